Context: an optimization exercise on an open-source flow, tuned for a short achievable clock period and few clock cycles. The choices shown serve that exercise and are no tape-out recipe.
Where RTL was checked, it was by simulation tests only, not by an equivalence proof against the original.
Runs are listed by start time; runs that overlapped did not see each other's results, and the first one shown may already differ from the original design.
Some runs may be left out. An edit can pass the tests and still lose a function that they never use.
No functional check of the RTL was part of runs 1 and 2.
Power figures rest on the tool's default switching activity, not on a simulated workload.

===== flow/run.sh =====
#!/bin/bash
# synth_recipe.tcl (not shown) runs the flow's synth.tcl, then flattens the netlist and writes it again
# the make line also repeats each setting of config.mk as NAME=value (left out here)
make -C /OpenROAD-flow-scripts/flow DESIGN_CONFIG=/design/flow/config.mk WORK_HOME=/design/flow/orfs CLKGATE_MAP_FILE= SYNTH_SCRIPT=/design/flow/synth_recipe.tcl finish

===== flow/config.mk =====
export PLATFORM = sky130hd
export DESIGN_NAME = ict_seq
export DESIGN_NICKNAME = ict_seq
export VERILOG_FILES = /design/flow/design.v
export SDC_FILE = /design/flow/constraint.sdc
export NUM_CORES = 4
export LEC_CHECK = 0
export CAP_MARGIN = 20
export CORE_MARGIN = 2
export CORE_UTILIZATION = 40
export PLACE_DENSITY = 0.6
export SLEW_MARGIN = 20

===== flow/constraint.sdc =====
create_clock -name core_clock -period 10.0 [get_ports {clk}]
set_input_delay 2.0000 -clock core_clock [delete_from_list [all_inputs] [get_ports {clk}]]
set_output_delay 2.0000 -clock core_clock [all_outputs]
set_load 0.01 [all_outputs]

===== flow/design.v =====
module ict_seq (
    input  wire        clk,
    input  wire        rst,
    input  wire        cmd_valid,
    output wire        cmd_ready,
    input  wire [2:0]  cmd_op,
    input  wire [23:0] cmd_addr,
    input  wire [15:0] cmd_len,
    input  wire [3:0]  cmd_step,
    input  wire        cmd_wide,
    input  wire        cmd_big,
    input  wire [31:0] cmd_seed,
    input  wire [15:0] cmd_mask,
    input  wire [31:0] cmd_crc,
    output wire        bus_req_valid,
    input  wire        bus_req_ready,
    output wire        bus_req_we,
    output wire [23:0] bus_req_addr,
    output wire [15:0] bus_req_wdata,
    output wire        bus_req_wide,
    input  wire        bus_rsp_valid,
    input  wire [15:0] bus_rsp_rdata,
    output reg         res_valid,
    output reg  [1:0]  res_code,
    output reg  [31:0] res_value,
    output reg  [23:0] res_addr,
    output reg  [15:0] res_exp,
    output reg  [15:0] res_act,
    output reg  [1:0]  res_pass
);
    localparam OP_ROMCRC   = 3'd0;
    localparam OP_ROMCHK   = 3'd1;
    localparam OP_ROMRAW   = 3'd2;
    localparam OP_RAMMARCH = 3'd3;
    localparam OP_RAMADDR  = 3'd4;
    localparam OP_RAMFILL  = 3'd5;
    localparam OP_RAMREAD  = 3'd6;
    localparam RC_SUCCESS  = 2'd0;
    localparam RC_MISMATCH = 2'd1;
    localparam RC_UNIMPL   = 2'd2;
    localparam A_CLR  = 2'd0;    
    localparam A_SETJ = 2'd1;    
    localparam A_RDQ  = 2'd2;    
    localparam A_CLRJ = 2'd3;    
    function [159:0] lcg1_s1(input [31:0] x);
        reg [31:0] s0, c0, s1, c1, s2, c2, s3, c3, s4, c4, s5, c5;
        begin
        s0 = (x << 0) ^ (~(x << 2)) ^ (x << 4);
        c0 = (((x << 0) & (~(x << 2))) | ((x << 0) & (x << 4)) | ((~(x << 2)) & (x << 4))) << 1;
        s1 = (~(x << 9)) ^ (x << 11) ^ (~(x << 13));
        c1 = (((~(x << 9)) & (x << 11)) | ((~(x << 9)) & (~(x << 13))) | ((x << 11) & (~(x << 13)))) << 1;
        s2 = (~(x << 15)) ^ (x << 17) ^ (~(x << 19));
        c2 = (((~(x << 15)) & (x << 17)) | ((~(x << 15)) & (~(x << 19))) | ((x << 17) & (~(x << 19)))) << 1;
        s3 = s0 ^ c0 ^ s1;
        c3 = ((s0 & c0) | (s0 & s1) | (c0 & s1)) << 1;
        s4 = c1 ^ s2 ^ c2;
        c4 = ((c1 & s2) | (c1 & c2) | (s2 & c2)) << 1;
        s5 = s3 ^ c3 ^ s4;
        c5 = ((s3 & c3) | (s3 & s4) | (c3 & s4)) << 1;
        lcg1_s1 = {32'h3c6ef364, (x << 21), c4, c5, s5};
        end
    endfunction
    function [159:0] lcg2_s1(input [31:0] x);
        reg [31:0] s0, c0, s1, c1, s2, c2, s3, c3, s4, c4, s5, c5, s6, c6, s7, c7;
        begin
        s0 = (x << 0) ^ (x << 3) ^ (x << 5);
        c0 = (((x << 0) & (x << 3)) | ((x << 0) & (x << 5)) | ((x << 3) & (x << 5))) << 1;
        s1 = (x << 7) ^ (~(x << 10)) ^ (~(x << 13));
        c1 = (((x << 7) & (~(x << 10))) | ((x << 7) & (~(x << 13))) | ((~(x << 10)) & (~(x << 13)))) << 1;
        s2 = (x << 15) ^ (~(x << 19)) ^ (x << 22);
        c2 = (((x << 15) & (~(x << 19))) | ((x << 15) & (x << 22)) | ((~(x << 19)) & (x << 22))) << 1;
        s3 = (~(x << 24)) ^ (~(x << 27)) ^ (x << 29);
        c3 = (((~(x << 24)) & (~(x << 27))) | ((~(x << 24)) & (x << 29)) | ((~(x << 27)) & (x << 29))) << 1;
        s4 = s0 ^ c0 ^ s1;
        c4 = ((s0 & c0) | (s0 & s1) | (c0 & s1)) << 1;
        s5 = c1 ^ s2 ^ c2;
        c5 = ((c1 & s2) | (c1 & c2) | (s2 & c2)) << 1;
        s6 = s3 ^ c3 ^ 32'h47502937;
        c6 = ((s3 & c3) | (s3 & 32'h47502937) | (c3 & 32'h47502937)) << 1;
        s7 = s4 ^ c4 ^ s5;
        c7 = ((s4 & c4) | (s4 & s5) | (c4 & s5)) << 1;
        lcg2_s1 = {c6, s6, c5, c7, s7};
        end
    endfunction
    function [159:0] lcg3_s1(input [31:0] x);
        reg [31:0] s0, c0, s1, c1, s2, c2, s3, c3, s4, c4, s5, c5, s6, c6, s7, c7;
        begin
        s0 = (x << 0) ^ (x << 2) ^ (x << 4);
        c0 = (((x << 0) & (x << 2)) | ((x << 0) & (x << 4)) | ((x << 2) & (x << 4))) << 1;
        s1 = (x << 7) ^ (x << 9) ^ (x << 11);
        c1 = (((x << 7) & (x << 9)) | ((x << 7) & (x << 11)) | ((x << 9) & (x << 11))) << 1;
        s2 = (x << 16) ^ (x << 19) ^ (x << 22);
        c2 = (((x << 16) & (x << 19)) | ((x << 16) & (x << 22)) | ((x << 19) & (x << 22))) << 1;
        s3 = (~(x << 24)) ^ (~(x << 28)) ^ (~(x << 30));
        c3 = (((~(x << 24)) & (~(x << 28))) | ((~(x << 24)) & (~(x << 30))) | ((~(x << 28)) & (~(x << 30)))) << 1;
        s4 = s0 ^ c0 ^ s1;
        c4 = ((s0 & c0) | (s0 & s1) | (c0 & s1)) << 1;
        s5 = c1 ^ s2 ^ c2;
        c5 = ((c1 & s2) | (c1 & c2) | (s2 & c2)) << 1;
        s6 = s3 ^ c3 ^ 32'hd1ccf6ec;
        c6 = ((s3 & c3) | (s3 & 32'hd1ccf6ec) | (c3 & 32'hd1ccf6ec)) << 1;
        s7 = s4 ^ c4 ^ s5;
        c7 = ((s4 & c4) | (s4 & s5) | (c4 & s5)) << 1;
        lcg3_s1 = {c6, s6, c5, c7, s7};
        end
    endfunction
    function [63:0] lcg_s2(input [159:0] v);
        reg [31:0] s0, c0, s1, c1, s2, c2;
        begin
        s0 = v[31:0] ^ v[63:32] ^ v[95:64];
        c0 = ((v[31:0] & v[63:32]) | (v[31:0] & v[95:64]) | (v[63:32] & v[95:64])) << 1;
        s1 = s0 ^ c0 ^ v[127:96];
        c1 = ((s0 & c0) | (s0 & v[127:96]) | (c0 & v[127:96])) << 1;
        s2 = s1 ^ c1 ^ v[159:128];
        c2 = ((s1 & c1) | (s1 & v[159:128]) | (c1 & v[159:128])) << 1;
        lcg_s2 = {c2, s2};
        end
    endfunction
    function [31:0] crc_byte(input [31:0] c, input [7:0] b);
        integer k;
        reg [31:0] x;
        begin
            x = c ^ {24'd0, b};
            for (k = 0; k < 8; k = k + 1)
                x = x[0] ? ((x >> 1) ^ 32'hEDB88320) : (x >> 1);
            crc_byte = x;
        end
    endfunction
    reg         cmd_rdy;
    reg         busy;
    reg  [2:0]  op;
    reg  [23:0] start;
    reg  [15:0] len;
    reg         wide;
    reg         big;
    reg  [31:0] seed;
    reg  [31:0] crc_exp;
    reg  [4:0]  stride;
    reg  [15:0] wm;         
    reg  [15:0] cm;         
    reg  [15:0] fillv;      
    assign cmd_ready    = cmd_rdy;
    assign bus_req_wide = wide;
    wire accept = cmd_valid & cmd_rdy;
    always @(posedge clk) begin
        if (cmd_rdy) begin
            op      <= cmd_op;
            start   <= cmd_addr;
            len     <= cmd_len;
            wide    <= cmd_wide;
            big     <= cmd_big;
            seed    <= cmd_seed;
            crc_exp <= cmd_crc;
            stride  <= cmd_wide ? {cmd_step, 1'b0} : {1'b0, cmd_step};
            wm      <= cmd_wide ? 16'hFFFF : 16'h00FF;
            cm      <= cmd_mask & (cmd_wide ? 16'hFFFF : 16'h00FF);
            fillv   <= cmd_seed[15:0] & (cmd_wide ? 16'hFFFF : 16'h00FF);
        end
    end
    wire is_crc   = (op == OP_ROMCRC) || (op == OP_ROMCHK);
    wire is_march = (op == OP_RAMMARCH);
    wire is_addr  = (op == OP_RAMADDR);
    wire is_cmp   = is_march || is_addr;
    wire chk_rd   = is_crc || is_cmp;       
    wire        n0  = (len == 16'd0);
    wire        n1  = (len == 16'd1);
    wire [15:0] nm1 = len - 16'd1;
    wire [15:0] hm_w;       
    genvar gi;
    generate
        for (gi = 0; gi < 16; gi = gi + 1) begin : g_hm
            assign hm_w[gi] = |(nm1 >> gi);
        end
    endgenerate
    reg         gpend;      
    reg  [1:0]  icnt;       
    reg         n1_q;
    reg  [15:0] hm;
    reg  [23:0] sps;        
    reg  [159:0] i1_a, i2_a, i3_a;
    reg  [63:0]  i1_b, i2_b, i3_b;
    reg  [31:0]  i1, i2, i3;
    always @(posedge clk) begin
        i1_a <= lcg1_s1(seed);
        i2_a <= lcg2_s1(seed);
        i3_a <= lcg3_s1(seed);
        i1_b <= lcg_s2(i1_a);
        i2_b <= lcg_s2(i2_a);
        i3_b <= lcg_s2(i3_a);
        i1   <= i1_b[31:0] + i1_b[63:32];
        i2   <= i2_b[31:0] + i2_b[63:32];
        i3   <= i3_b[31:0] + i3_b[63:32];
    end
    reg         g_valid;
    reg         g_done;     
    reg         g_we;
    reg  [23:0] g_addr;
    reg         g_bar;      
    reg         g_inv;      
    reg         g_wm;       
    reg         g_em;       
    reg  [15:0] rem;        
    reg         lh;         
    reg  [1:0]  half;       
    reg  [1:0]  asub;
    reg  [4:0]  q_t, j_t;
    reg  [23:0] qn_off, qn_addr;    
    reg  [15:0] q_h;                
    reg  [23:0] j_addr;             
    reg  [23:0] jn_off, jn_addr;    
    reg  [15:0] j_h;
    reg  [31:0]  r_out;
    reg  [63:0]  r_b;
    reg  [159:0] r_a;
    wire [15:0] pat  = (r_out[31:16] ^ {16{g_inv}}) & wm;
    wire [15:0] g_wd = is_march ? pat : (op == OP_RAMFILL) ? fillv : (g_wm ? cm : 16'd0);
    wire [15:0] g_ex = is_march ? (pat & cm) : (g_em ? cm : 16'd0);
    wire [1:0]  g_ps = is_march ? (g_inv ? 2'd2 : 2'd1) : 2'd0;
    wire q_last = ~q_h[0];
    wire j_last = ~j_h[0];
    wire g_last = is_addr ? (asub == A_CLRJ && j_last)
                          : (lh && (!is_march || half == 2'd3));
    reg         ov, o_we;
    reg  [23:0] o_addr;
    reg  [15:0] o_wd;
    reg         sv, s_we;
    reg  [23:0] s_addr;
    reg  [15:0] s_wd;
    assign bus_req_valid = ov;
    assign bus_req_we    = o_we;
    assign bus_req_addr  = o_addr;
    assign bus_req_wdata = o_wd;
    localparam FD = 16;
    reg  [41:0] fq [0:FD-1];        
    reg  [3:0]  wp, rp;
    reg  [4:0]  cnt;                
    reg  [4:0]  disc;               
    reg  [4:0]  unchk;              
    reg         killed;             
    reg         mm_q;               
    reg         rv_q;
    reg  [15:0] rd_q;
    reg  [31:0] crc;
    reg  [23:0] st_addr, m_addr;
    reg  [15:0] st_exp, st_act, m_exp, m_act;
    reg  [1:0]  st_pass, m_pass;
    wire g_blk = mm_q | killed | (g_bar & (unchk != 5'd0)) | (~g_we & (cnt == FD));
    wire xfer  = g_valid & ~sv & ~g_blk;
    wire push  = xfer & ~g_we;
    wire o_ld  = ~ov | bus_req_ready;
    wire gstart = busy & gpend & ~(op == 3'd7 || n0) &
                  (is_march ? (icnt == 2'd3) : is_addr ? (icnt != 2'd0) : 1'b1);
    always @(posedge clk) begin
        if (o_ld) begin
            o_we   <= sv ? s_we   : g_we;
            o_addr <= sv ? s_addr : g_addr;
            o_wd   <= sv ? s_wd   : g_wd;
        end
        if (~sv) begin
            s_we   <= g_we;
            s_addr <= g_addr;
            s_wd   <= g_wd;
        end
        if (rst) begin
            ov <= 1'b0;
            sv <= 1'b0;
        end else begin
            if (o_ld) ov <= sv | xfer;
            sv <= sv ? ~o_ld : (xfer & ~o_ld);
        end
    end
    always @(posedge clk) begin
        if (gstart) begin
            g_addr <= start;
            g_we   <= (op == OP_RAMFILL) || is_march || is_addr;
            g_bar  <= 1'b0;
            g_inv  <= 1'b0;
            g_wm   <= 1'b0;
            g_em   <= 1'b0;
            rem    <= len;
            lh     <= n1;
            half   <= 2'd0;
            asub   <= A_CLR;
            q_t    <= 5'd0;
            qn_off <= {19'd0, stride};
            qn_addr <= sps;
            q_h    <= hm;
            r_out  <= i1;
            r_b    <= {32'd0, i2};
            r_a    <= {128'd0, i3};
        end else if (xfer && !g_last) begin
            g_bar <= 1'b0;
            if (is_addr) begin
                case (asub)
                A_CLR: begin
                    if (q_last) begin
                        asub    <= A_SETJ;
                        g_addr  <= start;
                        g_wm    <= 1'b1;
                        j_t     <= 5'd0;
                        j_addr  <= start;
                        jn_off  <= {19'd0, stride};
                        jn_addr <= sps;
                        j_h     <= hm;
                    end else begin
                        g_addr  <= qn_addr;
                        q_t     <= q_t + 5'd1;
                        qn_off  <= qn_off << 1;
                        qn_addr <= start + (qn_off << 1);
                        q_h     <= q_h >> 1;
                    end
                end
                A_SETJ: begin
                    asub    <= A_RDQ;
                    g_we    <= 1'b0;
                    g_addr  <= start;
                    g_em    <= (j_t == 5'd0);
                    q_t     <= 5'd0;
                    qn_off  <= {19'd0, stride};
                    qn_addr <= sps;
                    q_h     <= hm;
                end
                A_RDQ: begin
                    if (q_last) begin
                        asub   <= A_CLRJ;
                        g_we   <= 1'b1;
                        g_wm   <= 1'b0;
                        g_bar  <= 1'b1;
                        g_addr <= j_addr;
                    end else begin
                        g_addr  <= qn_addr;
                        g_em    <= (q_t + 5'd1 == j_t);
                        q_t     <= q_t + 5'd1;
                        qn_off  <= qn_off << 1;
                        qn_addr <= start + (qn_off << 1);
                        q_h     <= q_h >> 1;
                    end
                end
                default: begin  
                    asub    <= A_SETJ;
                    g_wm    <= 1'b1;
                    g_addr  <= jn_addr;
                    j_t     <= j_t + 5'd1;
                    j_addr  <= jn_addr;
                    jn_off  <= jn_off << 1;
                    jn_addr <= start + (jn_off << 1);
                    j_h     <= j_h >> 1;
                end
                endcase
            end else if (!lh) begin
                g_addr <= g_addr + {19'd0, stride};
                rem    <= rem - 16'd1;
                lh     <= (rem == 16'd2);
                r_out  <= r_b[31:0] + r_b[63:32];
                r_b    <= lcg_s2(r_a);
                r_a    <= lcg3_s1(r_out);
            end else begin
                half   <= half + 2'd1;
                g_addr <= start;
                rem    <= len;
                lh     <= n1_q;
                g_we   <= half[0];
                g_bar  <= (half == 2'd1);
                g_inv  <= (half != 2'd0);
                r_out  <= i1;
                r_b    <= {32'd0, i2};
                r_a    <= {128'd0, i3};
            end
        end
        if (rst) begin
            g_valid <= 1'b0;
            g_done  <= 1'b0;
        end else if (accept) begin
            g_valid <= 1'b0;
            g_done  <= 1'b0;
        end else if (gstart) begin
            g_valid <= 1'b1;
        end else if (mm_q) begin
            g_valid <= 1'b0;
        end else if (xfer && g_last) begin
            g_valid <= 1'b0;
            g_done  <= 1'b1;
        end
    end
    wire [41:0] head    = fq[rp];
    wire        pop     = rv_q;
    wire        disc_nz = (disc != 5'd0);
    wire        proc    = pop & ~disc_nz & ~killed & ~mm_q;
    wire [15:0] actm    = rd_q & cm;
    wire        mis     = (actm != head[39:24]);
    wire [15:0] rd_w  = rd_q & wm;
    wire [31:0] crc_1 = crc_byte(crc, wide ? (big ? rd_w[15:8] : rd_w[7:0]) : rd_w[7:0]);
    wire [31:0] crc_2 = crc_byte(crc_1, big ? rd_w[7:0] : rd_w[15:8]);
    wire all_acc  = g_done & ~sv & o_ld;
    wire fin_ok   = busy & ~gpend & all_acc & (unchk == 5'd0) & ~mm_q & ~killed;
    wire fin_kill = busy & (killed | mm_q) & ~sv & o_ld;
    wire fin_imm  = busy & gpend & (op == 3'd7 || n0);
    wire fin      = fin_ok | fin_kill | fin_imm;
    wire crc_bad  = (~crc != crc_exp);
    always @(posedge clk) begin
        rv_q <= ~rst & bus_rsp_valid;
        rd_q <= bus_rsp_rdata;
        if (push) fq[wp] <= {g_ps, g_ex, g_addr};
        st_addr <= head[23:0];
        st_exp  <= head[39:24];
        st_act  <= actm;
        st_pass <= head[41:40];
        if (mm_q & ~killed) begin
            m_addr <= st_addr;
            m_exp  <= st_exp;
            m_act  <= st_act;
            m_pass <= st_pass;
        end
        if (accept)
            crc <= 32'hFFFFFFFF;
        else if (proc & is_crc)
            crc <= wide ? crc_2 : crc_1;
        n1_q <= n1;
        hm   <= hm_w;
        sps  <= start + {19'd0, stride};
        if (busy) begin
            if (op == 3'd7)
                res_code <= RC_UNIMPL;
            else if (killed | mm_q)
                res_code <= RC_MISMATCH;
            else if (op == OP_ROMCHK && crc_bad)
                res_code <= RC_MISMATCH;
            else
                res_code <= RC_SUCCESS;
            res_value <= is_crc ? ~crc : 32'd0;
            if (killed) begin
                res_addr <= m_addr;
                res_exp  <= m_exp;
                res_act  <= m_act;
                res_pass <= m_pass;
            end else if (mm_q) begin
                res_addr <= st_addr;
                res_exp  <= st_exp;
                res_act  <= st_act;
                res_pass <= st_pass;
            end else begin
                res_addr <= (op == OP_ROMCHK && crc_bad) ? start : 24'd0;
                res_exp  <= 16'd0;
                res_act  <= 16'd0;
                res_pass <= 2'd0;
            end
        end
        if (rst) begin
            cmd_rdy   <= 1'b1;
            busy      <= 1'b0;
            gpend     <= 1'b0;
            icnt      <= 2'd0;
            res_valid <= 1'b0;
            wp        <= 4'd0;
            rp        <= 4'd0;
            cnt       <= 5'd0;
            disc      <= 5'd0;
            unchk     <= 5'd0;
            killed    <= 1'b0;
            mm_q      <= 1'b0;
        end else begin
            res_valid <= fin;
            if (accept) begin
                cmd_rdy <= 1'b0;
                busy    <= 1'b1;
                gpend   <= 1'b1;
                icnt    <= 2'd0;
            end else begin
                if (fin) begin
                    cmd_rdy <= 1'b1;
                    busy    <= 1'b0;
                end
                if (gstart | fin_imm) gpend <= 1'b0;
                if (icnt != 2'd3) icnt <= icnt + 2'd1;
            end
            if (push) wp <= wp + 4'd1;
            if (pop)  rp <= rp + 4'd1;
            cnt <= cnt + {4'd0, push} - {4'd0, pop};
            if (fin)
                disc <= cnt - {4'd0, pop};
            else if (pop & disc_nz)
                disc <= disc - 5'd1;
            if (accept)
                unchk <= 5'd0;
            else
                unchk <= unchk + {4'd0, push & chk_rd} - {4'd0, proc & chk_rd};
            mm_q <= proc & is_cmp & mis;
            if (accept)
                killed <= 1'b0;
            else if (mm_q)
                killed <= 1'b1;
        end
    end
endmodule

==> qor.yml, run 1 <==
endpoint: "jn_addr[5]"
avgSynthCellArea_um2: 13.5
cts_tree: "built"
reg2reg_from: "len[5]"
grt_setup_unrepaired: "no"
synthArstFlopShare_pct: 0
finClkSkew_ps: 90.9
yosysMostFrequentCell: "edfxtp_1"
tns_ps: 0
peakVddDrop_uv: 193
core-area_um2: 248000
worstMarginPinSlew_ps: 1150
fillers: 22000
ctsResizeCount: 0
die_w_um: 503
antenna_found_initial: 40
synthToLayoutAreaGrowth_pct: 15.2
globalRouteMet1Util_pct: 29.0
grt_util_met3_pct: 3.45
synth_edf_count: 1276
synth_comb_area_leader: "adder cells"
cp-start-kind: "flip-flop"
r2r_slack_ps: 4260
power_density_nw_per_um2: 269
synth-main-ff-cell: "edfxtp_1"
fp.dieH_um: 503
slew_headroom_pct: 23.2
via_per_inst: 5.13
yosys.cell_types.count: 79
period_share_pct: 57.4
met2_usage_pct: 33.6
worst_r2r_path_depth: 9
max-clock-path-buffers: 3
ys_ff_latch: 2161
fin_util_pct: 46.3
first_pass_iters: 6
maxSlewViolCount: 0
drive_above_1_share_pct: 10.7
synthCells: 7372
synth_top_cell_area_share_pct: 38.4
clk_latency_ps: 920
path_class: "reg -> reg"
status: "complete, no violations"
place.port_buffers: 286
gp_congestion: 0.909
root_buffer: "clkbuf_16"
cts_sinks: 2161
fin_nets: 8911
synth_xor_area_share_pct: 5.04
cts_buffers: 227
synth-simple-area-share_pct: 5.47
syn_area_um2: 99700
drt_iter0_drc: 5000
hp-class: "reg -> reg"
p_leak_nw: 44.3
clkTransAtPathRegs_ps: 60
io_pins: 287
grt.busiest_layer: "met2"
yosys-top-cells-area: "edfxtp_1 (38%), dfxtp_1 (18%), fa_1 (11%), ha_1 (6.4%), mux4_2 (4.7%)"
finalSetupViolations: 0
arrival_ps: 6230
drc: 0
post_drt_wl_per_cell_um: 23.7
timing.fmax_ghz: 0.174
post_cts_buffers: 0
synth_area_leader_cell: "edfxtp_1"
hold_viol: 0
drv_cap: 0
crit_required_ps: 10500
grt_max_degree: 105
multiInputGateArea_um2: 39800
grt_pass1_wl_um: 393000
postCtsHoldBufs: 0
h-tree-depth: 4
postRouteAntennaNets: 0
synth-compound-area-share_pct: 6.36
synthMuxAreaShare_pct: 5.84
seq_area_um2: 56100
grt_overflow: 0
yosysWarnings: 1
r2r_end: "jn_addr[5]"
routed_wl_um: 267000
syn-num-nets: 8558
post-dp-hpwl_um: 189000
critPathLaunch: "len[5]"
synthTopCellsByCount: "edfxtp_1 (1276), dfxtp_1 (885), inv_1 (841)"
die_area_um2: 253000
first_global_vias: 59000
final.min_clock_period_ps: 5740
cp-end-kind: "flip-flop"
num_vias: 57900
track_usage_pct: 21.1
start_util_pct: 40.2
synth_fa_ha_area_share_pct: 17.0
yosysSeqAreaShare_pct: 56.2
cp_max_fo: 52
rows: 183
stage by stage:
step | power [mW] | setup slack (ps) | area [um^2] | instances | hold WS [ps]
final | 30.9 | 4260 | 115000 | 11300 | 326
after global routing | 33.0 | 4010 | 115000 | 11300 | 339
after CTS | 31.2 | 4280 | 115000 | 11300 | 329
after detailed placement | 22.2 | 4270 | 107000 | 10800 | 314
after global placement | 22.0 | 4420 | 107000 | 10800 | 314
after floorplan | 18.9 | 1530 | 99700 | 7372 | 310
cell usage in the layout, fill, tap and decap left out, drive strengths merged, types with 286 or more instances in the layout:
cell type and count:
inv 855, a21oi 311, dfxtp 885, ha 510
o21ai 296, xnor2 328, clkbuf 297, clkdlybuf4s50 286
nand2 470, nor2 363, fa 526, edfxtp 1276
critical path, cell delays in order, from the launching register on:
cell and delay, ps:
edfxtp_1 470, or3_1 470, or4_1 530, nor4_1 590, a31o_2 360, a2111o_1 900, nand2_1 380, a2111oi_4 350
buf_4 540, buf_4 690
layout make-up:
cell class                 instances  share of cell area (%)
sequential                      2161                    48.8
multi-input combinational       4123                    34.7
antenna                           15                  0.0327
clock inverter                   135                    1.48
clock buffer                     297                    5.53
timing repair buffer             370                    3.05
tap                             3330                    3.63
inverter                         842                    2.76
worst min-delay path by stage:
stage                     cells past startpoint  slack, ps    end     from
after detailed placement                      0        310  i3[1]  i3_b[1]
after global placement                        0        310  i1[0]  i1_b[0]
after floorplan                               0        310  i1[0]  i1_b[0]
final                                         0        330  i2[1]  i2_b[1]
after global routing                          0        340  i1[0]  i1_b[0]
after CTS                                     0        330  i1[0]  i1_b[0]
report_power, final:
part	internal (mW)	switching, mW
Sequential	10.9	0.901
Clock	5.19	3.71
Combinational	4.48	5.71
flip-flops by register name, indices dropped and copies added (netlist names), 32 cells and up, named ones only:
register   flops
fq           672
i1_a          92
i2_a          88
r_a           88
i3_a          80
i2_b          62
i3_b          62
r_b           62
i1_b          60
crc           32
crc_exp       32
i1            32
i2            32
i3            32
r_out         32
res_value     32
layer usage:
layer | vias up | share of wire (%)
met4 | 6 | 3.9
met2 | 1794 | 47
met5 | - | 0.013
met1 | 29400 | 43
met3 | 429 | 6.4
li1 | 26300 | -
kinds of logic (layout without fill, tap and decap cells):
kind of cell,count (synthesis),count (layout)
xor+xnor,537,537
compound gates,1024,1024
other cells,0,15
fa+ha+maj,1036,1036
mux,309,309
simple gates,1217,1217
buf+inv,1088,1644
flops,2161,2161
==> run 2: changes to the inputs <==
--- a/flow/design.v
+++ b/flow/design.v
@@ -177,20 +177,6 @@
     reg         n1_q;
     reg  [15:0] hm;
     reg  [23:0] sps;        
-    reg  [159:0] i1_a, i2_a, i3_a;
-    reg  [63:0]  i1_b, i2_b, i3_b;
-    reg  [31:0]  i1, i2, i3;
-    always @(posedge clk) begin
-        i1_a <= lcg1_s1(seed);
-        i2_a <= lcg2_s1(seed);
-        i3_a <= lcg3_s1(seed);
-        i1_b <= lcg_s2(i1_a);
-        i2_b <= lcg_s2(i2_a);
-        i3_b <= lcg_s2(i3_a);
-        i1   <= i1_b[31:0] + i1_b[63:32];
-        i2   <= i2_b[31:0] + i2_b[63:32];
-        i3   <= i3_b[31:0] + i3_b[63:32];
-    end
     reg         g_valid;
     reg         g_done;     
     reg         g_we;
@@ -212,6 +198,20 @@
     reg  [31:0]  r_out;
     reg  [63:0]  r_b;
     reg  [159:0] r_a;
+    reg  [31:0]  i_out;
+    reg  [63:0]  i_b;
+    reg  [159:0] i_a;
+    wire         r_init = busy & is_march & (icnt != 2'd3);
+    wire [31:0]  r_sum  = r_b[31:0] + r_b[63:32];
+    wire [63:0]  r_s2   = lcg_s2(r_a);
+    wire [159:0] r_s1i  = (icnt == 2'd0) ? lcg1_s1(seed) : (icnt == 2'd1) ? lcg2_s1(seed) : lcg3_s1(seed);
+    always @(posedge clk) begin
+        if (r_init) begin
+            i_out <= r_sum;
+            i_b   <= r_s2;
+            i_a   <= r_s1i;
+        end
+    end
     wire [15:0] pat  = (r_out[31:16] ^ {16{g_inv}}) & wm;
     wire [15:0] g_wd = is_march ? pat : (op == OP_RAMFILL) ? fillv : (g_wm ? cm : 16'd0);
     wire [15:0] g_ex = is_march ? (pat & cm) : (g_em ? cm : 16'd0);
@@ -230,11 +230,12 @@
     assign bus_req_we    = o_we;
     assign bus_req_addr  = o_addr;
     assign bus_req_wdata = o_wd;
-    localparam FD = 16;
+    localparam FAW = 2;
+    localparam FD = 1 << FAW;
     reg  [41:0] fq [0:FD-1];        
-    reg  [3:0]  wp, rp;
-    reg  [4:0]  cnt;                
-    reg  [4:0]  disc;               
+    reg  [FAW-1:0] wp, rp;
+    reg  [FAW:0]   cnt;             
+    reg  [FAW:0]   disc;            
     reg  [4:0]  unchk;              
     reg         killed;             
     reg         mm_q;               
@@ -244,7 +245,7 @@
     reg  [23:0] st_addr, m_addr;
     reg  [15:0] st_exp, st_act, m_exp, m_act;
     reg  [1:0]  st_pass, m_pass;
-    wire g_blk = mm_q | killed | (g_bar & (unchk != 5'd0)) | (~g_we & (cnt == FD));
+    wire g_blk = mm_q | killed | (g_bar & (unchk != 5'd0)) | (~g_we & cnt[FAW]);
     wire xfer  = g_valid & ~sv & ~g_blk;
     wire push  = xfer & ~g_we;
     wire o_ld  = ~ov | bus_req_ready;
@@ -285,9 +286,6 @@
             qn_off <= {19'd0, stride};
             qn_addr <= sps;
             q_h    <= hm;
-            r_out  <= i1;
-            r_b    <= {32'd0, i2};
-            r_a    <= {128'd0, i3};
         end else if (xfer && !g_last) begin
             g_bar <= 1'b0;
             if (is_addr) begin
@@ -351,8 +349,8 @@
                 g_addr <= g_addr + {19'd0, stride};
                 rem    <= rem - 16'd1;
                 lh     <= (rem == 16'd2);
-                r_out  <= r_b[31:0] + r_b[63:32];
-                r_b    <= lcg_s2(r_a);
+                r_out  <= r_sum;
+                r_b    <= r_s2;
                 r_a    <= lcg3_s1(r_out);
             end else begin
                 half   <= half + 2'd1;
@@ -362,15 +360,20 @@
                 g_we   <= half[0];
                 g_bar  <= (half == 2'd1);
                 g_inv  <= (half != 2'd0);
-                r_out  <= i1;
-                r_b    <= {32'd0, i2};
-                r_a    <= {128'd0, i3};
+                r_out  <= i_out;
+                r_b    <= i_b;
+                r_a    <= i_a;
             end
         end
+        if (r_init) begin
+            r_out <= r_sum;
+            r_b   <= r_s2;
+            r_a   <= r_s1i;
+        end
         if (rst) begin
             g_valid <= 1'b0;
             g_done  <= 1'b0;
-        end else if (accept) begin
+        end else if (cmd_rdy) begin
             g_valid <= 1'b0;
             g_done  <= 1'b0;
         end else if (gstart) begin
@@ -384,7 +387,7 @@
     end
     wire [41:0] head    = fq[rp];
     wire        pop     = rv_q;
-    wire        disc_nz = (disc != 5'd0);
+    wire        disc_nz = |disc;
     wire        proc    = pop & ~disc_nz & ~killed & ~mm_q;
     wire [15:0] actm    = rd_q & cm;
     wire        mis     = (actm != head[39:24]);
@@ -411,7 +414,7 @@
             m_act  <= st_act;
             m_pass <= st_pass;
         end
-        if (accept)
+        if (cmd_rdy)
             crc <= 32'hFFFFFFFF;
         else if (proc & is_crc)
             crc <= wide ? crc_2 : crc_1;
@@ -451,10 +454,10 @@
             gpend     <= 1'b0;
             icnt      <= 2'd0;
             res_valid <= 1'b0;
-            wp        <= 4'd0;
-            rp        <= 4'd0;
-            cnt       <= 5'd0;
-            disc      <= 5'd0;
+            wp        <= {FAW{1'b0}};
+            rp        <= {FAW{1'b0}};
+            cnt       <= {(FAW+1){1'b0}};
+            disc      <= {(FAW+1){1'b0}};
             unchk     <= 5'd0;
             killed    <= 1'b0;
             mm_q      <= 1'b0;
@@ -463,29 +466,30 @@
             if (accept) begin
                 cmd_rdy <= 1'b0;
                 busy    <= 1'b1;
-                gpend   <= 1'b1;
-                icnt    <= 2'd0;
+            end else if (fin) begin
+                cmd_rdy <= 1'b1;
+                busy    <= 1'b0;
+            end
+            if (cmd_rdy) begin
+                gpend <= 1'b1;
+                icnt  <= 2'd0;
             end else begin
-                if (fin) begin
-                    cmd_rdy <= 1'b1;
-                    busy    <= 1'b0;
-                end
                 if (gstart | fin_imm) gpend <= 1'b0;
                 if (icnt != 2'd3) icnt <= icnt + 2'd1;
             end
-            if (push) wp <= wp + 4'd1;
-            if (pop)  rp <= rp + 4'd1;
-            cnt <= cnt + {4'd0, push} - {4'd0, pop};
+            if (push) wp <= wp + 1'b1;
+            if (pop)  rp <= rp + 1'b1;
+            cnt <= cnt + push - pop;
             if (fin)
-                disc <= cnt - {4'd0, pop};
+                disc <= cnt - pop;
             else if (pop & disc_nz)
-                disc <= disc - 5'd1;
-            if (accept)
+                disc <= disc - 1'b1;
+            if (cmd_rdy)
                 unchk <= 5'd0;
             else
                 unchk <= unchk + {4'd0, push & chk_rd} - {4'd0, proc & chk_rd};
             mm_q <= proc & is_cmp & mis;
-            if (accept)
+            if (cmd_rdy)
                 killed <= 1'b0;
             else if (mm_q)
                 killed <= 1'b1;
==> flow/flow/run.sh (new file) <==
#!/bin/bash
# The standard layout (standard.sh: standard synthesis, floorplan,
# placement, CTS, routing) with a larger setup margin for ORFS's timing
# repair, so that repair keeps improving paths well past the 10 ns the
# constraints ask for. The SDC, clock period and everything else are the standard flow's.
set -euo pipefail
bash standard.sh SETUP_SLACK_MARGIN=7 finish > standard_make.log 2>&1
==> flow/standard.sh (new file) <==
#!/bin/bash
# synth_recipe.tcl (not shown) runs the flow's synth.tcl, then flattens the netlist and writes it again
# the make line also repeats each setting of config.mk as NAME=value (left out here)
make -C /OpenROAD-flow-scripts/flow DESIGN_CONFIG=/design/flow/config.mk WORK_HOME=/design/flow/orfs CLKGATE_MAP_FILE= SYNTH_SCRIPT=/design/flow/synth_recipe.tcl "${@:-finish}"
--- a/flow/config.mk
+++ b/flow/config.mk
@@ -5,6 +5,7 @@
 export SDC_FILE = /design/flow/constraint.sdc
 export NUM_CORES = 4
 export LEC_CHECK = 0
+export ABC_CLOCK_PERIOD_IN_PS = 2500
 export CAP_MARGIN = 20
 export CORE_MARGIN = 2
 export CORE_UTILIZATION = 40
removed: flow/run.sh
==> run 2 against run 1 <==
Sequential power down 45%. Power fell by 45%. Fmax increased by 61%. Clock power down 38%. Non-clock buffer count up 479. Synthesized cell count shrank 25%. Combinational power down about 50%. Design area fell by 22%. Sequential share of layout area fell by 7.0 points. Count of clock-buffer cells in the layout decreased by 115. Still clean on timing, DRC and antenna. Largest cell class unchanged. Clock skew is 25 ps lower. Critical path depth shrank 8.
==> qor.yml, run 2 <==
status: "complete, no violations"
top_regs: "fq (168), i_a (105), r_a (105)"
clk_latency_ps: 800
drc: 0
timing.fmax_ghz: 0.281
critPathLaunch: "o_wd[11]"
max-clock-path-buffers: 3
r2r_slack_ps: 6550
drt_iter0_drc: 4952
ys_ff_latch: 1323
cp.buffers_inverters: 1
syn-num-nets: 6389
worst_r2r_path_depth: 16
first_pass_iters: 5
post_drt_wl_per_cell_um: 25.0
final_cell_mix: "edfxtp_1 (1074), nand2_1 (608), fa_1 (348)"
path_class: "reg -> out"
hold_viol: 0
grt_pass1_wl_um: 310000
cts_buffers: 148
tns_ps: 0
maxSlewViolCount: 0
cp-start-kind: "flip-flop"
die_w_um: 424
postCtsHoldBufs: 0
avgSynthCellArea_um2: 12.7
crit_family: "flip-flops"
antenna_found_initial: 14
synth_edf_count: 1074
finClkSkew_ps: 65.7
crit_slowest_cell: "edfxtp_1"
yosys.cell_types.count: 72
largest_reg_flops: 168
grt_setup_unrepaired: "yes"
track_usage_pct: 23.4
worstSetupPathDepth: 1
start_util_pct: 40.4
p_leak_nw: 33.6
gp_congestion: 0.938
r2r_end: "qn_addr[15]"
peakVddDrop_uv: 154
h-tree-depth: 4
die_area_um2: 179000
fin_nets: 7160
period_share_pct: 35.5
postRouteAntennaNets: 0
critPathMaxStageDelay_ps: 550
power_density_nw_per_um2: 192
grt_max_degree: 112
final.min_clock_period_ps: 3550
post-dp-hpwl_um: 142000
root_buffer: "clkbuf_16"
clkTransAtPathRegs_ps: 60
arrival_ps: 1550
synthToLayoutAreaGrowth_pct: 26.5
synth-main-ff-cell: "edfxtp_1"
cp-end-kind: "primary output"
hp-class: "reg -> reg"
fp.dieH_um: 424
cts_sinks: 1323
yosys-top-cells-area: "edfxtp_1 (46%), fa_1 (13%), dfxtp_1 (7.1%), ha_1 (4.3%), nand2_1 (3.4%)"
io_pins: 287
final_common_cell: "edfxtp_1"
core-area_um2: 174000
drv_cap: 0
synth_top_cell_area_share_pct: 45.8
pre_cts_ws_ps: 5740
slew_headroom_pct: 25.5
path_cells: "buf_2"
yosysMostFrequentCell: "edfxtp_1"
grt_overflow: 0
yosysSeqAreaShare_pct: 52.9
synthCells: 5533
synthTopCellsByCount: "edfxtp_1 (1074), nand2_1 (637), fa_1 (466)"
finalSetupViolations: 0
worstMarginPinSlew_ps: 1110
place.port_buffers: 286
regMostFlops: "fq"
yosysWarnings: 1
endpoint: "bus_req_wdata[11]"
first_global_vias: 46300
power.total_mw: 17.1
crit_required_ps: 8000
num_vias: 47300
via_per_inst: 5.40
cp_max_fo: 1
rows: 153
routed_wl_um: 219000
cts_tree: "built"
synthArstFlopShare_pct: 0
setup_ws_ps: 6450
reg2reg_from: "start[2]"
synth_area_leader_cell: "edfxtp_1"
syn_area_um2: 70400
drive_above_1_share_pct: 25.6
[run 2: worst min-delay path by stage]
stage	from	end	slack (ps)	depth (start not counted)
final	st_addr[6]	m_addr[6]	430	0
after detailed placement	st_addr[6]	m_addr[6]	420	0
after global placement	st_addr[23]	m_addr[23]	410	0
after CTS	st_addr[6]	m_addr[6]	430	0
after global routing	st_addr[6]	m_addr[6]	440	0
after floorplan	st_addr[0]	m_addr[0]	410	0
[run 2: area by class of cell]
type / count / area, um^2
fill: 14700 / 85300
sequential: 1323 / 37300
multi-input combinational: 3553 / 33600
timing repair buffer: 849 / 8600
clock buffer: 182 / 3950
tap: 2325 / 2910
inverter: 428 / 1740
clock inverter: 91 / 990
antenna: 7 / 17.5
timing repair inverter: 1 / 8.76
[run 2: worst reg2reg max path, delay by kind of cell, from the launching register on]
kind | cells | cell delay, ps
buffers and inverters | 5 | 650
AO/OA/AOI/OAI | 9 | 1760
AND/OR/NAND/NOR | 1 | 100
adder cells (fa/ha/maj) | 1 | 370
flip-flops | 1 | 410
[run 2: what timing repair did]
item,CTS,global route
endpoints found under the hold margin,0,0
gates resized for setup,1178,351
gates cloned,20,19
pin swaps,238,217
setup buffers,328,132
setup endpoints to repair,1178,807
[run 2: through the flow]
step | cell area, um^2 | utilization (%) | hold slack [ps] | std cells
final | 89100 | 51.1 | 428 | 8759
after global routing | 89100 | 51.1 | 436 | 8756
after CTS | 86100 | 49.4 | 430 | 8600
after detailed placement | 76200 | 43.7 | 416 | 7979
after global placement | 76200 | 43.7 | 412 | 7979
after floorplan | 70700 | - | 409 | 5533
[run 2: kinds of logic after synthesis]
kind of cell / count (synthesis) / share of synthesized area, %
DFF: 1323 / 52.9
and+or+nand+nor: 1229 / 7.54
AOI/OAI and AO/OA: 916 / 7.84
adders and majority gates: 706 / 17.5
buffers and inverters: 663 / 3.54
xor gates and xnor gates: 412 / 5.71
muxes: 284 / 4.98
[run 2: report_power, final]
group	leakage, nW	internal, mW	switching, mW	total [mW]
Combinational	19.3	2.38	2.77	5.14
Clock	2.39	3.14	2.37	5.51
Sequential	12.0	6.26	0.185	6.44
Total	33.6	11.8	5.32	17.1
[run 2: routing by layer]
metal	GRT usage, %	routed length, um	vias to the layer above
li1	-	-	20900
met1	33.4	93100	23800
met2	35.4	98400	2122
met3	4.40	18600	471
met4	8.65	8840	8
met5	0	60	-
==> run 3: changes to the inputs <==
--- a/flow/design.v
+++ b/flow/design.v
@@ -128,7 +128,6 @@
     endfunction
     reg         cmd_rdy;
     reg         busy;
-    reg  [2:0]  op;
     reg  [23:0] start;
     reg  [15:0] len;
     reg         wide;
@@ -139,15 +138,28 @@
     reg  [15:0] wm;         
     reg  [15:0] cm;         
     reg  [15:0] fillv;      
+    reg         is_crc, is_chk, is_march, is_addr, is_fill, is_op7, n0, n1;
     assign cmd_ready    = cmd_rdy;
     assign bus_req_wide = wide;
     wire accept = cmd_valid & cmd_rdy;
+    wire fast_op = (cmd_op == OP_ROMCRC) || (cmd_op == OP_ROMCHK) || (cmd_op == OP_ROMRAW) ||
+                   (cmd_op == OP_RAMREAD) || (cmd_op == OP_RAMFILL);
     always @(posedge clk) begin
-        if (cmd_rdy) begin
-            op      <= cmd_op;
+        if (rst)
+            wide <= 1'b0;
+        else if (~busy)
+            wide <= cmd_wide;
+        if (~busy) begin
+            is_crc   <= (cmd_op == OP_ROMCRC) || (cmd_op == OP_ROMCHK);
+            is_chk   <= (cmd_op == OP_ROMCHK);
+            is_march <= (cmd_op == OP_RAMMARCH);
+            is_addr  <= (cmd_op == OP_RAMADDR);
+            is_fill  <= (cmd_op == OP_RAMFILL);
+            is_op7   <= (cmd_op == 3'd7);
+            n0       <= (cmd_len == 16'd0);
+            n1       <= (cmd_len == 16'd1);
             start   <= cmd_addr;
             len     <= cmd_len;
-            wide    <= cmd_wide;
             big     <= cmd_big;
             seed    <= cmd_seed;
             crc_exp <= cmd_crc;
@@ -157,13 +169,8 @@
             fillv   <= cmd_seed[15:0] & (cmd_wide ? 16'hFFFF : 16'h00FF);
         end
     end
-    wire is_crc   = (op == OP_ROMCRC) || (op == OP_ROMCHK);
-    wire is_march = (op == OP_RAMMARCH);
-    wire is_addr  = (op == OP_RAMADDR);
     wire is_cmp   = is_march || is_addr;
     wire chk_rd   = is_crc || is_cmp;       
-    wire        n0  = (len == 16'd0);
-    wire        n1  = (len == 16'd1);
     wire [15:0] nm1 = len - 16'd1;
     wire [15:0] hm_w;       
     genvar gi;
@@ -174,7 +181,6 @@
     endgenerate
     reg         gpend;      
     reg  [1:0]  icnt;       
-    reg         n1_q;
     reg  [15:0] hm;
     reg  [23:0] sps;        
     reg         g_valid;
@@ -213,7 +219,7 @@
         end
     end
     wire [15:0] pat  = (r_out[31:16] ^ {16{g_inv}}) & wm;
-    wire [15:0] g_wd = is_march ? pat : (op == OP_RAMFILL) ? fillv : (g_wm ? cm : 16'd0);
+    wire [15:0] g_wd = is_march ? pat : is_fill ? fillv : (g_wm ? cm : 16'd0);
     wire [15:0] g_ex = is_march ? (pat & cm) : (g_em ? cm : 16'd0);
     wire [1:0]  g_ps = is_march ? (g_inv ? 2'd2 : 2'd1) : 2'd0;
     wire q_last = ~q_h[0];
@@ -242,21 +248,20 @@
     reg         rv_q;
     reg  [15:0] rd_q;
     reg  [31:0] crc;
-    reg  [23:0] st_addr, m_addr;
-    reg  [15:0] st_exp, st_act, m_exp, m_act;
-    reg  [1:0]  st_pass, m_pass;
+    reg  [23:0] st_addr;            
+    reg  [15:0] st_exp, st_act;
+    reg  [1:0]  st_pass;
     wire g_blk = mm_q | killed | (g_bar & (unchk != 5'd0)) | (~g_we & cnt[FAW]);
     wire xfer  = g_valid & ~sv & ~g_blk;
     wire push  = xfer & ~g_we;
     wire o_ld  = ~ov | bus_req_ready;
-    wire gstart = busy & gpend & ~(op == 3'd7 || n0) &
-                  (is_march ? (icnt == 2'd3) : is_addr ? (icnt != 2'd0) : 1'b1);
+    wire gstart = busy & gpend & ~n0 &
+                  ((is_march & (icnt == 2'd3)) | (is_addr & (icnt != 2'd0)));
     always @(posedge clk) begin
-        if (o_ld) begin
-            o_we   <= sv ? s_we   : g_we;
-            o_addr <= sv ? s_addr : g_addr;
-            o_wd   <= sv ? s_wd   : g_wd;
-        end
+        if (rst)
+            {o_we, o_addr, o_wd} <= 41'd0;
+        else if (o_ld)
+            {o_we, o_addr, o_wd} <= sv ? {s_we, s_addr, s_wd} : {g_we, g_addr, g_wd};
         if (~sv) begin
             s_we   <= g_we;
             s_addr <= g_addr;
@@ -271,18 +276,19 @@
         end
     end
     always @(posedge clk) begin
-        if (gstart) begin
-            g_addr <= start;
-            g_we   <= (op == OP_RAMFILL) || is_march || is_addr;
+        if (~busy) begin
+            g_addr <= cmd_addr;
+            g_we   <= (cmd_op == OP_RAMFILL) || (cmd_op == OP_RAMMARCH) || (cmd_op == OP_RAMADDR);
             g_bar  <= 1'b0;
             g_inv  <= 1'b0;
             g_wm   <= 1'b0;
             g_em   <= 1'b0;
-            rem    <= len;
-            lh     <= n1;
+            rem    <= cmd_len;
+            lh     <= (cmd_len == 16'd1);
             half   <= 2'd0;
             asub   <= A_CLR;
             q_t    <= 5'd0;
+        end else if (gstart) begin
             qn_off <= {19'd0, stride};
             qn_addr <= sps;
             q_h    <= hm;
@@ -356,7 +362,7 @@
                 half   <= half + 2'd1;
                 g_addr <= start;
                 rem    <= len;
-                lh     <= n1_q;
+                lh     <= n1;
                 g_we   <= half[0];
                 g_bar  <= (half == 2'd1);
                 g_inv  <= (half != 2'd0);
@@ -373,8 +379,8 @@
         if (rst) begin
             g_valid <= 1'b0;
             g_done  <= 1'b0;
-        end else if (cmd_rdy) begin
-            g_valid <= 1'b0;
+        end else if (~busy) begin
+            g_valid <= accept & fast_op & (cmd_len != 16'd0);
             g_done  <= 1'b0;
         end else if (gstart) begin
             g_valid <= 1'b1;
@@ -395,58 +401,44 @@
     wire [31:0] crc_1 = crc_byte(crc, wide ? (big ? rd_w[15:8] : rd_w[7:0]) : rd_w[7:0]);
     wire [31:0] crc_2 = crc_byte(crc_1, big ? rd_w[7:0] : rd_w[15:8]);
     wire all_acc  = g_done & ~sv & o_ld;
-    wire fin_ok   = busy & ~gpend & all_acc & (unchk == 5'd0) & ~mm_q & ~killed;
+    wire fin_ok   = busy & all_acc & (unchk == 5'd0) & ~mm_q & ~killed;
     wire fin_kill = busy & (killed | mm_q) & ~sv & o_ld;
-    wire fin_imm  = busy & gpend & (op == 3'd7 || n0);
+    wire fin_imm  = busy & gpend & (is_op7 | n0);
     wire fin      = fin_ok | fin_kill | fin_imm;
     wire crc_bad  = (~crc != crc_exp);
     always @(posedge clk) begin
         rv_q <= ~rst & bus_rsp_valid;
         rd_q <= bus_rsp_rdata;
         if (push) fq[wp] <= {g_ps, g_ex, g_addr};
-        st_addr <= head[23:0];
-        st_exp  <= head[39:24];
-        st_act  <= actm;
-        st_pass <= head[41:40];
-        if (mm_q & ~killed) begin
-            m_addr <= st_addr;
-            m_exp  <= st_exp;
-            m_act  <= st_act;
-            m_pass <= st_pass;
+        if (proc) begin
+            st_addr <= head[23:0];
+            st_exp  <= head[39:24];
+            st_act  <= actm;
+            st_pass <= head[41:40];
         end
-        if (cmd_rdy)
+        if (~busy)
             crc <= 32'hFFFFFFFF;
         else if (proc & is_crc)
             crc <= wide ? crc_2 : crc_1;
-        n1_q <= n1;
         hm   <= hm_w;
         sps  <= start + {19'd0, stride};
-        if (busy) begin
-            if (op == 3'd7)
-                res_code <= RC_UNIMPL;
-            else if (killed | mm_q)
-                res_code <= RC_MISMATCH;
-            else if (op == OP_ROMCHK && crc_bad)
-                res_code <= RC_MISMATCH;
-            else
-                res_code <= RC_SUCCESS;
-            res_value <= is_crc ? ~crc : 32'd0;
-            if (killed) begin
-                res_addr <= m_addr;
-                res_exp  <= m_exp;
-                res_act  <= m_act;
-                res_pass <= m_pass;
-            end else if (mm_q) begin
-                res_addr <= st_addr;
-                res_exp  <= st_exp;
-                res_act  <= st_act;
-                res_pass <= st_pass;
-            end else begin
-                res_addr <= (op == OP_ROMCHK && crc_bad) ? start : 24'd0;
-                res_exp  <= 16'd0;
-                res_act  <= 16'd0;
-                res_pass <= 2'd0;
-            end
+        if (is_op7)
+            res_code <= RC_UNIMPL;
+        else if (killed | mm_q | (is_chk & crc_bad))
+            res_code <= RC_MISMATCH;
+        else
+            res_code <= RC_SUCCESS;
+        res_value <= is_crc ? ~crc : 32'd0;
+        if (killed | mm_q) begin
+            res_addr <= st_addr;
+            res_exp  <= st_exp;
+            res_act  <= st_act;
+            res_pass <= st_pass;
+        end else begin
+            res_addr <= (is_chk & crc_bad) ? start : 24'd0;
+            res_exp  <= 16'd0;
+            res_act  <= 16'd0;
+            res_pass <= 2'd0;
         end
         if (rst) begin
             cmd_rdy   <= 1'b1;
@@ -470,7 +462,7 @@
                 cmd_rdy <= 1'b1;
                 busy    <= 1'b0;
             end
-            if (cmd_rdy) begin
+            if (~busy) begin
                 gpend <= 1'b1;
                 icnt  <= 2'd0;
             end else begin
@@ -484,12 +476,12 @@
                 disc <= cnt - pop;
             else if (pop & disc_nz)
                 disc <= disc - 1'b1;
-            if (cmd_rdy)
+            if (~busy)
                 unchk <= 5'd0;
             else
                 unchk <= unchk + {4'd0, push & chk_rd} - {4'd0, proc & chk_rd};
             mm_q <= proc & is_cmp & mis;
-            if (cmd_rdy)
+            if (~busy)
                 killed <= 1'b0;
             else if (mm_q)
                 killed <= 1'b1;
==> run 3 against run 2 <==
Worst hold slack better by 11 ps. Sequential power is 1% higher. Critical endpoint is now r_out[28]. Largest power group unchanged. Highest routed layer is now met4. Still clean. Global-route usage is 0.35 points lower. Design area is 1.3% lower. Wire length is 4.1% lower. Synthesized cell count is 0.40% higher.
==> qor.yml, run 3 <==
post_drt_wl_per_cell_um: 24.0
finClkSkew_ps: 54.9
top_regs: "fq (168), i_a (105), r_a (105)"
stdcell_area_um2: 87900
drc: 0
critPathLaunch: "r_b[2]"
clkPwrFrac_pct: 30.1
hold_viol: 0
switchingPower_mw: 5.87
final.min_clock_period_ps: 3460
first_pass_iters: 8
fp.dieH_um: 420
yosysSeqAreaShare_pct: 51.2
power_density_nw_per_um2: 208
antenna_found_initial: 10
grt_pass1_wl_um: 300000
reg2reg_from: "r_b[2]"
yosys.cell_types.count: 76
cts_buffers: 144
timing.fmax_ghz: 0.289
start_util_pct: 40.3
worst_r2r_path_depth: 14
dpl_cell_area_um2: 74700
grt_max_degree: 141
gp_congestion: 0.936
slew_headroom_pct: 25.6
regMostFlops: "fq"
p_seq_share_pct: 35.6
via_per_inst: 5.28
peakVddDrop_uv: 178
drv_cap: 0
synthTopCellsByCount: "edfxtp_1 (1005), nand2_1 (668), fa_1 (466)"
maxSlewViolCount: 0
switching_share_pct: 32.1
yosys-top-cells-area: "edfxtp_1 (44%), fa_1 (13%), dfxtp_1 (7.7%), ha_1 (4.3%), nand2_1 (3.6%)"
postRouteAntennaNets: 0
die_area_um2: 176000
postCtsHoldBufs: 0
synth_comb_area_leader: "adder cells"
r2r_end: "r_out[28]"
place.port_buffers: 286
core-area_um2: 172000
synth_area_leader_cell: "edfxtp_1"
hold_ws_ps: 439
grt_setup_unrepaired: "yes"
stdcell_count: 8745
clkTransAtPathRegs_ps: 60
period_share_pct: 34.6
drt_iter0_drc: 4354
synthCells: 5555
num_vias: 46100
final_common_cell: "edfxtp_1"
syn_area_um2: 69200
synthToLayoutAreaGrowth_pct: 27.0
cp-end-kind: "flip-flop"
routed_wl_um: 210000
power.internal_mw: 12.4
synthArstFlopShare_pct: 0
endpoint: "r_out[28]"
ys_ff_latch: 1270
synth-simple-area-share_pct: 8.86
setup_ws_ps: 6540
worstMarginPinSlew_ps: 1110
max-clock-path-buffers: 3
cp-start-kind: "flip-flop"
h-tree-depth: 4
fin_util_pct: 51.2
cts_tree: "built"
r2r_slack_ps: 6540
arrival_ps: 4010
largest_reg_flops: 168
crit_required_ps: 10550
grt_overflow: 0
path_class: "reg -> reg"
track_usage_pct: 23.0
synth_fa_ha_area_share_pct: 17.8
cp_max_fo: 3
first_global_vias: 45600
dp.cells: 7968
die_w_um: 420
fin_nets: 7163
io_pins: 287
rows: 152
status: "complete, no violations"
synth_xor_area_share_pct: 5.81
synthMuxAreaShare_pct: 5.72
pre_cts_ws_ps: 5610
power.total_mw: 18.3
clk_latency_ps: 800
yosysWarnings: 1
syn-num-nets: 6408
finalSetupViolations: 0
hp-class: "reg -> reg"
cts_sinks: 1270
final_cell_mix: "edfxtp_1 (1005), nand2_1 (648), buf_4 (357)"
synth-compound-area-share_pct: 7.07
pwr-share-comb_pct: 34.2
tns_ps: 0
synth_top_cell_area_share_pct: 43.6
avgSynthCellArea_um2: 12.5
synth-main-ff-cell: "edfxtp_1"
synth_edf_count: 1005
root_buffer: "clkbuf_16"
drive_above_1_share_pct: 26.8
yosysMostFrequentCell: "edfxtp_1"
p_leak_nw: 33.4
fillers: 14500
post-dp-hpwl_um: 139000
run 3: cell count changes in the layout (fill, tap and decap cells not counted), sizes merged, moves of 21 or more:
cell,change
edfxtp,-69
a22o,-66
mux2i,+58
and2,+53
a21oi,-52
nor2b,+42
a211oi,+40
xor2,-37
nand2,+30
xnor2,+30
inv,-26
clkbuf,+21
run 3: power groups by stage:
| stage | Sequential, mW | Clock [mW] | Combinational [mW] |
|---|---|---|---|
| 6_report | 6.51 | 5.51 | 6.26 |
| 3_3_place_gp | 6.63 | 0 | 4.45 |
| 2_1_floorplan | 6.54 | 0 | 3.02 |
| 5_1_grt | 6.54 | 5.82 | 6.74 |
| 4_1_cts | 6.51 | 5.61 | 5.48 |
| 3_5_place_dp | 6.64 | 0 | 4.50 |
run 3: metal layers:
metal / vias to the layer above / global-route usage, % / share of wire (%)
li1: 20800 / - / -
met1: 23200 / 32.6 / 43
met2: 1812 / 35.6 / 46
met3: 387 / 4.06 / 7.7
met4: 0 / 8.07 / 3.7
met5: - / 0 / 0
run 3: area by class of cell:
| class | instances | area (um^2) | share of cell area [%] |
|---|---|---|---|
| timing repair inverter | 4 | 35.0 | 0.0399 |
| antenna | 2 | 5.00 | 0.00569 |
| clock buffer | 209 | 4330 | 4.93 |
| timing repair buffer | 849 | 8430 | 9.59 |
| inverter | 402 | 1680 | 1.91 |
| sequential | 1270 | 35600 | 40.5 |
| tap | 2310 | 2890 | 3.29 |
| clock inverter | 60 | 718 | 0.817 |
| multi-input combinational | 3639 | 34200 | 38.9 |
run 3: worst max-delay path, cell delays in order, from the launching register on:
cell      delay [ps]
edfxtp_1         410
ha_2             220
inv_2             50
fa_2             190
nor2b_1           50
o21a_1           190
o21ai_2          160
a311oi_2         130
o31a_1           400
o22ai_4          240
o21bai_4         120
or4_4            450
a31oi_4          240
xnor2_2          100
mux2_2           260
run 3: worst min path at each step:
stage | from | endpoint | slack [ps] | depth (start not counted)
2_1_floorplan | is_op7 | res_code[1] | 390 | 0
3_3_place_gp | st_exp[6] | res_exp[6] | 430 | 1
3_5_place_dp | st_act[3] | res_act[3] | 430 | 1
4_1_cts | r_b[1] | i_out[1] | 440 | 0
5_1_grt | r_b[1] | i_out[1] | 450 | 0
6_report | st_exp[11] | res_exp[11] | 440 | 1
run 3: logic make-up (layout without fill, tap and decap cells):
group,count (synthesis),in the layout
buf+inv,650,1524
flops,1270,1270
compound gates,823,824
mux,333,333
fa+ha+maj,703,703
other cells,0,2
xor+xnor,410,410
simple gates,1366,1369
run 3: what timing repair did:
action,CTS,global route
pin swaps,307,280
setup buffers,353,133
endpoints found under the setup margin,1263,542
gates cloned,12,8
gates resized for setup,1402,398
Testbench counts for the RTL of run 3, summed over its fixed seeds: cycles 220,563.
==> run 4: changes to the inputs <==
--- a/flow/design.v
+++ b/flow/design.v
@@ -42,8 +42,8 @@
     localparam A_SETJ = 2'd1;    
     localparam A_RDQ  = 2'd2;    
     localparam A_CLRJ = 2'd3;    
-    function [159:0] lcg1_s1(input [31:0] x);
-        reg [31:0] s0, c0, s1, c1, s2, c2, s3, c3, s4, c4, s5, c5;
+    function [127:0] lcg1_s1(input [31:0] x);
+        reg [31:0] s0, c0, s1, c1, s2, c2, s3, c3, s4, c4, s5, c5, s6, c6;
         begin
         s0 = (x << 0) ^ (~(x << 2)) ^ (x << 4);
         c0 = (((x << 0) & (~(x << 2))) | ((x << 0) & (x << 4)) | ((~(x << 2)) & (x << 4))) << 1;
@@ -57,11 +57,13 @@
         c4 = ((c1 & s2) | (c1 & c2) | (s2 & c2)) << 1;
         s5 = s3 ^ c3 ^ s4;
         c5 = ((s3 & c3) | (s3 & s4) | (c3 & s4)) << 1;
-        lcg1_s1 = {32'h3c6ef364, (x << 21), c4, c5, s5};
+        s6 = c4 ^ (x << 21) ^ 32'h3c6ef364;
+        c6 = ((c4 & (x << 21)) | (c4 & 32'h3c6ef364) | ((x << 21) & 32'h3c6ef364)) << 1;
+        lcg1_s1 = {c6, s6, c5, s5};
         end
     endfunction
-    function [159:0] lcg2_s1(input [31:0] x);
-        reg [31:0] s0, c0, s1, c1, s2, c2, s3, c3, s4, c4, s5, c5, s6, c6, s7, c7;
+    function [127:0] lcg2_s1(input [31:0] x);
+        reg [31:0] s0, c0, s1, c1, s2, c2, s3, c3, s4, c4, s5, c5, s6, c6, s7, c7, s8, c8;
         begin
         s0 = (x << 0) ^ (x << 3) ^ (x << 5);
         c0 = (((x << 0) & (x << 3)) | ((x << 0) & (x << 5)) | ((x << 3) & (x << 5))) << 1;
@@ -79,11 +81,13 @@
         c6 = ((s3 & c3) | (s3 & 32'h47502937) | (c3 & 32'h47502937)) << 1;
         s7 = s4 ^ c4 ^ s5;
         c7 = ((s4 & c4) | (s4 & s5) | (c4 & s5)) << 1;
-        lcg2_s1 = {c6, s6, c5, c7, s7};
+        s8 = c5 ^ s6 ^ c6;
+        c8 = ((c5 & s6) | (c5 & c6) | (s6 & c6)) << 1;
+        lcg2_s1 = {c8, s8, c7, s7};
         end
     endfunction
-    function [159:0] lcg3_s1(input [31:0] x);
-        reg [31:0] s0, c0, s1, c1, s2, c2, s3, c3, s4, c4, s5, c5, s6, c6, s7, c7;
+    function [127:0] lcg3_s1(input [31:0] x);
+        reg [31:0] s0, c0, s1, c1, s2, c2, s3, c3, s4, c4, s5, c5, s6, c6, s7, c7, s8, c8;
         begin
         s0 = (x << 0) ^ (x << 2) ^ (x << 4);
         c0 = (((x << 0) & (x << 2)) | ((x << 0) & (x << 4)) | ((x << 2) & (x << 4))) << 1;
@@ -101,19 +105,39 @@
         c6 = ((s3 & c3) | (s3 & 32'hd1ccf6ec) | (c3 & 32'hd1ccf6ec)) << 1;
         s7 = s4 ^ c4 ^ s5;
         c7 = ((s4 & c4) | (s4 & s5) | (c4 & s5)) << 1;
-        lcg3_s1 = {c6, s6, c5, c7, s7};
+        s8 = c5 ^ s6 ^ c6;
+        c8 = ((c5 & s6) | (c5 & c6) | (s6 & c6)) << 1;
+        lcg3_s1 = {c8, s8, c7, s7};
         end
     endfunction
-    function [63:0] lcg_s2(input [159:0] v);
-        reg [31:0] s0, c0, s1, c1, s2, c2;
+    function [127:0] lcg4_s1(input [31:0] x);
+        reg [31:0] s0, c0, s1, c1, s2, c2, s3, c3, s4, c4, s5, c5, s6, c6;
+        begin
+        s0 = (x << 0) ^ (x << 4) ^ (~(x << 7));
+        c0 = (((x << 0) & (x << 4)) | ((x << 0) & (~(x << 7))) | ((x << 4) & (~(x << 7)))) << 1;
+        s1 = (x << 11) ^ (~(x << 13)) ^ (x << 17);
+        c1 = (((x << 11) & (~(x << 13))) | ((x << 11) & (x << 17)) | ((~(x << 13)) & (x << 17))) << 1;
+        s2 = (~(x << 19)) ^ (~(x << 23)) ^ (x << 25);
+        c2 = (((~(x << 19)) & (~(x << 23))) | ((~(x << 19)) & (x << 25)) | ((~(x << 23)) & (x << 25))) << 1;
+        s3 = s0 ^ c0 ^ s1;
+        c3 = ((s0 & c0) | (s0 & s1) | (c0 & s1)) << 1;
+        s4 = c1 ^ s2 ^ c2;
+        c4 = ((c1 & s2) | (c1 & c2) | (s2 & c2)) << 1;
+        s5 = s3 ^ c3 ^ s4;
+        c5 = ((s3 & c3) | (s3 & s4) | (c3 & s4)) << 1;
+        s6 = c4 ^ (x << 27) ^ 32'haaf95338;
+        c6 = ((c4 & (x << 27)) | (c4 & 32'haaf95338) | ((x << 27) & 32'haaf95338)) << 1;
+        lcg4_s1 = {c6, s6, c5, s5};
+        end
+    endfunction
+    function [63:0] lcg_s2(input [127:0] v);
+        reg [31:0] s0, c0, s1, c1;
         begin
         s0 = v[31:0] ^ v[63:32] ^ v[95:64];
         c0 = ((v[31:0] & v[63:32]) | (v[31:0] & v[95:64]) | (v[63:32] & v[95:64])) << 1;
         s1 = s0 ^ c0 ^ v[127:96];
         c1 = ((s0 & c0) | (s0 & v[127:96]) | (c0 & v[127:96])) << 1;
-        s2 = s1 ^ c1 ^ v[159:128];
-        c2 = ((s1 & c1) | (s1 & v[159:128]) | (c1 & v[159:128])) << 1;
-        lcg_s2 = {c2, s2};
+        lcg_s2 = {c1, s1};
         end
     endfunction
     function [31:0] crc_byte(input [31:0] c, input [7:0] b);
@@ -126,7 +150,7 @@
             crc_byte = x;
         end
     endfunction
-    reg         cmd_rdy;
+    reg         cmd_rdy;    
     reg         busy;
     reg  [23:0] start;
     reg  [15:0] len;
@@ -158,31 +182,36 @@
             is_op7   <= (cmd_op == 3'd7);
             n0       <= (cmd_len == 16'd0);
             n1       <= (cmd_len == 16'd1);
-            start   <= cmd_addr;
-            len     <= cmd_len;
-            big     <= cmd_big;
-            seed    <= cmd_seed;
-            crc_exp <= cmd_crc;
-            stride  <= cmd_wide ? {cmd_step, 1'b0} : {1'b0, cmd_step};
-            wm      <= cmd_wide ? 16'hFFFF : 16'h00FF;
-            cm      <= cmd_mask & (cmd_wide ? 16'hFFFF : 16'h00FF);
-            fillv   <= cmd_seed[15:0] & (cmd_wide ? 16'hFFFF : 16'h00FF);
+            start    <= cmd_addr;
+            len      <= cmd_len;
+            big      <= cmd_big;
+            seed     <= cmd_seed;
+            crc_exp  <= cmd_crc;
+            stride   <= cmd_wide ? {cmd_step, 1'b0} : {1'b0, cmd_step};
+            wm       <= cmd_wide ? 16'hFFFF : 16'h00FF;
+            cm       <= cmd_mask & (cmd_wide ? 16'hFFFF : 16'h00FF);
+            fillv    <= cmd_seed[15:0] & (cmd_wide ? 16'hFFFF : 16'h00FF);
         end
     end
-    wire is_cmp   = is_march || is_addr;
-    wire chk_rd   = is_crc || is_cmp;       
-    wire [15:0] nm1 = len - 16'd1;
-    wire [15:0] hm_w;       
+    wire is_cmp = is_march || is_addr;
+    wire chk_rd = is_crc || is_cmp;         
+    reg         gpend;      
+    reg  [2:0]  icnt;       
+    reg  [15:0] nm1;        
+    reg  [15:0] hm;         
+    reg  [23:0] sps;        
+    wire [15:0] hm_w;
     genvar gi;
     generate
         for (gi = 0; gi < 16; gi = gi + 1) begin : g_hm
             assign hm_w[gi] = |(nm1 >> gi);
         end
     endgenerate
-    reg         gpend;      
-    reg  [1:0]  icnt;       
-    reg  [15:0] hm;
-    reg  [23:0] sps;        
+    always @(posedge clk) begin
+        nm1 <= len - 16'd1;
+        hm  <= hm_w;
+        sps <= start + {19'd0, stride};
+    end
     reg         g_valid;
     reg         g_done;     
     reg         g_we;
@@ -202,20 +231,29 @@
     reg  [23:0] jn_off, jn_addr;    
     reg  [15:0] j_h;
     reg  [31:0]  r_out;
+    reg  [48:0]  r_c;       
     reg  [63:0]  r_b;
-    reg  [159:0] r_a;
+    reg  [127:0] r_a;
     reg  [31:0]  i_out;
+    reg  [48:0]  i_c;
     reg  [63:0]  i_b;
-    reg  [159:0] i_a;
-    wire         r_init = busy & is_march & (icnt != 2'd3);
-    wire [31:0]  r_sum  = r_b[31:0] + r_b[63:32];
-    wire [63:0]  r_s2   = lcg_s2(r_a);
-    wire [159:0] r_s1i  = (icnt == 2'd0) ? lcg1_s1(seed) : (icnt == 2'd1) ? lcg2_s1(seed) : lcg3_s1(seed);
+    reg  [127:0] i_a;
+    reg  [127:0] pre_a;     
+    wire         r_init = busy & is_march & (icnt != 3'd0) & (icnt <= 3'd4);
+    wire [16:0]  r_lo   = {1'b0, r_b[15:0]} + {1'b0, r_b[47:32]};
+    wire [48:0]  r_c_w  = {r_b[63:48], r_b[31:16], r_lo};
+    wire [31:0]  r_o_w  = {r_c[48:33] + r_c[32:17] + {15'd0, r_c[16]}, r_c[15:0]};
+    wire [63:0]  r_b_w  = lcg_s2(r_a);
+    wire [127:0] r_a_i  = (icnt[1:0] == 2'd0) ? lcg1_s1(seed) :
+                          (icnt[1:0] == 2'd1) ? lcg2_s1(seed) :
+                          (icnt[1:0] == 2'd2) ? lcg3_s1(seed) : lcg4_s1(seed);
     always @(posedge clk) begin
+        pre_a <= r_a_i;
         if (r_init) begin
-            i_out <= r_sum;
-            i_b   <= r_s2;
-            i_a   <= r_s1i;
+            i_out <= r_o_w;
+            i_c   <= r_c_w;
+            i_b   <= r_b_w;
+            i_a   <= pre_a;
         end
     end
     wire [15:0] pat  = (r_out[31:16] ^ {16{g_inv}}) & wm;
@@ -237,26 +275,26 @@
     assign bus_req_addr  = o_addr;
     assign bus_req_wdata = o_wd;
     localparam FAW = 2;
-    localparam FD = 1 << FAW;
-    reg  [41:0] fq [0:FD-1];        
+    localparam FD  = 1 << FAW;
+    reg  [41:0]    fq [0:FD-1];     
     reg  [FAW-1:0] wp, rp;
     reg  [FAW:0]   cnt;             
     reg  [FAW:0]   disc;            
-    reg  [4:0]  unchk;              
-    reg         killed;             
-    reg         mm_q;               
-    reg         rv_q;
-    reg  [15:0] rd_q;
-    reg  [31:0] crc;
-    reg  [23:0] st_addr;            
-    reg  [15:0] st_exp, st_act;
-    reg  [1:0]  st_pass;
+    reg  [4:0]     unchk;           
+    reg            killed;          
+    reg            mm_q;            
+    reg            cv_q;            
+    reg  [15:0]    rdx_q;           
+    reg  [31:0]    crc;
+    reg  [23:0]    st_addr;         
+    reg  [15:0]    st_exp, st_act;
+    reg  [1:0]     st_pass;
     wire g_blk = mm_q | killed | (g_bar & (unchk != 5'd0)) | (~g_we & cnt[FAW]);
     wire xfer  = g_valid & ~sv & ~g_blk;
     wire push  = xfer & ~g_we;
     wire o_ld  = ~ov | bus_req_ready;
     wire gstart = busy & gpend & ~n0 &
-                  ((is_march & (icnt == 2'd3)) | (is_addr & (icnt != 2'd0)));
+                  ((is_march & (icnt == 3'd5)) | (is_addr & (icnt == 3'd2)));
     always @(posedge clk) begin
         if (rst)
             {o_we, o_addr, o_wd} <= 41'd0;
@@ -289,9 +327,9 @@
             asub   <= A_CLR;
             q_t    <= 5'd0;
         end else if (gstart) begin
-            qn_off <= {19'd0, stride};
+            qn_off  <= {19'd0, stride};
             qn_addr <= sps;
-            q_h    <= hm;
+            q_h     <= hm;
         end else if (xfer && !g_last) begin
             g_bar <= 1'b0;
             if (is_addr) begin
@@ -355,9 +393,10 @@
                 g_addr <= g_addr + {19'd0, stride};
                 rem    <= rem - 16'd1;
                 lh     <= (rem == 16'd2);
-                r_out  <= r_sum;
-                r_b    <= r_s2;
-                r_a    <= lcg3_s1(r_out);
+                r_out  <= r_o_w;
+                r_c    <= r_c_w;
+                r_b    <= r_b_w;
+                r_a    <= lcg4_s1(r_out);
             end else begin
                 half   <= half + 2'd1;
                 g_addr <= start;
@@ -367,14 +406,16 @@
                 g_bar  <= (half == 2'd1);
                 g_inv  <= (half != 2'd0);
                 r_out  <= i_out;
+                r_c    <= i_c;
                 r_b    <= i_b;
                 r_a    <= i_a;
             end
         end
         if (r_init) begin
-            r_out <= r_sum;
-            r_b   <= r_s2;
-            r_a   <= r_s1i;
+            r_out <= r_o_w;
+            r_c   <= r_c_w;
+            r_b   <= r_b_w;
+            r_a   <= pre_a;
         end
         if (rst) begin
             g_valid <= 1'b0;
@@ -392,23 +433,21 @@
         end
     end
     wire [41:0] head    = fq[rp];
-    wire        pop     = rv_q;
+    wire        pop     = bus_rsp_valid;
     wire        disc_nz = |disc;
     wire        proc    = pop & ~disc_nz & ~killed & ~mm_q;
-    wire [15:0] actm    = rd_q & cm;
+    wire [15:0] actm    = bus_rsp_rdata & cm;
     wire        mis     = (actm != head[39:24]);
-    wire [15:0] rd_w  = rd_q & wm;
-    wire [31:0] crc_1 = crc_byte(crc, wide ? (big ? rd_w[15:8] : rd_w[7:0]) : rd_w[7:0]);
-    wire [31:0] crc_2 = crc_byte(crc_1, big ? rd_w[7:0] : rd_w[15:8]);
+    wire [15:0] rd_w  = bus_rsp_rdata & wm;
+    wire [31:0] crc_1 = crc_byte(crc, rdx_q[15:8]);
+    wire [31:0] crc_2 = crc_byte(crc_1, rdx_q[7:0]);
     wire all_acc  = g_done & ~sv & o_ld;
-    wire fin_ok   = busy & all_acc & (unchk == 5'd0) & ~mm_q & ~killed;
+    wire fin_ok   = busy & all_acc & (unchk == 5'd0) & ~mm_q & ~killed & ~cv_q;
     wire fin_kill = busy & (killed | mm_q) & ~sv & o_ld;
     wire fin_imm  = busy & gpend & (is_op7 | n0);
     wire fin      = fin_ok | fin_kill | fin_imm;
     wire crc_bad  = (~crc != crc_exp);
     always @(posedge clk) begin
-        rv_q <= ~rst & bus_rsp_valid;
-        rd_q <= bus_rsp_rdata;
         if (push) fq[wp] <= {g_ps, g_ex, g_addr};
         if (proc) begin
             st_addr <= head[23:0];
@@ -416,12 +455,11 @@
             st_act  <= actm;
             st_pass <= head[41:40];
         end
+        rdx_q <= wide ? (big ? rd_w : {rd_w[7:0], rd_w[15:8]}) : {rd_w[7:0], 8'd0};
         if (~busy)
             crc <= 32'hFFFFFFFF;
-        else if (proc & is_crc)
+        else if (cv_q)
             crc <= wide ? crc_2 : crc_1;
-        hm   <= hm_w;
-        sps  <= start + {19'd0, stride};
         if (is_op7)
             res_code <= RC_UNIMPL;
         else if (killed | mm_q | (is_chk & crc_bad))
@@ -444,7 +482,7 @@
             cmd_rdy   <= 1'b1;
             busy      <= 1'b0;
             gpend     <= 1'b0;
-            icnt      <= 2'd0;
+            icnt      <= 3'd0;
             res_valid <= 1'b0;
             wp        <= {FAW{1'b0}};
             rp        <= {FAW{1'b0}};
@@ -453,6 +491,7 @@
             unchk     <= 5'd0;
             killed    <= 1'b0;
             mm_q      <= 1'b0;
+            cv_q      <= 1'b0;
         end else begin
             res_valid <= fin;
             if (accept) begin
@@ -464,10 +503,10 @@
             end
             if (~busy) begin
                 gpend <= 1'b1;
-                icnt  <= 2'd0;
+                icnt  <= 3'd0;
             end else begin
                 if (gstart | fin_imm) gpend <= 1'b0;
-                if (icnt != 2'd3) icnt <= icnt + 2'd1;
+                if (icnt != 3'd7) icnt <= icnt + 3'd1;
             end
             if (push) wp <= wp + 1'b1;
             if (pop)  rp <= rp + 1'b1;
@@ -481,6 +520,7 @@
             else
                 unchk <= unchk + {4'd0, push & chk_rd} - {4'd0, proc & chk_rd};
             mm_q <= proc & is_cmp & mis;
+            cv_q <= proc & is_crc;
             if (~busy)
                 killed <= 1'b0;
             else if (mm_q)
==> run 4 against run 3 <==
Still clean on timing, DRC and antenna. Sequential share of layout area rose by 1.6 points. Fmax increased by 2.4%. Synthesized cell count up 17%. Global-route usage is 1.2 points higher. Critical path depth is 13 lower. Power up 8.6%. Combinational power shrank 9.9%. Count of clock-buffer cells in the layout grew 16. Worst setup slack improved by 80 ps. First-iteration DRC count is 22% higher. Largest cell class unchanged. Largest power group unchanged. Highest routed layer is now met5.
==> qor.yml, run 4 <==
status: "complete, no violations"
stdcell_count: 9987
track_usage_pct: 24.2
postCtsHoldBufs: 0
cp.buffers_inverters: 1
yosysWarnings: 1
pre_cts_ws_ps: 5450
grt_setup_unrepaired: "yes"
p_leak_nw: 38.1
fillers: 17100
path_cells: "buf_6"
grt_overflow: 0
clk_latency_ps: 830
synthMuxAreaShare_pct: 4.94
h-tree-depth: 4
grt_max_degree: 92
gp_congestion: 0.963
syn-num-nets: 7481
io_pins: 287
avgSynthCellArea_um2: 12.3
dp.cells: 9232
synth-compound-area-share_pct: 6.86
place.port_buffers: 286
first_global_vias: 52200
crit_required_ps: 8000
num_vias: 52700
cts_buffers: 162
root_buffer: "clkbuf_16"
drt_iter0_drc: 5312
grt_pass1_wl_um: 361000
hp-class: "reg -> reg"
drc: 0
arrival_ps: 1380
synth_area_leader_cell: "edfxtp_1"
maxSlewViolCount: 0
power.total_mw: 19.9
finalSetupViolations: 0
largest_reg_flops: 168
rows: 163
path_class: "reg -> out"
seq_area_um2: 41600
cp-end-kind: "primary output"
core-area_um2: 198000
post_drt_wl_per_cell_um: 25.2
postRouteAntennaNets: 0
worstMarginPinSlew_ps: 971
cp-start-kind: "flip-flop"
crit_slowest_cell: "dfxtp_4"
synthCells: 6502
routed_wl_um: 252000
reg2reg_from: "seed[10]"
min_to: "hm[15]"
die_w_um: 450
worst_r2r_path_depth: 11
drive_above_1_share_pct: 22.1
hold_viol: 0
power_density_nw_per_um2: 201
fin_nets: 8180
multiInputGateArea_um2: 36900
r2r_end: "pre_a[21]"
worstHoldPathCells: 0
via_per_inst: 5.27
yosysMostFrequentCell: "edfxtp_1"
yosysSeqAreaShare_pct: 51.9
cts_tree: "built"
synthTopCellsByCount: "edfxtp_1 (1115), nand2_1 (837), inv_1 (583)"
setup_ws_ps: 6620
crit_family: "flip-flops"
ys_ff_latch: 1508
min_from: "nm1[15]"
synth_edf_count: 1115
final_cell_mix: "edfxtp_1 (1115), nand2_1 (832), inv_1 (470)"
peakVddDrop_uv: 171
regMostFlops: "fq"
fp.dieH_um: 450
period_share_pct: 33.8
antenna_found_initial: 22
max-clock-path-buffers: 3
r2r_slack_ps: 6720
slew_headroom_pct: 34.9
synthToLayoutAreaGrowth_pct: 23.7
timing.fmax_ghz: 0.296
synthArstFlopShare_pct: 0
final_common_cell: "edfxtp_1"
synth-simple-area-share_pct: 9.09
syn_area_um2: 79700
cp_max_fo: 2
synth-main-ff-cell: "edfxtp_1"
synth_top_cell_area_share_pct: 42.0
yosys-top-cells-area: "edfxtp_1 (42%), fa_1 (14%), dfxtp_1 (9.9%), ha_1 (4.4%), nand2_1 (3.9%)"
synth_xor_area_share_pct: 4.93
synth_comb_area_leader: "adder cells"
die_area_um2: 203000
finClkSkew_ps: 53.5
critPathMaxStageDelay_ps: 420
tns_ps: 0
drv_cap: 0
synth_fa_ha_area_share_pct: 18.2
post-dp-hpwl_um: 170000
start_util_pct: 40.3
critPathLaunch: "o_wd[12]"
yosys.cell_types.count: 80
first_pass_iters: 5
clkTransAtPathRegs_ps: 60
final.min_clock_period_ps: 3380
cts_sinks: 1508
==> run 4: layer usage <==
layer | vias to the layer above | track usage [%] | wire length [um]
li1 | 23700 | - | -
met1 | 26400 | 33.4 | 106000
met2 | 2057 | 37.0 | 113000
met3 | 509 | 4.78 | 20000
met4 | 14 | 10.9 | 12200
met5 | - | 0 | 90
==> run 4: area by class of cell <==
class                      instances  area share (%)
inverter                         585            2.44
antenna                            6          0.0152
tap                             2640            3.35
clock buffer                     225            4.76
clock inverter                    79            1.02
timing repair buffer             810            8.81
multi-input combinational       4132            37.4
timing repair inverter             2          0.0228
sequential                      1508            42.2
==> run 4: per-stage QoR <==
step	utilization (%)	hold WS [ps]	cell area [um^2]
after floorplan	-	345	79800
after global placement	43.4	360	85700
after detailed placement	43.4	363	85700
after CTS	48.7	371	96200
after global routing	49.9	384	98600
final	49.9	361	98600
==> run 4: repair_timing <==
action,in CTS,in global routing
setup buffers,285,122
gates resized for setup,1317,323
endpoints found under the setup margin,1428,833
pin swaps,142,197
gates cloned,25,12
==> run 4: worst max-delay path by stage <==
stage / endpoint / slack [ps] / depth (start not counted)
global placement: unchk[4] / 5470 / 13
CTS: bus_req_wdata[10] / 6550 / 1
global route: bus_req_wdata[10] / 6580 / 1
floorplan: r_a[0] / 4020 / 9
finish: bus_req_wdata[12] / 6620 / 1
detailed placement: r_a[92] / 5450 / 8
==> run 4: kinds of logic after synthesis <==
kind of cell    after synthesis
flops                      1508
compound gates              918
buf+inv                     869
fa+ha+maj                   829
xor+xnor                    412
mux                         331
simple gates               1635
==> run 4: power by group <==
group | total, mW | internal (mW) | switching, mW
combinational | 5.64 | 2.48 | 3.16
clock | 6.32 | 3.64 | 2.67
sequential | 7.90 | 7.38 | 0.519
total | 19.9 | 13.5 | 6.35
Testbench counts for the RTL of run 4, summed over its fixed seeds: cycles 220,051.
==> run 5: changes to the inputs <==
--- a/flow/design.v
+++ b/flow/design.v
@@ -164,16 +164,18 @@
     reg  [15:0] fillv;      
     reg         is_crc, is_chk, is_march, is_addr, is_fill, is_op7, n0, n1;
     assign cmd_ready    = cmd_rdy;
-    assign bus_req_wide = wide;
+    reg         o_wide;     
+    assign bus_req_wide = o_wide;
     wire accept = cmd_valid & cmd_rdy;
     wire fast_op = (cmd_op == OP_ROMCRC) || (cmd_op == OP_ROMCHK) || (cmd_op == OP_ROMRAW) ||
                    (cmd_op == OP_RAMREAD) || (cmd_op == OP_RAMFILL);
     always @(posedge clk) begin
         if (rst)
-            wide <= 1'b0;
+            o_wide <= 1'b1;
         else if (~busy)
-            wide <= cmd_wide;
+            o_wide <= cmd_wide;
         if (~busy) begin
+            wide     <= cmd_wide;
             is_crc   <= (cmd_op == OP_ROMCRC) || (cmd_op == OP_ROMCHK);
             is_chk   <= (cmd_op == OP_ROMCHK);
             is_march <= (cmd_op == OP_RAMMARCH);
@@ -200,6 +202,7 @@
     reg  [15:0] nm1;        
     reg  [15:0] hm;         
     reg  [23:0] sps;        
+    reg  [23:0] sp2s;       
     wire [15:0] hm_w;
     genvar gi;
     generate
@@ -210,7 +213,8 @@
     always @(posedge clk) begin
         nm1 <= len - 16'd1;
         hm  <= hm_w;
-        sps <= start + {19'd0, stride};
+        sps  <= start + {19'd0, stride};
+        sp2s <= start + {18'd0, stride, 1'b0};
     end
     reg         g_valid;
     reg         g_done;     
@@ -230,6 +234,16 @@
     reg  [23:0] j_addr;             
     reg  [23:0] jn_off, jn_addr;    
     reg  [15:0] j_h;
+    reg  [23:0] qs1, qs2, js1, js2;
+    reg  [1:0]  q_chg, j_chg;
+    wire [23:0] q_sum = q_chg[1] ? sp2s : q_chg[0] ? qs2 : qs1;
+    wire [23:0] j_sum = j_chg[1] ? sp2s : j_chg[0] ? js2 : js1;
+    always @(posedge clk) begin
+        qs1 <= start + (qn_off << 1);
+        qs2 <= start + (qn_off << 2);
+        js1 <= start + (jn_off << 1);
+        js2 <= start + (jn_off << 2);
+    end
     reg  [31:0]  r_out;
     reg  [48:0]  r_c;       
     reg  [63:0]  r_b;
@@ -289,16 +303,21 @@
     reg  [23:0]    st_addr;         
     reg  [15:0]    st_exp, st_act;
     reg  [1:0]     st_pass;
-    wire g_blk = mm_q | killed | (g_bar & (unchk != 5'd0)) | (~g_we & cnt[FAW]);
+    reg  o_pend, g_staged;
+    wire o_ld  = ~ov | bus_req_ready;
+    wire g_blk = mm_q | killed | o_pend | (g_bar & (unchk != 5'd0)) | (~g_we & cnt[FAW]);
     wire xfer  = g_valid & ~sv & ~g_blk;
+    wire stage = g_valid & g_bar & ~g_staged & ~sv & ~o_pend & ~mm_q & ~killed &
+                 (unchk != 5'd0) & o_ld;
+    wire g_adv = xfer | (g_staged & ~mm_q);
     wire push  = xfer & ~g_we;
-    wire o_ld  = ~ov | bus_req_ready;
+    wire rel_ok;
     wire gstart = busy & gpend & ~n0 &
                   ((is_march & (icnt == 3'd5)) | (is_addr & (icnt == 3'd2)));
     always @(posedge clk) begin
         if (rst)
             {o_we, o_addr, o_wd} <= 41'd0;
-        else if (o_ld)
+        else if (o_ld & ~o_pend)
             {o_we, o_addr, o_wd} <= sv ? {s_we, s_addr, s_wd} : {g_we, g_addr, g_wd};
         if (~sv) begin
             s_we   <= g_we;
@@ -306,14 +325,23 @@
             s_wd   <= g_wd;
         end
         if (rst) begin
-            ov <= 1'b0;
-            sv <= 1'b0;
+            ov       <= 1'b0;
+            sv       <= 1'b0;
+            o_pend   <= 1'b0;
+            g_staged <= 1'b0;
         end else begin
-            if (o_ld) ov <= sv | xfer;
+            g_staged <= stage;
+            if (o_ld) ov <= sv | xfer | (o_pend & rel_ok);
             sv <= sv ? ~o_ld : (xfer & ~o_ld);
+            if (mm_q | (o_pend & rel_ok))
+                o_pend <= 1'b0;
+            else if (stage)
+                o_pend <= 1'b1;
         end
     end
     always @(posedge clk) begin
+        q_chg <= 2'd0;
+        j_chg <= 2'd0;
         if (~busy) begin
             g_addr <= cmd_addr;
             g_we   <= (cmd_op == OP_RAMFILL) || (cmd_op == OP_RAMMARCH) || (cmd_op == OP_RAMADDR);
@@ -330,7 +358,8 @@
             qn_off  <= {19'd0, stride};
             qn_addr <= sps;
             q_h     <= hm;
-        end else if (xfer && !g_last) begin
+            q_chg   <= 2'd2;
+        end else if (g_adv && !g_last) begin
             g_bar <= 1'b0;
             if (is_addr) begin
                 case (asub)
@@ -343,12 +372,14 @@
                         j_addr  <= start;
                         jn_off  <= {19'd0, stride};
                         jn_addr <= sps;
+                        j_chg   <= 2'd2;
                         j_h     <= hm;
                     end else begin
                         g_addr  <= qn_addr;
                         q_t     <= q_t + 5'd1;
                         qn_off  <= qn_off << 1;
-                        qn_addr <= start + (qn_off << 1);
+                        qn_addr <= q_sum;
+                        q_chg   <= 2'd1;
                         q_h     <= q_h >> 1;
                     end
                 end
@@ -361,6 +392,7 @@
                     qn_off  <= {19'd0, stride};
                     qn_addr <= sps;
                     q_h     <= hm;
+                    q_chg   <= 2'd2;
                 end
                 A_RDQ: begin
                     if (q_last) begin
@@ -374,7 +406,8 @@
                         g_em    <= (q_t + 5'd1 == j_t);
                         q_t     <= q_t + 5'd1;
                         qn_off  <= qn_off << 1;
-                        qn_addr <= start + (qn_off << 1);
+                        qn_addr <= q_sum;
+                        q_chg   <= 2'd1;
                         q_h     <= q_h >> 1;
                     end
                 end
@@ -385,7 +418,8 @@
                     j_t     <= j_t + 5'd1;
                     j_addr  <= jn_addr;
                     jn_off  <= jn_off << 1;
-                    jn_addr <= start + (jn_off << 1);
+                    jn_addr <= j_sum;
+                    j_chg   <= 2'd1;
                     j_h     <= j_h >> 1;
                 end
                 endcase
@@ -427,7 +461,7 @@
             g_valid <= 1'b1;
         end else if (mm_q) begin
             g_valid <= 1'b0;
-        end else if (xfer && g_last) begin
+        end else if (g_adv && g_last) begin
             g_valid <= 1'b0;
             g_done  <= 1'b1;
         end
@@ -441,7 +475,9 @@
     wire [15:0] rd_w  = bus_rsp_rdata & wm;
     wire [31:0] crc_1 = crc_byte(crc, rdx_q[15:8]);
     wire [31:0] crc_2 = crc_byte(crc_1, rdx_q[7:0]);
-    wire all_acc  = g_done & ~sv & o_ld;
+    wire all_acc  = g_done & ~sv & ~o_pend & o_ld;
+    assign rel_ok = ~killed & ~mm_q &
+                    ((unchk == 5'd0) | ((unchk == 5'd1) & proc & ~(is_cmp & mis)));
     wire fin_ok   = busy & all_acc & (unchk == 5'd0) & ~mm_q & ~killed & ~cv_q;
     wire fin_kill = busy & (killed | mm_q) & ~sv & o_ld;
     wire fin_imm  = busy & gpend & (is_op7 | n0);
==> run 5 against run 4 <==
Still clean on timing, DRC and antenna. Clock power increased by 5.1%. Global-route usage grew 0.16 points. Count of clock-buffer cells in the layout increased by 22. Design area up 4.9%. Sequential power grew 6.2%. Sequential cell count increased by 121. Die area up 6.3%. First-iteration DRC count is 9.9% lower. Via count increased by 6.7%. Register-to-register slack lost 40 ps. Critical path depth did not move. Core utilization is 0.98 points lower. Critical path type unchanged. Critical endpoint is now bus_req_wdata[0]. Largest cell class unchanged. Largest power group unchanged.
==> qor.yml, run 5 <==
grt_pass1_wl_um: 388000
post-dp-hpwl_um: 185000
final_common_cell: "edfxtp_1"
path_cells: "buf_6"
crit_required_ps: 8000
postRouteAntennaNets: 0
arrival_ps: 1360
root_buffer: "clkbuf_16"
synthArstFlopShare_pct: 0
start_util_pct: 40.1
drv_cap: 0
drt_iter0_drc: 4787
cp-end-kind: "primary output"
synth_top_cell_area_share_pct: 39.5
yosys-top-cells-area: "edfxtp_1 (39%), fa_1 (13%), dfxtp_1 (12%), ha_1 (4.8%), nand2_1 (3.8%)"
syn_area_um2: 84800
crit_slowest_cell: "dfxtp_4"
slew_headroom_pct: 23.5
final.min_clock_period_ps: 3360
avgSynthCellArea_um2: 12.1
hp-class: "reg -> reg"
period_share_pct: 33.6
first_global_vias: 56500
gp_congestion: 0.953
die_area_um2: 216000
fin_nets: 8720
h-tree-depth: 4
path_class: "reg -> out"
peakVddDrop_uv: 182
antenna_found_initial: 17
synthToLayoutAreaGrowth_pct: 22.0
grt_max_degree: 100
clk_latency_ps: 860
final_cell_mix: "edfxtp_1 (1115), nand2_1 (847), inv_1 (502)"
syn-num-nets: 8046
yosysWarnings: 1
drc: 0
finClkSkew_ps: 80.1
io_pins: 287
cts_buffers: 178
grt_setup_unrepaired: "yes"
cp-start-kind: "flip-flop"
power_density_nw_per_um2: 201
synth-main-ff-cell: "edfxtp_1"
yosys.cell_types.count: 82
synth_area_leader_cell: "edfxtp_1"
ys_ff_latch: 1629
power.total_mw: 20.8
drive_above_1_share_pct: 21.2
grt_overflow: 0
worstMarginPinSlew_ps: 1140
num_vias: 56200
timing.fmax_ghz: 0.298
synthTopCellsByCount: "edfxtp_1 (1115), nand2_1 (856), inv_1 (620)"
synth_edf_count: 1115
fp.dieH_um: 464
maxSlewViolCount: 0
largest_reg_flops: 168
via_per_inst: 5.26
cts_sinks: 1629
critPathMaxStageDelay_ps: 390
place.port_buffers: 286
post_drt_wl_per_cell_um: 25.1
cp_max_fo: 2
hold_viol: 0
yosysSeqAreaShare_pct: 51.6
status: "complete, no violations"
crit_family: "flip-flops"
cts_tree: "built"
p_leak_nw: 40.2
first_pass_iters: 6
dp.cells: 9927
regMostFlops: "fq"
clkTransAtPathRegs_ps: 60
cp.buffers_inverters: 1
routed_wl_um: 268000
rows: 169
max-clock-path-buffers: 3
tns_ps: 0
track_usage_pct: 24.4
finalSetupViolations: 0
synthCells: 7017
die_w_um: 464
stdcell_count: 10700
yosysMostFrequentCell: "edfxtp_1"
core-area_um2: 211000
[run 5: cell count changes in the layout (fill, tap and decap cells not counted), moves of 31 or more]
cell      previous run  this run
a21oi_1            229       273
a221oi_1            23        54
buf_4              337       371
dfxtp_1            284       387
ha_1               252       294
inv_1              470       502
nor2_1             322       391
xnor2_1            248       320
[run 5: layer usage]
metal  global-route usage [%]  routed length [um]
met5                        0                  13
met4                     8.36               10400
met3                     4.43               17800
met2                     40.3              129000
met1                     32.3              111000
[run 5: kinds of logic after synthesis]
family,Yosys count,share of synthesized area (%)
and+or+nand+nor,1698,8.76
DFF,1629,51.6
AOI/OAI and AO/OA,1086,7.90
buffers and inverters,923,4.09
adders and majority gates,879,17.9
xor gates and xnor gates,475,5.19
muxes,327,4.56
[run 5: worst paths after layout]
kind / endpoint / slack, ps / depth (start not counted) / start
worst max-delay path: bus_req_wdata[0] / 6640 / 1 / o_wd[0]
worst min-delay path: hm[15] / 370 / 0 / nm1[15]
worst max register to register: pre_a[13] / 6680 / 12 / seed[13]
worst min register to register: hm[15] / 370 / 0 / nm1[15]
[run 5: metrics by stage]
step / utilization [%] / cell area, um^2 / hold slack (ps) / setup slack, ps
floorplan: - / 85200 / 345 / 5780
global placement: 43.2 / 91400 / 355 / 5490
finish: 48.9 / 103000 / 365 / 6640
detailed placement: 43.2 / 91400 / 363 / 5480
CTS: 48.2 / 102000 / 371 / 6570
global route: 48.9 / 103000 / 375 / 6540
[run 5: cell type report]
cell class	count	area, um^2
fillers	18700	108000
flip-flops and latches	1629	44000
multi-input cells	4472	39700
repair buffers	784	7710
clock buffers	247	5000
well taps	2821	3530
inverters	624	2530
clock inverters	88	951
diodes	9	22.5
repair inverters	2	16.3
[run 5: what timing repair did]
item	CTS	global route
pin swaps	163	145
hold buffers	0	0
hold endpoints to repair	0	0
setup buffers	293	97
cloned	14	1
setup endpoints to repair	1386	682
resized for setup	1368	201
[run 5: report_power, final]
part	switching (mW)	total [mW]	internal, mW
combinational	3.30	5.79	2.50
sequential	0.494	8.39	7.89
clock	2.91	6.64	3.73
Testbench counts for the RTL of run 5, summed over its fixed seeds: cycles 219,370.
==> run 6: changes to the inputs <==
--- a/flow/config.mk
+++ b/flow/config.mk
@@ -9,5 +9,7 @@
 export CAP_MARGIN = 20
 export CORE_MARGIN = 2
 export CORE_UTILIZATION = 40
+export CTS_CLUSTER_DIAMETER = 100
+export CTS_CLUSTER_SIZE = 30
 export PLACE_DENSITY = 0.6
 export SLEW_MARGIN = 20
==> run 6 against run 5 <==
Non-clock buffer count grew 64. Count of clock-buffer cells in the layout down 140. Via count shrank 0.97%. Clock skew is 18 ps lower. Design area shrank 2.2%.
==> qor.yml, run 6 <==
status: "complete, no violations"
postCtsHoldBufs: 0
cp_max_fo: 2
cts_sinks: 1629
drive_above_1_share_pct: 21.1
io_pins: 287
synthToLayoutAreaGrowth_pct: 19.3
clkPwrFrac_pct: 22.4
antenna_found_initial: 21
hold_ws_ps: 366
grt_pass1_wl_um: 384000
tns_ps: 0
grt_max_degree: 100
multiInputGateArea_um2: 39900
power_density_nw_per_um2: 182
dpl_cell_area_um2: 91400
worstMarginPinSlew_ps: 1180
cp-end-kind: "primary output"
switchingPower_mw: 6.31
fin_nets: 8687
setup_ws_ps: 6710
grt_overflow: 0
finClkSkew_ps: 62.4
yosysWarnings: 1
synth_xor_area_share_pct: 5.19
critPathMaxStageDelay_ps: 410
fillers: 18900
synth_area_leader_cell: "edfxtp_1"
num_vias: 55700
yosysMostFrequentCell: "edfxtp_1"
synth-simple-area-share_pct: 8.76
worst_r2r_path_depth: 12
p_leak_nw: 39.0
place.port_buffers: 286
drc: 0
root_buffer: "clkbuf_16"
final.min_clock_period_ps: 3290
hold_viol: 0
die_area_um2: 216000
largest_reg_flops: 168
dp.cells: 9927
regMostFlops: "fq"
switching_share_pct: 34.2
cts_tree: "built"
slew_headroom_pct: 20.9
post_drt_wl_per_cell_um: 25.1
ys_ff_latch: 1629
synth-main-ff-cell: "edfxtp_1"
synth_fa_ha_area_share_pct: 17.9
synthTopCellsByCount: "edfxtp_1 (1115), nand2_1 (856), inv_1 (620)"
avgSynthCellArea_um2: 12.1
synth_top_cell_area_share_pct: 39.5
period_share_pct: 32.9
first_global_vias: 55700
via_per_inst: 5.27
synthArstFlopShare_pct: 0
syn_area_um2: 84800
p_seq_share_pct: 45.4
worstHoldPathCells: 0
gp_congestion: 0.953
grt_setup_unrepaired: "yes"
seq_area_um2: 44000
crit_family: "flip-flops"
start_util_pct: 40.1
postRouteAntennaNets: 0
clkTransAtPathRegs_ps: 110
clk_latency_ps: 770
path_class: "reg -> out"
hp-class: "reg -> reg"
pwr-share-comb_pct: 32.2
synthMuxAreaShare_pct: 4.56
crit_slowest_cell: "dfxtp_4"
rows: 169
max-clock-path-buffers: 3
cts_buffers: 79
yosysSeqAreaShare_pct: 51.6
drt_iter0_drc: 4808
core-area_um2: 211000
synthCells: 7017
worstSetupPathDepth: 1
finalSetupViolations: 0
yosys.cell_types.count: 82
die_w_um: 464
crit_required_ps: 8000
synth_edf_count: 1115
cp-start-kind: "flip-flop"
timing.fmax_ghz: 0.304
track_usage_pct: 24.1
h-tree-depth: 3
cp.buffers_inverters: 1
pre_cts_ws_ps: 5480
stdcell_area_um2: 101000
stdcell_count: 10600
final_cell_mix: "edfxtp_1 (1115), nand2_1 (846), inv_1 (498)"
path_cells: "buf_6"
post-dp-hpwl_um: 185000
routed_wl_um: 265000
peakVddDrop_uv: 146
yosys-top-cells-area: "edfxtp_1 (39%), fa_1 (13%), dfxtp_1 (12%), ha_1 (4.8%), nand2_1 (3.8%)"
final_common_cell: "edfxtp_1"
maxSlewViolCount: 0
arrival_ps: 1290
drv_cap: 0
syn-num-nets: 8046
synth_comb_area_leader: "adder cells"
first_pass_iters: 6
power.internal_mw: 12.1
synth-compound-area-share_pct: 7.90
fp.dieH_um: 464
[run 6: cell counts after synthesis]
Identical to the previous run, type by type.
[run 6: cell type report]
class / instances / share of cell area, %
clock buffer: 107 / 2.08
clock inverter: 41 / 0.669
sequential: 1629 / 43.5
antenna: 8 / 0.0198
tap: 2821 / 3.49
inverter: 624 / 2.51
timing repair inverter: 2 / 0.0161
timing repair buffer: 848 / 8.33
multi-input combinational: 4474 / 39.4
[run 6: cells by family (layout without fill, tap and decap cells)]
family	Yosys count	in the layout
AOI/OAI and AO/OA	1086	1089
xor gates and xnor gates	475	475
adders and majority gates	879	879
buffers and inverters	923	1622
DFF	1629	1629
muxes	327	327
other	0	8
and+or+nand+nor	1698	1704
[run 6: through the flow]
stage	utilization [%]	power, mW
2_1_floorplan	-	11.5
3_3_place_gp	43.2	13.5
3_5_place_dp	43.2	13.5
4_1_cts	46.9	18.2
5_1_grt	47.8	19.3
6_report	47.8	18.4
[run 6: path summary, 6_finish.rpt]
check                endpoint     from  slack, ps
min reg2reg            hm[15]  nm1[15]        370
max          bus_req_wdata[0]  o_wd[0]       6710
min                    hm[15]  nm1[15]        370
max reg2reg         pre_a[11]  seed[9]       6750
[run 6: what timing repair did]
item | CTS | global route
endpoints found under the hold margin | 0 | 0
setup endpoints to repair | 1415 | 698
pin swaps | 186 | 206
cloned | 16 | 1
setup buffers | 338 | 116
gates resized for setup | 1400 | 299
[run 6: power by group through the flow]
stage	clock, mW	combinational (mW)	sequential, mW
2_1_floorplan	0	3.21	8.28
3_3_place_gp	0	4.94	8.54
3_5_place_dp	0	4.97	8.54
4_1_cts	4.25	5.60	8.37
5_1_grt	4.45	6.44	8.41
6_report	4.14	5.93	8.37
[run 6: layer usage]
metal	up-vias	track usage, %	wire length [um]
li1	25200	-	-
met1	28300	32.1	110000
met2	1755	40.0	128000
met3	386	3.81	16100
met4	8	8.26	10600
met5	-	0	67
==> run 7: changes to the inputs <==
--- a/flow/design.v
+++ b/flow/design.v
@@ -42,8 +42,8 @@
     localparam A_SETJ = 2'd1;    
     localparam A_RDQ  = 2'd2;    
     localparam A_CLRJ = 2'd3;    
-    function [127:0] lcg1_s1(input [31:0] x);
-        reg [31:0] s0, c0, s1, c1, s2, c2, s3, c3, s4, c4, s5, c5, s6, c6;
+    function [159:0] lcg1_i(input [31:0] x);
+        reg [31:0] s0, c0, s1, c1, s2, c2, s3, c3, s4, c4, s5, c5;
         begin
         s0 = (x << 0) ^ (~(x << 2)) ^ (x << 4);
         c0 = (((x << 0) & (~(x << 2))) | ((x << 0) & (x << 4)) | ((~(x << 2)) & (x << 4))) << 1;
@@ -57,13 +57,11 @@
         c4 = ((c1 & s2) | (c1 & c2) | (s2 & c2)) << 1;
         s5 = s3 ^ c3 ^ s4;
         c5 = ((s3 & c3) | (s3 & s4) | (c3 & s4)) << 1;
-        s6 = c4 ^ (x << 21) ^ 32'h3c6ef364;
-        c6 = ((c4 & (x << 21)) | (c4 & 32'h3c6ef364) | ((x << 21) & 32'h3c6ef364)) << 1;
-        lcg1_s1 = {c6, s6, c5, s5};
+        lcg1_i = {32'h3c6ef364, (x << 21), c4, c5, s5};
         end
     endfunction
-    function [127:0] lcg2_s1(input [31:0] x);
-        reg [31:0] s0, c0, s1, c1, s2, c2, s3, c3, s4, c4, s5, c5, s6, c6, s7, c7, s8, c8;
+    function [159:0] lcg2_i(input [31:0] x);
+        reg [31:0] s0, c0, s1, c1, s2, c2, s3, c3, s4, c4, s5, c5, s6, c6, s7, c7;
         begin
         s0 = (x << 0) ^ (x << 3) ^ (x << 5);
         c0 = (((x << 0) & (x << 3)) | ((x << 0) & (x << 5)) | ((x << 3) & (x << 5))) << 1;
@@ -81,13 +79,11 @@
         c6 = ((s3 & c3) | (s3 & 32'h47502937) | (c3 & 32'h47502937)) << 1;
         s7 = s4 ^ c4 ^ s5;
         c7 = ((s4 & c4) | (s4 & s5) | (c4 & s5)) << 1;
-        s8 = c5 ^ s6 ^ c6;
-        c8 = ((c5 & s6) | (c5 & c6) | (s6 & c6)) << 1;
-        lcg2_s1 = {c8, s8, c7, s7};
+        lcg2_i = {c6, s6, c5, c7, s7};
         end
     endfunction
-    function [127:0] lcg3_s1(input [31:0] x);
-        reg [31:0] s0, c0, s1, c1, s2, c2, s3, c3, s4, c4, s5, c5, s6, c6, s7, c7, s8, c8;
+    function [159:0] lcg3_i(input [31:0] x);
+        reg [31:0] s0, c0, s1, c1, s2, c2, s3, c3, s4, c4, s5, c5, s6, c6, s7, c7;
         begin
         s0 = (x << 0) ^ (x << 2) ^ (x << 4);
         c0 = (((x << 0) & (x << 2)) | ((x << 0) & (x << 4)) | ((x << 2) & (x << 4))) << 1;
@@ -105,9 +101,25 @@
         c6 = ((s3 & c3) | (s3 & 32'hd1ccf6ec) | (c3 & 32'hd1ccf6ec)) << 1;
         s7 = s4 ^ c4 ^ s5;
         c7 = ((s4 & c4) | (s4 & s5) | (c4 & s5)) << 1;
-        s8 = c5 ^ s6 ^ c6;
-        c8 = ((c5 & s6) | (c5 & c6) | (s6 & c6)) << 1;
-        lcg3_s1 = {c8, s8, c7, s7};
+        lcg3_i = {c6, s6, c5, c7, s7};
+        end
+    endfunction
+    function [159:0] lcg4_i(input [31:0] x);
+        reg [31:0] s0, c0, s1, c1, s2, c2, s3, c3, s4, c4, s5, c5;
+        begin
+        s0 = (x << 0) ^ (x << 4) ^ (~(x << 7));
+        c0 = (((x << 0) & (x << 4)) | ((x << 0) & (~(x << 7))) | ((x << 4) & (~(x << 7)))) << 1;
+        s1 = (x << 11) ^ (~(x << 13)) ^ (x << 17);
+        c1 = (((x << 11) & (~(x << 13))) | ((x << 11) & (x << 17)) | ((~(x << 13)) & (x << 17))) << 1;
+        s2 = (~(x << 19)) ^ (~(x << 23)) ^ (x << 25);
+        c2 = (((~(x << 19)) & (~(x << 23))) | ((~(x << 19)) & (x << 25)) | ((~(x << 23)) & (x << 25))) << 1;
+        s3 = s0 ^ c0 ^ s1;
+        c3 = ((s0 & c0) | (s0 & s1) | (c0 & s1)) << 1;
+        s4 = c1 ^ s2 ^ c2;
+        c4 = ((c1 & s2) | (c1 & c2) | (s2 & c2)) << 1;
+        s5 = s3 ^ c3 ^ s4;
+        c5 = ((s3 & c3) | (s3 & s4) | (c3 & s4)) << 1;
+        lcg4_i = {32'haaf95338, (x << 27), c4, c5, s5};
         end
     endfunction
     function [127:0] lcg4_s1(input [31:0] x);
@@ -130,6 +142,14 @@
         lcg4_s1 = {c6, s6, c5, s5};
         end
     endfunction
+    function [127:0] lcg_r54(input [159:0] v);
+        reg [31:0] s0, c0;
+        begin
+        s0 = v[31:0] ^ v[63:32] ^ v[95:64];
+        c0 = ((v[31:0] & v[63:32]) | (v[31:0] & v[95:64]) | (v[63:32] & v[95:64])) << 1;
+        lcg_r54 = {v[159:128], v[127:96], c0, s0};
+        end
+    endfunction
     function [63:0] lcg_s2(input [127:0] v);
         reg [31:0] s0, c0, s1, c1;
         begin
@@ -252,22 +272,23 @@
     reg  [48:0]  i_c;
     reg  [63:0]  i_b;
     reg  [127:0] i_a;
-    reg  [127:0] pre_a;     
+    reg  [159:0] pre_a;     
     wire         r_init = busy & is_march & (icnt != 3'd0) & (icnt <= 3'd4);
     wire [16:0]  r_lo   = {1'b0, r_b[15:0]} + {1'b0, r_b[47:32]};
     wire [48:0]  r_c_w  = {r_b[63:48], r_b[31:16], r_lo};
     wire [31:0]  r_o_w  = {r_c[48:33] + r_c[32:17] + {15'd0, r_c[16]}, r_c[15:0]};
     wire [63:0]  r_b_w  = lcg_s2(r_a);
-    wire [127:0] r_a_i  = (icnt[1:0] == 2'd0) ? lcg1_s1(seed) :
-                          (icnt[1:0] == 2'd1) ? lcg2_s1(seed) :
-                          (icnt[1:0] == 2'd2) ? lcg3_s1(seed) : lcg4_s1(seed);
+    wire [159:0] r_a_i  = (icnt[1:0] == 2'd0) ? lcg1_i(seed) :
+                          (icnt[1:0] == 2'd1) ? lcg2_i(seed) :
+                          (icnt[1:0] == 2'd2) ? lcg3_i(seed) : lcg4_i(seed);
+    wire [127:0] r_a_f  = lcg_r54(pre_a);
     always @(posedge clk) begin
         pre_a <= r_a_i;
         if (r_init) begin
             i_out <= r_o_w;
             i_c   <= r_c_w;
             i_b   <= r_b_w;
-            i_a   <= pre_a;
+            i_a   <= r_a_f;
         end
     end
     wire [15:0] pat  = (r_out[31:16] ^ {16{g_inv}}) & wm;
@@ -449,7 +470,7 @@
             r_out <= r_o_w;
             r_c   <= r_c_w;
             r_b   <= r_b_w;
-            r_a   <= pre_a;
+            r_a   <= r_a_f;
         end
         if (rst) begin
             g_valid <= 1'b0;
==> run 7 against run 6 <==
Register-to-register slack about the same. Die area down 0.91%. Design area down 1.8%. Wire length down 6.6%. Clock power down 2%. Synthesized area down 0.91%. Fmax down 1.6%. Synthesized cell count down 1.1%. Worst setup slack worse by 53 ps. Global-route usage down 1.6 points. Critical path type unchanged. Largest cell class unchanged. Largest power group unchanged.
==> qor.yml, run 7 <==
synthCells: 6939
rows: 168
yosysWarnings: 1
drc: 0
synth_top_cell_area_share_pct: 38.8
pwr-share-comb_pct: 32.8
drive_above_1_share_pct: 19.5
p_leak_nw: 38.6
dp.cells: 9842
core-area_um2: 209000
drv_cap: 0
cp-end-kind: "primary output"
yosysSeqAreaShare_pct: 51.1
finClkSkew_ps: 67.9
h-tree-depth: 3
routed_wl_um: 248000
cts_tree: "built"
final_cell_mix: "edfxtp_1 (1087), nand2_1 (816), inv_1 (516)"
hp-class: "reg -> reg"
crit_required_ps: 8000
syn-num-nets: 7969
clkPwrFrac_pct: 22.3
largest_reg_flops: 168
cp_max_fo: 2
setup_ws_ps: 6660
antenna_found_initial: 9
clkTransAtPathRegs_ps: 110
p_seq_share_pct: 44.9
switching_share_pct: 33.7
hold_viol: 0
post_drt_wl_per_cell_um: 23.7
synthToLayoutAreaGrowth_pct: 18.3
cts_buffers: 78
peakVddDrop_uv: 155
final.min_clock_period_ps: 3340
regMostFlops: "fq"
power_density_nw_per_um2: 183
ys_ff_latch: 1601
start_util_pct: 40.2
place.port_buffers: 286
maxSlewViolCount: 0
root_buffer: "clkbuf_16"
syn_area_um2: 84000
cp-start-kind: "flip-flop"
die_area_um2: 214000
power.total_mw: 18.1
status: "complete, no violations"
critPathMaxStageDelay_ps: 450
slew_headroom_pct: 21.7
synth-main-ff-cell: "edfxtp_1"
cp.buffers_inverters: 1
yosys.cell_types.count: 78
synthArstFlopShare_pct: 0
path_class: "reg -> out"
pre_cts_ws_ps: 4920
num_vias: 55100
first_global_vias: 55100
stdcell_count: 10400
drt_iter0_drc: 4855
synth_area_leader_cell: "edfxtp_1"
worstMarginPinSlew_ps: 1180
crit_slowest_cell: "dfxtp_4"
io_pins: 287
gp_congestion: 0.922
fillers: 18500
die_w_um: 462
postRouteAntennaNets: 0
max-clock-path-buffers: 3
crit_family: "flip-flops"
avgSynthCellArea_um2: 12.1
yosysMostFrequentCell: "edfxtp_1"
top_regs: "fq (168), pre_a (111), r_a (106)"
timing.fmax_ghz: 0.299
cts_sinks: 1601
yosys-top-cells-area: "edfxtp_1 (39%), fa_1 (14%), dfxtp_1 (12%), ha_1 (4.5%), nand2_1 (3.7%)"
post-dp-hpwl_um: 167000
tns_ps: 0
grt_max_degree: 167
path_cells: "buf_6"
track_usage_pct: 22.6
clk_latency_ps: 790
grt_setup_unrepaired: "yes"
fp.dieH_um: 462
grt_overflow: 0
via_per_inst: 5.28
fin_nets: 8597
final_common_cell: "edfxtp_1"
fin_util_pct: 47.5
grt_pass1_wl_um: 362000
power.internal_mw: 12.0
synth_edf_count: 1087
synthTopCellsByCount: "edfxtp_1 (1087), nand2_1 (823), inv_1 (606)"
arrival_ps: 1340
finalSetupViolations: 0
period_share_pct: 33.4
first_pass_iters: 6
switchingPower_mw: 6.11
-- run 7: cell types whose count changed in the layout (fill, tap and decap cells not counted), sizes merged, moves of 16 or more --
| cell | before | now |
|---|---|---|
| nor2 | 401 | 443 |
| nand2 | 860 | 824 |
| edfxtp | 1115 | 1087 |
| mux2i | 228 | 254 |
| fa | 554 | 577 |
| ha | 325 | 303 |
| o211ai | 38 | 16 |
| and3 | 21 | 40 |
| nor2b | 99 | 83 |
-- run 7: layer usage --
layer | routed length, um | track usage (%) | up-vias
li1 | - | - | 24900
met1 | 102000 | 29.8 | 27900
met2 | 119000 | 37.6 | 1879
met3 | 16100 | 3.53 | 473
met4 | 10100 | 8.21 | 6
met5 | 38 | 0 | -
-- run 7: path summary, 6_finish.rpt --
| check | start | to | slack (ps) | cells past startpoint |
|---|---|---|---|---|
| setup / recovery | o_wd[0] | bus_req_wdata[0] | 6660 | 1 |
| hold / removal | pre_a[159] | i_a[127] | 420 | 0 |
| setup reg to reg | seed[20] | pre_a[29] | 6740 | 11 |
| hold reg to reg | pre_a[159] | i_a[127] | 420 | 0 |
-- run 7: kinds of logic after synthesis --
family          Yosys count  share of synthesized area (%)
xor+xnor                464                           5.26
fa+ha+maj               880                           18.3
mux                     363                           5.05
buf+inv                 898                           4.01
flops                  1601                           51.1
compound gates         1034                           7.48
simple gates           1699                           8.84
-- run 7: power groups by stage --
stage	logic, mW	clock network [mW]	registers (mW)
floorplan	3.28	0	8.19
global placement	5.03	0	8.31
detailed placement	5.10	0	8.32
CTS	5.61	4.14	8.16
global route	6.49	4.35	8.20
finish	5.96	4.04	8.15
-- run 7: cell type report --
class / instances / area (um^2) / area share [%]
Sequential cell: 1601 / 43100 / 43.4
Antenna cell: 2 / 5.00 / 0.00503
Clock inverter: 40 / 598 / 0.602
Timing Repair Buffer: 831 / 8290 / 8.34
Tap cell: 2805 / 3510 / 3.53
Clock buffer: 102 / 2120 / 2.13
Multi-Input combinational cell: 4445 / 39300 / 39.5
Inverter: 607 / 2430 / 2.44
Timing Repair inverter: 3 / 26.3 / 0.0264
-- run 7: metrics by stage --
stage                     hold WS [ps]  instance area [um^2]
after floorplan                    345                 84100
after global placement             370                 90300
after global routing               446                 99400
after CTS                          419                 97200
after detailed placement           368                 90300
final                              425                 99400
-- run 7: what timing repair did --
action / CTS / global route
gates cloned: 15 / 4
resized for setup: 1301 / 296
pin swaps: 125 / 155
hold buffers: 0 / 0
setup buffers: 279 / 152
endpoints found under the setup margin: 1402 / 772
Testbench counts for the RTL of run 7, summed over its fixed seeds: cycles 219,370.
==> run 8: changes to the inputs <==
--- a/flow/design.v
+++ b/flow/design.v
@@ -42,8 +42,8 @@
     localparam A_SETJ = 2'd1;    
     localparam A_RDQ  = 2'd2;    
     localparam A_CLRJ = 2'd3;    
-    function [159:0] lcg1_i(input [31:0] x);
-        reg [31:0] s0, c0, s1, c1, s2, c2, s3, c3, s4, c4, s5, c5;
+    function [223:0] lcg1_i(input [31:0] x);
+        reg [31:0] s0, c0, s1, c1, s2, c2, s3, c3;
         begin
         s0 = (x << 0) ^ (~(x << 2)) ^ (x << 4);
         c0 = (((x << 0) & (~(x << 2))) | ((x << 0) & (x << 4)) | ((~(x << 2)) & (x << 4))) << 1;
@@ -53,15 +53,11 @@
         c2 = (((~(x << 15)) & (x << 17)) | ((~(x << 15)) & (~(x << 19))) | ((x << 17) & (~(x << 19)))) << 1;
         s3 = s0 ^ c0 ^ s1;
         c3 = ((s0 & c0) | (s0 & s1) | (c0 & s1)) << 1;
-        s4 = c1 ^ s2 ^ c2;
-        c4 = ((c1 & s2) | (c1 & c2) | (s2 & c2)) << 1;
-        s5 = s3 ^ c3 ^ s4;
-        c5 = ((s3 & c3) | (s3 & s4) | (c3 & s4)) << 1;
-        lcg1_i = {32'h3c6ef364, (x << 21), c4, c5, s5};
+        lcg1_i = {32'h3c6ef364, (x << 21), c2, s2, c1, c3, s3};
         end
     endfunction
-    function [159:0] lcg2_i(input [31:0] x);
-        reg [31:0] s0, c0, s1, c1, s2, c2, s3, c3, s4, c4, s5, c5, s6, c6, s7, c7;
+    function [223:0] lcg2_i(input [31:0] x);
+        reg [31:0] s0, c0, s1, c1, s2, c2, s3, c3, s4, c4, s5, c5;
         begin
         s0 = (x << 0) ^ (x << 3) ^ (x << 5);
         c0 = (((x << 0) & (x << 3)) | ((x << 0) & (x << 5)) | ((x << 3) & (x << 5))) << 1;
@@ -75,15 +71,11 @@
         c4 = ((s0 & c0) | (s0 & s1) | (c0 & s1)) << 1;
         s5 = c1 ^ s2 ^ c2;
         c5 = ((c1 & s2) | (c1 & c2) | (s2 & c2)) << 1;
-        s6 = s3 ^ c3 ^ 32'h47502937;
-        c6 = ((s3 & c3) | (s3 & 32'h47502937) | (c3 & 32'h47502937)) << 1;
-        s7 = s4 ^ c4 ^ s5;
-        c7 = ((s4 & c4) | (s4 & s5) | (c4 & s5)) << 1;
-        lcg2_i = {c6, s6, c5, c7, s7};
+        lcg2_i = {32'h47502937, c3, s3, c5, s5, c4, s4};
         end
     endfunction
-    function [159:0] lcg3_i(input [31:0] x);
-        reg [31:0] s0, c0, s1, c1, s2, c2, s3, c3, s4, c4, s5, c5, s6, c6, s7, c7;
+    function [223:0] lcg3_i(input [31:0] x);
+        reg [31:0] s0, c0, s1, c1, s2, c2, s3, c3, s4, c4, s5, c5;
         begin
         s0 = (x << 0) ^ (x << 2) ^ (x << 4);
         c0 = (((x << 0) & (x << 2)) | ((x << 0) & (x << 4)) | ((x << 2) & (x << 4))) << 1;
@@ -97,15 +89,11 @@
         c4 = ((s0 & c0) | (s0 & s1) | (c0 & s1)) << 1;
         s5 = c1 ^ s2 ^ c2;
         c5 = ((c1 & s2) | (c1 & c2) | (s2 & c2)) << 1;
-        s6 = s3 ^ c3 ^ 32'hd1ccf6ec;
-        c6 = ((s3 & c3) | (s3 & 32'hd1ccf6ec) | (c3 & 32'hd1ccf6ec)) << 1;
-        s7 = s4 ^ c4 ^ s5;
-        c7 = ((s4 & c4) | (s4 & s5) | (c4 & s5)) << 1;
-        lcg3_i = {c6, s6, c5, c7, s7};
+        lcg3_i = {32'hd1ccf6ec, c3, s3, c5, s5, c4, s4};
         end
     endfunction
-    function [159:0] lcg4_i(input [31:0] x);
-        reg [31:0] s0, c0, s1, c1, s2, c2, s3, c3, s4, c4, s5, c5;
+    function [223:0] lcg4_i(input [31:0] x);
+        reg [31:0] s0, c0, s1, c1, s2, c2, s3, c3;
         begin
         s0 = (x << 0) ^ (x << 4) ^ (~(x << 7));
         c0 = (((x << 0) & (x << 4)) | ((x << 0) & (~(x << 7))) | ((x << 4) & (~(x << 7)))) << 1;
@@ -115,11 +103,7 @@
         c2 = (((~(x << 19)) & (~(x << 23))) | ((~(x << 19)) & (x << 25)) | ((~(x << 23)) & (x << 25))) << 1;
         s3 = s0 ^ c0 ^ s1;
         c3 = ((s0 & c0) | (s0 & s1) | (c0 & s1)) << 1;
-        s4 = c1 ^ s2 ^ c2;
-        c4 = ((c1 & s2) | (c1 & c2) | (s2 & c2)) << 1;
-        s5 = s3 ^ c3 ^ s4;
-        c5 = ((s3 & c3) | (s3 & s4) | (c3 & s4)) << 1;
-        lcg4_i = {32'haaf95338, (x << 27), c4, c5, s5};
+        lcg4_i = {32'haaf95338, (x << 27), c2, s2, c1, c3, s3};
         end
     endfunction
     function [127:0] lcg4_s1(input [31:0] x);
@@ -142,12 +126,16 @@
         lcg4_s1 = {c6, s6, c5, s5};
         end
     endfunction
-    function [127:0] lcg_r54(input [159:0] v);
-        reg [31:0] s0, c0;
+    function [127:0] lcg_r74(input [223:0] v);
+        reg [31:0] s0, c0, s1, c1, s2, c2;
         begin
         s0 = v[31:0] ^ v[63:32] ^ v[95:64];
         c0 = ((v[31:0] & v[63:32]) | (v[31:0] & v[95:64]) | (v[63:32] & v[95:64])) << 1;
-        lcg_r54 = {v[159:128], v[127:96], c0, s0};
+        s1 = v[127:96] ^ v[159:128] ^ v[191:160];
+        c1 = ((v[127:96] & v[159:128]) | (v[127:96] & v[191:160]) | (v[159:128] & v[191:160])) << 1;
+        s2 = s0 ^ c0 ^ s1;
+        c2 = ((s0 & c0) | (s0 & s1) | (c0 & s1)) << 1;
+        lcg_r74 = {v[223:192], c1, c2, s2};
         end
     endfunction
     function [63:0] lcg_s2(input [127:0] v);
@@ -223,15 +211,22 @@
     reg  [15:0] hm;         
     reg  [23:0] sps;        
     reg  [23:0] sp2s;       
+    reg  [15:0] hs;         
+    reg  [3:0]  hg;         
     wire [15:0] hm_w;
     genvar gi;
     generate
         for (gi = 0; gi < 16; gi = gi + 1) begin : g_hm
-            assign hm_w[gi] = |(nm1 >> gi);
+            assign hm_w[gi] = hs[gi] | (|(hg >> (gi / 4 + 1)));
         end
     endgenerate
     always @(posedge clk) begin
         nm1 <= len - 16'd1;
+        hs  <= {nm1[15], |nm1[15:14], |nm1[15:13], |nm1[15:12],
+                nm1[11], |nm1[11:10], |nm1[11:9],  |nm1[11:8],
+                nm1[7],  |nm1[7:6],   |nm1[7:5],   |nm1[7:4],
+                nm1[3],  |nm1[3:2],   |nm1[3:1],   |nm1[3:0]};
+        hg  <= {|nm1[15:12], |nm1[11:8], |nm1[7:4], |nm1[3:0]};
         hm  <= hm_w;
         sps  <= start + {19'd0, stride};
         sp2s <= start + {18'd0, stride, 1'b0};
@@ -272,16 +267,16 @@
     reg  [48:0]  i_c;
     reg  [63:0]  i_b;
     reg  [127:0] i_a;
-    reg  [159:0] pre_a;     
+    reg  [223:0] pre_a;     
     wire         r_init = busy & is_march & (icnt != 3'd0) & (icnt <= 3'd4);
     wire [16:0]  r_lo   = {1'b0, r_b[15:0]} + {1'b0, r_b[47:32]};
     wire [48:0]  r_c_w  = {r_b[63:48], r_b[31:16], r_lo};
     wire [31:0]  r_o_w  = {r_c[48:33] + r_c[32:17] + {15'd0, r_c[16]}, r_c[15:0]};
     wire [63:0]  r_b_w  = lcg_s2(r_a);
-    wire [159:0] r_a_i  = (icnt[1:0] == 2'd0) ? lcg1_i(seed) :
+    wire [223:0] r_a_i  = (icnt[1:0] == 2'd0) ? lcg1_i(seed) :
                           (icnt[1:0] == 2'd1) ? lcg2_i(seed) :
                           (icnt[1:0] == 2'd2) ? lcg3_i(seed) : lcg4_i(seed);
-    wire [127:0] r_a_f  = lcg_r54(pre_a);
+    wire [127:0] r_a_f  = lcg_r74(pre_a);
     always @(posedge clk) begin
         pre_a <= r_a_i;
         if (r_init) begin
@@ -334,7 +329,7 @@
     wire push  = xfer & ~g_we;
     wire rel_ok;
     wire gstart = busy & gpend & ~n0 &
-                  ((is_march & (icnt == 3'd5)) | (is_addr & (icnt == 3'd2)));
+                  ((is_march & (icnt == 3'd5)) | (is_addr & (icnt == 3'd3)));
     always @(posedge clk) begin
         if (rst)
             {o_we, o_addr, o_wd} <= 41'd0;
--- a/flow/config.mk
+++ b/flow/config.mk
@@ -9,7 +9,7 @@
 export CAP_MARGIN = 20
 export CORE_MARGIN = 2
 export CORE_UTILIZATION = 40
-export CTS_CLUSTER_DIAMETER = 100
-export CTS_CLUSTER_SIZE = 30
+export CTS_CLUSTER_DIAMETER = 80
+export CTS_CLUSTER_SIZE = 24
 export PLACE_DENSITY = 0.6
 export SLEW_MARGIN = 20
==> run 8 against run 7 <==
Still clean. Clock power is 19% higher. Synthesized area is 0.92% higher. Synthesized cell count is 1.9% higher. Via count is 1.0% higher. Global-route usage is 0.39 points higher. Largest power group unchanged.
==> qor.yml, run 8 <==
peakVddDrop_uv: 186
synth_top_cell_area_share_pct: 39.0
routed_wl_um: 254000
synthArstFlopShare_pct: 0
start_util_pct: 40.1
path_cells: "buf_6"
io_pins: 287
reg2reg_from: "start[2]"
yosysSeqAreaShare_pct: 52.3
final.min_clock_period_ps: 3370
crit_slowest_cell: "dfxtp_4"
cts_tree: "built"
critPathMaxStageDelay_ps: 440
hp-class: "reg -> reg"
top_regs: "fq (168), pre_a (146), r_a (108)"
via_per_inst: 5.33
path_class: "reg -> out"
clk_latency_ps: 810
post-dp-hpwl_um: 176000
drive_above_1_share_pct: 16.6
fp.dieH_um: 464
max-clock-path-buffers: 3
crit_required_ps: 8000
r2r_slack_ps: 6800
arrival_ps: 1370
hold_viol: 0
clkTransAtPathRegs_ps: 90
cp-end-kind: "primary output"
ys_ff_latch: 1665
synth-main-ff-cell: "edfxtp_1"
yosys-top-cells-area: "edfxtp_1 (39%), dfxtp_1 (13%), fa_1 (12%), ha_1 (3.9%), nand2_1 (3.6%)"
track_usage_pct: 23.0
synthTopCellsByCount: "edfxtp_1 (1100), nand2_1 (807), inv_1 (677)"
syn_area_um2: 84800
slew_headroom_pct: 27.7
cts_sinks: 1665
drv_cap: 0
worstHoldPathCells: 0
grt_pass1_wl_um: 370000
synthToLayoutAreaGrowth_pct: 16.7
cts_buffers: 103
first_pass_iters: 5
gp_congestion: 0.919
finalSetupViolations: 0
power_density_nw_per_um2: 185
worstMarginPinSlew_ps: 1080
worstSetupPathDepth: 1
cp.buffers_inverters: 1
yosys.cell_types.count: 79
synth_area_leader_cell: "edfxtp_1"
root_buffer: "clkbuf_16"
yosysWarnings: 1
die_area_um2: 216000
fin_nets: 8461
post_drt_wl_per_cell_um: 24.3
cp-start-kind: "flip-flop"
largest_reg_flops: 168
r2r_end: "qs2[16]"
finClkSkew_ps: 67.1
period_share_pct: 33.7
crit_family: "flip-flops"
regMostFlops: "fq"
maxSlewViolCount: 0
syn-num-nets: 8011
first_global_vias: 54900
final_common_cell: "edfxtp_1"
fin_util_pct: 46.8
min_to: "hm[14]"
antenna_found_initial: 17
grt_overflow: 0
avgSynthCellArea_um2: 12.0
p_leak_nw: 38.4
drt_iter0_drc: 5390
grt_setup_unrepaired: "yes"
worst_r2r_path_depth: 15
synthCells: 7074
final_cell_mix: "edfxtp_1 (1100), nand2_1 (800), inv_1 (623)"
tns_ps: 0
grt_max_degree: 156
min_from: "hs[14]"
die_w_um: 464
timing.fmax_ghz: 0.297
place.port_buffers: 286
rows: 169
h-tree-depth: 3
core-area_um2: 211000
synth_edf_count: 1100
postRouteAntennaNets: 0
num_vias: 55700
drc: 0
status: "complete, no violations"
cp_max_fo: 2
fillers: 19100
yosysMostFrequentCell: "edfxtp_1"
## run 8: cell count changes after synthesis, moves of 21 or more
cell | before | now
dfxtp_1 | 514 | 565
a21oi_1 | 321 | 342
o21ai_0 | 343 | 319
a221oi_1 | 48 | 75
ha_1 | 303 | 264
fa_1 | 577 | 523
a22oi_1 | 4 | 40
nor2_1 | 443 | 412
inv_1 | 606 | 677
mux2i_1 | 254 | 205
## run 8: kinds of logic after synthesis
group	Yosys count	synth area share (%)
simple gates	1711	8.92
flops	1665	52.3
compound gates	1145	8.44
buf+inv	992	4.44
fa+ha+maj	787	16.2
xor+xnor	459	5.22
mux	315	4.44
## run 8: worst reg2reg max path: stages (launching register included)
cell      delay [ps]
edfxtp_1         400
buf_6            110
buf_6            100
ha_4             140
inv_2             40
fa_2             370
nor2b_2          140
o21ai_2           90
a21boi_2         210
o211ai_1         180
a21boi_2         280
a311o_1          370
a21o_1           240
buf_6            130
a21oi_4           40
o311ai_2         250
## run 8: worst max-delay path by stage
stage | from | end | slack, ps
after floorplan | mm_q | r_a[0] | 4170
after global placement | bus_rsp_valid | unchk[4] | 5420
after detailed placement | bus_rsp_rdata[14] | ov | 5440
after CTS | o_wd[12] | bus_req_wdata[12] | 6550
after global routing | o_wd[12] | bus_req_wdata[12] | 6580
final | o_wd[11] | bus_req_wdata[11] | 6630
## run 8: repair_timing
item	in CTS	in global routing
endpoints found under the setup margin	1291	609
hold buffers	0	0
setup buffers	168	96
pin swaps	62	113
resized for setup	1094	210
cloned	14	4
## run 8: final cells by class
cell class	instances	area [um^2]	share of cell area, %
Antenna cell	11	27.5	0.0278
Clock buffer	123	2680	2.71
Clock inverter	70	920	0.929
Inverter	680	2700	2.73
Multi-Input combinational cell	4423	38200	38.6
Sequential cell	1665	44600	45.1
Tap cell	2821	3530	3.57
Timing Repair Buffer	650	6290	6.36
Timing Repair inverter	1	8.76	0.00885
## run 8: stage by stage
step / setup slack (ps) / power, mW / instances / hold slack (ps) / area (um^2)
final: 6630 / 18.3 / 10400 / 333 / 98900
after global routing: 6580 / 19.2 / 10400 / 341 / 98900
after CTS: 6550 / 18.3 / 10300 / 333 / 97300
after detailed placement: 5440 / 13.3 / 9958 / 313 / 91100
after global placement: 5420 / 13.2 / 9958 / 314 / 91100
after floorplan: 4170 / 11.5 / 7074 / 310 / 85100
## run 8: where the power goes
| part | switching, mW | total, mW | internal (mW) |
|---|---|---|---|
| combinational | 2.98 | 5.06 | 2.09 |
| clock | 2.67 | 4.80 | 2.13 |
| sequential | 0.370 | 8.45 | 8.08 |
| total | 6.02 | 18.3 | 12.3 |
## run 8: per-layer routing
layer,wire [um],global-route usage [%]
met5,0,0
met4,9790,7.71
met3,17800,3.39
met2,118000,36.9
met1,108000,31.8
Testbench counts for the RTL of run 8, summed over its fixed seeds: cycles 219,397.
==> run 9: changes to the inputs <==
--- a/flow/config.mk
+++ b/flow/config.mk
@@ -9,7 +9,5 @@
 export CAP_MARGIN = 20
 export CORE_MARGIN = 2
 export CORE_UTILIZATION = 40
-export CTS_CLUSTER_DIAMETER = 80
-export CTS_CLUSTER_SIZE = 24
 export PLACE_DENSITY = 0.6
 export SLEW_MARGIN = 20
==> run 9 against run 8 <==
Still clean on timing, DRC and antenna. Core utilization up 1.1 points. Clock skew down 1.1 ps. Synthesized cell count unchanged. Die area unchanged. Register-to-register slack better by 80 ps. Non-clock buffer count down 1. Worst hold slack worse by 5.4 ps. First-iteration DRC count up 0.32%. Wire length about the same. Design area up 2.4%. Largest power group unchanged.
==> qor.yml, run 9 <==
synthToLayoutAreaGrowth_pct: 19.5
crit_slowest_cell: "dfxtp_4"
hold_viol: 0
cp_max_fo: 2
status: "complete, no violations"
grt_max_degree: 156
crit_required_ps: 8000
cts_buffers: 181
drive_above_1_share_pct: 17.6
fp.dieH_um: 464
die_area_um2: 216000
final.min_clock_period_ps: 3410
root_buffer: "clkbuf_16"
critPathLaunch: "o_wd[12]"
cts_tree: "built"
clk_latency_ps: 850
gp_congestion: 0.919
post_drt_wl_per_cell_um: 24.0
tns_ps: 0
peakVddDrop_uv: 200
hp-class: "reg -> reg"
reg2reg_from: "start[2]"
endpoint: "bus_req_wdata[12]"
regMostFlops: "fq"
place.port_buffers: 286
yosysSeqAreaShare_pct: 52.3
finalSetupViolations: 0
synthCells: 7074
syn_area_um2: 84800
die_w_um: 464
grt_pass1_wl_um: 372000
yosysMostFrequentCell: "edfxtp_1"
worstMarginPinSlew_ps: 1080
power_density_nw_per_um2: 201
yosys.cell_types.count: 79
seq_area_um2: 44600
drv_cap: 0
synth_top_cell_area_share_pct: 39.0
routed_wl_um: 254000
antenna_found_initial: 12
syn-num-nets: 8011
track_usage_pct: 23.1
crit_family: "flip-flops"
cts_sinks: 1665
synth_area_leader_cell: "edfxtp_1"
critPathMaxStageDelay_ps: 440
synthArstFlopShare_pct: 0
worstSetupPathDepth: 1
post-dp-hpwl_um: 176000
first_pass_iters: 10
drt_iter0_drc: 5407
dp.cells: 9958
grt_setup_unrepaired: "yes"
drc: 0
yosys-top-cells-area: "edfxtp_1 (39%), dfxtp_1 (13%), fa_1 (12%), ha_1 (3.9%), nand2_1 (3.6%)"
path_class: "reg -> out"
final_common_cell: "edfxtp_1"
synth-main-ff-cell: "edfxtp_1"
max-clock-path-buffers: 3
finClkSkew_ps: 66.0
postRouteAntennaNets: 0
io_pins: 287
final_cell_mix: "edfxtp_1 (1100), nand2_1 (800), inv_1 (621)"
synthTopCellsByCount: "edfxtp_1 (1100), nand2_1 (807), inv_1 (677)"
r2r_slack_ps: 6880
postCtsHoldBufs: 0
via_per_inst: 5.31
hold_ws_ps: 327
h-tree-depth: 4
first_global_vias: 55900
core-area_um2: 211000
stdcell_count: 10600
num_vias: 56200
fillers: 18800
cp-start-kind: "flip-flop"
slew_headroom_pct: 27.7
fin_nets: 8537
yosysWarnings: 1
top_regs: "fq (168), pre_a (146), r_a (108)"
avgSynthCellArea_um2: 12.0
timing.fmax_ghz: 0.293
largest_reg_flops: 168
maxSlewViolCount: 0
path_cells: "buf_6"
start_util_pct: 40.1
period_share_pct: 34.1
worst_r2r_path_depth: 15
cp.buffers_inverters: 1
synth_edf_count: 1100
ys_ff_latch: 1665
clkTransAtPathRegs_ps: 60
r2r_end: "qs2[16]"
cp-end-kind: "primary output"
arrival_ps: 1410
multiInputGateArea_um2: 38100
grt_overflow: 0
rows: 169
p_leak_nw: 39.6
==> run 9: changes by cell type in the layout (fill, tap and decap cells not counted), sizes merged <==
cell and delta:
buf +4, bufinv +7, clkinvlp +2, clkbuf +128, diode -3, inv -33
clkinv +38, or3 -1
==> run 9: stage by stage <==
stage | util (%) | setup WS, ps | power, mW | cell area [um^2]
global placement | 43.1 | 5420 | 13.2 | 91100
CTS | 47.2 | 6530 | 20.3 | 99800
floorplan | - | 4170 | 11.5 | 85100
detailed placement | 43.1 | 5440 | 13.3 | 91100
finish | 47.9 | 6590 | 20.4 | 101000
global route | 47.9 | 6560 | 21.3 | 101000
==> run 9: per-layer routing <==
| layer | global-route usage, % | vias up | wire (um) |
|---|---|---|---|
| li1 | - | 25300 | - |
| met1 | 31.4 | 28200 | 107000 |
| met2 | 36.7 | 2229 | 118000 |
| met3 | 4.26 | 478 | 19300 |
| met4 | 8.76 | 0 | 9760 |
| met5 | 0 | - | 0 |
==> run 9: area by class of cell <==
type / count / share of cell area (%)
diodes: 8 / 0.0198
clock buffers: 256 / 5.21
clock inverters: 84 / 0.869
inverters: 680 / 2.66
multi-input cells: 4422 / 37.6
flip-flops and latches: 1665 / 44.0
well taps: 2821 / 3.48
repair buffers: 649 / 6.17
repair inverters: 1 / 0.00864
==> run 9: how the worst min path moves through the flow <==
stage,start,endpoint,slack [ps],cells after the start
after floorplan,hs[13],hm[13],310,0
after global placement,hs[14],hm[14],310,0
after detailed placement,hs[14],hm[14],310,0
after CTS,hs[14],hm[14],330,0
after global routing,hs[15],hm[15],330,0
final,hs[14],hm[14],330,0
==> run 9: power by group <==
part	switching [mW]	internal (mW)
combinational	2.97	2.09
clock	2.90	3.94
sequential	0.370	8.09
==> run 9: timing repair <==
item                                    in CTS  in global routing
endpoints found under the setup margin    1285                605
gates resized for setup                   1075                204
setup buffers                              157                108
pin swaps                                   55                 86
cloned                                      13                  2
==> run 9: cell families after synthesis <==
kind of cell / after synthesis / share of synthesized area (%)
adder cells (fa/ha/maj): 787 / 16.2
AO/OA/AOI/OAI: 1145 / 8.44
buffers and inverters: 992 / 4.44
AND/OR/NAND/NOR: 1711 / 8.92
flip-flops: 1665 / 52.3
XOR/XNOR: 459 / 5.22
multiplexers: 315 / 4.44
==> run 10: changes to the inputs <==
--- a/flow/config.mk
+++ b/flow/config.mk
@@ -8,6 +8,8 @@
 export ABC_CLOCK_PERIOD_IN_PS = 2500
 export CAP_MARGIN = 20
 export CORE_MARGIN = 2
-export CORE_UTILIZATION = 40
-export PLACE_DENSITY = 0.6
+export CORE_UTILIZATION = 55
+export CTS_CLUSTER_DIAMETER = 80
+export CTS_CLUSTER_SIZE = 24
+export PLACE_DENSITY = 0.7
 export SLEW_MARGIN = 20
==> run 10 against run 9 <==
Worst setup slack gained 43 ps. Fmax up 1.3%. Largest power group unchanged. Sequential share of layout area increased by 1.9 points. Critical path type unchanged. Via count fell by 0.62%. Critical path depth unchanged. Combinational power is essentially flat. Largest cell class unchanged. Design area decreased by 4.2%. Clock power down 34%. First-iteration DRC count is 0.59% higher.
==> qor.yml, run 10 <==
cp.buffers_inverters: 1
top_layer: "met5"
synth-main-ff-cell: "edfxtp_1"
fp.dieH_um: 397
crit_slowest_cell: "dfxtp_4"
path_class: "reg -> out"
drc: 0
cts_tree: "built"
cp_max_fo: 2
grt_overflow: 0
first_pass_iters: 6
postRouteAntennaNets: 0
max-clock-path-buffers: 3
root_buffer: "clkbuf_16"
regMostFlops: "fq"
pre_cts_ws_ps: 5290
wl_met1_um: 93400
final.min_clock_period_ps: 3370
synth_area_leader_cell: "edfxtp_1"
grt_max_degree: 119
crit_family: "flip-flops"
maxSlewViolCount: 0
stdcell_count: 9604
hp-class: "reg -> reg"
setup_ws_ps: 6630
cts_buffers: 97
cts_sinks: 1665
critPathMaxStageDelay_ps: 470
min_from: "hs[14]"
post-dp-hpwl_um: 164000
timing.fmax_ghz: 0.297
dr_wl_met3_um: 20300
yosysWarnings: 1
place.port_buffers: 286
core-area_um2: 154000
syn-num-nets: 8011
crit_required_ps: 8000
gp_congestion: 0.939
top_regs: "fq (168), pre_a (146), r_a (108)"
routed_wl_um: 239000
yosysSeqAreaShare_pct: 52.3
yosys.cell_types.count: 79
yosys-top-cells-area: "edfxtp_1 (39%), dfxtp_1 (13%), fa_1 (12%), ha_1 (3.9%), nand2_1 (3.6%)"
drt_iter0_drc: 5439
h-tree-depth: 3
synthTopCellsByCount: "edfxtp_1 (1100), nand2_1 (807), inv_1 (677)"
track_usage_pct: 30.1
fin_nets: 8415
cp-end-kind: "primary output"
worstMarginPinSlew_ps: 896
io_pins: 287
hold_ws_ps: 336
hold_viol: 0
via_per_inst: 5.82
final_cell_mix: "edfxtp_1 (1100), nand2_1 (802), inv_1 (630)"
synthArstFlopShare_pct: 0
critPathLaunch: "o_wd[8]"
power_density_nw_per_um2: 186
first_global_vias: 55900
avgSynthCellArea_um2: 12.0
synthCells: 7074
syn_area_um2: 84800
synth_top_cell_area_share_pct: 39.0
path_cells: "buf_6"
yosysMostFrequentCell: "edfxtp_1"
arrival_ps: 1370
tns_ps: 0
reg2reg_from: "start[2]"
die_w_um: 397
finClkSkew_ps: 36.4
p_leak_nw: 38.1
rows: 144
clkTransAtPathRegs_ps: 100
num_vias: 55900
dp.cells: 9191
drv_cap: 0
period_share_pct: 33.7
ys_ff_latch: 1665
post_drt_wl_per_cell_um: 24.9
wl_met2_um: 114000
die_area_um2: 157000
slew_headroom_pct: 40.3
grt_pass1_wl_um: 353000
cp-start-kind: "flip-flop"
final_common_cell: "edfxtp_1"
status: "complete, no violations"
synthToLayoutAreaGrowth_pct: 14.4
peakVddDrop_uv: 160
finalSetupViolations: 0
largest_reg_flops: 168
clk_latency_ps: 760
grt_setup_unrepaired: "yes"
drive_above_1_share_pct: 15.5
start_util_pct: 55.2
synth_edf_count: 1100
antenna_found_initial: 8
==> run 10: cell counts after synthesis <==
No cell type changed its count.
==> run 10: per-stage QoR <==
stage	utilization, %	power (mW)	area (um^2)
floorplan	-	11.5	85100
global placement	58.7	13.2	90100
detailed placement	58.7	13.3	90200
CTS	62.3	18.0	95600
global route	63.2	18.8	97000
finish	63.2	18.0	97000
==> run 10: final cells by class <==
type / instances / area [um^2]
Fill cell: 11900 / 56500
Sequential cell: 1665 / 44500
Multi-Input combinational cell: 4423 / 37900
Timing Repair Buffer: 610 / 6030
Inverter: 680 / 2680
Clock buffer: 125 / 2580
Tap cell: 2044 / 2560
Clock inverter: 54 / 718
Timing Repair inverter: 1 / 8.76
Antenna cell: 2 / 5.00
==> run 10: cells by family after synthesis <==
logic type / share of synthesized area [%]
and+or+nand+nor: 8.92
DFF: 52.3
AOI/OAI and AO/OA: 8.44
buffers and inverters: 4.44
adders and majority gates: 16.2
xor gates and xnor gates: 5.22
muxes: 4.44
==> run 10: worst paths after layout <==
path              slack (ps)               end  depth (start not counted)
setup / recovery        6630  bus_req_wdata[8]                          1
setup reg to reg        6990           qs2[18]                         13
hold / removal           340            hm[14]                          0
hold reg to reg          340            hm[14]                          0
==> run 10: metal layers <==
layer | vias to the layer above | track usage, %
met5 | - | 0
met4 | 6 | 11.6
met3 | 515 | 6.00
met2 | 2425 | 49.4
met1 | 27900 | 39.5
li1 | 25000 | -
==> run 10: timing repair <==
action                                 in CTS  in global routing
gates cloned                               13                  5
hold buffers                                0                  0
pin swaps                                  51                 86
resized for setup                        1030                191
endpoints found under the hold margin       0                  0
setup endpoints to repair                1323                746
setup buffers                             133                 81
==> run 10: power breakdown <==
part / total, mW / switching, mW / internal, mW
Sequential: 8.41 / 0.336 / 8.08
Clock: 4.54 / 2.53 / 2.01
Combinational: 5.08 / 2.99 / 2.09
Total: 18.0 / 5.86 / 12.2

## afterwards: timing with drivers on the ports
In the flow no input, the clock included, has a driving cell. The finished layouts below were timed again as built, in two steps. Step 1 assumes that a clkbuf_16 drives the clock port and a buf_2 every other input. Step 2 times the ports against the registers' clock, not the clock port: input delays grow and output delays shrink by t, the midpoint of the rising clock arrivals with the driver on. Slacks: ideal ports / drivers / drivers and shift; pairs: ideal ports / drivers.
| run | t, ns | setup slack, ns | latest minus earliest clock arrival (ns) |
|---|---|---|---|
| run 1 | 0.974 | 4.264 / 4.264 / 4.264 | 0.091 / 0.091 |
| run 2 | 0.853 | 6.446 / 6.364 / 6.304 | 0.067 / 0.067 |
| run 3 | 0.861 | 6.541 / 6.494 / 6.243 | 0.061 / 0.061 |
| run 4 | 0.897 | 6.621 / 6.531 / 6.041 | 0.055 / 0.055 |
| run 5 | 0.909 | 6.640 / 6.552 / 6.074 | 0.083 / 0.084 |
| run 6 | 0.827 | 6.709 / 6.624 / 6.160 | 0.063 / 0.063 |
| run 7 | 0.834 | 6.656 / 6.574 / 6.132 | 0.074 / 0.074 |
| run 8 | 0.862 | 6.628 / 6.537 / 6.121 | 0.078 / 0.078 |
| run 9 | 0.909 | 6.588 / 6.499 / 6.079 | 0.068 / 0.067 |
| run 10 | 0.823 | 6.632 / 6.554 / 6.155 | 0.045 / 0.045 |
After both steps setup and hold are still met in every run listed. For run 4, which loses most, drivers alone change the setup slack by -0.090 ns; drivers and shift together by -0.580 ns.
